Source: an optimization exercise on an open RTL-to-GDS flow (aim: small area). Production flows keep margins and buffers that such runs may drop. RTL that was checked went through simulation tests only; none was proved equivalent to the original. The runs stand in the order in which they began. Some may have run side by side, so a run need not build on the results above it, and the first need not be the original design. Some runs may be left out. An edit can pass the tests and still lose a function that they never use. For run 1, only the layout was checked, not whether the RTL still works. The clock port is modelled as an ideal driver, which makes a skipped or thinned clock tree look cheaper than it is; a real chip needs a root buffer or a tree. Power is estimated from default activity; no workload was simulated.

**design/flow/design.v**
```verilog
module dsa_link #(
    parameter LINK_TIMEOUT = 100,
    parameter WD_WIDTH     = 7
) (
    input  wire        clk,
    input  wire        rst,         
    input  wire        start,
    input  wire [18:0] HCMD,
    input  wire        tick,
    output wire        busy,
    output reg         done,
    output reg  [1:0]  status,
    output reg         req,
    output reg  [15:0] RXR,
    output wire        D_oe,
    output wire        D_o,
    input  wire        D_i,
    output wire        S_oe,
    output wire        S_o,
    input  wire        S_i,
    output wire        A_oe,
    output wire        A_o,
    input  wire        A_i
);
    localparam [5:0] IDLE           = 6'd0;
    localparam [5:0] P_READ         = 6'd1;
    localparam [5:0] W_POLL         = 6'd2;
    localparam [5:0] R_REL0         = 6'd3;
    localparam [5:0] R_SYNC_ACKLO   = 6'd4;
    localparam [5:0] R_SYNC_WAIT_DH = 6'd5;
    localparam [5:0] R_SYNC_ACKHI   = 6'd6;
    localparam [5:0] R_BIT_WAIT_SL  = 6'd7;
    localparam [5:0] R_BIT_SAMPLE   = 6'd8;
    localparam [5:0] R_BIT_ACKLO    = 6'd9;
    localparam [5:0] R_BIT_WAIT_SH  = 6'd10;
    localparam [5:0] R_BIT_ACKHI    = 6'd11;
    localparam [5:0] R_CMP_WAIT_AL  = 6'd12;
    localparam [5:0] R_CMP_ANNOUNCE = 6'd13;
    localparam [5:0] R_CMP_WAIT_AH  = 6'd14;
    localparam [5:0] R_CMP_FINISH   = 6'd15;
    localparam [5:0] R_CMP_REL      = 6'd16;
    localparam [5:0] T_PRESET       = 6'd17;
    localparam [5:0] T_REL0         = 6'd18;
    localparam [5:0] T_REQ          = 6'd19;
    localparam [5:0] T_SYNC_WAIT_AL = 6'd20;
    localparam [5:0] T_SYNC_DHI     = 6'd21;
    localparam [5:0] T_SYNC_WAIT_AH = 6'd22;
    localparam [5:0] T_SOUT         = 6'd23;
    localparam [5:0] T_BIT_SETD     = 6'd24;
    localparam [5:0] T_BIT_SLO      = 6'd25;
    localparam [5:0] T_BIT_WAIT_AL  = 6'd26;
    localparam [5:0] T_BIT_REL      = 6'd27;
    localparam [5:0] T_BIT_WAIT_AH  = 6'd28;
    localparam [5:0] T_CMP_TURN     = 6'd29;
    localparam [5:0] T_CMP_AOUT     = 6'd30;
    localparam [5:0] T_CMP_ALO      = 6'd31;
    localparam [5:0] T_CMP_WAIT_SL  = 6'd32;
    localparam [5:0] T_CMP_CHECK    = 6'd33;
    localparam [5:0] T_CMP_WAIT_SH  = 6'd34;
    localparam [5:0] T_CMP_REL      = 6'd35;
    localparam [5:0] FAIL_REL       = 6'd36;
    localparam [2:0] OP_POLL    = 3'b001;
    localparam [2:0] OP_RECV    = 3'b010;
    localparam [2:0] OP_WAIT    = 3'b011;
    localparam [2:0] OP_SEND_OP = 3'b100;
    localparam [2:0] OP_SEND    = 3'b101;
    localparam [1:0] ST_OK      = 2'b00;
    localparam [1:0] ST_FAIL    = 2'b01;
    localparam [1:0] ST_ILLEGAL = 2'b10;
    localparam [WD_WIDTH-1:0] WD_MAX = LINK_TIMEOUT + 1;
    reg [5:0]          st;
    reg [WD_WIDTH-1:0] wd;
    reg                dirD, dirS, dirA;    
    reg                lvlD, lvlS, lvlA;    
    reg [15:0]         txWord, txMask;
    reg [15:0]         rxShift;
    reg [4:0]          rxCnt;
    reg [5:0]          st_n;
    reg [WD_WIDTH-1:0] wd_n;
    reg                dirD_n, dirS_n, dirA_n;
    reg                lvlD_n, lvlS_n, lvlA_n;
    reg [15:0]         txWord_n, txMask_n, rxShift_n, RXR_n;
    reg [4:0]          rxCnt_n;
    reg [1:0]          status_n;
    reg                done_n, req_n;
    assign busy = (st != IDLE);
    assign D_oe = dirD;
    assign D_o  = lvlD;
    assign S_oe = dirS;
    assign S_o  = lvlS;
    assign A_oe = dirA;
    assign A_o  = lvlA;
    wire expired = (wd > LINK_TIMEOUT);
    function is_wait;
        input [5:0] s;
        begin
            case (s)
                W_POLL, R_SYNC_WAIT_DH, R_BIT_WAIT_SL, R_BIT_WAIT_SH,
                R_CMP_WAIT_AL, R_CMP_WAIT_AH, T_SYNC_WAIT_AL, T_SYNC_WAIT_AH,
                T_BIT_WAIT_AL, T_BIT_WAIT_AH, T_CMP_WAIT_SL, T_CMP_WAIT_SH:
                    is_wait = 1'b1;
                default:
                    is_wait = 1'b0;
            endcase
        end
    endfunction
    always @* begin
        st_n      = st;
        dirD_n    = dirD;
        dirS_n    = dirS;
        dirA_n    = dirA;
        lvlD_n    = lvlD;
        lvlS_n    = lvlS;
        lvlA_n    = lvlA;
        txWord_n  = txWord;
        txMask_n  = txMask;
        rxShift_n = rxShift;
        rxCnt_n   = rxCnt;
        RXR_n     = RXR;
        status_n  = status;
        done_n    = done;
        req_n     = req;
        case (st)
            IDLE: begin
                if (start) begin
                    case (HCMD[18:16])
                        OP_POLL: begin
                            done_n = 1'b0;
                            st_n   = P_READ;
                        end
                        OP_RECV: begin
                            done_n = 1'b0;
                            st_n   = R_REL0;
                        end
                        OP_WAIT: begin
                            done_n = 1'b0;
                            st_n   = W_POLL;
                        end
                        OP_SEND_OP: begin
                            done_n   = 1'b0;
                            txWord_n = {HCMD[15:8], 8'h00};
                            txMask_n = 16'h8000;
                            st_n     = T_PRESET;
                        end
                        OP_SEND: begin
                            done_n   = 1'b0;
                            txWord_n = HCMD[15:0];
                            txMask_n = 16'h8000;
                            st_n     = T_PRESET;
                        end
                        default: begin
                            status_n = ST_ILLEGAL;
                            done_n   = 1'b1;
                        end
                    endcase
                end
            end
            P_READ: begin
                req_n    = ~D_i;
                status_n = ST_OK;
                done_n   = 1'b1;
                st_n     = IDLE;
            end
            W_POLL: begin
                if (!D_i)         st_n = R_REL0;
                else if (expired) st_n = FAIL_REL;
            end
            R_REL0: begin
                dirD_n = 1'b0; dirS_n = 1'b0; dirA_n = 1'b0;
                lvlD_n = 1'b1; lvlS_n = 1'b1; lvlA_n = 1'b1;
                rxShift_n = 16'h0000;
                rxCnt_n   = 5'd0;
                st_n      = R_SYNC_ACKLO;
            end
            R_SYNC_ACKLO: begin
                dirA_n = 1'b1;
                lvlA_n = 1'b0;
                st_n   = R_SYNC_WAIT_DH;
            end
            R_SYNC_WAIT_DH: begin
                if (D_i)          st_n = R_SYNC_ACKHI;
                else if (expired) st_n = FAIL_REL;
            end
            R_SYNC_ACKHI: begin
                lvlA_n = 1'b1;
                st_n   = R_BIT_WAIT_SL;
            end
            R_BIT_WAIT_SL: begin
                if (!S_i)         st_n = R_BIT_SAMPLE;
                else if (expired) st_n = FAIL_REL;
            end
            R_BIT_SAMPLE: begin
                rxShift_n = {rxShift[14:0], D_i};
                rxCnt_n   = rxCnt + 5'd1;
                st_n      = R_BIT_ACKLO;
            end
            R_BIT_ACKLO: begin
                lvlA_n = 1'b0;
                st_n   = R_BIT_WAIT_SH;
            end
            R_BIT_WAIT_SH: begin
                if (S_i)          st_n = R_BIT_ACKHI;
                else if (expired) st_n = FAIL_REL;
            end
            R_BIT_ACKHI: begin
                lvlA_n = 1'b1;
                if (rxCnt < 5'd16) begin
                    st_n = R_BIT_WAIT_SL;
                end else begin
                    dirS_n = 1'b1;
                    dirD_n = 1'b1;
                    dirA_n = 1'b0;
                    st_n   = R_CMP_WAIT_AL;
                end
            end
            R_CMP_WAIT_AL: begin
                if (!A_i)         st_n = R_CMP_ANNOUNCE;
                else if (expired) st_n = FAIL_REL;
            end
            R_CMP_ANNOUNCE: begin
                lvlD_n = 1'b1;
                lvlS_n = 1'b0;
                st_n   = R_CMP_WAIT_AH;
            end
            R_CMP_WAIT_AH: begin
                if (A_i)          st_n = R_CMP_FINISH;
                else if (expired) st_n = FAIL_REL;
            end
            R_CMP_FINISH: begin
                lvlD_n = 1'b1;
                lvlS_n = 1'b1;
                st_n   = R_CMP_REL;
            end
            R_CMP_REL: begin
                dirD_n = 1'b0; dirS_n = 1'b0; dirA_n = 1'b0;
                lvlD_n = 1'b1; lvlS_n = 1'b1; lvlA_n = 1'b1;
                RXR_n    = rxShift;
                status_n = ST_OK;
                done_n   = 1'b1;
                st_n     = IDLE;
            end
            T_PRESET: begin
                lvlD_n = 1'b1;
                st_n   = T_REL0;
            end
            T_REL0: begin
                dirD_n = 1'b0; dirS_n = 1'b0; dirA_n = 1'b0;
                lvlD_n = 1'b1; lvlS_n = 1'b1; lvlA_n = 1'b1;
                st_n   = T_REQ;
            end
            T_REQ: begin
                dirD_n = 1'b1;
                lvlD_n = 1'b0;
                st_n   = T_SYNC_WAIT_AL;
            end
            T_SYNC_WAIT_AL: begin
                if (!A_i)         st_n = T_SYNC_DHI;
                else if (expired) st_n = FAIL_REL;
            end
            T_SYNC_DHI: begin
                lvlD_n = 1'b1;
                st_n   = T_SYNC_WAIT_AH;
            end
            T_SYNC_WAIT_AH: begin
                if (A_i)          st_n = T_SOUT;
                else if (expired) st_n = FAIL_REL;
            end
            T_SOUT: begin
                lvlS_n = 1'b1;
                dirS_n = 1'b1;
                st_n   = T_BIT_SETD;
            end
            T_BIT_SETD: begin
                if ((txWord & txMask) == 16'h0000) lvlD_n = 1'b0;
                st_n = T_BIT_SLO;
            end
            T_BIT_SLO: begin
                lvlS_n = 1'b0;
                st_n   = T_BIT_WAIT_AL;
            end
            T_BIT_WAIT_AL: begin
                if (!A_i)         st_n = T_BIT_REL;
                else if (expired) st_n = FAIL_REL;
            end
            T_BIT_REL: begin
                lvlS_n = 1'b1;
                lvlD_n = 1'b1;
                st_n   = T_BIT_WAIT_AH;
            end
            T_BIT_WAIT_AH: begin
                if (A_i) begin
                    txMask_n = txMask >> 1;
                    if ((txMask >> 1) != 16'h0000) st_n = T_BIT_SETD;
                    else                           st_n = T_CMP_TURN;
                end else if (expired) begin
                    st_n = FAIL_REL;
                end
            end
            T_CMP_TURN: begin
                dirD_n = 1'b0;
                dirS_n = 1'b0;
                st_n   = T_CMP_AOUT;
            end
            T_CMP_AOUT: begin
                lvlA_n = 1'b1;
                dirA_n = 1'b1;
                st_n   = T_CMP_ALO;
            end
            T_CMP_ALO: begin
                lvlA_n = 1'b0;
                st_n   = T_CMP_WAIT_SL;
            end
            T_CMP_WAIT_SL: begin
                if (!S_i)         st_n = T_CMP_CHECK;
                else if (expired) st_n = FAIL_REL;
            end
            T_CMP_CHECK: begin
                if (!D_i) begin
                    st_n = FAIL_REL;
                end else begin
                    lvlA_n = 1'b1;
                    st_n   = T_CMP_WAIT_SH;
                end
            end
            T_CMP_WAIT_SH: begin
                if (S_i)          st_n = T_CMP_REL;
                else if (expired) st_n = FAIL_REL;
            end
            T_CMP_REL: begin
                dirD_n = 1'b0; dirS_n = 1'b0; dirA_n = 1'b0;
                lvlD_n = 1'b1; lvlS_n = 1'b1; lvlA_n = 1'b1;
                status_n = ST_OK;
                done_n   = 1'b1;
                st_n     = IDLE;
            end
            FAIL_REL: begin
                dirD_n = 1'b0; dirS_n = 1'b0; dirA_n = 1'b0;
                lvlD_n = 1'b1; lvlS_n = 1'b1; lvlA_n = 1'b1;
                status_n = ST_FAIL;
                done_n   = 1'b1;
                st_n     = IDLE;
            end
            default: st_n = IDLE;
        endcase
        if (is_wait(st_n) && (st_n != st))
            wd_n = {WD_WIDTH{1'b0}};
        else if (tick)
            wd_n = (wd >= WD_MAX) ? WD_MAX : wd + 1'b1;
        else
            wd_n = wd;
    end
    always @(posedge clk) begin
        if (rst) begin
            st     <= IDLE;
            wd     <= {WD_WIDTH{1'b0}};
            dirD   <= 1'b0;
            dirS   <= 1'b0;
            dirA   <= 1'b0;
            lvlD   <= 1'b1;
            lvlS   <= 1'b1;
            lvlA   <= 1'b1;
            status <= ST_OK;
            done   <= 1'b0;
            req    <= 1'b0;
        end else begin
            st     <= st_n;
            wd     <= wd_n;
            dirD   <= dirD_n;
            dirS   <= dirS_n;
            dirA   <= dirA_n;
            lvlD   <= lvlD_n;
            lvlS   <= lvlS_n;
            lvlA   <= lvlA_n;
            status <= status_n;
            done   <= done_n;
            req    <= req_n;
        end
        txWord  <= txWord_n;
        txMask  <= txMask_n;
        rxShift <= rxShift_n;
        rxCnt   <= rxCnt_n;
        RXR     <= RXR_n;
    end
endmodule
```
**design/flow/config.mk**
```make
export PLATFORM = sky130hd
export DESIGN_NAME = dsa_link
export DESIGN_NICKNAME = dsa_link
export VERILOG_FILES = /design/flow/design.v
export SDC_FILE = /design/flow/constraint.sdc
export NUM_CORES = 4
export LEC_CHECK = 0
export CAP_MARGIN = 20
export CORE_MARGIN = 2
export CORE_UTILIZATION = 40
export SLEW_MARGIN = 20
```
**design/flow/run.sh**
```bash
#!/bin/bash
# synth_recipe.tcl (not shown) runs the flow's synth.tcl, then flattens the netlist and writes it again
# the make line also repeats each setting of config.mk as NAME=value (left out here)
make -C /OpenROAD-flow-scripts/flow DESIGN_CONFIG=/design/flow/config.mk WORK_HOME=/design/flow/orfs CLKGATE_MAP_FILE= SYNTH_SCRIPT=/design/flow/synth_recipe.tcl finish
```
**design/flow/constraint.sdc**
```tcl
create_clock -name core_clock -period 10.0 [get_ports {clk}]
set_input_delay 2.0000 -clock core_clock [delete_from_list [all_inputs] [get_ports {clk}]]
set_output_delay 2.0000 -clock core_clock [all_outputs]
set_load 0.01 [all_outputs]
```
==> metrics.cfg, run 1 <==
[timing]
final.min_clock_period_ns=4.667
post-route-period-util_pct=46.67
worstMarginPinSlew_ns=0.9383
fin_skew_ns=0.005723
slew_violations=0
rsz0062_at_grt=false
max_slew_margin_pct=37.11
setup_tns_ns=0
fmax_ghz=0.2143
setup_viol=0
finalHoldViolCount=0

[critical_path]
worst-path-buf-inv=1
ff2ff_setup_slack_ns=6.56
rr_worst_depth=10
path_delay_family=compound AO/OA/AOI/OAI gates
endpoint_kind=flip-flop
critPathMaxStageDelay_ns=0.78
path_depth=9
r2r_end=wd[5]
path_max_fanout=16
crit_end=wd[5]
crit_start=A_i
slowest_stage=clkdlybuf4s50_1
r2r-start=st[2]
crit_chain=clkdlybuf4s50_1 -> and3_1 -> o211ai_1 -> nand2_1 -> or3_1 -> a21boi_1 -> a311oi_1 -> a31oi_2 -> a22oi_1
arrival_ns=4.87
crit_type=input port to flip-flop
start_kind=input port
required_ns=10.21

[cts]
post_cts_resize_count=0
clk_path_buf_depth=2
cts_buffers=9
clkTransAtPathRegs_ns=0.06
htree_levels=3
clk_latency_ns=0.35
clkSinkCount=92
cts_tree=done
cts-root-buf=clkbuf_16
post-cts-setup-buffers=0
cts_hold_buffers=0

[logic_synthesis]
ys_types=87
avgSynthCellArea_um2=10.29
ys_seq_area_share_pct=48.75
yosys_warnings=1
synth_area_um2=5195
async_flop_share_pct=0
synth-edff-count=69
netlist_instances=505
synth_top_flop_cell=edfxtp_1
ys_ff_latch=92

[detailed_routing]
vias_per_cell=5.771
wire_per_inst_um=18.22
drtPass1Iterations=5
vias=4155
drt_wl_total_um=13120
drtAntennaViolNets=0
drt_iter0_markers=380
drc_errors=0

[floorplan]
core_area_um2=12670
dieWidth_um=118.0
fp.dieH_um=118.0
num_io_pins=53
die_area_um2=13910
start_util_pct=41.00
rows=41

[hold_path]
hold_class=flip-flop to flip-flop
min_from=rxShift[15]

[grt]
grt_pass1_vias=4051
grt_max_degree=45
grt_overflow_total=0
grt_util_all_layers_pct=19.43
grt_pass1_wl_um=21380
antenna_found_initial=0

[power]
leakage_nw=2.057
ir_worst_vdd_mv=0.07174
p_per_area_nw_per_um2=149.0

[place]
io_buffers=52
dp_hpwl_um=9304
dp.cells=704
gp_congestion=0.9278

[finish]
final_cell_mix=edfxtp_1 (69), clkdlybuf4s50_1 (52), and2_1 (41)
fillers=1229
final_common_cell=edfxtp_1
final_nets=573
num_antenna_cells=0
syn2layout_area_growth_pct=17.51
stdcell_count=720
drive_above_1_share_pct=9.672

[status]
status=finished clean

[run]
maxCapViolCount=0

==> stage by stage <==
stage                     area [um^2]  util (%)  power (W)  hold WS, ns  setup slack [ns]
final                            6105     48.18  0.0009097       0.4182             5.333
after detailed placement         5812     45.87  0.0005795       0.4045             4.991
after floorplan                  5195         -  0.0005318       0.4003             5.931
after global placement           5812     45.87  0.0005783       0.4037             5.099
after global routing             6105     48.18  0.0009452       0.4233             5.161
after CTS                        6105     48.18  0.0009149       0.4192             5.371
==> where the power goes <==
part | switching [W] | internal, W | total [W] | leakage (nW)
clock network | 0.000144 | 0.000194 | 0.000337 | 0.140
logic | 0.0000809 | 0.0000563 | 0.000137 | 1.10
registers | 0.0000109 | 0.000424 | 0.000435 | 0.819
total | 0.000236 | 0.000674 | 0.000910 | 2.06
==> layer usage <==
layer / vias to the layer above / part of all wire, % / track usage [%]
met5: - / 0 / 0
met4: 0 / 1.9 / 8.133
met3: 21 / 6.2 / 4.506
met2: 142 / 47 / 29.80
met1: 2013 / 45 / 26.41
li1: 1979 / - / -
==> registers in the layout (all words and copies together) (netlist names), 2 cells and up <==
signal   count
RXR         16
rxShift     16
txMask      16
txWord      16
wd           7
st           6
rxCnt        5
status       2
==> final cells by class <==
type | instances | area (um^2) | share of cell area (%)
flip-flops and latches | 92 | 2532 | 41.48
multi-input cells | 366 | 2424 | 39.70
clock inverters | 6 | 63.81 | 1.045
well taps | 172 | 215.2 | 3.525
repair buffers | 62 | 595.6 | 9.756
inverters | 12 | 45.04 | 0.7379
clock buffers | 10 | 229.0 | 3.751
==> how the worst min path moves through the flow <==
| stage | endpoint | slack (ns) | depth (start not counted) |
|---|---|---|---|
| 2_1_floorplan | RXR[15] | 0.40 | 0 |
| 3_3_place_gp | RXR[15] | 0.40 | 0 |
| 3_5_place_dp | RXR[15] | 0.40 | 0 |
| 4_1_cts | RXR[15] | 0.42 | 0 |
| 5_1_grt | RXR[15] | 0.42 | 0 |
| 6_report | RXR[15] | 0.42 | 0 |
==> cell usage after synthesis, drive strengths merged, types with 3 or more instances <==
| master | number | area share (%) |
|---|---|---|
| buf | 22 | 2.8 |
| or2 | 6 | 0.77 |
| o211ai | 6 | 0.96 |
| a221oi | 4 | 0.79 |
| nor2b | 6 | 0.72 |
| a41oi | 3 | 0.65 |
| ha | 4 | 0.96 |
| nand2 | 35 | 2.5 |
| a31oi | 7 | 0.96 |
| clkbuf | 13 | 0.96 |
| nor3b | 4 | 0.67 |
| nor2 | 42 | 3.1 |
| o32ai | 5 | 0.99 |
| a22oi | 6 | 0.87 |
| a21o | 3 | 0.43 |
| o31ai | 4 | 0.58 |
| nand4 | 8 | 0.96 |
| nand2b | 11 | 1.4 |
| a211oi | 11 | 1.7 |
| a2bb2oi | 4 | 0.79 |
| and3 | 8 | 0.96 |
| nor3 | 12 | 1.3 |
| xor2 | 6 | 1.2 |
| or3 | 6 | 0.72 |
| a211o | 4 | 0.67 |
| edfxtp | 69 | 40 |
| or4 | 3 | 0.51 |
| o22ai | 7 | 0.84 |
| inv | 11 | 0.79 |
| nand3 | 14 | 1.3 |
| a311oi | 3 | 0.51 |
| dfxtp | 23 | 8.9 |
| a2111oi | 4 | 1.3 |
| a21oi | 30 | 2.9 |
| xnor2 | 8 | 1.3 |
| and2 | 41 | 4.9 |
| o21ai | 16 | 1.6 |
| nor4 | 5 | 1.0 |
| o311ai | 3 | 0.65 |
==> cell families (layout without fill, tap and decap cells) <==
group           Yosys count  in the layout  synth area share, %
flops                    92             92                48.75
buf+inv                  47             90                4.600
compound gates          137            137                20.16
xor+xnor                 14             14                2.505
mux                       1              1               0.4335
fa+ha+maj                 5              5                1.156
simple gates            209            209                22.40
==> run 2: changes to the inputs <==
==> design/flow/design.v (replaced) <==
module dsa_link (
    input  wire        clk,
    input  wire        rst,         
    input  wire        start,
    input  wire [18:0] HCMD,
    input  wire        tick,
    output wire        busy,
    output wire        done,
    output reg  [1:0]  status,
    output reg         req,
    output reg  [15:0] RXR,
    output wire        D_oe,
    output wire        D_o,
    input  wire        D_i,
    output wire        S_oe,
    output wire        S_o,
    input  wire        S_i,
    output wire        A_oe,
    output wire        A_o,
    input  wire        A_i
);
    localparam [5:0] IDLE0          = 6'd0;    
    localparam [5:0] IDLE1          = 6'd1;    
    localparam [5:0] P_READ         = 6'd2;
    localparam [5:0] W_POLL         = 6'd3;
    localparam [5:0] R_REL0         = 6'd4;
    localparam [5:0] R_SYNC_ACKLO   = 6'd5;
    localparam [5:0] R_SYNC_WAIT_DH = 6'd6;
    localparam [5:0] R_SYNC_ACKHI   = 6'd7;
    localparam [5:0] R_BIT_WAIT_SL  = 6'd8;
    localparam [5:0] R_BIT_SAMPLE   = 6'd9;
    localparam [5:0] R_BIT_ACKLO    = 6'd10;
    localparam [5:0] R_BIT_WAIT_SH  = 6'd11;
    localparam [5:0] R_BIT_ACKHI    = 6'd12;
    localparam [5:0] R_CMP_WAIT_AL  = 6'd13;
    localparam [5:0] R_CMP_ANNOUNCE = 6'd14;
    localparam [5:0] R_CMP_WAIT_AH  = 6'd15;
    localparam [5:0] R_CMP_FINISH   = 6'd16;
    localparam [5:0] R_CMP_REL      = 6'd17;
    localparam [5:0] T_PRESET       = 6'd18;
    localparam [5:0] T_REL0         = 6'd19;
    localparam [5:0] T_REQ          = 6'd20;
    localparam [5:0] T_SYNC_WAIT_AL = 6'd21;
    localparam [5:0] T_SYNC_DHI     = 6'd22;
    localparam [5:0] T_SYNC_WAIT_AH = 6'd23;
    localparam [5:0] T_SOUT         = 6'd24;
    localparam [5:0] T_BIT_SETD     = 6'd25;
    localparam [5:0] T_BIT_SLO      = 6'd26;
    localparam [5:0] T_BIT_WAIT_AL  = 6'd27;
    localparam [5:0] T_BIT_REL      = 6'd28;
    localparam [5:0] T_BIT_WAIT_AH  = 6'd29;
    localparam [5:0] T_CMP_AOUT     = 6'd30;
    localparam [5:0] T_CMP_ALO      = 6'd31;
    localparam [5:0] T_CMP_WAIT_SL  = 6'd32;
    localparam [5:0] T_CMP_CHECK    = 6'd33;
    localparam [5:0] T_CMP_WAIT_SH  = 6'd34;
    localparam [5:0] T_CMP_REL      = 6'd35;
    localparam [5:0] T_CMP_FAIL     = 6'd36;
    reg  [5:0]  st;
    reg  [6:0]  wd;          
    reg  [16:0] sr;          
    reg  [5:0]  st_n;
    reg         wt;          
    reg         cond;        
    reg         doe, dlv, soe, slv, aoe, alv;
    wire exp   = (wd[5:0] == 6'b100000);
    wire failc = (wd[6:1] == 6'b100000);
    wire zero  = ~|sr[15:0];
    assign busy = (st != IDLE0) && (st != IDLE1);
    assign done = (st == IDLE1);
    assign D_oe = doe;
    assign D_o  = dlv;
    assign S_oe = soe;
    assign S_o  = slv;
    assign A_oe = aoe;
    assign A_o  = alv;
    always @* begin
        wt = 1'b0; cond = 1'b0;
        doe = 1'b0; dlv = 1'b1; soe = 1'b0; slv = 1'b1; aoe = 1'b0; alv = 1'b1;
        case (st)
            W_POLL:         begin wt = 1'b1; cond = ~D_i; end
            R_SYNC_WAIT_DH: begin wt = 1'b1; cond = D_i;  aoe = 1'b1; alv = 1'b0; end
            R_SYNC_ACKHI:   begin aoe = 1'b1; alv = 1'b0; end
            R_BIT_WAIT_SL:  begin wt = 1'b1; cond = ~S_i; aoe = 1'b1; end
            R_BIT_SAMPLE:   begin aoe = 1'b1; end
            R_BIT_ACKLO:    begin aoe = 1'b1; end
            R_BIT_WAIT_SH:  begin wt = 1'b1; cond = S_i;  aoe = 1'b1; alv = 1'b0; end
            R_BIT_ACKHI:    begin aoe = 1'b1; alv = 1'b0; end
            R_CMP_WAIT_AL:  begin wt = 1'b1; cond = ~A_i; doe = 1'b1; soe = 1'b1; end
            R_CMP_ANNOUNCE: begin doe = 1'b1; soe = 1'b1; end
            R_CMP_WAIT_AH:  begin wt = 1'b1; cond = A_i;  doe = 1'b1; soe = 1'b1; slv = 1'b0; end
            R_CMP_FINISH:   begin doe = 1'b1; soe = 1'b1; slv = 1'b0; end
            R_CMP_REL:      begin doe = 1'b1; soe = 1'b1; end
            T_SYNC_WAIT_AL: begin wt = 1'b1; cond = ~A_i; doe = 1'b1; dlv = 1'b0; end
            T_SYNC_DHI:     begin doe = 1'b1; dlv = 1'b0; end
            T_SYNC_WAIT_AH: begin wt = 1'b1; cond = A_i;  doe = 1'b1; end
            T_SOUT:         begin doe = 1'b1; end
            T_BIT_SETD:     begin doe = 1'b1; soe = 1'b1; end
            T_BIT_SLO:      begin doe = 1'b1; dlv = sr[16]; soe = 1'b1; end
            T_BIT_WAIT_AL:  begin wt = 1'b1; cond = ~A_i; doe = 1'b1; dlv = sr[16]; soe = 1'b1; slv = 1'b0; end
            T_BIT_REL:      begin doe = 1'b1; dlv = sr[16]; soe = 1'b1; slv = 1'b0; end
            T_BIT_WAIT_AH:  begin wt = 1'b1; cond = A_i;  doe = 1'b1; soe = 1'b1; end
            T_CMP_ALO:      begin aoe = 1'b1; end
            T_CMP_WAIT_SL:  begin wt = 1'b1; cond = ~S_i; aoe = 1'b1; alv = 1'b0; end
            T_CMP_CHECK:    begin aoe = 1'b1; alv = 1'b0; end
            T_CMP_WAIT_SH:  begin wt = 1'b1; cond = S_i;  aoe = 1'b1; end
            T_CMP_REL:      begin aoe = 1'b1; end
            T_CMP_FAIL:     begin aoe = 1'b1; alv = 1'b0; end
            default: ;
        endcase
    end
    always @* begin
        st_n = st;
        case (st)
            IDLE0, IDLE1: begin
                if (start) begin
                    case (HCMD[18:16])
                        3'b001:         st_n = P_READ;
                        3'b010:         st_n = R_REL0;
                        3'b011:         st_n = W_POLL;
                        3'b100, 3'b101: st_n = T_PRESET;
                        default:        st_n = IDLE1;
                    endcase
                end
            end
            P_READ:         st_n = IDLE1;
            W_POLL:         st_n = R_REL0;
            R_REL0:         st_n = R_SYNC_ACKLO;
            R_SYNC_ACKLO:   st_n = R_SYNC_WAIT_DH;
            R_SYNC_WAIT_DH: st_n = R_SYNC_ACKHI;
            R_SYNC_ACKHI:   st_n = R_BIT_WAIT_SL;
            R_BIT_WAIT_SL:  st_n = R_BIT_SAMPLE;
            R_BIT_SAMPLE:   st_n = R_BIT_ACKLO;
            R_BIT_ACKLO:    st_n = R_BIT_WAIT_SH;
            R_BIT_WAIT_SH:  st_n = R_BIT_ACKHI;
            R_BIT_ACKHI:    st_n = sr[16] ? R_CMP_WAIT_AL : R_BIT_WAIT_SL;
            R_CMP_WAIT_AL:  st_n = R_CMP_ANNOUNCE;
            R_CMP_ANNOUNCE: st_n = R_CMP_WAIT_AH;
            R_CMP_WAIT_AH:  st_n = R_CMP_FINISH;
            R_CMP_FINISH:   st_n = R_CMP_REL;
            R_CMP_REL:      st_n = IDLE1;
            T_PRESET:       st_n = T_REL0;
            T_REL0:         st_n = T_REQ;
            T_REQ:          st_n = T_SYNC_WAIT_AL;
            T_SYNC_WAIT_AL: st_n = T_SYNC_DHI;
            T_SYNC_DHI:     st_n = T_SYNC_WAIT_AH;
            T_SYNC_WAIT_AH: st_n = T_SOUT;
            T_SOUT:         st_n = T_BIT_SETD;
            T_BIT_SETD:     st_n = zero ? T_CMP_AOUT : T_BIT_SLO;
            T_BIT_SLO:      st_n = T_BIT_WAIT_AL;
            T_BIT_WAIT_AL:  st_n = T_BIT_REL;
            T_BIT_REL:      st_n = T_BIT_WAIT_AH;
            T_BIT_WAIT_AH:  st_n = T_BIT_SETD;
            T_CMP_AOUT:     st_n = T_CMP_ALO;
            T_CMP_ALO:      st_n = T_CMP_WAIT_SL;
            T_CMP_WAIT_SL:  st_n = T_CMP_CHECK;
            T_CMP_CHECK:    st_n = D_i ? T_CMP_WAIT_SH : T_CMP_FAIL;
            T_CMP_WAIT_SH:  st_n = T_CMP_REL;
            T_CMP_REL:      st_n = IDLE1;
            T_CMP_FAIL:     st_n = IDLE1;
            default:        st_n = IDLE0;
        endcase
        if (wt) begin
            if (failc)      st_n = IDLE1;
            else if (!cond) st_n = st;
        end
    end
    wire fail = (wt && failc) || (st == T_CMP_FAIL);
    wire ok   = (st == P_READ) || (st == R_CMP_REL) || (st == T_CMP_REL);
    wire ill  = !busy && start && (HCMD[18:16] == 3'b000 || HCMD[18:17] == 2'b11);
    always @(posedge clk) begin
        if (rst) begin
            st     <= IDLE0;
            status <= 2'b00;
            req    <= 1'b0;
        end else begin
            st <= st_n;
            if (fail)
                status <= 2'b01;
            else if (ok)
                status <= 2'b00;
            else if (ill)
                status <= 2'b10;
            if (st == P_READ)
                req <= ~D_i;
        end
        if (!wt)
            wd <= 7'd0;
        else if (tick || exp)
            wd <= {wd[5:0], ~(wd[6] ^ wd[3])};
        if (!busy)
            sr <= {HCMD[15], HCMD[14:8] & {7{HCMD[18]}}, HCMD[7:0] & {8{HCMD[18] & HCMD[16]}}, 1'b1};
        else if (st == R_BIT_SAMPLE)
            sr <= {sr[15:0], D_i};
        else if (st == T_BIT_WAIT_AH && A_i)
            sr <= {sr[15:0], 1'b0};
        if (st == R_CMP_REL)
            RXR <= sr[15:0];
    end
endmodule
==> run 2 against run 1 <==
  * Sequential share of layout area fell by 5.2 points
  * Fmax fell by 1.9%
  * Worst setup slack got worse by 0.089 ns
==> metrics.cfg, run 2 <==
[power]
finalPower_w=0.0005391  ; was 0.0009097 W
p_per_area_nw_per_um2=150.1  ; was 149.0 nW/um^2
leakage_nw=1.242  ; was 2.057 nW
ir_worst_vdd_mv=0.07454  ; was 0.07174 mV

[grt]
grt_util_all_layers_pct=18.45  ; was 19.43%
antenna_found_initial=0  ; unchanged
grt_overflow_total=0  ; unchanged
grt_pass1_wl_um=12130  ; was 21380 um
grt_max_degree=32  ; was 45
grt_pass1_vias=2420  ; was 4051

[timing]
setup_tns_ns=0  ; unchanged
finalHoldViolCount=0  ; unchanged
fmax_ghz=0.2102  ; was 0.2143 GHz
post-route-period-util_pct=47.56  ; was 46.67%
rsz0062_at_grt=false  ; unchanged
final.min_clock_period_ns=4.756  ; was 4.667 ns
setup_viol=0  ; unchanged
fin_skew_ns=0.007857  ; was 0.005723 ns
max_slew_margin_pct=33.08  ; was 37.11%
setup_slack_ns=5.244  ; was 5.333 ns
worstMarginPinSlew_ns=1.002  ; was 0.9383 ns
slew_violations=0  ; unchanged

[logic_synthesis]
synth_compound_area_share_pct=17.14  ; was 20.16%
synth_top_flop_cell=edfxtp_1  ; unchanged
synth-edff-count=32  ; was 69
synth_fa_ha_area_share_pct=0  ; was 1.156%
synth_xor_area_share_pct=1.769  ; was 2.505%
async_flop_share_pct=0  ; unchanged
ys_seq_area_share_pct=43.81  ; was 48.75%
synth.largest_area_cell=edfxtp_1  ; unchanged
synth_comb_area_leader=simple AND/OR/NAND/NOR gates  ; unchanged
synth_common_cells=nand2_1 (51), edfxtp_1 (32), nand3_1 (25), o21ai_0 (22)  ; was edfxtp_1 (69), and2_1 (41), nor2_1 (40), nand2_1 (35), a21oi_1 (30)
netlist_instances=335  ; was 505
yosys-top-cells-area=edfxtp_1 (32%), dfxtp_1 (11%), nand2_1 (6.4%)  ; was edfxtp_1 (40%), dfxtp_1 (8.9%), and2_1 (4.9%)
avgSynthCellArea_um2=8.867  ; was 10.29 um^2
synth_top_area_share_pct=32.35  ; was 39.88%
synthSimpleGateAreaFrac_pct=28.94  ; was 22.40%
yosys_warnings=1  ; unchanged
ys_types=60  ; was 87
synthMuxAreaShare_pct=2.359  ; was 0.4335%
synth_area_um2=2970  ; was 5195 um^2
yosysMostFrequentCell=nand2_1  ; was edfxtp_1
ys_ff_latch=49  ; was 92

[critical_path]
path_max_fanout=27  ; was 16
critPathMaxStageDelay_ns=0.70  ; was 0.78 ns
r2r-start=st[2]  ; unchanged
crit_chain=buf_4 -> nor3_2 -> and2_1 -> inv_2 -> clkdlybuf4s50_1  ; was clkdlybuf4s50_1 -> and3_1 -> o211ai_1 -> nand2_1 -> or3_1 -> a21boi_1 -> a311oi_1 -> a31oi_2 -> a22oi_1
worst-path-buf-inv=3  ; was 1
crit_start=st[2]  ; was A_i
endpoint_kind=output port  ; was flip-flop
path_delay_family=buffers and inverters  ; was compound AO/OA/AOI/OAI gates
required_ns=8.00  ; was 10.21 ns
crit_type=flip-flop to output port  ; was input port to flip-flop
arrival_ns=2.76  ; was 4.87 ns
r2r_end=sr[4]  ; was wd[5]
rr_worst_depth=5  ; was 10
slowest_stage=dfxtp_1  ; was clkdlybuf4s50_1
start_kind=flip-flop  ; was input port
ff2ff_setup_slack_ns=7.16  ; was 6.56 ns

[cts]
cts_buffers=5  ; was 9
cts_hold_buffers=0  ; unchanged
clk_path_buf_depth=2  ; unchanged
htree_levels=2  ; was 3
clkTransAtPathRegs_ns=0.09  ; was 0.06 ns
post-cts-setup-buffers=0  ; unchanged
post_cts_resize_count=0  ; unchanged
clk_latency_ns=0.30  ; was 0.35 ns
cts_tree=done  ; unchanged
cts-root-buf=clkbuf_8  ; was clkbuf_16
clkSinkCount=49  ; was 92

[finish]
final_common_cell=clkdlybuf4s50_1  ; was edfxtp_1
multi_input_area_um2=1491  ; was 2424 um^2
final_cell_mix=clkdlybuf4s50_1 (52), nand2_1 (51), edfxtp_1 (32)  ; was edfxtp_1 (69), clkdlybuf4s50_1 (52), and2_1 (41)
regMostFlops=sr
final_nets=398  ; was 573
regArea_um2=1301  ; was 2532 um^2
final_core_util_pct=49.77  ; was 48.18%
syn2layout_area_growth_pct=20.89  ; was 17.51%
num_antenna_cells=0  ; unchanged
fillers=716  ; was 1229
reg.largest.list=sr (17), RXR (16), wd (7)
largest_reg_flops=17
drive_above_1_share_pct=6.971  ; was 9.672%

[hold_path]
hold_end=wd[5]  ; was RXR[15]
hold_path_depth=2  ; was 0
min_from=wd[4]  ; was rxShift[15]
hold_class=flip-flop to flip-flop  ; unchanged

[detailed_routing]
wire_per_inst_um=15.69  ; was 18.22 um
drt_iter0_markers=131  ; was 380
vias_per_cell=5.536  ; was 5.771
vias=2613  ; was 4155
drtPass1Iterations=5  ; unchanged
drt_wl_total_um=7405  ; was 13120 um
drc_errors=0  ; unchanged
drtAntennaViolNets=0  ; unchanged

[floorplan]
fp.dieH_um=90.18  ; was 118.0 um
rows=31  ; was 41
num_io_pins=53  ; unchanged
die_area_um2=8132  ; was 13910 um^2
dieWidth_um=90.18  ; was 118.0 um
start_util_pct=41.17  ; was 41.00%
core_area_um2=7214  ; was 12670 um^2

[run]
maxCapViolCount=0  ; unchanged

[place]
dp_hpwl_um=5400  ; was 9304 um
io_buffers=52  ; unchanged
gp_congestion=0.9064  ; was 0.9278
place_ws_ns=5.581  ; was 4.991 ns

[status]
status=finished clean  ; unchanged

run 2: cell types whose count changed after synthesis, sizes merged, moves of 7 or more:
cell    previous run  this run
a21oi             30        15
edfxtp            69        32
o21ai             16        23
nand2             35        51
buf               22        14
nor2              42        19
nand3             14        25
and2              41         3
mux2i              0         7
run 2: where the power goes:
part | leakage [nW] | switching [W] | internal [W] | total [W]
clock | 0.0456 | 0.0000685 | 0.0000500 | 0.000119
sequential | 0.460 | 0.0000296 | 0.000257 | 0.000287
combinational | 0.736 | 0.0000795 | 0.0000542 | 0.000134
run 2: logic make-up after synthesis:
kind of cell | Yosys count
and+or+nand+nor | 163
AOI/OAI and AO/OA | 75
DFF | 49
buffers and inverters | 35
muxes | 7
xor gates and xnor gates | 6
run 2: metal layers:
metal	track usage (%)	routed length (um)	vias up
li1	-	-	1310
met1	25.31	3317	1195
met2	29.14	3498	92
met3	3.604	418	16
met4	6.538	170	0
met5	0	0	-
run 2: cell type report:
type / instances / share of cell area [%]
multi-input cells: 251 / 41.53
flip-flops and latches: 49 / 36.24
repair buffers: 57 / 15.54
well taps: 99 / 3.449
clock buffers: 6 / 2.021
inverters: 8 / 0.8362
clock inverters: 2 / 0.3833
run 2: how the worst max path moves through the flow:
stage	endpoint	depth (start not counted)
6_report	busy	5
3_5_place_dp	busy	5
5_1_grt	D_oe	4
3_3_place_gp	S_o	6
4_1_cts	busy	5
2_1_floorplan	D_oe	6
run 2: through the flow:
step	std cells	cell area, um^2	hold slack [ns]
after global routing	472	3591	0.5137
after floorplan	335	2970	0.4405
final	472	3591	0.4738
after global placement	464	3505	0.4658
after detailed placement	464	3505	0.4677
after CTS	472	3591	0.4812
run 2: worst register-to-register path: cells and delay by family, from the launching register on:
kind                   cells  cell delay [ns]
DFF                        1             0.50
buffers and inverters      2             0.58
and+or+nand+nor            3             1.39
==> run 3: changes to the inputs <==
==> design/flow/flow/run.sh (new file) <==
#!/bin/bash
export BUFFER_PORTS_ARGS="-buffer_cell sky130_fd_sc_hd__buf_1"
bash standard.sh > standard.log 2>&1
==> design/flow/standard.sh (new file) <==
#!/bin/bash
# synth_recipe.tcl (not shown) runs the flow's synth.tcl, then flattens the netlist and writes it again
# the make line also repeats each setting of config.mk as NAME=value (left out here)
make -C /OpenROAD-flow-scripts/flow DESIGN_CONFIG=/design/flow/config.mk WORK_HOME=/design/flow/orfs CLKGATE_MAP_FILE= SYNTH_SCRIPT=/design/flow/synth_recipe.tcl "${@:-finish}"
removed: design/flow/run.sh
==> run 3 against run 2 <==
  * Design area down 8.6%
  * Cell count up 0.21%
  * First-iteration DRC count up 110%
  * Critical path type unchanged
==> metrics.cfg, run 3 <==
[logic_synthesis]
ys_ff_latch=49  ; unchanged
ys_seq_area_share_pct=43.81  ; unchanged
synth_common_cells=nand2_1 (51), edfxtp_1 (32), nand3_1 (25), o21ai_0 (22)  ; unchanged
netlist_instances=335  ; unchanged
synth_area_um2=2970  ; unchanged
yosys_warnings=1  ; unchanged
synth.largest_area_cell=edfxtp_1  ; unchanged
avgSynthCellArea_um2=8.867  ; unchanged
async_flop_share_pct=0  ; unchanged
ys_types=60  ; unchanged
synth_top_flop_cell=edfxtp_1  ; unchanged
yosysMostFrequentCell=nand2_1  ; unchanged
synth_top_area_share_pct=32.35  ; unchanged
synth-edff-count=32  ; unchanged
yosys-top-cells-area=edfxtp_1 (32%), dfxtp_1 (11%), nand2_1 (6.4%)  ; unchanged

[finish]
syn2layout_area_growth_pct=10.49  ; was 20.89%
drive_above_1_share_pct=7.487  ; was 6.971%
fillers=733  ; was 716
final_common_cell=buf_1  ; was clkdlybuf4s50_1
largest_reg_flops=17  ; unchanged
stdcell_count=473  ; was 472
regArea_um2=1301  ; unchanged
final_nets=399  ; was 398
reg.largest.list=sr (17), RXR (16), wd (7)  ; unchanged
final_cell_mix=buf_1 (52), nand2_1 (51), edfxtp_1 (32)  ; was clkdlybuf4s50_1 (52), nand2_1 (51), edfxtp_1 (32)
num_antenna_cells=0  ; unchanged
regMostFlops=sr  ; unchanged
multi_input_area_um2=1491  ; unchanged

[timing]
final.min_clock_period_ns=4.506  ; was 4.756 ns
fmax_ghz=0.2219  ; was 0.2102 GHz
fin_skew_ns=0.01393  ; was 0.007857 ns
setup_viol=0  ; unchanged
worstMarginPinSlew_ns=0.9787  ; was 1.002 ns
finalHoldViolCount=0  ; unchanged
rsz0062_at_grt=false  ; unchanged
max_slew_margin_pct=34.66  ; was 33.08%
post-route-period-util_pct=45.06  ; was 47.56%
slew_violations=0  ; unchanged
setup_tns_ns=0  ; unchanged

[floorplan]
core_area_um2=7214  ; unchanged
rows=31  ; unchanged
start_util_pct=41.17  ; unchanged
dieWidth_um=90.18  ; unchanged
num_io_pins=53  ; unchanged
die_area_um2=8132  ; unchanged
fp.dieH_um=90.18  ; unchanged

[power]
ir_worst_vdd_mv=0.06281  ; was 0.07454 mV
p_per_area_nw_per_um2=162.2  ; was 150.1 nW/um^2
leakage_nw=1.105  ; was 1.242 nW

[detailed_routing]
vias=2647  ; was 2613
drtAntennaViolNets=0  ; unchanged
drtPass1Iterations=5  ; unchanged
wire_per_inst_um=15.13  ; was 15.69 um
drc_errors=0  ; unchanged
vias_per_cell=5.596  ; was 5.536
drt_iter0_markers=273  ; was 131
drt_wl_total_um=7158  ; was 7405 um

[cts]
post_cts_resize_count=0  ; unchanged
cts_buffers=5  ; unchanged
clkTransAtPathRegs_ns=0.11  ; was 0.09 ns
cts-root-buf=clkbuf_8  ; unchanged
cts_hold_buffers=0  ; unchanged
clkSinkCount=49  ; unchanged
cts_tree=done  ; unchanged
htree_levels=2  ; unchanged
clk_path_buf_depth=2  ; unchanged
post-cts-setup-buffers=0  ; unchanged
clk_latency_ns=0.31  ; was 0.30 ns

[place]
dp.cells=465  ; was 464
dp_hpwl_um=5200  ; was 5400 um
gp_congestion=0.8938  ; was 0.9064
io_buffers=52  ; unchanged

[critical_path]
required_ns=8.00  ; about the same
r2r-start=st[2]  ; unchanged
path_delay_family=flip-flops  ; was buffers and inverters
critPathMaxStageDelay_ns=0.98  ; was 0.70 ns
crit_chain=nor2b_1 -> a22oi_1 -> mux2i_1 -> a32oi_1 -> or2_2 -> buf_1  ; was buf_4 -> nor3_2 -> and2_1 -> inv_2 -> clkdlybuf4s50_1
endpoint_kind=output port  ; unchanged
slowest_stage=dfxtp_1  ; unchanged
path_max_fanout=26  ; was 27
arrival_ns=2.51  ; was 2.76 ns
r2r_end=sr[11]  ; was sr[4]
rr_worst_depth=5  ; unchanged
start_kind=flip-flop  ; unchanged
crit_type=flip-flop to output port  ; unchanged
ff2ff_setup_slack_ns=7.12  ; was 7.16 ns
worst-path-buf-inv=1  ; was 3

[grt]
grt_max_degree=32  ; unchanged
grt_util_all_layers_pct=17.36  ; was 18.45%
grt_overflow_total=0  ; unchanged
grt_pass1_vias=2340  ; was 2420
antenna_found_initial=0  ; unchanged
grt_pass1_wl_um=11540  ; was 12130 um

[hold_path]
hold_class=flip-flop to flip-flop  ; unchanged
hold_end=RXR[8]  ; was wd[5]
hold_path_depth=0  ; was 2
min_from=sr[8]  ; was wd[4]

[status]
status=finished clean  ; unchanged

[run]
maxCapViolCount=0  ; unchanged

## run 3: cell types whose count changed in the layout (fill, tap and decap cells not counted)
cell,delta
buf_1,+52
buf_4,+1
clkbuf_1,-1
clkdlybuf4s50_1,-52
clkinv_2,-1
clkinvlp_4,+2
inv_6,-1
inv_8,+1
## run 3: per-layer routing
metal / routed length, um / share of wire (%) / global-route usage [%] / up-vias
li1: - / - / - / 1316
met1: 3267 / 46 / 22.93 / 1235
met2: 3427 / 48 / 28.88 / 89
met3: 389 / 5.4 / 4.023 / 7
met4: 74 / 1.0 / 4.231 / 0
met5: 0 / 0 / 0 / -
## run 3: how the worst max path moves through the flow
stage	slack, ns	end	from	depth (start not counted)
floorplan	6.14	D_oe	st[2]	6
global placement	5.90	S_o	st[1]	6
detailed placement	5.87	S_o	st[1]	6
CTS	5.52	S_o	st[1]	6
global route	5.30	busy	st[2]	5
finish	5.49	S_o	st[1]	6
## run 3: where the power goes
part           switching, W  internal, W
sequential        0.0000248     0.000257
combinational     0.0000835    0.0000417
clock             0.0000742    0.0000510
total              0.000183     0.000350
## run 3: kinds of logic after synthesis
group                  share of synthesized area, %
XOR/XNOR                                      1.769
AO/OA/AOI/OAI                                 17.14
buffers and inverters                         5.981
multiplexers                                  2.359
flip-flops                                    43.81
AND/OR/NAND/NOR                               28.94
## run 3: per-stage QoR
step | hold WS [ns] | setup WS (ns) | power (W) | utilization [%] | cell area (um^2)
detailed placement | 0.4679 | 5.865 | 0.0004110 | 44.17 | 3187
finish | 0.4887 | 5.494 | 0.0005323 | 45.49 | 3282
global placement | 0.4701 | 5.898 | 0.0004101 | 44.17 | 3187
floorplan | 0.4405 | 6.143 | 0.0003774 | - | 2970
global route | 0.5090 | 5.301 | 0.0005624 | 45.49 | 3282
CTS | 0.4909 | 5.519 | 0.0005351 | 45.49 | 3282
## run 3: area by class of cell
type	instances	share of cell area, %
clock buffer	5	2.097
clock inverter	3	0.8006
inverter	8	0.9150
multi-input combinational	251	45.44
sequential	49	39.65
tap	99	3.774
timing repair buffer	58	7.320
==> run 4: changes to the inputs <==
==> design/flow/flow/run.sh (replaced) <==
#!/bin/bash
# Layout flow: the standard layout (standard.sh) with two changes:
#  - synthesis maps the logic with the area-oriented ABC script in
#    flow/area.abc instead of ORFS's speed script (everything else in
#    the synthesis, registers included, is the standard one);
#  - the port buffers use the smallest buffer cell.
# Each tool's output goes to a log file in this folder; temporary files
# stay inside this folder too.
set -euo pipefail
W=$PWD
mkdir -p "$W/tmp/xdg"
chmod 700 "$W/tmp/xdg"
export TMPDIR="$W/tmp"
export XDG_RUNTIME_DIR="$W/tmp/xdg"
ORFS_SYNTH=$FLOW_HOME/scripts/synth.tcl
grep -q 'log_cmd abc {\*}\$abc_args' "$ORFS_SYNTH"
sed 's#log_cmd abc {\*}\$abc_args#log_cmd abc -script '"$W"'/flow/area.abc {*}[lrange $abc_args 2 end]#' \
    "$ORFS_SYNTH" > "$W/flow/synth_orfs_area.tcl"
grep -q "$W/flow/area.abc" "$W/flow/synth_orfs_area.tcl"
grep -q 'SCRIPTS_DIR)/synth.tcl' synth_recipe.tcl
sed "s#\$::env(SCRIPTS_DIR)/synth.tcl#$W/flow/synth_orfs_area.tcl#" synth_recipe.tcl > "$W/flow/synth_area.tcl"
export BUFFER_PORTS_ARGS="-buffer_cell sky130_fd_sc_hd__buf_1"
bash standard.sh SYNTH_SCRIPT="$W/flow/synth_area.tcl" finish > standard.log 2>&1
==> design/flow/flow/area.abc (new file) <==
strash
ifraig
dch -f
amap
topo
==> run 4 against run 3 <==
  * Combinational power grew to 2.9 times the previous value
  * Die area is 16% lower
  * Still clean
  * Largest power group is now combinational cells
  * Sequential cell count did not move
  * Area after synthesis fell by 16%
  * Total power is 58% higher
  * First-iteration DRC count is 51% lower
  * Wire length decreased by 3.7%
  * Design area is 12% lower
  * Sequential share of layout area is 5.2 points higher
  * Fmax is 6.5% lower
  * Clock-buffer cell count is the same
==> metrics.cfg, run 4 <==
[status]
status=finished clean  ; unchanged

[cts]
clkSinkCount=49  ; unchanged
clkTransAtPathRegs_ns=0.10  ; was 0.11 ns
cts_buffers=5  ; unchanged
cts_hold_buffers=0  ; unchanged
post-cts-setup-buffers=0  ; unchanged
clk_latency_ns=0.31  ; about the same
cts_tree=done  ; unchanged
cts-root-buf=clkbuf_8  ; unchanged
htree_levels=2  ; unchanged
post_cts_resize_count=0  ; unchanged
clk_path_buf_depth=2  ; unchanged

[finish]
final_nets=354  ; was 399
regArea_um2=1301  ; unchanged
reg.largest.list=sr (17), RXR (16), wd (7)  ; unchanged
drive_above_1_share_pct=3.647  ; was 7.487%
largest_reg_flops=17  ; unchanged
regMostFlops=sr  ; unchanged
multi_input_area_um2=1120  ; was 1491 um^2
stdcell_count=404  ; was 473
final_common_cell=nor2_1  ; was buf_1
fillers=606  ; was 733
final_cell_mix=nor2_1 (58), buf_1 (52), edfxtp_1 (32)  ; was buf_1 (52), nand2_1 (51), edfxtp_1 (32)
syn2layout_area_growth_pct=16.55  ; was 10.49%
num_antenna_cells=0  ; unchanged

[detailed_routing]
wire_per_inst_um=17.07  ; was 15.13 um
drc_errors=0  ; unchanged
drt_wl_total_um=6895  ; was 7158 um
drtPass1Iterations=4  ; was 5
vias_per_cell=5.970  ; was 5.596
drtAntennaViolNets=0  ; unchanged
drt_iter0_markers=134  ; was 273
vias=2412  ; was 2647

[logic_synthesis]
synth-edff-count=32  ; unchanged
yosys-top-cells-area=edfxtp_1 (39%), dfxtp_1 (14%), nor2_1 (8.8%)  ; was edfxtp_1 (32%), dfxtp_1 (11%), nand2_1 (6.4%)
synth_area_um2=2487  ; was 2970 um^2
yosysMostFrequentCell=nor2_1  ; was nand2_1
avgSynthCellArea_um2=9.351  ; was 8.867 um^2
synth_common_cells=nor2_1 (58), edfxtp_1 (32), or3_1 (22), clkinv_1 (19), dfxtp_1 (17)  ; was nand2_1 (51), edfxtp_1 (32), nand3_1 (25), o21ai_0 (22)
synth_top_flop_cell=edfxtp_1  ; unchanged
ys_seq_area_share_pct=52.31  ; was 43.81%
ys_ff_latch=49  ; unchanged
netlist_instances=266  ; was 335
synth_top_area_share_pct=38.63  ; was 32.35%
synth.largest_area_cell=edfxtp_1  ; unchanged
async_flop_share_pct=0  ; unchanged
yosys_warnings=1  ; unchanged
ys_types=30  ; was 60

[timing]
setup_slack_ns=5.181  ; was 5.494 ns
final.min_clock_period_ns=4.819  ; was 4.506 ns
fin_skew_ns=0.01071  ; was 0.01393 ns
worstMarginPinSlew_ns=0.9170  ; was 0.9787 ns
fmax_ghz=0.2075  ; was 0.2219 GHz
setup_tns_ns=0  ; unchanged
finalHoldViolCount=0  ; unchanged
whs_ns=0.4854  ; was 0.4887 ns
rsz0062_at_grt=false  ; unchanged
setup_viol=0  ; unchanged
slew_violations=0  ; unchanged
post-route-period-util_pct=48.19  ; was 45.06%
max_slew_margin_pct=38.40  ; was 34.66%

[place]
gp_congestion=0.9746  ; was 0.8938
place_ws_ns=5.540  ; was 5.865 ns
io_buffers=52  ; unchanged
dp_hpwl_um=5121  ; was 5200 um
dp.cells=396  ; was 465

[critical_path]
start_kind=flip-flop  ; unchanged
required_ns=8.00  ; about the same
endpoint_kind=output port  ; unchanged
crit_type=flip-flop to output port  ; unchanged
path_max_fanout=23  ; was 26
rr_worst_depth=10  ; was 5
arrival_ns=2.82  ; was 2.51 ns

[power]
leakage_nw=0.9474  ; was 1.105 nW
finalPower_w=0.0008416  ; was 0.0005323 W
p_per_area_nw_per_um2=290.3  ; was 162.2 nW/um^2
ir_worst_vdd_mv=0.1184  ; was 0.06281 mV

[floorplan]
dieWidth_um=82.86  ; was 90.18 um
start_util_pct=41.76  ; was 41.17%
num_io_pins=53  ; unchanged
die_area_um2=6865  ; was 8132 um^2
rows=28  ; was 31
core_area_um2=5956  ; was 7214 um^2
fp.dieH_um=82.86  ; was 90.18 um

[grt]
grt_max_degree=25  ; was 32
grt_pass1_wl_um=10980  ; was 11540 um
antenna_found_initial=0  ; unchanged
grt_pass1_vias=2225  ; was 2340
grt_overflow_total=0  ; unchanged
grt_util_all_layers_pct=19.94  ; was 17.36%

[run]
maxCapViolCount=0  ; unchanged

[hold_path]
hold_path_depth=0  ; unchanged
hold_class=flip-flop to flip-flop  ; unchanged

run 4: cell count changes in the layout (fill, tap and decap cells not counted), moves of 11 or more:
cell / change
or3_1: +19
nand3_1: -22
a32o_1: +14
nand2_1: -39
nor2b_1: -11
nor2_1: +41
clkinv_1: +18
run 4: power by group:
group	total, W	internal [W]	switching (W)	leakage, nW
logic	0.000361	0.000116	0.000245	0.455
registers	0.000356	0.000315	0.0000414	0.450
clock network	0.000124	0.0000510	0.0000734	0.0423
run 4: final cells by class:
| class | instances | share of cell area (%) |
|---|---|---|
| tap | 75 | 3.237 |
| clock buffer | 5 | 2.374 |
| multi-input combinational | 198 | 38.63 |
| clock inverter | 3 | 0.9063 |
| timing repair buffer | 55 | 7.510 |
| sequential | 49 | 44.89 |
| inverter | 19 | 2.460 |
run 4: per-layer routing:
metal | global-route usage [%] | vias to the layer above | part of all wire [%]
li1 | - | 1156 | -
met1 | 27.12 | 1101 | 44
met2 | 31.30 | 130 | 45
met3 | 4.076 | 25 | 7.5
met4 | 7.750 | 0 | 3.4
met5 | 0 | - | 0
run 4: stage by stage:
| step | area [um^2] | util (%) |
|---|---|---|
| finish | 2899 | 48.68 |
| detailed placement | 2804 | 47.08 |
| global placement | 2804 | 47.08 |
| floorplan | 2487 | - |
| CTS | 2899 | 48.68 |
| global route | 2899 | 48.68 |
run 4: logic make-up after synthesis:
| family | Yosys count | share of synthesized area [%] |
|---|---|---|
| buffers and inverters | 19 | 2.867 |
| AND/OR/NAND/NOR | 133 | 25.96 |
| flip-flops | 49 | 52.31 |
| AO/OA/AOI/OAI | 65 | 18.86 |
run 4: critical path, cell delays in order, from the launching register on:
cell and delay (ns):
dfxtp_1 0.36, clkinv_1 0.11, nand2_1 0.51, nor2_1 0.11, buf_4 0.24, or3_1 0.32
or3_1 0.32, or4_1 0.40, buf_1 0.14
run 4: worst paths after layout:
path / start / end / slack (ns)
hold reg to reg: sr[6] / RXR[6] / 0.49
hold / removal: sr[6] / RXR[6] / 0.49
setup reg to reg: st[5] / st[0] / 6.20
setup / recovery: st[5] / D_oe / 5.18
==> run 5: changes to the inputs <==
==> design/flow/design.v (replaced) <==
module dsa_link (
    input  wire        clk,
    input  wire        rst,         
    input  wire        start,
    input  wire [18:0] HCMD,
    input  wire        tick,
    output wire        busy,
    output wire        done,
    output reg  [1:0]  status,
    output reg         req,
    output reg  [15:0] RXR,
    output wire        D_oe,
    output wire        D_o,
    input  wire        D_i,
    output wire        S_oe,
    output wire        S_o,
    input  wire        S_i,
    output wire        A_oe,
    output wire        A_o,
    input  wire        A_i
);
    localparam [4:0] IDLE0          = 5'd0;    
    localparam [4:0] IDLE1          = 5'd1;    
    localparam [4:0] P_READ         = 5'd2;
    localparam [4:0] R_REL0         = 5'd3;    
    localparam [4:0] R_SYNC_ACKLO   = 5'd4;
    localparam [4:0] R_SYNC_ACKHI   = 5'd5;    
    localparam [4:0] R_BIT_SAMPLE   = 5'd6;    
    localparam [4:0] R_BIT_ACKLO    = 5'd7;
    localparam [4:0] R_BIT_ACKHI    = 5'd8;    
    localparam [4:0] R_CMP_ANNOUNCE = 5'd9;    
    localparam [4:0] R_CMP_FINISH   = 5'd10;   
    localparam [4:0] R_CMP_REL      = 5'd11;
    localparam [4:0] T_PRESET       = 5'd12;
    localparam [4:0] T_REL0         = 5'd13;
    localparam [4:0] T_REQ          = 5'd14;
    localparam [4:0] T_SYNC_DHI     = 5'd15;   
    localparam [4:0] T_SOUT         = 5'd16;   
    localparam [4:0] T_BIT_SETD     = 5'd17;   
    localparam [4:0] T_BIT_SLO      = 5'd18;
    localparam [4:0] T_BIT_REL      = 5'd19;   
    localparam [4:0] T_CMP_AOUT     = 5'd20;
    localparam [4:0] T_CMP_ALO      = 5'd21;
    localparam [4:0] T_CMP_CHECK    = 5'd22;   
    localparam [4:0] T_CMP_REL      = 5'd23;   
    localparam [4:0] T_CMP_FAIL     = 5'd24;
    reg  [4:0]  act;
    reg         wt;          
    reg  [6:0]  wd;          
    reg  [16:0] sr;          
    reg  [4:0]  act_n;
    reg         wt_n;
    reg         cond;        
    reg         doe, dlv, soe, slv, aoe, alv;
    wire exp   = (wd[5:0] == 6'b100000);
    wire failc = (wd[6:1] == 6'b100000);
    wire zero  = ~|sr[15:0];
    wire idle  = (act == IDLE0) || (act == IDLE1);
    assign busy = !idle;
    assign done = (act == IDLE1);
    assign D_oe = doe;
    assign D_o  = dlv;
    assign S_oe = soe;
    assign S_o  = slv;
    assign A_oe = aoe;
    assign A_o  = alv;
    always @* begin
        cond = 1'b0;
        doe = 1'b0; dlv = 1'b1; soe = 1'b0; slv = 1'b1; aoe = 1'b0; alv = 1'b1;
        case (act)
            R_REL0:         begin cond = ~D_i; end
            R_SYNC_ACKHI:   begin cond = D_i;  aoe = 1'b1; alv = 1'b0; end
            R_BIT_SAMPLE:   begin cond = ~S_i; aoe = 1'b1; end
            R_BIT_ACKLO:    begin aoe = 1'b1; end
            R_BIT_ACKHI:    begin cond = S_i;  aoe = 1'b1; alv = 1'b0; end
            R_CMP_ANNOUNCE: begin cond = ~A_i; doe = 1'b1; soe = 1'b1; end
            R_CMP_FINISH:   begin cond = A_i;  doe = 1'b1; soe = 1'b1; slv = 1'b0; end
            R_CMP_REL:      begin doe = 1'b1; soe = 1'b1; end
            T_SYNC_DHI:     begin cond = ~A_i; doe = 1'b1; dlv = 1'b0; end
            T_SOUT:         begin cond = A_i;  doe = 1'b1; end
            T_BIT_SETD:     begin cond = A_i;  doe = 1'b1; soe = 1'b1; end
            T_BIT_SLO:      begin doe = 1'b1; dlv = sr[16]; soe = 1'b1; end
            T_BIT_REL:      begin cond = ~A_i; doe = 1'b1; dlv = sr[16]; soe = 1'b1; slv = 1'b0; end
            T_CMP_ALO:      begin aoe = 1'b1; end
            T_CMP_CHECK:    begin cond = ~S_i; aoe = 1'b1; alv = 1'b0; end
            T_CMP_REL:      begin cond = S_i;  aoe = 1'b1; end
            T_CMP_FAIL:     begin aoe = 1'b1; alv = 1'b0; end
            default: ;
        endcase
    end
    always @* begin
        act_n = act;
        wt_n  = 1'b0;
        case (act)
            IDLE0, IDLE1: begin
                if (start) begin
                    case (HCMD[18:16])
                        3'b001:         act_n = P_READ;
                        3'b010:         act_n = R_REL0;
                        3'b011:         begin act_n = R_REL0; wt_n = 1'b1; end
                        3'b100, 3'b101: act_n = T_PRESET;
                        default:        act_n = IDLE1;
                    endcase
                end
            end
            P_READ:         act_n = IDLE1;
            R_REL0:         act_n = R_SYNC_ACKLO;
            R_SYNC_ACKLO:   begin act_n = R_SYNC_ACKHI; wt_n = 1'b1; end
            R_SYNC_ACKHI:   begin act_n = R_BIT_SAMPLE; wt_n = 1'b1; end
            R_BIT_SAMPLE:   act_n = R_BIT_ACKLO;
            R_BIT_ACKLO:    begin act_n = R_BIT_ACKHI; wt_n = 1'b1; end
            R_BIT_ACKHI:    begin act_n = sr[16] ? R_CMP_ANNOUNCE : R_BIT_SAMPLE; wt_n = 1'b1; end
            R_CMP_ANNOUNCE: begin act_n = R_CMP_FINISH; wt_n = 1'b1; end
            R_CMP_FINISH:   act_n = R_CMP_REL;
            R_CMP_REL:      act_n = IDLE1;
            T_PRESET:       act_n = T_REL0;
            T_REL0:         act_n = T_REQ;
            T_REQ:          begin act_n = T_SYNC_DHI; wt_n = 1'b1; end
            T_SYNC_DHI:     begin act_n = T_SOUT; wt_n = 1'b1; end
            T_SOUT:         act_n = T_BIT_SETD;
            T_BIT_SETD:     act_n = zero ? T_CMP_AOUT : T_BIT_SLO;
            T_BIT_SLO:      begin act_n = T_BIT_REL; wt_n = 1'b1; end
            T_BIT_REL:      begin act_n = T_BIT_SETD; wt_n = 1'b1; end
            T_CMP_AOUT:     act_n = T_CMP_ALO;
            T_CMP_ALO:      begin act_n = T_CMP_CHECK; wt_n = 1'b1; end
            T_CMP_CHECK:    begin act_n = D_i ? T_CMP_REL : T_CMP_FAIL; wt_n = D_i; end
            T_CMP_REL:      act_n = IDLE1;
            T_CMP_FAIL:     act_n = IDLE1;
            default:        act_n = IDLE0;
        endcase
    end
    wire fail = (wt && failc) || (!wt && act == T_CMP_FAIL);
    wire ok   = !wt && (act == P_READ || act == R_CMP_REL || act == T_CMP_REL);
    wire ill  = idle && start && (HCMD[18:16] == 3'b000 || HCMD[18:17] == 2'b11);
    always @(posedge clk) begin
        if (rst) begin
            act    <= IDLE0;
            wt     <= 1'b0;
            status <= 2'b00;
            req    <= 1'b0;
        end else begin
            if (wt) begin
                if (failc) begin
                    act <= IDLE1;
                    wt  <= 1'b0;
                end else if (cond) begin
                    wt  <= 1'b0;
                end
            end else begin
                act <= act_n;
                wt  <= wt_n;
            end
            if (fail)
                status <= 2'b01;
            else if (ok)
                status <= 2'b00;
            else if (ill)
                status <= 2'b10;
            if (!wt && act == P_READ)
                req <= ~D_i;
        end
        if (!wt)
            wd <= 7'd0;
        else if (tick || exp)
            wd <= {wd[5:0], ~(wd[6] ^ wd[3])};
        if (idle)
            sr <= {HCMD[15], HCMD[14:8] & {7{HCMD[18]}}, HCMD[7:0] & {8{HCMD[18] & HCMD[16]}}, 1'b1};
        else if (!wt && act == R_BIT_SAMPLE)
            sr <= {sr[15:0], D_i};
        else if (!wt && act == T_BIT_REL)
            sr <= {sr[15:0], 1'b0};
        if (!wt && act == R_CMP_REL)
            RXR <= sr[15:0];
    end
endmodule
==> run 5 against run 4 <==
  * Worst hold slack lost 0.0028 ns
  * Synthesized cell count fell by 12%
  * Clock power up 11%
  * Via count fell by 12%
  * Register-to-register slack better by 0.68 ns
  * Total power shrank 11%
  * Sequential share of layout area grew 2.4 points
  * Area after synthesis down 6.0%
  * Design area fell by 5.0%
  * Cell count shrank 8.9%
  * Non-clock buffer count stayed put
  * Sequential power is 5.6% lower
  * Highest routed layer unchanged
==> metrics.cfg, run 5 <==
[run]
maxCapViolCount=0  ; unchanged

[critical_path]
start_kind=flip-flop  ; unchanged
path_delay_family=buffers and inverters  ; was simple AND/OR/NAND/NOR gates
required_ns=8.00  ; about the same
path_max_fanout=25  ; was 23
path_common_cell=nor2_1  ; was or3_1
endpoint_kind=output port  ; unchanged
critPathMaxStageDelay_ns=0.57  ; was 0.51 ns
arrival_ns=2.37  ; was 2.82 ns
crit_chain=nor2_1 -> clkinv_1 -> nor2_1 -> buf_4 -> clkinv_1 -> nor2_1 -> buf_1  ; was clkinv_1 -> nand2_1 -> nor2_1 -> buf_4 -> or3_1 -> or3_1 -> or4_1 -> buf_1
slowest_stage=clkinv_1  ; was nand2_1
worst-path-buf-inv=4  ; was 3
crit_type=flip-flop to output port  ; unchanged

[timing]
post-route-period-util_pct=43.72  ; was 48.19%
final.min_clock_period_ns=4.372  ; was 4.819 ns
fin_skew_ns=0.007028  ; was 0.01071 ns
rsz0062_at_grt=false  ; unchanged
finalHoldViolCount=0  ; unchanged
setup_viol=0  ; unchanged
max_slew_margin_pct=48.28  ; was 38.40%
setup_slack_ns=5.628  ; was 5.181 ns
setup_tns_ns=0  ; unchanged
worstMarginPinSlew_ns=0.7693  ; was 0.9170 ns
fmax_ghz=0.2287  ; was 0.2075 GHz
slew_violations=0  ; unchanged

[cts]
cts_tree=done  ; unchanged
clk_latency_ns=0.30  ; was 0.31 ns
clkTransAtPathRegs_ns=0.08  ; was 0.10 ns
clkSinkCount=49  ; unchanged
cts-root-buf=clkbuf_8  ; unchanged
cts_buffers=5  ; unchanged
cts_hold_buffers=0  ; unchanged
htree_levels=2  ; unchanged
clk_path_buf_depth=2  ; unchanged
post-cts-setup-buffers=0  ; unchanged
post_cts_resize_count=0  ; unchanged

[power]
p_clk_share_pct=18.5  ; was 14.8%
leakage_nw=0.9254  ; was 0.9474 nW
swShare_pct=38.38  ; was 42.75%
switchingPower_w=0.0002871  ; was 0.0003598 W
p_seq_share_pct=44.9  ; was 42.3%
power_frac_comb_pct=36.6  ; was 42.9%
ir_worst_vdd_mv=0.1156  ; was 0.1184 mV
p_per_area_nw_per_um2=271.7  ; was 290.3 nW/um^2
p_int_w=0.0004609  ; was 0.0004818 W

[floorplan]
die_area_um2=6474  ; was 6865 um^2
core_area_um2=5574  ; was 5956 um^2
dieWidth_um=80.46  ; was 82.86 um
num_io_pins=53  ; unchanged
start_util_pct=41.95  ; was 41.76%
rows=27  ; was 28
fp.dieH_um=80.46  ; was 82.86 um

[detailed_routing]
drtPass1Iterations=4  ; unchanged
vias_per_cell=5.799  ; was 5.970
drt_wl_total_um=6150  ; was 6895 um
drtAntennaViolNets=0  ; unchanged
vias=2134  ; was 2412
drt_iter0_markers=145  ; was 134
wire_per_inst_um=16.71  ; was 17.07 um
drc_errors=0  ; unchanged

[logic_synthesis]
synth_common_cells=nor2_1 (44), edfxtp_1 (32), clkinv_1 (21), dfxtp_1 (17), a32o_1 (15)  ; was nor2_1 (58), edfxtp_1 (32), or3_1 (22), clkinv_1 (19), dfxtp_1 (17)
ys_ff_latch=49  ; unchanged
ys_seq_area_share_pct=55.64  ; was 52.31%
synth.largest_area_cell=edfxtp_1  ; unchanged
avgSynthCellArea_um2=10.04  ; was 9.351 um^2
synth_top_area_share_pct=41.09  ; was 38.63%
ys_types=32  ; was 30
async_flop_share_pct=0  ; unchanged
synth_top_flop_cell=edfxtp_1  ; unchanged
netlist_instances=233  ; was 266
yosysMostFrequentCell=nor2_1  ; unchanged
synth-edff-count=32  ; unchanged
synth_area_um2=2338  ; was 2487 um^2
yosys_warnings=1  ; unchanged
yosys-top-cells-area=edfxtp_1 (41%), dfxtp_1 (15%), nor2_1 (7.1%)  ; was edfxtp_1 (39%), dfxtp_1 (14%), nor2_1 (8.8%)

[hold_path]
hold_class=flip-flop to flip-flop  ; unchanged

[grt]
use_met2_pct=28.58  ; was 31.30%
grt_max_degree=26  ; was 25
grt_overflow_total=0  ; unchanged
grt_util_all_layers_pct=19.47  ; was 19.94%
grt_pass1_vias=1913  ; was 2225
grt_busiest_layer=met2  ; unchanged
grt_pass1_wl_um=9432  ; was 10980 um
antenna_found_initial=0  ; unchanged
grt_use_met1_pct=28.01  ; was 27.12%
grt_use_met3_pct=3.483  ; was 4.076%

[place]
io_buffers=52  ; unchanged
placed_area_um2=2646  ; was 2804 um^2
dp_hpwl_um=4626  ; was 5121 um
place_ws_ns=5.975  ; was 5.540 ns
dp.cells=360  ; was 396
gp_congestion=0.9220  ; was 0.9746

[finish]
final_common_cell=buf_1  ; was nor2_1
final_nets=323  ; was 354
syn2layout_area_growth_pct=17.71  ; was 16.55%
largest_reg_flops=17  ; unchanged
stdcell_count=368  ; was 404
final_area_um2=2753  ; was 2899 um^2
reg.largest.list=sr (17), RXR (16), wd (7)  ; unchanged
fillers=576  ; was 606
regMostFlops=sr  ; unchanged
final_cell_mix=buf_1 (52), nor2_1 (44), edfxtp_1 (32)  ; was nor2_1 (58), buf_1 (52), edfxtp_1 (32)
drive_above_1_share_pct=3.041  ; was 3.647%
num_antenna_cells=0  ; unchanged

[status]
status=finished clean  ; unchanged

-- run 5: cell families after synthesis --
logic type | Yosys count | share of synthesized area (%)
compound gates | 66 | 21.08
flops | 49 | 55.64
buf+inv | 21 | 3.371
simple gates | 95 | 18.83
fa+ha+maj | 2 | 1.070
-- run 5: cell type report --
type,count,area [um^2],share of cell area [%]
sequential,49,1301,47.27
clock inverter,2,33.78,1.227
inverter,21,78.83,2.864
tap,72,90.09,3.273
clock buffer,6,72.57,2.636
timing repair buffer,55,217.7,7.909
multi-input combinational,163,958.4,34.82
-- run 5: metrics by stage --
stage	power [W]	utilization [%]	hold WS, ns
CTS	0.0007523	49.38	0.4821
finish	0.0007480	49.38	0.4826
detailed placement	0.0006109	47.47	0.4606
global placement	0.0006164	47.47	0.4552
floorplan	0.0005161	-	0.4420
global route	0.0007946	49.38	0.4987
-- run 5: final timing paths --
path,start,end,slack [ns],depth (start not counted)
max,act[4],done,5.63,7
min,sr[14],RXR[14],0.48,0
max reg2reg,act[4],act[0],6.88,8
min reg2reg,sr[14],RXR[14],0.48,0
-- run 5: power by group through the flow --
stage                     Sequential, W  Clock (W)  Combinational (W)
final                          0.000336   0.000138           0.000274
after CTS                      0.000335   0.000143           0.000274
after global routing           0.000343   0.000148           0.000303
after global placement         0.000339          0           0.000277
after floorplan                0.000330          0           0.000186
after detailed placement       0.000340          0           0.000271
-- run 5: per-layer routing --
metal / routed length [um] / vias to the layer above
met2: 2810 / 89
met4: 185 / 0
met1: 2808 / 997
met5: 0 / -
li1: - / 1026
met3: 345 / 22
==> run 6: changes to the inputs <==
--- a/design/flow/design.v
+++ b/design/flow/design.v
@@ -20,29 +20,29 @@
     input  wire        A_i
 );
-    localparam [4:0] IDLE0          = 5'd0;    
-    localparam [4:0] IDLE1          = 5'd1;    
-    localparam [4:0] P_READ         = 5'd2;
-    localparam [4:0] R_REL0         = 5'd3;    
-    localparam [4:0] R_SYNC_ACKLO   = 5'd4;
-    localparam [4:0] R_SYNC_ACKHI   = 5'd5;    
-    localparam [4:0] R_BIT_SAMPLE   = 5'd6;    
-    localparam [4:0] R_BIT_ACKLO    = 5'd7;
-    localparam [4:0] R_BIT_ACKHI    = 5'd8;    
-    localparam [4:0] R_CMP_ANNOUNCE = 5'd9;    
-    localparam [4:0] R_CMP_FINISH   = 5'd10;   
-    localparam [4:0] R_CMP_REL      = 5'd11;
-    localparam [4:0] T_PRESET       = 5'd12;
-    localparam [4:0] T_REL0         = 5'd13;
-    localparam [4:0] T_REQ          = 5'd14;
-    localparam [4:0] T_SYNC_DHI     = 5'd15;   
-    localparam [4:0] T_SOUT         = 5'd16;   
-    localparam [4:0] T_BIT_SETD     = 5'd17;   
-    localparam [4:0] T_BIT_SLO      = 5'd18;
-    localparam [4:0] T_BIT_REL      = 5'd19;   
-    localparam [4:0] T_CMP_AOUT     = 5'd20;
-    localparam [4:0] T_CMP_ALO      = 5'd21;
-    localparam [4:0] T_CMP_CHECK    = 5'd22;   
-    localparam [4:0] T_CMP_REL      = 5'd23;   
-    localparam [4:0] T_CMP_FAIL     = 5'd24;
+    localparam [4:0] IDLE0          = 5'b00000;    
+    localparam [4:0] IDLE1          = 5'b00001;    
+    localparam [4:0] P_READ         = 5'b00010;
+    localparam [4:0] R_REL0         = 5'b00011;    
+    localparam [4:0] R_SYNC_ACKLO   = 5'b00100;
+    localparam [4:0] R_SYNC_ACKHI   = 5'b01000;    
+    localparam [4:0] R_BIT_SAMPLE   = 5'b01100;    
+    localparam [4:0] R_BIT_ACKLO    = 5'b01101;
+    localparam [4:0] R_BIT_ACKHI    = 5'b01001;    
+    localparam [4:0] R_CMP_ANNOUNCE = 5'b10100;    
+    localparam [4:0] R_CMP_FINISH   = 5'b10000;   
+    localparam [4:0] R_CMP_REL      = 5'b10101;
+    localparam [4:0] T_PRESET       = 5'b11000;
+    localparam [4:0] T_REL0         = 5'b11001;
+    localparam [4:0] T_REQ          = 5'b00101;
+    localparam [4:0] T_SYNC_DHI     = 5'b10010;   
+    localparam [4:0] T_SOUT         = 5'b10011;   
+    localparam [4:0] T_BIT_SETD     = 5'b10110;   
+    localparam [4:0] T_BIT_SLO      = 5'b10111;
+    localparam [4:0] T_BIT_REL      = 5'b10001;   
+    localparam [4:0] T_CMP_AOUT     = 5'b00110;
+    localparam [4:0] T_CMP_ALO      = 5'b01110;
+    localparam [4:0] T_CMP_CHECK    = 5'b01010;   
+    localparam [4:0] T_CMP_REL      = 5'b01111;   
+    localparam [4:0] T_CMP_FAIL     = 5'b01011;
     reg  [4:0]  act;
     reg         wt;          
@@ -52,5 +52,4 @@
     reg         wt_n;
     reg         cond;        
-    reg         doe, dlv, soe, slv, aoe, alv;
     wire exp   = (wd[5:0] == 6'b100000);
     wire failc = (wd[6:1] == 6'b100000);
@@ -59,31 +58,25 @@
     assign busy = !idle;
     assign done = (act == IDLE1);
-    assign D_oe = doe;
-    assign D_o  = dlv;
-    assign S_oe = soe;
-    assign S_o  = slv;
-    assign A_oe = aoe;
-    assign A_o  = alv;
+    assign D_oe = act[4] & ~act[3];
+    assign S_oe = act[4] & ~act[3] & (act[2] | ~act[1]);
+    assign A_oe = act[3] & ~act[4];
+    assign S_o  = act[2];
+    assign A_o  = act[2];
+    assign D_o  = ~(~act[2] & act[1] & ~act[0]) & ~(act[0] & (act[2] ~^ act[1]) & ~sr[16]);
     always @* begin
         cond = 1'b0;
-        doe = 1'b0; dlv = 1'b1; soe = 1'b0; slv = 1'b1; aoe = 1'b0; alv = 1'b1;
         case (act)
-            R_REL0:         begin cond = ~D_i; end
-            R_SYNC_ACKHI:   begin cond = D_i;  aoe = 1'b1; alv = 1'b0; end
-            R_BIT_SAMPLE:   begin cond = ~S_i; aoe = 1'b1; end
-            R_BIT_ACKLO:    begin aoe = 1'b1; end
-            R_BIT_ACKHI:    begin cond = S_i;  aoe = 1'b1; alv = 1'b0; end
-            R_CMP_ANNOUNCE: begin cond = ~A_i; doe = 1'b1; soe = 1'b1; end
-            R_CMP_FINISH:   begin cond = A_i;  doe = 1'b1; soe = 1'b1; slv = 1'b0; end
-            R_CMP_REL:      begin doe = 1'b1; soe = 1'b1; end
-            T_SYNC_DHI:     begin cond = ~A_i; doe = 1'b1; dlv = 1'b0; end
-            T_SOUT:         begin cond = A_i;  doe = 1'b1; end
-            T_BIT_SETD:     begin cond = A_i;  doe = 1'b1; soe = 1'b1; end
-            T_BIT_SLO:      begin doe = 1'b1; dlv = sr[16]; soe = 1'b1; end
-            T_BIT_REL:      begin cond = ~A_i; doe = 1'b1; dlv = sr[16]; soe = 1'b1; slv = 1'b0; end
-            T_CMP_ALO:      begin aoe = 1'b1; end
-            T_CMP_CHECK:    begin cond = ~S_i; aoe = 1'b1; alv = 1'b0; end
-            T_CMP_REL:      begin cond = S_i;  aoe = 1'b1; end
-            T_CMP_FAIL:     begin aoe = 1'b1; alv = 1'b0; end
+            R_REL0: cond = ~D_i;
+            R_SYNC_ACKHI: cond = D_i;
+            R_BIT_SAMPLE: cond = ~S_i;
+            R_BIT_ACKHI: cond = S_i;
+            R_CMP_ANNOUNCE: cond = ~A_i;
+            R_CMP_FINISH: cond = A_i;
+            T_SYNC_DHI: cond = ~A_i;
+            T_SOUT: cond = A_i;
+            T_BIT_SETD: cond = A_i;
+            T_BIT_REL: cond = ~A_i;
+            T_CMP_CHECK: cond = ~S_i;
+            T_CMP_REL: cond = S_i;
             default: ;
         endcase
--- a/design/flow/flow/run.sh
+++ b/design/flow/flow/run.sh
@@ -1,5 +1,5 @@
 #!/bin/bash
 # Layout flow: the standard layout (standard.sh) with two changes:
-#  - synthesis maps the logic with the area-oriented ABC script in
+#  - synthesis maps the logic with the area-oriented ABC script (deep synthesis, then area mapping) in
 #    flow/area.abc instead of ORFS's speed script (everything else in
 #    the synthesis, registers included, is the standard one);
==> design/flow/flow/area.abc (replaced) <==
strash
&get -n
&deepsyn -T 60
&put
dch -f
amap
topo
==> run 6 against run 5 <==
  * Worst setup slack worse by 0.15 ns
  * Highest routed layer unchanged
  * Combinational power up 35%
  * Still clean
  * Sequential share of layout area up 2.7 points
  * Via count down 12%
  * Clock power down 12%
  * Design area down 5.5%
  * Clock-buffer cell count down 1
  * Non-clock buffer count down 1
  * Wire length down 10%
  * Sequential cell count unchanged
  * Synthesized cell count down 9.0%
==> metrics.cfg, run 6 <==
[status]
status=finished clean  ; unchanged

[power]
p_seq_share_pct=42.8  ; was 44.9%
p_per_area_nw_per_um2=329.7  ; was 271.7 nW/um^2
switchingPower_w=0.0003675  ; was 0.0002871 W
ir_worst_vdd_mv=0.1343  ; was 0.1156 mV
swShare_pct=42.84  ; was 38.38%
power_frac_comb_pct=43.0  ; was 36.6%
p_int_w=0.0004904  ; was 0.0004609 W
leakage_nw=0.8609  ; was 0.9254 nW
finalPower_w=0.0008580  ; was 0.0007480 W
p_clk_share_pct=14.2  ; was 18.5%

[critical_path]
rr_worst_depth=12  ; was 8
path_common_cell=clkinv_1  ; was nor2_1
critPathMaxStageDelay_ns=0.69  ; was 0.57 ns
worst-path-buf-inv=4  ; unchanged
required_ns=8.00  ; about the same
arrival_ns=2.52  ; was 2.37 ns
ff2ff_setup_slack_ns=7.03  ; was 6.88 ns
r2r-start=act[3]  ; was act[4]
crit_start=act[2]  ; was act[4]
path_delay_family=buffers and inverters  ; unchanged
path_max_fanout=14  ; was 25
endpoint_kind=output port  ; unchanged
path_depth=6  ; was 7
crit_type=flip-flop to output port  ; unchanged
crit_end=busy  ; was done
crit_chain=clkinv_1 -> nand2_1 -> nor2_1 -> clkinv_1 -> buf_4 -> buf_1  ; was nor2_1 -> clkinv_1 -> nor2_1 -> buf_4 -> clkinv_1 -> nor2_1 -> buf_1
r2r_end=act[4]  ; was act[0]
slowest_stage=nor2_1  ; was clkinv_1
start_kind=flip-flop  ; unchanged

[timing]
post-route-period-util_pct=45.22  ; was 43.72%
fin_skew_ns=0.01094  ; was 0.007028 ns
slew_violations=0  ; unchanged
setup_viol=0  ; unchanged
rsz0062_at_grt=false  ; unchanged
max_slew_margin_pct=42.47  ; was 48.28%
final.min_clock_period_ns=4.522  ; was 4.372 ns
worstMarginPinSlew_ns=0.8598  ; was 0.7693 ns
setup_tns_ns=0  ; unchanged
setup_slack_ns=5.478  ; was 5.628 ns
fmax_ghz=0.2211  ; was 0.2287 GHz
finalHoldViolCount=0  ; unchanged

[finish]
regMostFlops=sr  ; unchanged
final_cell_mix=buf_1 (52), nor2_1 (33), edfxtp_1 (32)  ; was buf_1 (52), nor2_1 (44), edfxtp_1 (32)
fillers=539  ; was 576
syn2layout_area_growth_pct=17.51  ; was 17.71%
reg.largest.list=sr (17), RXR (16), wd (7)  ; unchanged
final_nets=301  ; was 323
final_core_util_pct=47.85  ; was 49.38%
stdcell_count=345  ; was 368
num_antenna_cells=0  ; unchanged
final_common_cell=buf_1  ; unchanged
drive_above_1_share_pct=3.663  ; was 3.041%
largest_reg_flops=17  ; unchanged

[logic_synthesis]
yosys_warnings=1  ; unchanged
synth-edff-count=32  ; unchanged
ys_seq_area_share_pct=58.76  ; was 55.64%
synth_common_cells=nor2_1 (33), edfxtp_1 (32), clkinv_1 (29), dfxtp_1 (17), o21ai_0 (17)  ; was nor2_1 (44), edfxtp_1 (32), clkinv_1 (21), dfxtp_1 (17), a32o_1 (15)
avgSynthCellArea_um2=10.45  ; was 10.04 um^2
synth_area_um2=2215  ; was 2338 um^2
async_flop_share_pct=0  ; unchanged
yosysMostFrequentCell=nor2_1  ; unchanged
synth.largest_area_cell=edfxtp_1  ; unchanged
yosys-top-cells-area=edfxtp_1 (43%), dfxtp_1 (15%), nor2_1 (5.6%)  ; was edfxtp_1 (41%), dfxtp_1 (15%), nor2_1 (7.1%)
netlist_instances=212  ; was 233
ys_types=37  ; was 32
synth_top_flop_cell=edfxtp_1  ; unchanged
ys_ff_latch=49  ; unchanged
synth_top_area_share_pct=43.39  ; was 41.09%

[place]
place_ws_ns=5.818  ; was 5.975 ns
dp.cells=337  ; was 360
gp_congestion=0.9254  ; was 0.9220
dp_hpwl_um=4192  ; was 4626 um
io_buffers=52  ; unchanged

[detailed_routing]
drtPass1Iterations=4  ; unchanged
wire_per_inst_um=16.04  ; was 16.71 um
vias=1882  ; was 2134
drtAntennaViolNets=0  ; unchanged
drc_errors=0  ; unchanged
drt_iter0_markers=208  ; was 145
drt_wl_total_um=5533  ; was 6150 um
vias_per_cell=5.455  ; was 5.799

[floorplan]
rows=27  ; unchanged
core_area_um2=5439  ; was 5574 um^2
start_util_pct=40.72  ; was 41.95%
die_area_um2=6148  ; was 6474 um^2
fp.dieH_um=78.41  ; was 80.46 um
num_io_pins=53  ; unchanged
dieWidth_um=78.41  ; was 80.46 um

[grt]
grt_overflow_total=0  ; unchanged
antenna_found_initial=0  ; unchanged
grt_max_degree=18  ; was 26
grt_pass1_vias=1849  ; was 1913
grt_pass1_wl_um=9045  ; was 9432 um
grt_util_all_layers_pct=19.17  ; was 19.47%

[cts]
cts_tree=done  ; unchanged
clkTransAtPathRegs_ns=0.10  ; was 0.08 ns
post_cts_resize_count=0  ; unchanged
cts_hold_buffers=0  ; unchanged
htree_levels=2  ; unchanged
post-cts-setup-buffers=0  ; unchanged
cts-root-buf=clkbuf_8  ; unchanged
clkSinkCount=49  ; unchanged
clk_latency_ns=0.31  ; was 0.30 ns
clk_path_buf_depth=2  ; unchanged
cts_buffers=5  ; unchanged

[run]
maxCapViolCount=0  ; unchanged

[hold_path]
hold_class=flip-flop to flip-flop  ; unchanged

-- run 6: cell count changes in the layout (fill, tap and decap cells not counted), sizes merged, moves of 7 or more --
cell,previous run,this run
a22o,0,7
a32o,15,7
nor2,44,33
a21oi,12,4
o21ai,9,17
clkinv,22,29
-- run 6: power by group through the flow --
stage                     logic, W  clock network (W)  registers [W]
after floorplan           0.000259                  0       0.000355
after global placement    0.000376                  0       0.000371
after detailed placement  0.000370                  0       0.000372
after CTS                 0.000370           0.000125       0.000367
after global routing      0.000417           0.000134       0.000375
final                     0.000369           0.000122       0.000367
-- run 6: worst min-delay path by stage --
stage	from	endpoint	slack (ns)	cells after the start
final	sr[0]	RXR[0]	0.48	0
after global routing	sr[0]	RXR[0]	0.50	0
after CTS	sr[0]	RXR[0]	0.48	0
after detailed placement	status[1]	status[1]	0.46	1
after global placement	status[1]	status[1]	0.45	1
after floorplan	sr[0]	RXR[0]	0.44	0
-- run 6: final cells by class --
| type | count | area (um^2) | share of cell area (%) |
|---|---|---|---|
| Clock buffer | 5 | 68.82 | 2.644 |
| Timing Repair Buffer | 54 | 210.2 | 8.077 |
| Multi-Input combinational cell | 133 | 797.0 | 30.62 |
| Tap cell | 72 | 90.09 | 3.462 |
| Sequential cell | 49 | 1301 | 50.00 |
| Clock inverter | 3 | 26.28 | 1.010 |
| Inverter | 29 | 108.9 | 4.183 |
-- run 6: metal layers --
metal | GRT usage [%] | vias up | share of wire [%]
met1 | 26.93 | 875 | 44
met2 | 30.34 | 69 | 49
met5 | 0 | - | 0
li1 | - | 929 | -
met3 | 3.678 | 9 | 5.7
met4 | 5.614 | 0 | 1.4
-- run 6: per-stage QoR --
step	instance area [um^2]	hold WS (ns)
4_1_cts	2603	0.4774
6_report	2603	0.4830
2_1_floorplan	2215	0.4384
5_1_grt	2603	0.4996
3_5_place_dp	2507	0.4571
3_3_place_gp	2507	0.4513
-- run 6: cells by family (layout without fill, tap and decap cells) --
family | Yosys count | count (layout) | synth area share (%)
and+or+nand+nor | 65 | 65 | 12.88
DFF | 49 | 49 | 58.76
buffers and inverters | 30 | 91 | 5.254
AOI/OAI and AO/OA | 65 | 65 | 21.41
adders and majority gates | 3 | 3 | 1.695
==> run 7: changes to the inputs <==
--- a/design/flow/design.v
+++ b/design/flow/design.v
@@ -25,7 +25,7 @@
     localparam [4:0] R_REL0         = 5'b00011;    
     localparam [4:0] R_SYNC_ACKLO   = 5'b00100;
-    localparam [4:0] R_SYNC_ACKHI   = 5'b01000;    
+    localparam [4:0] R_SYNC_ACKHI   = 5'b01011;    
     localparam [4:0] R_BIT_SAMPLE   = 5'b01100;    
-    localparam [4:0] R_BIT_ACKLO    = 5'b01101;
+    localparam [4:0] R_BIT_ACKLO    = 5'b01110;
     localparam [4:0] R_BIT_ACKHI    = 5'b01001;    
     localparam [4:0] R_CMP_ANNOUNCE = 5'b10100;    
@@ -41,8 +41,8 @@
     localparam [4:0] T_BIT_REL      = 5'b10001;   
     localparam [4:0] T_CMP_AOUT     = 5'b00110;
-    localparam [4:0] T_CMP_ALO      = 5'b01110;
-    localparam [4:0] T_CMP_CHECK    = 5'b01010;   
+    localparam [4:0] T_CMP_ALO      = 5'b01101;
+    localparam [4:0] T_CMP_CHECK    = 5'b01000;   
     localparam [4:0] T_CMP_REL      = 5'b01111;   
-    localparam [4:0] T_CMP_FAIL     = 5'b01011;
+    localparam [4:0] T_CMP_FAIL     = 5'b01010;
     reg  [4:0]  act;
     reg         wt;          
@@ -65,20 +65,10 @@
     assign D_o  = ~(~act[2] & act[1] & ~act[0]) & ~(act[0] & (act[2] ~^ act[1]) & ~sr[16]);
     always @* begin
-        cond = 1'b0;
-        case (act)
-            R_REL0: cond = ~D_i;
-            R_SYNC_ACKHI: cond = D_i;
-            R_BIT_SAMPLE: cond = ~S_i;
-            R_BIT_ACKHI: cond = S_i;
-            R_CMP_ANNOUNCE: cond = ~A_i;
-            R_CMP_FINISH: cond = A_i;
-            T_SYNC_DHI: cond = ~A_i;
-            T_SOUT: cond = A_i;
-            T_BIT_SETD: cond = A_i;
-            T_BIT_REL: cond = ~A_i;
-            T_CMP_CHECK: cond = ~S_i;
-            T_CMP_REL: cond = S_i;
-            default: ;
-        endcase
+        if (act[4])
+            cond = A_i ^ act[2] ^ act[1] ^ act[0];
+        else if (act[3])
+            cond = ((act[1] & ~act[2]) ? D_i : S_i) ~^ act[0];
+        else
+            cond = ~D_i;
     end
     always @* begin
--- a/design/flow/flow/run.sh
+++ b/design/flow/flow/run.sh
@@ -1,7 +1,9 @@
 #!/bin/bash
-# Layout flow: the standard layout (standard.sh) with two changes:
-#  - synthesis maps the logic with the area-oriented ABC script (deep synthesis, then area mapping) in
-#    flow/area.abc instead of ORFS's speed script (everything else in
-#    the synthesis, registers included, is the standard one);
+# Layout flow: the standard layout (standard.sh) with these changes:
+#  - synthesis maps the logic with the area-oriented ABC script in
+#    flow/area.abc (deep synthesis, then area mapping) instead of ORFS's
+#    speed script, and leaves adder extraction off (ADDER_MAP_FILE
+#    empty) so that ABC sees all of the logic; everything else in the
+#    synthesis, registers included, is the standard one;
 #  - the port buffers use the smallest buffer cell.
 # Each tool's output goes to a log file in this folder; temporary files
@@ -21,3 +23,3 @@
 sed "s#\$::env(SCRIPTS_DIR)/synth.tcl#$W/flow/synth_orfs_area.tcl#" synth_recipe.tcl > "$W/flow/synth_area.tcl"
 export BUFFER_PORTS_ARGS="-buffer_cell sky130_fd_sc_hd__buf_1"
-bash standard.sh SYNTH_SCRIPT="$W/flow/synth_area.tcl" finish > standard.log 2>&1
+bash standard.sh SYNTH_SCRIPT="$W/flow/synth_area.tcl" ADDER_MAP_FILE= finish > standard.log 2>&1
==> run 7 against run 6 <==
  * Still clean on timing, DRC and antenna
  * Largest power group is now registers
  * Fmax rose by 21%
  * Die area down 3.4%
  * Largest cell class unchanged
  * Sequential cell count unchanged
  * Sequential power about the same
==> metrics.cfg, run 7 <==
[power]
swShare_pct=39.74  ; was 42.84%
switchingPower_w=0.0003065  ; was 0.0003675 W
leakage_nw=0.8204  ; was 0.8609 nW
power_frac_comb_pct=38.0  ; was 43.0%
p_seq_share_pct=47.3  ; was 42.8%
p_int_w=0.0004648  ; was 0.0004904 W
p_clk_share_pct=14.6  ; was 14.2%
p_per_area_nw_per_um2=306.6  ; was 329.7 nW/um^2
ir_worst_vdd_mv=0.1146  ; was 0.1343 mV

[finish]
final_cell_mix=buf_1 (52), edfxtp_1 (32), nor2_1 (29)  ; was buf_1 (52), nor2_1 (33), edfxtp_1 (32)
final_common_cell=buf_1  ; unchanged
largest_reg_flops=17  ; unchanged
final_nets=286  ; was 301
reg.largest.list=sr (17), RXR (16), wd (7)  ; unchanged
num_antenna_cells=0  ; unchanged
final_core_util_pct=48.95  ; was 47.85%
regMostFlops=sr  ; unchanged
final_area_um2=2516  ; was 2603 um^2
syn2layout_area_growth_pct=17.81  ; was 17.51%
drive_above_1_share_pct=3.448  ; was 3.663%

[timing]
max_slew_margin_pct=53.52  ; was 42.47%
setup_tns_ns=0  ; unchanged
post-route-period-util_pct=37.41  ; was 45.22%
rsz0062_at_grt=false  ; unchanged
fmax_ghz=0.2673  ; was 0.2211 GHz
fin_skew_ns=0.005920  ; was 0.01094 ns
final.min_clock_period_ns=3.741  ; was 4.522 ns
finalHoldViolCount=0  ; unchanged
setup_viol=0  ; unchanged
slew_violations=0  ; unchanged
worstMarginPinSlew_ns=0.6955  ; was 0.8598 ns

[logic_synthesis]
yosys-top-cells-area=edfxtp_1 (45%), dfxtp_1 (16%), nor2_1 (5.1%)  ; was edfxtp_1 (43%), dfxtp_1 (15%), nor2_1 (5.6%)
avgSynthCellArea_um2=10.68  ; was 10.45 um^2
ys_ff_latch=49  ; unchanged
synth-edff-count=32  ; unchanged
synth_area_um2=2136  ; was 2215 um^2
ys_seq_area_share_pct=60.93  ; was 58.76%
synth_top_area_share_pct=44.99  ; was 43.39%
yosysMostFrequentCell=edfxtp_1  ; was nor2_1
netlist_instances=200  ; was 212
synth_top_flop_cell=edfxtp_1  ; unchanged
synth_common_cells=edfxtp_1 (32), nor2_1 (29), clkinv_1 (23), dfxtp_1 (17), nand2_1 (15)  ; was nor2_1 (33), edfxtp_1 (32), clkinv_1 (29), dfxtp_1 (17), o21ai_0 (17)
synth.largest_area_cell=edfxtp_1  ; unchanged
yosys_warnings=1  ; unchanged
ys_types=32  ; was 37
async_flop_share_pct=0  ; unchanged

[cts]
cts_tree=done  ; unchanged
post-cts-setup-buffers=0  ; unchanged
clkTransAtPathRegs_ns=0.09  ; was 0.10 ns
clkSinkCount=49  ; unchanged
cts_hold_buffers=0  ; unchanged
post_cts_resize_count=0  ; unchanged
cts_buffers=5  ; unchanged
clk_path_buf_depth=2  ; unchanged
cts-root-buf=clkbuf_8  ; unchanged
clk_latency_ns=0.30  ; was 0.31 ns
htree_levels=2  ; unchanged

[grt]
antenna_found_initial=0  ; unchanged
grt_pass1_wl_um=8473  ; was 9045 um
grt_max_degree=23  ; was 18
grt_pass1_vias=1730  ; was 1849
grt_util_all_layers_pct=18.08  ; was 19.17%
grt_overflow_total=0  ; unchanged

[floorplan]
rows=26  ; was 27
start_util_pct=41.55  ; was 40.72%
fp.dieH_um=77.07  ; was 78.41 um
dieWidth_um=77.07  ; was 78.41 um
num_io_pins=53  ; unchanged
die_area_um2=5940  ; was 6148 um^2
core_area_um2=5140  ; was 5439 um^2

[run]
maxCapViolCount=0  ; unchanged

[detailed_routing]
wire_per_inst_um=15.35  ; was 16.04 um
drt_wl_total_um=5082  ; was 5533 um
drtAntennaViolNets=0  ; unchanged
drt_iter0_markers=195  ; was 208
vias=1801  ; was 1882
vias_per_cell=5.441  ; was 5.455
drtPass1Iterations=4  ; unchanged
drc_errors=0  ; unchanged

[place]
dp_hpwl_um=3721  ; was 4192 um
placed_area_um2=2431  ; was 2507 um^2
io_buffers=52  ; unchanged
gp_congestion=0.8416  ; was 0.9254

[critical_path]
crit_type=flip-flop to output port  ; unchanged
start_kind=flip-flop  ; unchanged
endpoint_kind=output port  ; unchanged
required_ns=8.00  ; about the same
path_max_fanout=22  ; was 14
arrival_ns=1.74  ; was 2.52 ns

[status]
status=finished clean  ; unchanged

[hold_path]
hold_class=flip-flop to flip-flop  ; unchanged

[run 7: stage by stage]
step	hold slack [ns]	instances	setup WS, ns	power [W]
final	0.4696	331	6.259	0.0007714
after global routing	0.4843	331	6.096	0.0008320
after CTS	0.4749	331	6.281	0.0007759
after detailed placement	0.4585	323	6.597	0.0006618
after global placement	0.4543	323	6.633	0.0006663
after floorplan	0.4328	200	6.656	0.0005613
[run 7: critical path, cell delays in order, from the launching register on]
cell	delay (ns)
dfxtp_1	0.46
clkinv_1	0.18
nand2_1	0.17
nor2_1	0.11
nand2_1	0.09
buf_4	0.25
buf_1	0.18
[run 7: logic make-up after synthesis]
logic type      Yosys count  share of synthesized area, %
compound gates           63                         21.32
simple gates             64                         13.36
buf+inv                  24                         4.394
flops                    49                         60.93
[run 7: path summary, 6_finish.rpt]
path                             start  endpoint  slack [ns]  cells past startpoint
worst min-delay path             wd[0]     wd[1]        0.47                      2
worst min register to register   wd[0]     wd[1]        0.47                      2
worst max-delay path            act[4]      busy        6.26                      6
worst max register to register  act[4]     sr[2]        7.48                      9
[run 7: area by class of cell]
cell class | instances | area, um^2
Fill cell | 539 | 2624
Sequential cell | 49 | 1301
Multi-Input combinational cell | 127 | 745.7
Timing Repair Buffer | 54 | 210.2
Tap cell | 70 | 87.58
Inverter | 23 | 86.33
Clock buffer | 5 | 68.82
Clock inverter | 3 | 16.27
[run 7: power groups by stage]
| stage | clock network [W] | logic, W | registers [W] |
|---|---|---|---|
| final | 0.000113 | 0.000293 | 0.000365 |
| after global routing | 0.000125 | 0.000332 | 0.000374 |
| after CTS | 0.000118 | 0.000293 | 0.000364 |
| after detailed placement | 0 | 0.000292 | 0.000369 |
| after global placement | 0 | 0.000298 | 0.000368 |
| after floorplan | 0 | 0.000204 | 0.000358 |
[run 7: per-layer routing]
metal,share of wire (%),wire [um],global-route usage [%],up-vias
met5,0,0,0,-
met4,1.2,59,5.357,0
li1,-,-,-,885
met2,48,2447,29.74,66
met1,45,2280,23.94,844
met3,5.8,294,4.118,6
==> run 8: changes to the inputs <==
--- a/design/flow/flow/run.sh
+++ b/design/flow/flow/run.sh
@@ -6,5 +6,6 @@
 #    empty) so that ABC sees all of the logic; everything else in the
 #    synthesis, registers included, is the standard one;
-#  - the port buffers use the smallest buffer cell.
+#  - the port buffers use the smallest buffer cell;
+#  - CTS adds no dummy loads to balance the clock tree.
 # Each tool's output goes to a log file in this folder; temporary files
 # stay inside this folder too.
@@ -23,3 +24,4 @@
 sed "s#\$::env(SCRIPTS_DIR)/synth.tcl#$W/flow/synth_orfs_area.tcl#" synth_recipe.tcl > "$W/flow/synth_area.tcl"
 export BUFFER_PORTS_ARGS="-buffer_cell sky130_fd_sc_hd__buf_1"
+export CTS_ARGS="-sink_clustering_enable -repair_clock_nets -dont_use_dummy_load"
 bash standard.sh SYNTH_SCRIPT="$W/flow/synth_area.tcl" ADDER_MAP_FILE= finish > standard.log 2>&1
--- a/design/flow/config.mk
+++ b/design/flow/config.mk
@@ -9,3 +9,4 @@
 export CORE_MARGIN = 2
 export CORE_UTILIZATION = 40
+export GPL_TIMING_DRIVEN = 0
 export SLEW_MARGIN = 20
==> run 8 against run 7 <==
  * Worst hold slack better by 0.0020 ns
  * Critical path type unchanged
  * Register-to-register slack got worse by 0.53 ns
  * Still clean on timing, DRC and antenna
  * Area after synthesis unchanged
  * Synthesized cell count unchanged
  * Non-clock buffer count did not move
  * Sequential cell count did not move
  * Wire length fell by 2.8%
  * Die area did not move
  * First-iteration DRC count grew 16%
  * Critical endpoint is now done
  * Design area is 0.65% lower
  * Total power fell by 1.9%
==> metrics.cfg, run 8 <==
[finish]
final_common_cell=buf_1  ; unchanged
final_nets=286  ; unchanged
num_antenna_cells=0  ; unchanged
syn2layout_area_growth_pct=17.05  ; was 17.81%
regMostFlops=sr  ; unchanged
drive_above_1_share_pct=3.101  ; was 3.448%
reg.largest.list=sr (17), RXR (16), wd (7)  ; unchanged
largest_reg_flops=17  ; unchanged
final_cell_mix=buf_1 (52), edfxtp_1 (32), nor2_1 (29)  ; unchanged

[critical_path]
slowest_stage=nand2_1  ; was dfxtp_1
crit_type=flip-flop to output port  ; unchanged
path_max_fanout=22  ; unchanged
required_ns=8.00  ; about the same
endpoint_kind=output port  ; unchanged
arrival_ns=2.15  ; was 1.74 ns
start_kind=flip-flop  ; unchanged
crit_chain=clkinv_1 -> nand2_1 -> nor2_1 -> nand2_1 -> nor2_1 -> buf_1  ; was clkinv_1 -> nand2_1 -> nor2_1 -> nand2_1 -> buf_4 -> buf_1
critPathMaxStageDelay_ns=0.54  ; was 0.46 ns

[run]
maxCapViolCount=0  ; unchanged

[cts]
cts_buffers=5  ; unchanged
htree_levels=2  ; unchanged
clk_path_buf_depth=2  ; unchanged
clk_latency_ns=0.31  ; was 0.30 ns
post_cts_resize_count=0  ; unchanged
clkSinkCount=49  ; unchanged
cts-root-buf=clkbuf_8  ; unchanged
clkTransAtPathRegs_ns=0.10  ; was 0.09 ns
cts_hold_buffers=0  ; unchanged
post-cts-setup-buffers=0  ; unchanged
cts_tree=done  ; unchanged

[logic_synthesis]
synth_top_flop_cell=edfxtp_1  ; unchanged
synth_top_area_share_pct=44.99  ; unchanged
async_flop_share_pct=0  ; unchanged
synth_common_cells=edfxtp_1 (32), nor2_1 (29), clkinv_1 (23), dfxtp_1 (17), nand2_1 (15)  ; unchanged
yosys_warnings=1  ; unchanged
synth_comb_area_leader=compound AO/OA/AOI/OAI gates  ; unchanged
ys_types=32  ; unchanged
synthMuxAreaShare_pct=0  ; unchanged
netlist_instances=200  ; unchanged
synthSimpleGateAreaFrac_pct=13.36  ; unchanged
ys_ff_latch=49  ; unchanged
synth_area_um2=2136  ; unchanged
avgSynthCellArea_um2=10.68  ; unchanged
yosysMostFrequentCell=edfxtp_1  ; unchanged
ys_seq_area_share_pct=60.93  ; unchanged
yosys-top-cells-area=edfxtp_1 (45%), dfxtp_1 (16%), nor2_1 (5.1%)  ; unchanged
synth-edff-count=32  ; unchanged
synth_fa_ha_area_share_pct=0  ; unchanged
synth_xor_area_share_pct=0  ; unchanged
synth.largest_area_cell=edfxtp_1  ; unchanged
synth_compound_area_share_pct=21.32  ; unchanged

[detailed_routing]
drt_iter0_markers=227  ; was 195
drtAntennaViolNets=0  ; unchanged
wire_per_inst_um=15.06  ; was 15.35 um
drtPass1Iterations=4  ; unchanged
vias=1787  ; was 1801
vias_per_cell=5.448  ; was 5.441
drt_wl_total_um=4940  ; was 5082 um
drc_errors=0  ; unchanged

[grt]
grt_pass1_vias=1730  ; unchanged
grt_util_all_layers_pct=17.57  ; was 18.08%
grt_overflow_total=0  ; unchanged
grt_max_degree=23  ; unchanged
grt_pass1_wl_um=8307  ; was 8473 um
antenna_found_initial=0  ; unchanged

[timing]
max_slew_margin_pct=45.89  ; was 53.52%
rsz0062_at_grt=false  ; unchanged
final.min_clock_period_ns=4.151  ; was 3.741 ns
slew_violations=0  ; unchanged
setup_viol=0  ; unchanged
fin_skew_ns=0.02845  ; was 0.005920 ns
post-route-period-util_pct=41.51  ; was 37.41%
fmax_ghz=0.2409  ; was 0.2673 GHz
setup_tns_ns=0  ; unchanged
worstMarginPinSlew_ns=0.8096  ; was 0.6955 ns
finalHoldViolCount=0  ; unchanged

[floorplan]
start_util_pct=41.55  ; unchanged
rows=26  ; unchanged
fp.dieH_um=77.07  ; unchanged
dieWidth_um=77.07  ; unchanged
num_io_pins=53  ; unchanged
core_area_um2=5140  ; unchanged
die_area_um2=5940  ; unchanged

[power]
finalPower_w=0.0007570  ; was 0.0007714 W
leakage_nw=0.8132  ; was 0.8204 nW
ir_worst_vdd_mv=0.1315  ; was 0.1146 mV
p_per_area_nw_per_um2=302.8  ; was 306.6 nW/um^2

[place]
dp_hpwl_um=3569  ; was 3721 um
io_buffers=52  ; unchanged
gp_congestion=0.9457  ; was 0.8416

[hold_path]
hold_class=flip-flop to flip-flop  ; unchanged

[status]
status=finished clean  ; unchanged

-- run 8: power breakdown --
part           switching, W  leakage [nW]  internal [W]
Sequential        0.0000507         0.447      0.000314
Combinational      0.000190         0.331      0.000100
Clock             0.0000577        0.0359     0.0000452
-- run 8: stage by stage --
| step | hold slack, ns | util [%] | instance area, um^2 | instances | setup WS [ns] |
|---|---|---|---|---|---|
| final | 0.4716 | 48.64 | 2500 | 328 | 5.849 |
| after global routing | 0.4910 | 48.64 | 2500 | 328 | 5.651 |
| after CTS | 0.4726 | 48.64 | 2500 | 328 | 5.872 |
| after detailed placement | 0.4602 | 47.30 | 2431 | 323 | 6.195 |
| after global placement | 0.4586 | 47.05 | 2419 | 322 | 6.148 |
| after floorplan | 0.4328 | - | 2136 | 200 | 6.656 |
-- run 8: cells by family (layout without fill, tap and decap cells) --
group           Yosys count  count (layout)
buf+inv                  24              82
flops                    49              49
compound gates           63              63
simple gates             64              64
-- run 8: critical path: cells and delay by family, from the launching register on --
| family | cells | cell delay [ns] |
|---|---|---|
| and+or+nand+nor | 4 | 1.16 |
| DFF | 1 | 0.40 |
| buffers and inverters | 2 | 0.28 |
-- run 8: final cells by class --
type	count	area, um^2
Buffer	1	7.507
Tap cell	70	87.58
Multi-Input combinational cell	127	745.7
Clock buffer	5	68.82
Fill cell	532	2640
Sequential cell	49	1301
Inverter	23	86.33
Timing Repair Buffer	53	202.7
-- run 8: worst paths after layout --
path	start	cells past startpoint	slack, ns	to
max	act[4]	6	5.85	done
min	sr[8]	0	0.47	RXR[8]
max reg2reg	act[4]	8	6.95	sr[1]
min reg2reg	sr[8]	0	0.47	RXR[8]
-- run 8: routing by layer --
metal | share of wire [%] | vias up | routed length, um | global-route usage (%)
met5 | 0 | - | 0 | 0
met4 | 1.6 | 0 | 80 | 6.429
met3 | 7.3 | 9 | 363 | 4.588
met2 | 46 | 77 | 2276 | 27.19
met1 | 45 | 817 | 2220 | 23.84
li1 | - | 884 | - | -
==> run 9: changes to the inputs <==
--- a/design/flow/flow/run.sh
+++ b/design/flow/flow/run.sh
@@ -7,5 +7,6 @@
 #    synthesis, registers included, is the standard one;
 #  - the port buffers use the smallest buffer cell;
-#  - CTS adds no dummy loads to balance the clock tree.
+#  - CTS adds no dummy loads to balance the clock tree;
+#  - the buffers synthesis leaves are removed at floorplan (REMOVE_ABC_BUFFERS).
 # Each tool's output goes to a log file in this folder; temporary files
 # stay inside this folder too.
@@ -25,3 +26,3 @@
 export BUFFER_PORTS_ARGS="-buffer_cell sky130_fd_sc_hd__buf_1"
 export CTS_ARGS="-sink_clustering_enable -repair_clock_nets -dont_use_dummy_load"
-bash standard.sh SYNTH_SCRIPT="$W/flow/synth_area.tcl" ADDER_MAP_FILE= finish > standard.log 2>&1
+bash standard.sh SYNTH_SCRIPT="$W/flow/synth_area.tcl" ADDER_MAP_FILE= REMOVE_ABC_BUFFERS=1 finish > standard.log 2>&1
--- a/design/flow/config.mk
+++ b/design/flow/config.mk
@@ -6,7 +6,7 @@
 export NUM_CORES = 4
 export LEC_CHECK = 0
-export CAP_MARGIN = 20
+export CAP_MARGIN = 0
 export CORE_MARGIN = 2
 export CORE_UTILIZATION = 40
 export GPL_TIMING_DRIVEN = 0
-export SLEW_MARGIN = 20
+export SLEW_MARGIN = 0
==> run 9 against run 8 <==
  * Area after synthesis did not move
  * Clock power barely moved
  * Still clean
  * Combinational power barely moved
  * Via count rose by 0.50%
  * Sequential power barely moved
  * Wire length rose by 1.1%
  * Clock skew fell by 0.0049 ns
  * Critical path depth did not move
  * Core utilization fell by 0.073 points
  * Largest cell class unchanged
==> metrics.cfg, run 9 <==
[status]
status=finished clean  ; unchanged

[cts]
cts-root-buf=clkbuf_8  ; unchanged
cts_hold_buffers=0  ; unchanged
cts_buffers=5  ; unchanged
post_cts_resize_count=0  ; unchanged
cts_tree=done  ; unchanged
htree_levels=2  ; unchanged
clkTransAtPathRegs_ns=0.10  ; about the same
clk_latency_ns=0.31  ; about the same
clkSinkCount=49  ; unchanged
post-cts-setup-buffers=0  ; unchanged
clk_path_buf_depth=2  ; unchanged

[logic_synthesis]
yosys-top-cells-area=edfxtp_1 (45%), dfxtp_1 (16%), nor2_1 (5.1%)  ; unchanged
synth_top_flop_cell=edfxtp_1  ; unchanged
synth.largest_area_cell=edfxtp_1  ; unchanged
synth_top_area_share_pct=44.99  ; unchanged
ys_types=32  ; unchanged
async_flop_share_pct=0  ; unchanged
netlist_instances=200  ; unchanged
synth_area_um2=2136  ; unchanged
yosys_warnings=1  ; unchanged
ys_seq_area_share_pct=60.93  ; unchanged
ys_ff_latch=49  ; unchanged
avgSynthCellArea_um2=10.68  ; unchanged
synth-edff-count=32  ; unchanged
yosysMostFrequentCell=edfxtp_1  ; unchanged
synth_common_cells=edfxtp_1 (32), nor2_1 (29), clkinv_1 (23), dfxtp_1 (17), nand2_1 (15)  ; unchanged

[detailed_routing]
drc_errors=0  ; unchanged
drtPass1Iterations=4  ; unchanged
met3_length_um=331  ; was 363 um
drt_wl_total_um=4995  ; was 4940 um
vias=1796  ; was 1787
drt_iter0_markers=199  ; was 227
met2_length_um=2346  ; was 2276 um
wirelength_met1_um=2236  ; was 2220 um
vias_per_cell=5.492  ; was 5.448
top_layer=met4  ; unchanged
drtAntennaViolNets=0  ; unchanged
wire_per_inst_um=15.28  ; was 15.06 um

[finish]
regMostFlops=sr  ; unchanged
fillers=513  ; was 532
num_antenna_cells=0  ; unchanged
final_common_cell=buf_1  ; unchanged
drive_above_1_share_pct=2.724  ; was 3.101%
syn2layout_area_growth_pct=16.87  ; was 17.05%
final_nets=285  ; was 286
reg.largest.list=sr (17), RXR (16), wd (7)  ; unchanged
largest_reg_flops=17  ; unchanged
final_cell_mix=buf_1 (52), edfxtp_1 (32), nor2_1 (29)  ; unchanged

[grt]
grt_pass1_vias=1706  ; was 1730
grt_overflow_total=0  ; unchanged
grt_pass1_wl_um=8045  ; was 8307 um
grt_max_degree=23  ; unchanged
grt_util_all_layers_pct=17.07  ; was 17.57%
antenna_found_initial=0  ; unchanged

[floorplan]
rows=26  ; unchanged
core_area_um2=5140  ; unchanged
die_area_um2=5940  ; unchanged
start_util_pct=41.55  ; unchanged
fp.dieH_um=77.07  ; unchanged
dieWidth_um=77.07  ; unchanged
num_io_pins=53  ; unchanged

[power]
leakage_nw=0.8086  ; was 0.8132 nW
p_per_area_nw_per_um2=303.8  ; was 302.8 nW/um^2
ir_worst_vdd_mv=0.1168  ; was 0.1315 mV

[timing]
slew_violations=0  ; unchanged
fin_skew_ns=0.02354  ; was 0.02845 ns
setup_tns_ns=0  ; unchanged
worstMarginPinSlew_ns=0.7706  ; was 0.8096 ns
setup_slack_ns=5.890  ; was 5.849 ns
max_slew_margin_pct=48.50  ; was 45.89%
final.min_clock_period_ns=4.110  ; was 4.151 ns
post-route-period-util_pct=41.10  ; was 41.51%
whs_ns=0.4615  ; was 0.4716 ns
rsz0062_at_grt=false  ; unchanged
fmax_ghz=0.2433  ; was 0.2409 GHz
setup_viol=0  ; unchanged
finalHoldViolCount=0  ; unchanged

[critical_path]
required_ns=8.00  ; about the same
endpoint_kind=output port  ; unchanged
rr_worst_depth=8  ; unchanged
r2r_end=sr[1]  ; unchanged
crit_type=flip-flop to output port  ; unchanged
r2r-start=act[1]  ; was act[4]
arrival_ns=2.11  ; was 2.15 ns
path_max_fanout=22  ; unchanged
start_kind=flip-flop  ; unchanged
ff2ff_setup_slack_ns=7.05  ; was 6.95 ns

[place]
place_ws_ns=6.238  ; was 6.195 ns
gp_congestion=0.9329  ; was 0.9457
io_buffers=52  ; unchanged
dp_hpwl_um=3594  ; was 3569 um

[hold_path]
hold_path_depth=2  ; was 0
min_from=wd[0]  ; was sr[8]
hold_class=flip-flop to flip-flop  ; unchanged
hold_end=wd[1]  ; was RXR[8]

[run]
maxCapViolCount=0  ; unchanged

run 9: cell counts after synthesis:
Identical to the previous run, type by type.
run 9: final cells by class:
class | instances | area, um^2 | share of cell area (%)
repair buffers | 53 | 206.4 | 8.271
multi-input cells | 127 | 745.7 | 29.87
flip-flops and latches | 49 | 1301 | 52.13
clock buffers | 5 | 68.82 | 2.757
inverters | 23 | 86.33 | 3.459
well taps | 70 | 87.58 | 3.509
run 9: metal layers:
| metal | up-vias | track usage [%] |
|---|---|---|
| met5 | - | 0 |
| met4 | 0 | 5.893 |
| met3 | 10 | 4.235 |
| met2 | 75 | 27.98 |
| met1 | 828 | 22.10 |
| li1 | 883 | - |
run 9: how the worst max path moves through the flow:
| stage | from | to | slack [ns] | depth (start not counted) |
|---|---|---|---|---|
| floorplan | act[2] | done | 6.61 | 3 |
| global placement | act[1] | done | 6.17 | 6 |
| detailed placement | act[1] | done | 6.24 | 6 |
| CTS | act[4] | done | 5.90 | 6 |
| global route | act[1] | done | 5.68 | 6 |
| finish | act[4] | done | 5.89 | 6 |
run 9: where the power goes:
| group | internal [W] | switching, W | total (W) |
|---|---|---|---|
| logic | 0.0000989 | 0.000189 | 0.000288 |
| registers | 0.000314 | 0.0000523 | 0.000366 |
| clock network | 0.0000452 | 0.0000594 | 0.000105 |
| total | 0.000458 | 0.000301 | 0.000758 |
run 9: through the flow:
| step | cells | total power (W) | utilization [%] | cell area, um^2 |
|---|---|---|---|---|
| 2_1_floorplan | 199 | 0.0005599 | - | 2128 |
| 3_3_place_gp | 321 | 0.0006520 | 46.91 | 2411 |
| 3_5_place_dp | 322 | 0.0006550 | 47.22 | 2427 |
| 4_1_cts | 327 | 0.0007589 | 48.56 | 2496 |
| 5_1_grt | 327 | 0.0008074 | 48.56 | 2496 |
| 6_report | 327 | 0.0007584 | 48.56 | 2496 |
run 9: cell families (layout without fill, tap and decap cells):
group           Yosys count  count (layout)  share of synthesized area (%)
simple gates             64              64                          13.36
flops                    49              49                          60.93
buf+inv                  24              81                          4.394
compound gates           63              63                          21.32
run 9: critical path: stages (launching register included):
cell	delay (ns)
dfxtp_1	0.41
clkinv_1	0.11
nand2_1	0.11
nor2_1	0.26
nand2_1	0.52
nor2_1	0.22
buf_1	0.18
==> run 10: changes to the inputs <==
--- a/design/flow/design.v
+++ b/design/flow/design.v
@@ -32,7 +32,5 @@
     localparam [4:0] R_CMP_FINISH   = 5'b10000;   
     localparam [4:0] R_CMP_REL      = 5'b10101;
-    localparam [4:0] T_PRESET       = 5'b11000;
-    localparam [4:0] T_REL0         = 5'b11001;
-    localparam [4:0] T_REQ          = 5'b00101;
+    localparam [4:0] T_REQ          = 5'b00101;    
     localparam [4:0] T_SYNC_DHI     = 5'b10010;   
     localparam [4:0] T_SOUT         = 5'b10011;   
@@ -58,7 +56,7 @@
     assign busy = !idle;
     assign done = (act == IDLE1);
-    assign D_oe = act[4] & ~act[3];
-    assign S_oe = act[4] & ~act[3] & (act[2] | ~act[1]);
-    assign A_oe = act[3] & ~act[4];
+    assign D_oe = act[4];
+    assign S_oe = act[4] & (act[2] | ~act[1]);
+    assign A_oe = act[3];
     assign S_o  = act[2];
     assign A_o  = act[2];
@@ -69,4 +67,6 @@
         else if (act[3])
             cond = ((act[1] & ~act[2]) ? D_i : S_i) ~^ act[0];
+        else if (act[2])
+            cond = wd[0];        
         else
             cond = ~D_i;
@@ -82,5 +82,5 @@
                         3'b010:         act_n = R_REL0;
                         3'b011:         begin act_n = R_REL0; wt_n = 1'b1; end
-                        3'b100, 3'b101: act_n = T_PRESET;
+                        3'b100, 3'b101: begin act_n = T_REQ; wt_n = 1'b1; end
                         default:        act_n = IDLE1;
                     endcase
@@ -97,6 +97,4 @@
             R_CMP_FINISH:   act_n = R_CMP_REL;
             R_CMP_REL:      act_n = IDLE1;
-            T_PRESET:       act_n = T_REL0;
-            T_REL0:         act_n = T_REQ;
             T_REQ:          begin act_n = T_SYNC_DHI; wt_n = 1'b1; end
             T_SYNC_DHI:     begin act_n = T_SOUT; wt_n = 1'b1; end
@@ -145,5 +143,5 @@
         if (!wt)
             wd <= 7'd0;
-        else if (tick || exp)
+        else if (tick || exp || act == T_REQ)
             wd <= {wd[5:0], ~(wd[6] ^ wd[3])};
         if (idle)
==> design/flow/flow/run.sh (replaced) <==
#!/bin/bash
# Layout flow: the standard layout (standard.sh) with these changes:
#  - synthesis maps the logic with area-oriented ABC scripts (deep
#    synthesis with a few random seeds, then area mapping) instead of
#    ORFS's speed script, with adder extraction off (ADDER_MAP_FILE
#    empty) so that ABC sees all of the logic; the seeds run in
#    parallel and the smallest netlist is kept. Everything else in the
#    synthesis, registers included, is the standard one;
#  - the port buffers use the smallest buffer cell;
#  - the buffers synthesis leaves are removed at floorplan;
#  - CTS adds no dummy loads, and each clock buffer it inserts is then
#    sized down to the smallest clkbuf that keeps the estimated slew at
#    the pins it drives under CLK_SLEW_TARGET (flow/size_clkbufs.tcl).
# Each tool's output goes to a log file in this folder; temporary files
# stay inside this folder too.
set -euo pipefail
W=$PWD
mkdir -p "$W/tmp/xdg"
chmod 700 "$W/tmp/xdg"
export TMPDIR="$W/tmp"
export XDG_RUNTIME_DIR="$W/tmp/xdg"

ORFS_SYNTH=$FLOW_HOME/scripts/synth.tcl
grep -q 'log_cmd abc {\*}\$abc_args' "$ORFS_SYNTH"
grep -q 'SCRIPTS_DIR)/synth.tcl' synth_recipe.tcl
SEEDS="0 1 2 3"
for s in $SEEDS; do
  printf 'strash\n&get -n\n&deepsyn -T 60 -S %s\n&put\ndch -f\namap\ntopo\n' "$s" > "$W/flow/area_$s.abc"
  sed 's#log_cmd abc {\*}\$abc_args#log_cmd abc -script '"$W"'/flow/area_'"$s"'.abc {*}[lrange $abc_args 2 end]#' \
      "$ORFS_SYNTH" > "$W/flow/synth_orfs_area_$s.tcl"
  grep -q "$W/flow/area_$s.abc" "$W/flow/synth_orfs_area_$s.tcl"
  sed "s#\$::env(SCRIPTS_DIR)/synth.tcl#$W/flow/synth_orfs_area_$s.tcl#" synth_recipe.tcl > "$W/flow/synth_area_$s.tcl"
done

# synthesis, one run per seed, in parallel
for s in $SEEDS; do
  bash standard.sh SYNTH_SCRIPT="$W/flow/synth_area_$s.tcl" ADDER_MAP_FILE= \
      WORK_HOME="$W/syn_$s" synth > "synth_$s.log" 2>&1 &
done
wait
best=""
best_area=""
for s in $SEEDS; do
  rpt="$W/syn_$s/reports/sky130hd/dsa_link/base/synth_stat.txt"
  [[ -f "$rpt" ]] || continue
  a=$(awk '$1 ~ /^[0-9]+$/ && $3 ~ /sky130_fd_sc_hd__/ { if ($3 !~ /__(buf_|clkbuf_)/) s+=$2 } END{printf "%.3f", s}' "$rpt")
  echo "seed $s: synthesized area without buffers $a" >> synth_choice.log
  if [[ -z "$best" ]] || awk -v a="$a" -v b="$best_area" 'BEGIN{exit !(a < b)}'; then
    best=$s; best_area=$a
  fi
done
[[ -n "$best" ]]
echo "kept seed $best" >> synth_choice.log
rm -rf "$W/orfs"
cp -a "$W/syn_$best" "$W/orfs"

export BUFFER_PORTS_ARGS="-buffer_cell sky130_fd_sc_hd__buf_1"
export CTS_ARGS="-sink_clustering_enable -repair_clock_nets -dont_use_dummy_load"
export POST_CTS_TCL="$W/flow/size_clkbufs.tcl"
export CLK_SLEW_TARGET=0.110
bash standard.sh SYNTH_SCRIPT="$W/flow/synth_area_$best.tcl" ADDER_MAP_FILE= REMOVE_ABC_BUFFERS=1 finish > standard.log 2>&1
==> design/flow/flow/size_clkbufs.tcl (new file) <==
set db [ord::get_db]
set block [ord::get_db_block]
set slew_target $::env(CLK_SLEW_TARGET)
proc clk_bufs {} {
  set bufs {}
  foreach inst [[ord::get_db_block] getInsts] {
    if { [string match "clkbuf_*" [$inst getName]] && [string match "*__clkbuf_*" [[$inst getMaster] getName]] } {
      lappend bufs $inst
    }
  }
  return $bufs
}
proc worst_load_slew { inst } {
  set net [[$inst findITerm X] getNet]
  set worst 0
  foreach it [$net getITerms] {
    if { [$it getInst] == $inst } { continue }
    set pin [get_pins [[$it getInst] getName]/[[$it getMTerm] getName]]
    foreach rf {rise fall} {
      set s [get_property $pin slew_max_$rf]
      if { $s > $worst } { set worst $s }
    }
  }
  return $worst
}
estimate_parasitics -placement
set leaves {}
set roots {}
foreach b [clk_bufs] {
  set in_net [[$b findITerm A] getNet]
  if { [$in_net getName] == "clk" } { lappend roots $b } else { lappend leaves $b }
}
foreach b [concat $leaves $roots] {
  puts "size_clkbufs: [$b getName] [[$b getMaster] getName] worst load slew [worst_load_slew $b]"
}
foreach b [concat $leaves $roots] {
  foreach size {1 2 4 8 16} {
    $b swapMaster [$db findMaster sky130_fd_sc_hd__clkbuf_$size]
    estimate_parasitics -placement
    set w [worst_load_slew $b]
    if { $w < $slew_target } { break }
  }
  puts "size_clkbufs: [$b getName] -> clkbuf_$size (worst load slew $w)"
}
foreach b $leaves {
  puts "size_clkbufs: final [$b getName] worst load slew [worst_load_slew $b]"
}
detailed_placement
check_placement -verbose
--- a/design/flow/config.mk
+++ b/design/flow/config.mk
@@ -8,5 +8,5 @@
 export CAP_MARGIN = 0
 export CORE_MARGIN = 2
-export CORE_UTILIZATION = 40
+export CORE_UTILIZATION = 65
 export GPL_TIMING_DRIVEN = 0
 export SLEW_MARGIN = 0
removed: design/flow/flow/area.abc
==> run 10 against run 9 <==
  * Register-to-register slack lost 0.54 ns
  * Clock-buffer cell count unchanged
  * Worst setup slack got worse by 0.87 ns
  * Cell count shrank 8.3%
==> metrics.cfg, run 10 <==
[power]
ir_worst_vdd_mv=0.1608  ; was 0.1168 mV
p_seq_share_pct=47.5  ; was 48.3%
power_frac_comb_pct=40.3  ; was 38.0%
p_per_area_nw_per_um2=306.4  ; was 303.8 nW/um^2
p_clk_share_pct=12.2  ; was 13.8%
switchingPower_w=0.0003040  ; was 0.0003006 W
swShare_pct=40.60  ; was 39.63%
leakage_nw=0.8102  ; was 0.8086 nW
p_int_w=0.0004447  ; was 0.0004578 W

[timing]
worstMarginPinSlew_ns=0.6727  ; was 0.7706 ns
slew_violations=0  ; unchanged
fin_skew_ns=0.03549  ; was 0.02354 ns
fmax_ghz=0.2008  ; was 0.2433 GHz
post-route-period-util_pct=49.81  ; was 41.10%
setup_viol=0  ; unchanged
setup_slack_ns=5.019  ; was 5.890 ns
rsz0062_at_grt=false  ; unchanged
setup_tns_ns=0  ; unchanged
final.min_clock_period_ns=4.981  ; was 4.110 ns
finalHoldViolCount=0  ; unchanged
max_slew_margin_pct=54.00  ; was 48.50%

[cts]
cts_tree=done  ; unchanged
clkSinkCount=49  ; unchanged
clk_latency_ns=0.35  ; was 0.31 ns
clkTransAtPathRegs_ns=0.11  ; was 0.10 ns

[logic_synthesis]
ys_ff_latch=49  ; unchanged
ys_types=30  ; was 32
yosys-top-cells-area=edfxtp_1 (45%), dfxtp_1 (16%), nor2_1 (5.5%)  ; was edfxtp_1 (45%), dfxtp_1 (16%), nor2_1 (5.1%)
netlist_instances=199  ; was 200
synth-edff-count=32  ; unchanged
synth.largest_area_cell=edfxtp_1  ; unchanged
synth_area_um2=2133  ; was 2136 um^2
avgSynthCellArea_um2=10.72  ; was 10.68 um^2
ys_seq_area_share_pct=61.00  ; was 60.93%
yosysMostFrequentCell=edfxtp_1  ; unchanged
synth_top_area_share_pct=45.04  ; was 44.99%
yosys_warnings=1  ; unchanged
async_flop_share_pct=0  ; unchanged
synth_top_flop_cell=edfxtp_1  ; unchanged
synth_common_cells=edfxtp_1 (32), nor2_1 (31), clkinv_1 (27), dfxtp_1 (17), nand2_1 (12)  ; was edfxtp_1 (32), nor2_1 (29), clkinv_1 (23), dfxtp_1 (17), nand2_1 (15)

[place]
gp_congestion=1.001  ; was 0.9329
dp_hpwl_um=3423  ; was 3594 um
placed_area_um2=2376  ; was 2427 um^2
io_buffers=52  ; unchanged
place_ws_ns=5.418  ; was 6.238 ns
dp.cells=294  ; was 322

[grt]
grt_util_all_layers_pct=25.93  ; was 17.07%
grt_pass1_vias=1554  ; was 1706
grt_overflow_total=0  ; unchanged
grt_pass1_wl_um=7024  ; was 8045 um
antenna_found_initial=0  ; unchanged
grt_max_degree=22  ; was 23

[run]
maxCapViolCount=0  ; unchanged

[floorplan]
rows=20  ; was 26
start_util_pct=69.31  ; was 41.55%
die_area_um2=3756  ; was 5940 um^2
core_area_um2=3078  ; was 5140 um^2
fp.dieH_um=61.29  ; was 77.07 um
num_io_pins=53  ; unchanged
dieWidth_um=61.29  ; was 77.07 um

[detailed_routing]
vias=1800  ; was 1796
drtAntennaViolNets=0  ; unchanged
vias_per_cell=6.000  ; was 5.492
wire_per_inst_um=15.19  ; was 15.28 um
drc_errors=0  ; unchanged
drt_iter0_markers=131  ; was 199
drt_wl_total_um=4557  ; was 4995 um
drtPass1Iterations=5  ; was 4

[finish]
syn2layout_area_growth_pct=14.55  ; was 16.87%
final_common_cell=buf_1  ; unchanged
regArea_um2=1301  ; unchanged
reg.largest.list=sr (17), RXR (16), wd (7)  ; unchanged
final_nets=284  ; was 285
drive_above_1_share_pct=2.344  ; was 2.724%
stdcell_count=300  ; was 327
final_cell_mix=buf_1 (52), edfxtp_1 (32), nor2_1 (31)  ; was buf_1 (52), edfxtp_1 (32), nor2_1 (29)
regMostFlops=sr  ; unchanged
multi_input_area_um2=723.2  ; was 745.7 um^2
num_antenna_cells=0  ; unchanged
final_core_util_pct=79.39  ; was 48.56%
fillers=199  ; was 513
final_area_um2=2444  ; was 2496 um^2
largest_reg_flops=17  ; unchanged

[critical_path]
start_kind=flip-flop  ; unchanged
required_ns=8.00  ; about the same
path_max_fanout=21  ; was 22
worst-path-buf-inv=3  ; was 2
path_delay_family=simple AND/OR/NAND/NOR gates  ; unchanged
endpoint_kind=output port  ; unchanged
crit_chain=nor2_1 -> clkinv_1 -> nor2_1 -> clkinv_1 -> nor2_1 -> buf_1  ; was clkinv_1 -> nand2_1 -> nor2_1 -> nand2_1 -> nor2_1 -> buf_1
critPathMaxStageDelay_ns=0.66  ; was 0.52 ns
path_common_cell=nor2_1
arrival_ns=2.98  ; was 2.11 ns
crit_type=flip-flop to output port  ; unchanged
slowest_stage=clkinv_1  ; was nand2_1

[hold_path]
hold_class=flip-flop to flip-flop  ; unchanged

[status]
status=finished clean  ; unchanged

-- run 10: worst register-to-register path, cell delays in order, from the launching register on --
cell and delay, ns:
dfxtp_1 0.46, clkinv_1 0.24, a21oi_1 0.39, clkinv_1 0.14
o21ai_0 0.49, a21oi_1 0.19, nor2_1 0.15, a21oi_1 0.09
nor2_1 0.19, clkinv_1 0.15, nor2_1 0.43, buf_6 0.24
-- run 10: layout make-up --
type                    instances  area share [%]
repair buffers                 53           8.449
flip-flops and latches         49           53.25
clock buffers                   5           2.304
inverters                      27           4.147
well taps                      44           2.253
multi-input cells             122           29.60
-- run 10: final timing paths --
path,start,to,slack (ns),cells after the start
worst min-delay path,wd[1],wd[1],0.46,2
worst max register to register,act[0],RXR[8],6.51,11
worst max-delay path,act[2],done,5.02,6
worst min register to register,wd[1],wd[1],0.46,2
-- run 10: power groups by stage --
| stage | registers [W] | logic, W | clock network [W] |
|---|---|---|---|
| 6_report | 0.000355 | 0.000302 | 0.0000912 |
| 5_1_grt | 0.000363 | 0.000338 | 0.0000988 |
| 3_5_place_dp | 0.000359 | 0.000298 | 0 |
| 3_3_place_gp | 0.000357 | 0.000298 | 0 |
| 2_1_floorplan | 0.000349 | 0.000217 | 0 |
-- run 10: routing by layer --
layer  global-route usage (%)  vias to the layer above  part of all wire, %
met5                        0                        -                    0
met4                    8.696                        0                  2.4
met3                    4.622                       13                  7.5
met2                    43.01                       94                   49
met1                    34.63                      813                   41
li1                         -                      880                    -
-- run 10: cell families (layout without fill, tap and decap cells) --
logic type,count (synthesis),after routing,share of synthesized area [%]
flip-flops,49,49,61.00
AND/OR/NAND/NOR,59,59,12.32
buffers and inverters,28,85,5.103
AO/OA/AOI/OAI,63,63,21.58
-- run 10: per-stage QoR --
stage          total power (W)  hold WS [ns]
6_report             0.0007487        0.4612
2_1_floorplan        0.0005662        0.4293
3_5_place_dp         0.0006574        0.4542
3_3_place_gp         0.0006559        0.4475
5_1_grt              0.0007998        0.4730
==> run 11: changes to the inputs <==
--- a/design/flow/design.v
+++ b/design/flow/design.v
@@ -45,9 +45,11 @@
     reg  [4:0]  act;
     reg         wt;          
-    reg  [6:0]  wd;          
+    reg  [6:0]  wdq;         
     reg  [16:0] sr;          
     reg  [4:0]  act_n;
     reg         wt_n;
     reg         cond;        
+    localparam [6:0] WD_INV = 7'b1010101;
+    wire [6:0] wd = wdq ^ WD_INV;
     wire exp   = (wd[5:0] == 6'b100000);
     wire failc = (wd[6:1] == 6'b100000);
@@ -142,7 +144,7 @@
         end
         if (!wt)
-            wd <= 7'd0;
+            wdq <= WD_INV;
         else if (tick || exp || act == T_REQ)
-            wd <= {wd[5:0], ~(wd[6] ^ wd[3])};
+            wdq <= {wd[5:0], ~(wd[6] ^ wd[3])} ^ WD_INV;
         if (idle)
             sr <= {HCMD[15], HCMD[14:8] & {7{HCMD[18]}}, HCMD[7:0] & {8{HCMD[18] & HCMD[16]}}, 1'b1};
==> run 11 against run 10 <==
  * Worst setup slack better by 0.20 ns
  * Clock power is 6.5% lower
  * Sequential power shrank 4%
  * Cell count down 2.3%
  * Largest power group unchanged
  * Highest routed layer unchanged
==> metrics.cfg, run 11 <==
[critical_path]
endpoint_kind=output port  ; unchanged
arrival_ns=2.78  ; was 2.98 ns
r2r_end=RXR[2]  ; was RXR[8]
crit_type=flip-flop to output port  ; unchanged
rr_worst_depth=8  ; was 11
path_max_fanout=20  ; was 21
worst-path-buf-inv=3  ; unchanged
critPathMaxStageDelay_ns=0.70  ; was 0.66 ns
start_kind=flip-flop  ; unchanged
required_ns=8.00  ; about the same
crit_chain=clkinv_1 -> nand2_1 -> nor2_1 -> clkinv_1 -> nor2_1 -> buf_1  ; was nor2_1 -> clkinv_1 -> nor2_1 -> clkinv_1 -> nor2_1 -> buf_1
path_delay_family=buffers and inverters  ; was simple AND/OR/NAND/NOR gates
ff2ff_setup_slack_ns=6.57  ; was 6.51 ns
r2r-start=act[0]  ; unchanged
slowest_stage=clkinv_1  ; unchanged
crit_start=act[1]  ; was act[2]

[finish]
final_nets=277  ; was 284
final_cell_mix=buf_1 (52), edfxtp_1 (32), nand2_1 (22)  ; was buf_1 (52), edfxtp_1 (32), nor2_1 (31)
reg.largest.list=sr (17), RXR (16), wdq (7)  ; was sr (17), RXR (16), wd (7)
drive_above_1_share_pct=2.008  ; was 2.344%
final_common_cell=buf_1  ; unchanged
syn2layout_area_growth_pct=13.97  ; was 14.55%
num_antenna_cells=0  ; unchanged
final_area_um2=2389  ; was 2444 um^2
largest_reg_flops=17  ; unchanged
regMostFlops=sr  ; unchanged
final_core_util_pct=78.24  ; was 79.39%

[detailed_routing]
drt_iter0_markers=133  ; was 131
vias_per_cell=6.362  ; was 6.000
drc_errors=0  ; unchanged
drt_wl_total_um=4828  ; was 4557 um
vias=1864  ; was 1800
drtPass1Iterations=7  ; was 5
wire_per_inst_um=16.48  ; was 15.19 um
drtAntennaViolNets=0  ; unchanged

[logic_synthesis]
avgSynthCellArea_um2=10.86  ; was 10.72 um^2
ys_types=27  ; was 30
yosys_warnings=1  ; unchanged
ys_ff_latch=49  ; unchanged
ys_seq_area_share_pct=62.09  ; was 61.00%
async_flop_share_pct=0  ; unchanged
synth.largest_area_cell=edfxtp_1  ; unchanged
synth_area_um2=2096  ; was 2133 um^2
synth_top_area_share_pct=45.85  ; was 45.04%
synth_common_cells=edfxtp_1 (32), nand2_1 (22), clkinv_1 (21), nor2_1 (18), dfxtp_1 (17)  ; was edfxtp_1 (32), nor2_1 (31), clkinv_1 (27), dfxtp_1 (17), nand2_1 (12)
synth_top_flop_cell=edfxtp_1  ; unchanged
yosys-top-cells-area=edfxtp_1 (46%), dfxtp_1 (16%), nand2_1 (3.9%)  ; was edfxtp_1 (45%), dfxtp_1 (16%), nor2_1 (5.5%)
netlist_instances=193  ; was 199
yosysMostFrequentCell=edfxtp_1  ; unchanged
synth-edff-count=32  ; unchanged

[power]
ir_worst_vdd_mv=0.1661  ; was 0.1608 mV
leakage_nw=0.7953  ; was 0.8102 nW
p_per_area_nw_per_um2=279.6  ; was 306.4 nW/um^2

[floorplan]
num_io_pins=53  ; unchanged
dieWidth_um=60.78  ; was 61.29 um
core_area_um2=3053  ; was 3078 um^2
die_area_um2=3694  ; was 3756 um^2
start_util_pct=68.65  ; was 69.31%
rows=20  ; unchanged
fp.dieH_um=60.78  ; was 61.29 um

[hold_path]
hold_class=flip-flop to flip-flop  ; unchanged
hold_path_depth=0  ; was 2
min_from=sr[12]  ; was wd[1]
hold_end=RXR[12]  ; was wd[1]

[grt]
grt_pass1_wl_um=7659  ; was 7024 um
grt_util_all_layers_pct=28.25  ; was 25.93%
grt_max_degree=21  ; was 22
antenna_found_initial=0  ; unchanged
grt_pass1_vias=1745  ; was 1554
grt_overflow_total=0  ; unchanged

[place]
gp_congestion=0.9291  ; was 1.001
io_buffers=52  ; unchanged
dp_hpwl_um=3580  ; was 3423 um
placed_area_um2=2338  ; was 2376 um^2
place_ws_ns=5.664  ; was 5.418 ns

[timing]
fmax_ghz=0.2092  ; was 0.2008 GHz
final.min_clock_period_ns=4.779  ; was 4.981 ns
slew_violations=0  ; unchanged
max_slew_margin_pct=19.66  ; was 54.00%
worstMarginPinSlew_ns=1.201  ; was 0.6727 ns
post-route-period-util_pct=47.79  ; was 49.81%
rsz0062_at_grt=false  ; unchanged
whs_ns=0.4861  ; was 0.4612 ns
finalHoldViolCount=0  ; unchanged
fin_skew_ns=0.02391  ; was 0.03549 ns
setup_tns_ns=0  ; unchanged
setup_slack_ns=5.221  ; was 5.019 ns
setup_viol=0  ; unchanged

[cts]
clkTransAtPathRegs_ns=0.10  ; was 0.11 ns
clk_latency_ns=0.34  ; was 0.35 ns
cts_tree=done  ; unchanged
clkSinkCount=49  ; unchanged

[status]
status=finished clean  ; unchanged

[run]
maxCapViolCount=0  ; unchanged

==> run 11: cell families (layout without fill, tap and decap cells) <==
family	count (synthesis)	after routing	share of synthesized area, %
buf+inv	22	78	4.120
compound gates	61	61	20.78
simple gates	61	61	13.01
flops	49	49	62.09
==> run 11: worst reg2reg max path, stage by stage (launching register included) <==
cell	delay (ns)
dfxtp_1	0.39
clkinv_1	0.27
o21ai_0	0.40
or2_0	0.23
nand2_1	0.15
nor3b_1	0.20
a211oi_1	0.29
nand3_1	0.17
nor2_1	0.93
==> run 11: layer usage <==
metal | global-route usage, % | wire [um] | share of wire (%)
met1 | 35.02 | 1886 | 39
met2 | 48.69 | 2439 | 51
met3 | 4.904 | 386 | 8.0
met4 | 12.11 | 116 | 2.4
met5 | 0 | 0 | 0
==> run 11: layout make-up <==
| type | count | area, um^2 |
|---|---|---|
| Fill cell | 226 | 664.4 |
| Inverter | 21 | 78.83 |
| Timing Repair Buffer | 52 | 195.2 |
| Multi-Input combinational cell | 122 | 708.2 |
| Sequential cell | 49 | 1301 |
| Tap cell | 44 | 55.05 |
| Clock buffer | 5 | 50.05 |
==> run 11: stage by stage <==
stage	power [W]	instances
after detailed placement	0.0005798	288
after floorplan	0.0005028	192
after global placement	0.0005667	288
after global routing	0.0007048	293
final	0.0006678	293
==> run 11: power by group <==
group | leakage [nW] | internal [W] | switching, W
sequential | 0.453 | 0.000299 | 0.0000430
clock | 0.0282 | 0.0000322 | 0.0000532
combinational | 0.314 | 0.0000809 | 0.000160
==> run 11: worst max path at each step <==
| stage | cells after the start | end | slack [ns] |
|---|---|---|---|
| finish | 6 | done | 5.22 |
| global route | 6 | done | 4.95 |
| global placement | 6 | done | 5.71 |
| detailed placement | 6 | done | 5.66 |
| floorplan | 5 | done | 6.13 |
==> run 12: changes to the inputs <==
--- a/design/flow/flow/run.sh
+++ b/design/flow/flow/run.sh
@@ -11,5 +11,7 @@
 #  - CTS adds no dummy loads, and each clock buffer it inserts is then
 #    sized down to the smallest clkbuf that keeps the estimated slew at
-#    the pins it drives under CLK_SLEW_TARGET (flow/size_clkbufs.tcl).
+#    the pins it drives under CLK_SLEW_TARGET, and the root buffer is
+#    dropped when the clock port can drive the leaf buffers itself
+#    (flow/size_clkbufs.tcl).
 # Each tool's output goes to a log file in this folder; temporary files
 # stay inside this folder too.
--- a/design/flow/flow/size_clkbufs.tcl
+++ b/design/flow/flow/size_clkbufs.tcl
@@ -48,2 +48,33 @@
 detailed_placement
 check_placement -verbose
+
+if { [llength $roots] == 1 && [llength $leaves] > 0 && [llength $leaves] <= 4 } {
+  set root [lindex $roots 0]
+  set root_in [[$root findITerm A] getNet]
+  set root_out [[$root findITerm X] getNet]
+  set loads {}
+  foreach it [$root_out getITerms] {
+    if { [$it getInst] != $root } { lappend loads $it }
+  }
+  set only_leaves 1
+  foreach it $loads {
+    if { [lsearch -exact $leaves [$it getInst]] < 0 } { set only_leaves 0 }
+  }
+  if { $only_leaves && [llength $loads] == [llength $leaves] && [llength [$root_out getBTerms]] == 0 } {
+    foreach it $loads {
+      $it disconnect
+      $it connect $root_in
+    }
+    [$root findITerm A] disconnect
+    [$root findITerm X] disconnect
+    odb::dbInst_destroy $root
+    odb::dbNet_destroy $root_out
+    puts "size_clkbufs: removed the root clock buffer; the clock port drives [llength $loads] leaf buffers"
+    estimate_parasitics -placement
+    foreach b $leaves {
+      puts "size_clkbufs: after root removal [$b getName] worst load slew [worst_load_slew $b]"
+    }
+    detailed_placement
+    check_placement -verbose
+  }
+}
==> run 12 against run 11 <==
  * Critical path type unchanged
  * Still clean
  * Fmax is 3.7% higher
  * Worst setup slack improved by 0.17 ns
  * Die area unchanged
==> metrics.cfg, run 12 <==
[critical_path]
path_depth=6  ; unchanged
crit_type=flip-flop to output port  ; unchanged
r2r-start=act[0]  ; unchanged
slowest_stage=clkinv_1  ; unchanged
path_max_fanout=20  ; unchanged
worst-path-buf-inv=3  ; unchanged
rr_worst_depth=8  ; unchanged
critPathMaxStageDelay_ns=0.70  ; about the same
start_kind=flip-flop  ; unchanged
path_delay_family=buffers and inverters  ; unchanged
required_ns=8.00  ; about the same
arrival_ns=2.61  ; was 2.78 ns
crit_chain=clkinv_1 -> nand2_1 -> nor2_1 -> clkinv_1 -> nor2_1 -> buf_1  ; unchanged
ff2ff_setup_slack_ns=6.56  ; was 6.57 ns
r2r_end=RXR[2]  ; unchanged
endpoint_kind=output port  ; unchanged

[floorplan]
die_area_um2=3694  ; unchanged
rows=20  ; unchanged
core_area_um2=3053  ; unchanged
start_util_pct=68.65  ; unchanged
num_io_pins=53  ; unchanged
dieWidth_um=60.78  ; unchanged
fp.dieH_um=60.78  ; unchanged

[logic_synthesis]
ys_types=27  ; unchanged
netlist_instances=193  ; unchanged
yosys-top-cells-area=edfxtp_1 (46%), dfxtp_1 (16%), nand2_1 (3.9%)  ; unchanged
yosysMostFrequentCell=edfxtp_1  ; unchanged
avgSynthCellArea_um2=10.86  ; unchanged
synth_area_um2=2096  ; unchanged
synth.largest_area_cell=edfxtp_1  ; unchanged
synth-edff-count=32  ; unchanged
ys_seq_area_share_pct=62.09  ; unchanged
synth_common_cells=edfxtp_1 (32), nand2_1 (22), clkinv_1 (21), nor2_1 (18), dfxtp_1 (17)  ; unchanged
ys_ff_latch=49  ; unchanged
yosys_warnings=1  ; unchanged
synth_top_flop_cell=edfxtp_1  ; unchanged
async_flop_share_pct=0  ; unchanged
synth_top_area_share_pct=45.85  ; unchanged

[hold_path]
hold_class=flip-flop to flip-flop  ; unchanged
min_from=sr[12]  ; unchanged
hold_path_depth=0  ; unchanged
hold_end=RXR[12]  ; unchanged

[finish]
syn2layout_area_growth_pct=13.61  ; was 13.97%
final_nets=276  ; was 277
drive_above_1_share_pct=1.613  ; was 2.008%
final_common_cell=buf_1  ; unchanged
final_area_um2=2381  ; was 2389 um^2
fillers=226  ; unchanged
stdcell_count=292  ; was 293
final_cell_mix=buf_1 (52), edfxtp_1 (32), nand2_1 (22)  ; unchanged
largest_reg_flops=17  ; unchanged
reg.largest.list=sr (17), RXR (16), wdq (7)  ; unchanged
num_antenna_cells=0  ; unchanged
regMostFlops=sr  ; unchanged

[detailed_routing]
drt_iter0_markers=130  ; was 133
wire_per_inst_um=16.40  ; was 16.48 um
drtAntennaViolNets=0  ; unchanged
vias_per_cell=6.356  ; was 6.362
drtPass1Iterations=7  ; unchanged
drt_wl_total_um=4789  ; was 4828 um
drc_errors=0  ; unchanged
vias=1856  ; was 1864

[timing]
max_slew_margin_pct=17.81  ; was 19.66%
slew_violations=0  ; unchanged
fin_skew_ns=0.02911  ; was 0.02391 ns
fmax_ghz=0.2170  ; was 0.2092 GHz
final.min_clock_period_ns=4.609  ; was 4.779 ns
setup_viol=0  ; unchanged
setup_tns_ns=0  ; unchanged
finalHoldViolCount=0  ; unchanged
rsz0062_at_grt=false  ; unchanged
post-route-period-util_pct=46.09  ; was 47.79%
worstMarginPinSlew_ns=1.228  ; was 1.201 ns

[power]
leakage_nw=0.7907  ; was 0.7953 nW
p_per_area_nw_per_um2=275.7  ; was 279.6 nW/um^2
ir_worst_vdd_mv=0.1671  ; was 0.1661 mV

[place]
gp_congestion=0.9291  ; unchanged
dp_hpwl_um=3580  ; unchanged
placed_area_um2=2338  ; unchanged
dp.cells=288  ; unchanged
io_buffers=52  ; unchanged

[status]
status=finished clean  ; unchanged

[cts]
clkTransAtPathRegs_ns=0.11  ; was 0.10 ns
clk_latency_ns=0.17  ; was 0.34 ns
clkSinkCount=49  ; unchanged

[grt]
grt_util_all_layers_pct=27.98  ; was 28.25%
antenna_found_initial=0  ; unchanged
grt_pass1_wl_um=7638  ; was 7659 um
grt_pass1_vias=1734  ; was 1745
grt_max_degree=21  ; unchanged
grt_overflow_total=0  ; unchanged

[run]
maxCapViolCount=0  ; unchanged

run 12: cell families after synthesis:
| logic type | synth area share [%] |
|---|---|
| and+or+nand+nor | 13.01 |
| buffers and inverters | 4.120 |
| DFF | 62.09 |
| AOI/OAI and AO/OA | 20.78 |
run 12: stage by stage:
step	setup slack (ns)	utilization, %	hold slack (ns)	total power [W]
after floorplan	6.127	-	0.4201	0.0005028
after global placement	5.707	76.60	0.4515	0.0005667
after detailed placement	5.664	76.60	0.4626	0.0005798
after global routing	5.131	77.99	0.5079	0.0006925
final	5.391	77.99	0.4871	0.0006565
run 12: cell type report:
type	instances	area, um^2	area share, %
flip-flops and latches	49	1301	54.65
multi-input cells	122	708.2	29.74
well taps	44	55.05	2.312
inverters	21	78.83	3.311
clock buffers	4	42.54	1.787
repair buffers	52	195.2	8.198
run 12: how the worst max path moves through the flow:
stage,from,to,slack (ns)
floorplan,act[4],done,6.13
global placement,act[1],done,5.71
detailed placement,act[4],done,5.66
global route,act[4],done,5.13
finish,act[1],done,5.39
run 12: report_power, final:
part            total, W  switching [W]  leakage, nW  internal (W)
Combinational   0.000240       0.000159        0.314     0.0000809
Clock          0.0000746      0.0000466       0.0236     0.0000280
Sequential      0.000342      0.0000429        0.453      0.000299
Total           0.000657       0.000249        0.791      0.000408
run 12: metal layers:
metal | vias to the layer above | wire length, um | GRT usage (%)
met1 | 866 | 1869 | 35.02
met3 | 16 | 394 | 4.904
met4 | 0 | 127 | 10.25
met5 | - | 0 | 0
met2 | 122 | 2397 | 48.69
li1 | 852 | - | -

[static timing again, ports no longer ideal]
The results above use ideal ports. As a check the final layouts listed here were re-extracted and re-timed, cells and wires unchanged. Step 1 (the two cells are an assumption about what drives the block):
set clk [get_ports {clk}]
set_driving_cell -lib_cell sky130_fd_sc_hd__clkbuf_16 $clk
set_driving_cell -lib_cell sky130_fd_sc_hd__buf_2 [delete_from_list [all_inputs] $clk]
Step 2 times the ports against the registers' clock, not the clock port: input delays grow and output delays shrink by t, the midpoint of the rising clock arrivals with the driver on. Three values: no drivers, after step 1, after step 2; two values: the first two.
| run | shift t [ns] | setup WS [ns] | worst setup path at the end | clock arrival spread, ns | worst data-port slew with drivers (ns) |
|---|---|---|---|---|---|
| run 1 | 0.386 | 5.333 / 5.350 / 4.964 | input to register | 0.008 / 0.008 | 0.03 |
| run 2 | 0.324 | 5.244 / 5.216 / 5.539 | register to output | 0.009 / 0.009 | 0.04 |
| run 3 | 0.334 | 5.494 / 5.467 / 5.801 | register to output | 0.013 / 0.014 | 0.05 |
| run 4 | 0.338 | 5.181 / 5.149 / 5.487 | register to output | 0.011 / 0.011 | 0.04 |
| run 5 | 0.328 | 5.628 / 5.600 / 5.928 | register to output | 0.008 / 0.008 | 0.03 |
| run 6 | 0.329 | 5.478 / 5.451 / 5.779 | register to output | 0.011 / 0.011 | 0.04 |
| run 7 | 0.320 | 6.259 / 6.231 / 6.551 | register to output | 0.006 / 0.006 | 0.04 |
| run 8 | 0.320 | 5.849 / 5.823 / 6.142 | register to output | 0.028 / 0.029 | 0.04 |
| run 9 | 0.324 | 5.890 / 5.863 / 6.186 | register to output | 0.023 / 0.023 | 0.04 |
| run 10 | 0.353 | 5.019 / 4.997 / 5.350 | register to output | 0.035 / 0.036 | 0.03 |
| run 11 | 0.351 | 5.221 / 5.198 / 5.549 | register to output | 0.024 / 0.024 | 0.04 |
| run 12 | 0.199 | 5.391 / 5.345 / 5.543 | register to output | 0.029 / 0.029 | 0.04 |
After both steps setup and hold are still met in every run listed. The setup slack of run 1, which loses most, moves by +0.017 ns with the drivers and by -0.369 ns with both steps.
